Background: an optimization exercise with open tools, aiming at small area, a short achievable clock period and few clock cycles per item. Do not read the settings as production practice. RTL that was checked went through simulation tests only; none was proved equivalent to the original. Runs are listed by start time; runs that overlapped did not see each other's results, and the first one shown may already differ from the original design. The series may have gaps, and a smaller design here may also do less where the tests do not look. Function not checked in runs 3 to 6 and 15: the RTL went through the layout flow alone.

$ cat flow/config.mk
export PLATFORM = sky130hd
export DESIGN_NAME = crsf_cmd
export DESIGN_NICKNAME = crsf_cmd
export VERILOG_FILES = /design/flow/design.v
export SDC_FILE = /design/flow/constraint.sdc
export NUM_CORES = 4
export LEC_CHECK = 0
export CAP_MARGIN = 20
export CORE_MARGIN = 2
export CORE_UTILIZATION = 40
export SLEW_MARGIN = 20
$ cat flow/design.v
module crsf_cmd (
    input  wire       clk,
    input  wire       rst,         
    input  wire       in_valid,
    input  wire [7:0] in_data,
    output wire       in_ready,
    output wire       out_valid,
    output wire [7:0] out_data,
    input  wire       out_ready
);
    localparam [7:0] OP_NOP       = 8'h00,
                     OP_RESET     = 8'h01,
                     OP_STATUS    = 8'h02,
                     OP_CRC_INIT  = 8'h10,
                     OP_CRC_FEED  = 8'h11,
                     OP_CRC_SPAN  = 8'h12,
                     OP_PACK      = 8'h20,
                     OP_UNPACK    = 8'h21,
                     OP_US2TK     = 8'h22,
                     OP_TK2US     = 8'h23,
                     OP_SERIALIZE = 8'h40;
    localparam [3:0] C_OK        = 4'h0,
                     C_ILLEGAL   = 4'h1,
                     C_BAD_LEN   = 4'h2,
                     C_BAD_OPND  = 4'h3,
                     C_TOO_LARGE = 4'h4;
    localparam [2:0] S_OP    = 3'd0,
                     S_LEN_H = 3'd1,
                     S_LEN_L = 3'd2,
                     S_DATA  = 3'd3,
                     S_EXEC  = 3'd4,
                     S_RESP  = 3'd5;
    function automatic [7:0] crc8_step(input [7:0] r, input [7:0] d);
        integer k;
        reg [7:0] c;
        begin
            c = r ^ d;
            for (k = 0; k < 8; k = k + 1)
                c = c[7] ? ((c << 1) ^ 8'hD5) : (c << 1);
            crc8_step = c;
        end
    endfunction
    reg [2:0]  state;
    reg [7:0]  op;
    reg [15:0] nlen;
    reg [15:0] pos;                
    reg [3:0]  cause;              
    reg [7:0]  crc_run;            
    reg [7:0]  crcacc;             
    reg        st_fault, st_multi;
    reg [3:0]  st_cause;
    reg [7:0]  dbuf [0:63];        
    reg [7:0]  rlen;               
    reg [7:0]  ridx;               
    wire [7:0] status = {st_cause, 2'b00, st_multi, st_fault};
    reg        legal;
    reg        len_ok;
    always @(*) begin
        legal  = 1'b1;
        len_ok = 1'b1;
        case (op)
            OP_NOP, OP_RESET, OP_STATUS, OP_CRC_INIT: len_ok = (nlen == 16'd0);
            OP_CRC_FEED, OP_CRC_SPAN:                 len_ok = 1'b1;
            OP_PACK:                                  len_ok = (nlen == 16'd32);
            OP_UNPACK:                                len_ok = (nlen >= 16'd22);
            OP_US2TK, OP_TK2US:                       len_ok = (nlen == 16'd2);
            OP_SERIALIZE:                             len_ok = (nlen >= 16'd2);
            default: begin
                legal  = 1'b0;
                len_ok = 1'b0;
            end
        endcase
    end
    wire [3:0] header_cause = !legal  ? C_ILLEGAL :
                              !len_ok ? C_BAD_LEN :
                              (op == OP_SERIALIZE && nlen > 16'd62) ? C_TOO_LARGE :
                              C_OK;
    wire [15:0] v16    = {dbuf[0], dbuf[1]};
    wire signed [15:0] us_s = v16;
    wire signed [21:0] us_num = us_s * 16 - 22'sd14075;
    reg  [10:0] ticks;
    always @(*) begin
        if (us_s < 16'sd880)
            ticks = 11'd0;
        else if (us_s > 16'sd2159)
            ticks = 11'd2047;
        else
            ticks = us_num / 10;
    end
    wire [17:0] t_num = v16[10:0] * 5 + 18'd7044;
    wire [15:0] tk_us = t_num[17:3];
    wire        tk_bad = (v16 > 16'd2047);
    reg [175:0] packed_bits;
    integer ci;
    reg signed [15:0] pv;
    reg [10:0] pw;
    always @(*) begin
        packed_bits = 176'd0;
        for (ci = 0; ci < 16; ci = ci + 1) begin
            pv = {dbuf[2*ci], dbuf[2*ci+1]};
            if (pv < 0)
                pw = 11'd0;
            else if (pv > 16'sd2047)
                pw = 11'd2047;
            else
                pw = pv[10:0];
            packed_bits[11*ci +: 11] = pw;
        end
    end
    reg [175:0] unpack_bits;
    integer ui;
    always @(*) begin
        for (ui = 0; ui < 22; ui = ui + 1)
            unpack_bits[8*ui +: 8] = dbuf[ui];
    end
    wire [7:0] k = ridx - 8'd5;      
    reg  [7:0] data_byte;
    reg  [10:0] uv;
    always @(*) begin
        data_byte = 8'h00;
        uv = unpack_bits[11*k[7:1] +: 11];
        case (op)
            OP_STATUS:    data_byte = status;
            OP_CRC_FEED:  data_byte = crcacc;
            OP_CRC_SPAN:  data_byte = crc_run;
            OP_PACK:      data_byte = packed_bits[8*k +: 8];
            OP_UNPACK:    data_byte = k[0] ? uv[7:0] : {5'd0, uv[10:8]};
            OP_US2TK:     data_byte = k[0] ? ticks[7:0] : {5'd0, ticks[10:8]};
            OP_TK2US:     data_byte = k[0] ? tk_us[7:0] : tk_us[15:8];
            OP_SERIALIZE: begin
                if (k == 8'd0)
                    data_byte = dbuf[0];
                else if (k == 8'd1)
                    data_byte = nlen[7:0];
                else if (k == nlen[7:0] + 8'd1)
                    data_byte = crc_run;
                else
                    data_byte = dbuf[k - 8'd1];
            end
            default:      data_byte = 8'h00;
        endcase
    end
    reg [7:0] resp_byte;
    always @(*) begin
        case (ridx)
            8'd0:    resp_byte = op;
            8'd1:    resp_byte = {4'd0, cause};
            8'd2:    resp_byte = 8'h00;
            8'd3:    resp_byte = 8'h00;
            8'd4:    resp_byte = rlen;
            default: resp_byte = data_byte;
        endcase
    end
    wire in_fire  = in_valid && in_ready;
    wire out_fire = out_valid && out_ready;
    always @(posedge clk) begin
        if (in_fire && state == S_DATA && pos < 16'd64)
            dbuf[pos[5:0]] <= in_data;
    end
    always @(posedge clk) begin
        if (rst) begin
            state    <= S_OP;
            op       <= 8'h00;
            nlen     <= 16'd0;
            pos      <= 16'd0;
            cause    <= C_OK;
            crc_run  <= 8'h00;
            crcacc   <= 8'h00;
            st_fault <= 1'b0;
            st_multi <= 1'b0;
            st_cause <= 4'd0;
            rlen     <= 8'd0;
            ridx     <= 8'd0;
        end else begin
            case (state)
                S_OP: if (in_fire) begin
                    op    <= in_data;
                    state <= S_LEN_H;
                end
                S_LEN_H: if (in_fire) begin
                    nlen[15:8] <= in_data;
                    state      <= S_LEN_L;
                end
                S_LEN_L: if (in_fire) begin
                    nlen[7:0] <= in_data;
                    pos       <= 16'd0;
                    crc_run   <= (op == OP_CRC_FEED) ? crcacc : 8'h00;
                    state     <= ({nlen[15:8], in_data} == 16'd0) ? S_EXEC : S_DATA;
                end
                S_DATA: if (in_fire) begin
                    if (op == OP_CRC_FEED || op == OP_CRC_SPAN || (op == OP_SERIALIZE && pos != 16'd0))
                        crc_run <= crc8_step(crc_run, in_data);
                    pos <= pos + 16'd1;
                    if (pos + 16'd1 == nlen)
                        state <= S_EXEC;
                end
                S_EXEC: begin
                    ridx  <= 8'd0;
                    state <= S_RESP;
                    if (header_cause != C_OK || (op == OP_TK2US && tk_bad)) begin
                        cause <= (header_cause != C_OK) ? header_cause : C_BAD_OPND;
                        rlen  <= 8'd0;
                        if (!st_fault) begin
                            st_fault <= 1'b1;
                            st_cause <= (header_cause != C_OK) ? header_cause : C_BAD_OPND;
                        end else begin
                            st_multi <= 1'b1;
                        end
                    end else begin
                        cause <= C_OK;
                        case (op)
                            OP_RESET: begin
                                crcacc   <= 8'h00;
                                st_fault <= 1'b0;
                                st_multi <= 1'b0;
                                st_cause <= 4'd0;
                                rlen     <= 8'd0;
                            end
                            OP_STATUS:    rlen <= 8'd1;
                            OP_CRC_INIT: begin
                                crcacc <= 8'h00;
                                rlen   <= 8'd0;
                            end
                            OP_CRC_FEED: begin
                                crcacc <= crc_run;
                                rlen   <= 8'd1;
                            end
                            OP_CRC_SPAN:  rlen <= 8'd1;
                            OP_PACK:      rlen <= 8'd22;
                            OP_UNPACK:    rlen <= 8'd32;
                            OP_US2TK:     rlen <= 8'd2;
                            OP_TK2US:     rlen <= 8'd2;
                            OP_SERIALIZE: rlen <= nlen[7:0] + 8'd2;
                            default:      rlen <= 8'd0;
                        endcase
                    end
                end
                S_RESP: if (out_fire) begin
                    ridx <= ridx + 8'd1;
                    if (ridx == rlen + 8'd4)
                        state <= S_OP;
                end
                default: state <= S_OP;
            endcase
        end
    end
    assign in_ready  = (state == S_OP) || (state == S_LEN_H) || (state == S_LEN_L) || (state == S_DATA);
    assign out_valid = (state == S_RESP);
    assign out_data  = resp_byte;
endmodule
$ cat flow/constraint.sdc
create_clock -name core_clock -period 16.0 [get_ports {clk}]
set_input_delay 3.2000 -clock core_clock [delete_from_list [all_inputs] [get_ports {clk}]]
set_output_delay 3.2000 -clock core_clock [all_outputs]
set_load 0.01 [all_outputs]
$ cat flow/run.sh
#!/bin/bash
# synth_recipe.tcl (not shown) runs the flow's synth.tcl, then flattens the netlist and writes it again
# the make line also repeats each setting of config.mk as NAME=value (left out here)
make -C /OpenROAD-flow-scripts/flow DESIGN_CONFIG=/design/flow/config.mk WORK_HOME=/design/flow/orfs CLKGATE_MAP_FILE= SYNTH_SCRIPT=/design/flow/synth_recipe.tcl finish
==> flow_summary.yaml, run 1 <==
critical_path:
  cpPeakStageDelay_ns: 0.65
  critical_path_class: "reg2out"
  reg2reg_depth: 6
  arrival_ns: 11.98
  cp.depth: 44
  worst-path-buf-inv: 7
  cp-endpoint: "out_data[0]"
  startpoint: "dbuf[1][7]$_DFFE_PP_"
  ff2ff_setup_slack_ns: 11.38
  reg2reg_from: "state[0]$_SDFFE_PP0P_"
  critPathLaunchType: "flop"
  cp-end-kind: "primary output"
  r2r-end: "dbuf[46][5]$_DFFE_PP_"
  worstPathRequired_ns: 12.80
  crit_path_top_delay_cell: "edfxtp_1"
  critPathMaxFanout: 30
  critical-path-top-delay-family: "compound AO/OA/AOI/OAI gates"
logic_synthesis:
  syn-num-nets: 2919
  synth.area.mux_share: 0.141
  syn_inst: 2856
  ys_seq_area_frac: 0.508
  synthesis.area_um2: 33600
  yosys.area.top_type: "edfxtp_1"
  yosys_warnings: 1
  synth-simple-area-share: 0.121
  synth_common_cells: "edfxtp_1 (512), nor2_1 (285), nand2_1 (193)"
  ys_async_sr_fraction: 0
  yosysMostFrequentCell: "edfxtp_1"
  synth_top_area_frac: 0.458
  syn_area_per_cell_um2: 11.7
  synth_xor_area_frac: 0.0367
  synth-edff-count: 512
  netlist_top_cells_area: "edfxtp_1 (46%), mux4_2 (12%), dfxtp_1 (5.0%), nor2_1 (3.2%), a21oi_1 (2.7%)"
  ys.flop_type: "edfxtp_1"
  synth-seq-cells: 595
  synth.distinct_cells: 109
  synth-compound-area-share: 0.143
  synth_comb_area_leader: "compound AO/OA/AOI/OAI gates"
  synthAdderAreaFrac: 0.0209
global_route:
  antenna_found_initial: 1
  grt_pass1_vias: 24100
  use_met2: 0.378
  grt_use_met3: 0.0384
  met1_usage: 0.333
  grt.overflow.total: 0
  grt-busiest-layer: "met2"
  grt_use_total: 0.238
  grt_pass1_wl_mm: 156
  grt_max_degree: 134
cells_and_area:
  fin_nets: 2834
  nFillCells: 7610
  antenna_cells: 0
  drive_above_1_share: 0.135
  multi_input_area_um2: 15600
  finalInstanceArea_um2: 36600
  syn2layout_area_growth_pct: 8.98
  regArea_um2: 17000
place:
  hpwl_mm: 71.2
  numPortBuffers: 21
  post_dp_cell_area_um2: 34600
  finalWeightedCongestion: 0.953
routing:
  wire_per_inst_um: 26.7
  postRouteAntennaNets: 0
  via_per_inst: 6.39
  num_vias: 24900
  drt-initial-drc-count: 3200
  drc: 0
  route.final.wire_length_mm: 104
  firstDrtPassIters: 9
cts:
  root_buffer: "clkbuf_16"
  cts.htree.levels: 2
  cts.sinks: 595
  clk_latency_ns: 0.67
  cts_tree: "built"
  ctsHoldBuffers: 0
  cts_max_path_buffers: 3
  clkTransAtPathRegs_ns: 0.07
  cts_buffers: 59
worst_hold_path:
  min_from: "cause[1]$_SDFFE_PP0P_"
  holdCritPathClass: "reg2reg"
timing:
  setup_viol: 0
  grt_setup_unrepaired: "false"
  tns_ns: 0
  worstMarginPinSlew_ns: 1.19
  slew_viol_final: 0
  relSlewSlack: 0.186
  fin_crit_ns: 15.18
  hold_viol_final: 0
  max_freq_mhz: 65.9
  layout_worst_path_cycle_share: 0.948
  fin_worst_skew_ns: 0.0454
run_status:
  status: "no timing/DRC/antenna violations"
floorplan:
  die_area_um2: 86200
  start_util: 0.403
  die_w_um: 294
  coreArea_um2: 83300
  ioPinCount: 22
  placementRows: 106
  dieHeight_um: 294
job:
  drv_cap: 0
## timing repair
| action | CTS | global route |
|---|---|---|
| setup buffers | 0 | 3 |
| setup endpoints to repair | 0 | 1 |
| resized for setup | 0 | 2 |
## worst min-delay path, cell delays in order (launching register included)
cell	delay (ns)
dfxtp_1	0.31
nand2_1	0.05
a21oi_1	0.05
## layer usage
metal / vias to the layer above / share of wire
met4: 0 / 0.034
met1: 12400 / 0.41
met2: 1353 / 0.46
li1: 10900 / -
met3: 214 / 0.090
met5: - / 0
## area by class of cell
cell class	count	area share
clock buffers	68	0.0413
clock inverters	43	0.0113
inverters	44	0.00462
multi-input cells	2008	0.426
flip-flops and latches	595	0.466
well taps	1080	0.0370
repair buffers	62	0.0133
repair inverters	1	0.000137
## sequential cells by signal, summed over array words and instances (netlist names)
register  flops
state         3
rlen          8
crc_run       8
st_multi      1
cause         3
st_cause      3
dbuf        512
nlen         16
st_fault      1
pos          16
crcacc        8
op            8
ridx          8
## metrics by stage
stage	utilization	cells	setup slack, ns	hold WS (ns)
global route	0.439	3901	0.0188	0.505
CTS	0.439	3897	0.472	0.460
finish	0.439	3901	0.825	0.464
floorplan	-	2856	3.95	0.436
detailed placement	0.416	3786	1.17	0.453
global placement	0.416	3786	1.70	0.454
## worst min-delay path by stage
stage          slack, ns                       end  cells past startpoint
6_report            0.46     cause[1]$_SDFFE_PP0P_                      2
5_1_grt             0.50     cause[1]$_SDFFE_PP0P_                      2
4_1_cts             0.46     cause[1]$_SDFFE_PP0P_                      2
3_5_place_dp        0.45     cause[1]$_SDFFE_PP0P_                      2
3_3_place_gp        0.45     cause[1]$_SDFFE_PP0P_                      2
2_1_floorplan       0.44  st_cause[2]$_SDFFE_PP0P_                      2
## cell families after synthesis
group                      Yosys count
buffers and inverters              253
DFF                                595
xor gates and xnor gates           139
muxes                              254
adders and majority gates           54
AOI/OAI and AO/OA                  720
and+or+nand+nor                    841
## layout by cell type (no fill, tap or decap), types with 11 or more instances in the layout
cell,n
a211oi_1,101
a21o_1,19
a21oi_1,179
a22oi_1,13
a311oi_1,18
a31oi_1,26
and2_1,20
and3_1,26
buf_4,40
clkbuf_16,59
clkdlybuf4s50_1,12
clkinv_1,16
clkinv_2,11
dfxtp_1,82
edfxtp_1,512
ha_1,46
inv_1,41
mux2i_1,75
mux4_2,175
nand2_1,193
nand3_1,84
nand3b_1,11
nand4_1,19
nor2_1,285
nor2b_1,56
nor3_1,45
nor4_1,25
o211ai_1,22
o21ai_0,174
o221ai_1,11
o22ai_1,15
or3_1,14
or4_1,19
xnor2_1,96
xor2_1,33
Testbench counts, summed over its fixed seeds: cycles 190,490, cmds 4,800.
Power of run 1 is not shown: the default activity estimate is doubtful for this run.
==> inputs of run 2 (changes only) <==
==> flow/design.v (replaced) <==
module crsf_cmd (
    input  wire       clk,
    input  wire       rst,         
    input  wire       in_valid,
    input  wire [7:0] in_data,
    output wire       in_ready,
    output wire       out_valid,
    output wire [7:0] out_data,
    input  wire       out_ready
);
    localparam [3:0] K_NOP  = 4'd0,
                     K_RST  = 4'd1,
                     K_STA  = 4'd2,
                     K_INI  = 4'd3,
                     K_FEED = 4'd4,
                     K_SPAN = 4'd5,
                     K_PACK = 4'd6,
                     K_UNP  = 4'd7,
                     K_U2T  = 4'd8,
                     K_T2U  = 4'd9,
                     K_SER  = 4'd10,
                     K_ILL  = 4'd15;
    localparam [1:0] I_OP = 2'd0, I_LH = 2'd1, I_LL = 2'd2, I_DATA = 2'd3;
    localparam integer W = 21;
    function automatic [7:0] crc8_step(input [7:0] r, input [7:0] d);
        integer k;
        reg [7:0] c;
        begin
            c = r ^ d;
            for (k = 0; k < 8; k = k + 1)
                c = c[7] ? ((c << 1) ^ 8'hD5) : (c << 1);
            crc8_step = c;
        end
    endfunction
    function automatic [3:0] op_class(input [7:0] op);
        case (op)
            8'h00:   op_class = K_NOP;
            8'h01:   op_class = K_RST;
            8'h02:   op_class = K_STA;
            8'h10:   op_class = K_INI;
            8'h11:   op_class = K_FEED;
            8'h12:   op_class = K_SPAN;
            8'h20:   op_class = K_PACK;
            8'h21:   op_class = K_UNP;
            8'h22:   op_class = K_U2T;
            8'h23:   op_class = K_T2U;
            8'h40:   op_class = K_SER;
            default: op_class = K_ILL;
        endcase
    endfunction
    reg  [1:0]   ip;           
    reg  [3:0]   cls;          
    reg          f;            
    reg  [15:0]  rem;          
    reg  [4:0]   dcnt;         
    reg  [6:0]   oc;           
    reg  [7:0]   crc;          
    reg  [7:0]   crcacc;       
    reg          st_fault, st_multi;
    reg  [2:0]   st_cause;
    reg  [W-1:0] acc;          
    reg  [4:0]   p;            
    reg  [7:0]   hb;           
    reg  [7:0]   lb;           
    reg  [1:0]   cv;           
    reg  [11:0]  res;          
    reg          o_v, s_v;
    reg  [7:0]   o_d, s_d;
    reg          in_rdy;
    wire [7:0] status = {1'b0, st_cause, 2'b00, st_multi, st_fault};
    wire in_fire = in_valid & in_rdy;
    wire pop     = o_v & out_ready;
    wire       nh0  = (rem[15:8] == 8'd0);
    wire [15:0] nlen = {rem[15:8], in_data};
    reg  [2:0] hcause;
    always @(*) begin
        case (cls)
            K_NOP, K_RST, K_STA, K_INI: hcause = (nlen == 16'd0)  ? 3'd0 : 3'd2;
            K_FEED, K_SPAN:             hcause = 3'd0;
            K_PACK:                     hcause = (nlen == 16'd32) ? 3'd0 : 3'd2;
            K_UNP:                      hcause = (nlen >= 16'd22) ? 3'd0 : 3'd2;
            K_U2T, K_T2U:               hcause = (nlen == 16'd2)  ? 3'd0 : 3'd2;
            K_SER:                      hcause = (nlen < 16'd2)   ? 3'd2 :
                                                 (nlen > 16'd62)  ? 3'd4 : 3'd0;
            default:                    hcause = 3'd1;
        endcase
    end
    wire [W+10:0] accx = {11'd0, acc} >> p;
    wire [10:0]   ext  = accx[10:0];
    wire [15:0] us16 = {hb, lb};
    wire        u_lo = hb[7] | (us16 < 16'd880);
    wire        u_hi = !hb[7] & (us16 > 16'd2159);
    wire [5:0]  l_q5 = lb / 8'd5;
    wire [2:0]  l_r5 = lb % 8'd5;
    reg  [3:0]  rh;
    always @(*) begin
        case (hb[3:0])
            4'd3:    rh = 4'd3;
            4'd4:    rh = 4'd9;
            4'd5:    rh = 4'd5;
            4'd6:    rh = 4'd1;
            4'd7:    rh = 4'd7;
            default: rh = 4'd3;
        endcase
    end
    wire [6:0]  fr = {l_r5, 4'd0} + {3'd0, rh};
    wire [2:0]  ff = fr / 7'd10;
    wire [11:0] u2t_s1 = {1'b0, u_hi, u_lo, l_q5, ff};
    reg  [11:0] qh;
    always @(*) begin
        case (hb[3:0])
            4'd3:    qh = -12'sd179;
            4'd4:    qh = 12'd230;
            4'd5:    qh = 12'd640;
            4'd6:    qh = 12'd1050;
            4'd7:    qh = 12'd1459;
            default: qh = 12'd1869;
        endcase
    end
    wire [11:0] u2t_sum = qh + {3'd0, res[8:0]};
    wire [11:0] u2t_q   = res[9] ? 12'd0 : res[10] ? 12'd2047 : {1'b0, u2t_sum[10:0]};
    wire [7:0]  t_m = {hb[2:0], lb[7:3]};
    reg  [2:0]  t_g;
    always @(*) begin
        case (lb[2:0])
            3'd0: t_g = 3'd0;
            3'd1: t_g = 3'd1;
            3'd2: t_g = 3'd1;
            3'd3: t_g = 3'd2;
            3'd4: t_g = 3'd3;
            3'd5: t_g = 3'd3;
            3'd6: t_g = 3'd4;
            default: t_g = 3'd4;
        endcase
    end
    wire [11:0] t2u_us = {2'd0, t_m, 2'd0} + {4'd0, t_m} + 12'd880 + {9'd0, t_g};
    wire [11:0] cv_out = (cls == K_U2T) ? u2t_q : res;
    reg        rp;         
    reg  [7:0] rb;         
    reg        fin;        
    reg        p_pop8;     
    reg        p_pop11;    
    reg        cv_take;    
    reg  [7:0] rlen;
    wire [6:0] rem_inc = rem[6:0] + ((oc == 7'd4) ? 7'd2 : 7'd1);
    always @(*) begin
        case (cls)
            K_STA, K_FEED, K_SPAN: rlen = 8'd1;
            K_PACK:                rlen = 8'd22;
            K_UNP:                 rlen = 8'd32;
            K_U2T, K_T2U:          rlen = 8'd2;
            K_SER:                 rlen = {1'b0, rem_inc};
            default:               rlen = 8'd0;
        endcase
        if (f) rlen = 8'd0;
    end
    always @(*) begin
        rp = 1'b0; rb = 8'h00; fin = 1'b0;
        p_pop8 = 1'b0; p_pop11 = 1'b0; cv_take = 1'b0;
        if (oc == 7'd2 || oc == 7'd3) begin
            rp = 1'b1;
        end else if (oc == 7'd4) begin
            rp  = 1'b1;
            rb  = rlen;
            fin = f || cls == K_NOP || cls == K_RST || cls == K_INI;
        end else if (oc >= 7'd5) begin
            case (cls)
                K_STA: begin
                    rp = 1'b1; rb = status; fin = 1'b1;
                end
                K_FEED, K_SPAN: if (ip != I_DATA) begin
                    rp = 1'b1; rb = crc; fin = 1'b1;
                end
                K_PACK: if (p <= 5'd13) begin
                    rp = 1'b1; rb = ext[7:0]; p_pop8 = 1'b1;
                    fin = (oc == 7'd26);
                end
                K_UNP: if (oc[0]) begin
                    if (p <= 5'd10) begin
                        rp = 1'b1; rb = {5'd0, ext[10:8]};
                    end
                end else begin
                    rp = 1'b1; rb = ext[7:0]; p_pop11 = 1'b1;
                    fin = (oc == 7'd36);
                end
                K_U2T, K_T2U: if (oc == 7'd5) begin
                    if (cv == 2'd2) begin
                        rp = 1'b1; rb = {4'd0, cv_out[11:8]}; cv_take = 1'b1;
                    end
                end else begin
                    rp = 1'b1; rb = res[7:0]; fin = 1'b1;
                end
                K_SER: if (oc == 7'd6) begin
                    rp = 1'b1; rb = {1'b0, rem_inc};
                end else if (oc >= 7'd7 && ip != I_DATA) begin
                    rp = 1'b1; rb = crc; fin = 1'b1;
                end
                default: ;
            endcase
        end
    end
    wire rpush = rp & !s_v;
    reg  [1:0]   ip_n;
    reg  [3:0]   cls_n;
    reg          f_n;
    reg  [15:0]  rem_n;
    reg  [4:0]   dcnt_n;
    reg  [6:0]   oc_n;
    reg  [7:0]   crc_n, crcacc_n;
    reg          st_fault_n, st_multi_n;
    reg  [2:0]   st_cause_n;
    reg  [W-1:0] acc_n;
    reg  [4:0]   p_n;
    reg  [7:0]   hb_n, lb_n;
    reg  [1:0]   cv_n;
    reg  [11:0]  res_n;
    reg          ipush;        
    reg  [7:0]   ib;
    reg          flt;          
    reg  [2:0]   flt_c;
    reg  [10:0]  pw;
    always @(*) begin
        ip_n = ip; cls_n = cls; f_n = f; rem_n = rem; dcnt_n = dcnt; oc_n = oc;
        crc_n = crc; crcacc_n = crcacc;
        st_fault_n = st_fault; st_multi_n = st_multi; st_cause_n = st_cause;
        acc_n = acc; p_n = p; hb_n = hb; lb_n = lb; cv_n = cv; res_n = res;
        ipush = 1'b0; ib = in_data; flt = 1'b0; flt_c = 3'd0;
        pw = hb[7] ? 11'd0 : (|hb[6:3]) ? 11'd2047 : {hb[2:0], in_data};
        if (cv == 2'd1) begin
            cv_n  = 2'd2;
            res_n = (cls == K_U2T) ? u2t_s1 : t2u_us;
        end
        if (rpush) begin
            oc_n = fin ? 7'd0 : oc + 7'd1;
            if (p_pop8)  p_n = p + 5'd8;
            if (p_pop11) p_n = p + 5'd11;
            if (cv_take) res_n = cv_out;
            if (fin && cls == K_FEED) crcacc_n = crc;
        end
        if (in_fire) begin
            case (ip)
                I_OP: begin
                    cls_n  = op_class(in_data);
                    f_n    = 1'b0;
                    dcnt_n = 5'd0;
                    cv_n   = 2'd0;
                    p_n    = W;
                    ipush  = 1'b1;
                    oc_n   = 7'd1;
                    ip_n   = I_LH;
                end
                I_LH: begin
                    rem_n[15:8] = in_data;
                    ip_n = I_LL;
                end
                I_LL: begin
                    rem_n[7:0] = in_data;
                    ip_n = (nlen == 16'd0) ? I_OP : I_DATA;
                    crc_n = (cls == K_FEED) ? crcacc : 8'h00;
                    if (hcause != 3'd0) begin
                        f_n = 1'b1; flt = 1'b1; flt_c = hcause;
                        ipush = 1'b1; ib = {5'd0, hcause};
                        oc_n = 7'd2;
                    end else if (cls != K_T2U) begin
                        ipush = 1'b1; ib = 8'h00;
                        oc_n = 7'd2;
                        if (cls == K_RST) begin
                            crcacc_n = 8'h00;
                            st_fault_n = 1'b0; st_multi_n = 1'b0; st_cause_n = 3'd0;
                        end
                        if (cls == K_INI) crcacc_n = 8'h00;
                    end
                end
                default: begin  
                    rem_n  = rem - 16'd1;
                    dcnt_n = dcnt + {4'd0, dcnt != 5'd31};
                    if (rem == 16'd1) ip_n = I_OP;
                    if (!f) begin
                        case (cls)
                            K_FEED, K_SPAN: crc_n = crc8_step(crc, in_data);
                            K_SER: begin
                                ipush = 1'b1;
                                oc_n  = oc + 7'd1;
                                if (dcnt != 5'd0) crc_n = crc8_step(crc, in_data);
                            end
                            K_PACK: begin
                                if (!dcnt[0]) hb_n = in_data;
                                else begin
                                    acc_n = {pw, acc[W-1:11]};
                                    p_n   = p_n - 5'd11;
                                end
                            end
                            K_UNP: if (dcnt < 5'd22) begin
                                acc_n = {in_data, acc[W-1:8]};
                                p_n   = p_n - 5'd8;
                            end
                            K_U2T, K_T2U: begin
                                if (dcnt == 5'd0) begin
                                    hb_n = in_data;
                                    if (cls == K_T2U) begin
                                        ipush = 1'b1;
                                        oc_n  = 7'd2;
                                        if (|in_data[7:3]) begin
                                            f_n = 1'b1; flt = 1'b1; flt_c = 3'd3;
                                            ib  = 8'h03;
                                        end else
                                            ib  = 8'h00;
                                    end
                                end else begin
                                    lb_n = in_data;
                                    cv_n = 2'd1;
                                end
                            end
                            default: ;
                        endcase
                    end
                end
            endcase
        end
        if (flt) begin
            if (!st_fault) begin
                st_fault_n = 1'b1;
                st_cause_n = flt_c;
            end else
                st_multi_n = 1'b1;
        end
    end
    wire       push = rpush | ipush;
    wire [7:0] pb   = ipush ? ib : rb;
    reg in_rdy_n;
    wire s_v_n = s_v ? !pop : (push & o_v & !pop);
    always @(*) begin
        in_rdy_n = 1'b0;
        case (ip_n)
            I_OP: in_rdy_n = (oc_n == 7'd0) && !s_v_n;
            I_LH: in_rdy_n = 1'b1;
            I_LL: in_rdy_n = !s_v_n;
            default: begin
                if (f_n)
                    in_rdy_n = 1'b1;
                else case (cls_n)
                    K_PACK: in_rdy_n = !dcnt_n[0] ||
                                       (p_n >= 5'd11) ||
                                       (p_n >= 5'd3 && oc_n >= 7'd5 && p_n <= 5'd13 && !s_v_n);
                    K_UNP:  in_rdy_n = (dcnt_n >= 5'd22) || (p_n >= 5'd8) ||
                                       (oc_n >= 7'd5 && !oc_n[0] && !s_v_n);
                    K_T2U:  in_rdy_n = (dcnt_n != 5'd0) || (oc_n == 7'd1 && !s_v_n);
                    K_SER:  in_rdy_n = (oc_n == 7'd5 || oc_n >= 7'd7) && !s_v_n;
                    default: in_rdy_n = 1'b1;
                endcase
            end
        endcase
    end
    always @(posedge clk) begin
        if (rst) begin
            ip <= I_OP; cls <= K_NOP; f <= 1'b0; rem <= 16'd0; dcnt <= 5'd0;
            oc <= 7'd0; crc <= 8'h00; crcacc <= 8'h00;
            st_fault <= 1'b0; st_multi <= 1'b0; st_cause <= 3'd0;
            p <= W; cv <= 2'd0;
            o_v <= 1'b0; s_v <= 1'b0;
            in_rdy <= 1'b1;
        end else begin
            ip <= ip_n; cls <= cls_n; f <= f_n; rem <= rem_n; dcnt <= dcnt_n;
            oc <= oc_n; crc <= crc_n; crcacc <= crcacc_n;
            st_fault <= st_fault_n; st_multi <= st_multi_n; st_cause <= st_cause_n;
            p <= p_n; cv <= cv_n;
            in_rdy <= in_rdy_n;
            if (!o_v || pop) begin
                if (s_v) begin
                    o_v <= 1'b1; o_d <= s_d;
                    s_v <= push;
                    if (push) s_d <= pb;
                end else begin
                    o_v <= push;
                    if (push) o_d <= pb;
                end
            end else if (push) begin
                s_v <= 1'b1; s_d <= pb;
            end
        end
    end
    always @(posedge clk) begin
        acc <= acc_n; hb <= hb_n; lb <= lb_n; res <= res_n;
    end
    assign in_ready  = in_rdy;
    assign out_valid = o_v;
    assign out_data  = o_d;
endmodule
==> run 2 against run 1 <==
Effect of this change: sequential share of layout area is 21 points lower; die area is 65% lower; area after synthesis fell by 65%; final area shrank 66%; largest cell class is now multi-input gates; non-clock buffer count shrank 18; highest routed layer unchanged; flip-flop and latch count fell by 464; still clean on timing, DRC and antenna; global-route usage rose by 1.2 points; register-to-register slack worse by 1.0 ns.
==> flow_summary.yaml, run 2 <==
cells_and_area:
  finalInstanceArea_um2: 12600
  final_util: 0.440
  drive_above_1_share: 0.0764
  antenna_cells: 0
  regArea_um2: 3230
  final_cells: 1850
  final_cell_mix: "nor2_1 (187), nand2_1 (150), a21oi_1 (127)"
  syn2layout_area_growth_pct: 8.63
  multi_input_area_um2: 7710
  final_common_cell: "nor2_1"
  largest_register_ffs: 21
  fin_nets: 1518
  nFillCells: 2810
logic_synthesis:
  synth_xor_area_frac: 0.0422
  netlist_top_cells_area: "edfxtp_1 (16%), dfxtp_1 (12%), nor2_1 (6.1%), a21oi_1 (5.5%), ha_1 (5.3%)"
  ys_seq_area_frac: 0.279
  yosysMostFrequentCell: "nor2_1"
  synth_comb_area_leader: "compound AO/OA/AOI/OAI gates"
  syn_area_per_cell_um2: 7.76
  synth-simple-area-share: 0.226
  syn_inst: 1493
  synth-seq-cells: 131
  synth-compound-area-share: 0.281
  synth.area.mux_share: 0.0551
  synthAdderAreaFrac: 0.0598
  synthesis.area_um2: 11600
  yosys.area.top_type: "edfxtp_1"
  ys_async_sr_fraction: 0
  syn-num-nets: 1558
  synth_common_cells: "nor2_1 (187), nand2_1 (150), a21oi_1 (127)"
  synth.distinct_cells: 103
  ys.flop_type: "dfxtp_1"
  yosys_warnings: 1
  synth_top_area_frac: 0.158
  synth-edff-count: 61
critical_path:
  critPathLaunchType: "primary input"
  crit_chain: "clkdlybuf4s50_1 -> nor4_1 -> nand4_1 -> nor2_1 -> o32ai_1 -> nor3_1 -> and3_1 -> a31oi_1 -> nand2_1 -> nor3b_2 -> a311o_1 -> a31oi_1 -> a31oi_1"
  crit_path_top_delay_cell: "clkdlybuf4s50_1"
  cpPeakStageDelay_ns: 0.79
  worstPathRequired_ns: 16.32
  cp-end-kind: "flop"
  critPathMaxFanout: 14
  crit_top_cell: "a31oi_1"
  critical_path_class: "in2reg"
  ff2ff_setup_slack_ns: 10.37
  arrival_ns: 6.77
place:
  post_dp_cell_area_um2: 12000
  numPortBuffers: 21
  finalWeightedCongestion: 0.922
  hpwl_mm: 27.6
  dp.cells: 1818
floorplan:
  ioPinCount: 22
  dieHeight_um: 174
  die_area_um2: 30300
  start_util: 0.405
  coreArea_um2: 28600
  die_w_um: 174
  placementRows: 62
timing:
  worstMarginPinSlew_ns: 1.06
  relSlewSlack: 0.286
  tns_ns: 0
  layout_worst_path_cycle_share: 0.403
  max_freq_mhz: 155
  fin_worst_skew_ns: 0.0123
  hold_viol_final: 0
  slew_viol_final: 0
  fin_crit_ns: 6.45
  setup_viol: 0
  grt_setup_unrepaired: "false"
cts:
  cts.htree.levels: 4
  cts_max_path_buffers: 2
  cts.sinks: 131
  ctsResizeCount: 0
  post_cts_buffers: 0
  cts_buffers: 17
  clkTransAtPathRegs_ns: 0.06
  clk_latency_ns: 0.43
  ctsHoldBuffers: 0
  root_buffer: "clkbuf_16"
  cts_tree: "built"
run_status:
  status: "no timing/DRC/antenna violations"
job:
  drv_cap: 0
routing:
  route.final.wire_length_mm: 37.9
  firstDrtPassIters: 9
  wire_per_inst_um: 20.5
  drt-initial-drc-count: 1456
  postRouteAntennaNets: 0
  num_vias: 11500
  via_per_inst: 6.21
  drc: 0
global_route:
  grt_pass1_wl_mm: 60.2
  antenna_found_initial: 0
  grt.overflow.total: 0
  grt_pass1_vias: 10600
  grt_max_degree: 53
  grt_use_total: 0.249
worst_hold_path:
  holdCritPathClass: "reg2reg"
-- run 2: worst paths after layout --
| kind | from | end | cells after the start |
|---|---|---|---|
| worst max register to register | lb[4]$_DFFE_PP_ | res[0]$_DFFE_PP_ | 20 |
| worst min-delay path | res[11]$_DFF_P_ | res[11]$_DFF_P_ | 2 |
| worst max-delay path | in_data[3] | in_rdy$_SDFF_PP1_ | 13 |
| worst min register to register | res[11]$_DFF_P_ | res[11]$_DFF_P_ | 2 |
-- run 2: cell type report --
| cell class | instances | area share |
|---|---|---|
| Multi-Input combinational cell | 1200 | 0.613 |
| Tap cell | 384 | 0.0382 |
| Inverter | 59 | 0.0176 |
| Timing Repair Buffer | 44 | 0.0300 |
| Sequential cell | 131 | 0.257 |
| Clock inverter | 9 | 0.00626 |
| Clock buffer | 23 | 0.0384 |
-- run 2: metal layers --
layer  track usage  share of wire  up-vias
li1              -              -     5421
met1         0.345           0.45     5526
met5             0              0        -
met4        0.0718          0.022        0
met3        0.0475          0.075       59
met2         0.395           0.46      490
-- run 2: kinds of logic after synthesis --
kind of cell,count (synthesis)
simple gates,547
fa+ha+maj,53
mux,57
flops,131
compound gates,488
xor+xnor,55
buf+inv,162
-- run 2: critical path, delay by kind of cell --
kind                   cells  cell delay, ns
AOI/OAI and AO/OA          5            0.83
buffers and inverters      1            0.79
and+or+nand+nor            7            1.94
-- run 2: stage by stage --
| stage | hold WS [ns] | worst slack [ns] |
|---|---|---|
| 2_1_floorplan | 0.425 | 8.33 |
| 3_3_place_gp | 0.449 | 9.25 |
| 3_5_place_dp | 0.458 | 9.20 |
| 4_1_cts | 0.469 | 9.64 |
| 5_1_grt | 0.508 | 9.27 |
| 6_report | 0.481 | 9.55 |
Testbench counts for the RTL of run 2, summed over its fixed seeds: cycles 114,322, cmds 4,800.
Power of run 2 is not shown: the default activity estimate is doubtful for this run.
==> inputs of run 3 (changes only) <==
--- a/flow/design.v
+++ b/flow/design.v
@@ -70,6 +70,10 @@
     wire [7:0] status = {1'b0, st_cause, 2'b00, st_multi, st_fault};
+    reg          h0v, h1v;
+    reg  [7:0]   hd, h1d;
+    reg          can_acc;      
     wire in_fire = in_valid & in_rdy;
+    wire cons    = h0v & can_acc;
     wire pop     = o_v & out_ready;
     wire       nh0  = (rem[15:8] == 8'd0);
-    wire [15:0] nlen = {rem[15:8], in_data};
+    wire [15:0] nlen = {rem[15:8], hd};
     reg  [2:0] hcause;
@@ -201,2 +205,23 @@
     end
+    always @(*) begin
+        can_acc = 1'b0;
+        case (ip)
+            I_OP: can_acc = (oc == 7'd0) && !s_v;
+            I_LH: can_acc = 1'b1;
+            I_LL: can_acc = !s_v;
+            default: begin
+                if (f)
+                    can_acc = 1'b1;
+                else case (cls)
+                    K_PACK: can_acc = !dcnt[0] || (p >= 5'd11) ||
+                                      (p >= 5'd3 && oc >= 7'd5 && p <= 5'd13 && !s_v);
+                    K_UNP:  can_acc = (dcnt >= 5'd22) || (p >= 5'd8) ||
+                                      (oc >= 7'd5 && !oc[0] && !s_v);
+                    K_T2U:  can_acc = (dcnt != 5'd0) || (oc == 7'd1 && !s_v);
+                    K_SER:  can_acc = (oc == 7'd5 || oc >= 7'd7) && !s_v;
+                    default: can_acc = 1'b1;
+                endcase
+            end
+        endcase
+    end
     wire rpush = rp & !s_v;
@@ -226,4 +251,4 @@
         acc_n = acc; p_n = p; hb_n = hb; lb_n = lb; cv_n = cv; res_n = res;
-        ipush = 1'b0; ib = in_data; flt = 1'b0; flt_c = 3'd0;
-        pw = hb[7] ? 11'd0 : (|hb[6:3]) ? 11'd2047 : {hb[2:0], in_data};
+        ipush = 1'b0; ib = hd; flt = 1'b0; flt_c = 3'd0;
+        pw = hb[7] ? 11'd0 : (|hb[6:3]) ? 11'd2047 : {hb[2:0], hd};
         if (cv == 2'd1) begin
@@ -239,6 +264,6 @@
         end
-        if (in_fire) begin
+        if (cons) begin
             case (ip)
                 I_OP: begin
-                    cls_n  = op_class(in_data);
+                    cls_n  = op_class(hd);
                     f_n    = 1'b0;
@@ -252,3 +277,3 @@
                 I_LH: begin
-                    rem_n[15:8] = in_data;
+                    rem_n[15:8] = hd;
                     ip_n = I_LL;
@@ -256,3 +281,3 @@
                 I_LL: begin
-                    rem_n[7:0] = in_data;
+                    rem_n[7:0] = hd;
                     ip_n = (nlen == 16'd0) ? I_OP : I_DATA;
@@ -279,3 +304,3 @@
                         case (cls)
-                            K_FEED, K_SPAN: crc_n = crc8_step(crc, in_data);
+                            K_FEED, K_SPAN: crc_n = crc8_step(crc, hd);
                             K_SER: begin
@@ -283,6 +308,6 @@
                                 oc_n  = oc + 7'd1;
-                                if (dcnt != 5'd0) crc_n = crc8_step(crc, in_data);
+                                if (dcnt != 5'd0) crc_n = crc8_step(crc, hd);
                             end
                             K_PACK: begin
-                                if (!dcnt[0]) hb_n = in_data;
+                                if (!dcnt[0]) hb_n = hd;
                                 else begin
@@ -293,3 +318,3 @@
                             K_UNP: if (dcnt < 5'd22) begin
-                                acc_n = {in_data, acc[W-1:8]};
+                                acc_n = {hd, acc[W-1:8]};
                                 p_n   = p_n - 5'd8;
@@ -298,3 +323,3 @@
                                 if (dcnt == 5'd0) begin
-                                    hb_n = in_data;
+                                    hb_n = hd;
                                     if (cls == K_T2U) begin
@@ -302,3 +327,3 @@
                                         oc_n  = 7'd2;
-                                        if (|in_data[7:3]) begin
+                                        if (|hd[7:3]) begin
                                             f_n = 1'b1; flt = 1'b1; flt_c = 3'd3;
@@ -309,3 +334,3 @@
                                 end else begin
-                                    lb_n = in_data;
+                                    lb_n = hd;
                                     cv_n = 2'd1;
@@ -329,26 +354,2 @@
     wire [7:0] pb   = ipush ? ib : rb;
-    reg in_rdy_n;
-    wire s_v_n = s_v ? !pop : (push & o_v & !pop);
-    always @(*) begin
-        in_rdy_n = 1'b0;
-        case (ip_n)
-            I_OP: in_rdy_n = (oc_n == 7'd0) && !s_v_n;
-            I_LH: in_rdy_n = 1'b1;
-            I_LL: in_rdy_n = !s_v_n;
-            default: begin
-                if (f_n)
-                    in_rdy_n = 1'b1;
-                else case (cls_n)
-                    K_PACK: in_rdy_n = !dcnt_n[0] ||
-                                       (p_n >= 5'd11) ||
-                                       (p_n >= 5'd3 && oc_n >= 7'd5 && p_n <= 5'd13 && !s_v_n);
-                    K_UNP:  in_rdy_n = (dcnt_n >= 5'd22) || (p_n >= 5'd8) ||
-                                       (oc_n >= 7'd5 && !oc_n[0] && !s_v_n);
-                    K_T2U:  in_rdy_n = (dcnt_n != 5'd0) || (oc_n == 7'd1 && !s_v_n);
-                    K_SER:  in_rdy_n = (oc_n == 7'd5 || oc_n >= 7'd7) && !s_v_n;
-                    default: in_rdy_n = 1'b1;
-                endcase
-            end
-        endcase
-    end
     always @(posedge clk) begin
@@ -361,2 +362,3 @@
             in_rdy <= 1'b1;
+            h0v <= 1'b0; h1v <= 1'b0;
         end else begin
@@ -366,3 +368,10 @@
             p <= p_n; cv <= cv_n;
-            in_rdy <= in_rdy_n;
+            if (!h0v || cons) begin
+                h0v <= h1v | in_fire;
+                h1v <= 1'b0;
+                in_rdy <= 1'b1;
+            end else if (in_fire) begin
+                h1v <= 1'b1;
+                in_rdy <= 1'b0;
+            end
             if (!o_v || pop) begin
@@ -383,2 +392,4 @@
         acc <= acc_n; hb <= hb_n; lb <= lb_n; res <= res_n;
+        if (!h0v || cons) hd <= h1v ? h1d : in_data;
+        if (in_fire) h1d <= in_data;
     end
==> run 3 against run 2 <==
Effect of this change: final area up 2.5%; via count down 3.0%; register-to-register slack better by 0.48 ns; fmax up 25%; highest routed layer is now met5; largest cell class unchanged; worst setup slack better by 1.3 ns; global-route usage down 1.1 points.
==> flow_summary.yaml, run 3 <==
cells_and_area:
  final_common_cell: "nor2_1"
  drive_above_1_share: 0.0751
  antenna_cells: 0
  final_cell_mix: "nor2_1 (179), nand2_1 (137), a21oi_1 (107)"
  finalInstanceArea_um2: 12900
  final_cells: 1823
  fin_nets: 1493
  largest_register_ffs: 21
  syn2layout_area_growth_pct: 9.01
critical_path:
  cp-end-kind: "flop"
  reg2reg_depth: 9
  critPathLaunchType: "flop"
  arrival_ns: 5.20
  ff2ff_setup_slack_ns: 10.85
  critPathMaxFanout: 21
  worstPathRequired_ns: 16.06
  critical_path_class: "reg2reg"
  reg2reg_from: "cls[0]$_SDFFE_PP0P_"
  r2r-end: "s_d[1]$_DFFE_PP_"
floorplan:
  ioPinCount: 22
  dieHeight_um: 176
  start_util: 0.409
  placementRows: 62
  coreArea_um2: 28900
  die_w_um: 176
  die_area_um2: 31000
routing:
  num_vias: 11200
  drc: 0
  firstDrtPassIters: 6
  via_per_inst: 6.12
  drt-initial-drc-count: 1219
  wire_per_inst_um: 20.1
  route.final.wire_length_mm: 36.6
  postRouteAntennaNets: 0
logic_synthesis:
  synth_top_area_frac: 0.195
  syn-num-nets: 1535
  ys_seq_area_frac: 0.317
  syn_area_per_cell_um2: 8.06
  synth_common_cells: "nor2_1 (179), nand2_1 (137), a21oi_1 (107)"
  ys.flop_type: "edfxtp_1"
  synthesis.area_um2: 11800
  synth-edff-count: 77
  synth.distinct_cells: 92
  synth-seq-cells: 149
  yosys.area.top_type: "edfxtp_1"
  yosysMostFrequentCell: "nor2_1"
  yosys_warnings: 1
  netlist_top_cells_area: "edfxtp_1 (20%), dfxtp_1 (12%), nor2_1 (5.7%), ha_1 (5.4%), a21oi_1 (4.5%)"
  ys_async_sr_fraction: 0
  syn_inst: 1468
timing:
  hold_viol_final: 0
  grt_setup_unrepaired: "false"
  fin_crit_ns: 5.15
  worstMarginPinSlew_ns: 1.04
  setup_viol: 0
  layout_worst_path_cycle_share: 0.322
  tns_ns: 0
  relSlewSlack: 0.304
  max_freq_mhz: 194
  fin_worst_skew_ns: 0.0151
  slew_viol_final: 0
cts:
  root_buffer: "clkbuf_16"
  clk_latency_ns: 0.45
  ctsResizeCount: 0
  cts_tree: "built"
  ctsHoldBuffers: 0
  cts.sinks: 149
  clkTransAtPathRegs_ns: 0.07
  cts_max_path_buffers: 2
  cts_buffers: 17
  cts.htree.levels: 4
  post_cts_buffers: 0
run_status:
  status: "no timing/DRC/antenna violations"
job:
  drv_cap: 0
worst_hold_path:
  min_from: "in_rdy$_SDFFE_PP1P_"
  holdPathStages: 2
  hold_path_end: "in_rdy$_SDFFE_PP1P_"
  holdCritPathClass: "reg2reg"
global_route:
  grt_pass1_wl_mm: 57.8
  grt.overflow.total: 0
  antenna_found_initial: 1
  grt_max_degree: 64
  grt_pass1_vias: 10400
  grt_use_total: 0.238
place:
  hpwl_mm: 26.2
  numPortBuffers: 21
  post_dp_cell_area_um2: 12300
  dp.cells: 1791
  finalWeightedCongestion: 0.979
-- run 3: logic make-up (layout without fill, tap and decap cells) --
kind of cell,count (synthesis),count (layout),synth area share
AOI/OAI and AO/OA,434,434,0.241
muxes,65,65,0.0594
buffers and inverters,158,129,0.0514
DFF,149,149,0.317
and+or+nand+nor,552,552,0.229
xor gates and xnor gates,54,54,0.0400
adders and majority gates,56,56,0.0615
-- run 3: critical path: stages, from the launching register on --
cell and delay [ns]:
dfxtp_1 0.76, nand4b_1 0.81, a311oi_1 0.68, a21oi_1 0.09, o2111ai_1 0.31, o22ai_1 0.12, a21oi_1 0.40, o31a_1 0.56
a21oi_1 0.16, nor3_1 0.87
-- run 3: per-layer routing --
metal  GRT usage  vias to the layer above  wire [µm]
met1       0.316                     5355      16400
met3      0.0433                       73       2460
met2       0.389                      378      16700
li1            -                     5344          -
met5           0                        -         17
met4      0.0857                        2       1060
-- run 3: cell type report --
class / count / area, µm²
clock buffer: 17 / 425
clock inverter: 15 / 175
fill: 2898 / 16000
inverter: 55 / 206
multi-input combinational: 1161 / 7500
sequential: 149 / 3750
tap: 384 / 480
timing repair buffer: 42 / 363
-- run 3: how the worst max path moves through the flow --
stage	startpoint	end	slack, ns	depth (start not counted)
2_1_floorplan	cls[0]$_SDFFE_PP0P_	acc[0]$_DFFE_PP_	10.10	7
3_3_place_gp	out_ready	s_d[0]$_DFFE_PP_	10.98	4
3_5_place_dp	out_ready	s_d[1]$_DFFE_PP_	10.93	4
4_1_cts	cls[0]$_SDFFE_PP0P_	s_d[1]$_DFFE_PP_	10.93	9
5_1_grt	cls[0]$_SDFFE_PP0P_	crc[6]$_SDFFE_PP0P_	10.41	11
6_report	cls[0]$_SDFFE_PP0P_	s_d[1]$_DFFE_PP_	10.85	9
-- run 3: through the flow --
step           hold slack, ns  worst slack [ns]  utilization
4_1_cts                 0.493             10.93        0.446
2_1_floorplan           0.439             10.10            -
3_3_place_gp            0.465             10.98        0.425
6_report                0.481             10.85        0.446
3_5_place_dp            0.482             10.93        0.425
5_1_grt                 0.529             10.41        0.446
Power of run 3 is not shown: the default activity estimate is doubtful for this run.
==> inputs of run 4 (changes only) <==
==> flow/flow/run.sh (new file) <==
#!/bin/bash
# Standard layout, with timing repair aimed below the clock period.
set -euo pipefail
bash standard.sh SETUP_SLACK_MARGIN=11.5 finish > standard.log 2>&1
==> flow/standard.sh (new file) <==
#!/bin/bash
# synth_recipe.tcl (not shown) runs the flow's synth.tcl, then flattens the netlist and writes it again
# the make line also repeats each setting of config.mk as NAME=value (left out here)
make -C /OpenROAD-flow-scripts/flow DESIGN_CONFIG=/design/flow/config.mk WORK_HOME=/design/flow/orfs CLKGATE_MAP_FILE= SYNTH_SCRIPT=/design/flow/synth_recipe.tcl "${@:-finish}"
removed: flow/run.sh
==> run 4 against run 3 <==
Effect of this change: highest routed layer unchanged; critical endpoint unchanged; clock skew increased by 0.010 ns; via count increased by 1.1%; non-clock buffer count increased by 24; core utilization up 0.84 points; hold slack hardly changed; critical path depth down 5; final area grew 1.9%; sequential share of layout area is 0.52 points lower.
==> flow_summary.yaml, run 4 <==
run_status:
  status: "no timing/DRC/antenna violations"
cells_and_area:
  final_common_cell: "nor2_1"
  regArea_um2: 3760
  multi_input_area_um2: 7570
  nFillCells: 2902
  final_cells: 1848
  syn2layout_area_growth_pct: 11.1
  drive_above_1_share: 0.101
  fin_nets: 1517
  final_cell_mix: "nor2_1 (177), nand2_1 (137), a21oi_1 (107)"
  largest_register_ffs: 21
critical_path:
  critical_path_class: "in2reg"
  worst-path-buf-inv: 1
  ff2ff_setup_slack_ns: 11.66
  worstPathRequired_ns: 16.06
  r2r-end: "p[4]$_SDFF_PP1_"
  critical-path-top-delay-family: "simple AND/OR/NAND/NOR gates"
  crit_path_top_delay_cell: "nor3_2"
  reg2reg_from: "oc[0]$_SDFF_PP0_"
  critPathMaxFanout: 8
  cp-end-kind: "flop"
  crit_chain: "clkdlybuf4s50_1 -> nor2b_1 -> nor2_1 -> nor3_2"
  reg2reg_depth: 17
  cp.depth: 4
  critPathLaunchType: "primary input"
  arrival_ns: 4.44
  cpPeakStageDelay_ns: 0.50
logic_synthesis:
  syn_area_per_cell_um2: 8.06
  synth-edff-count: 77
  yosys.area.top_type: "edfxtp_1"
  ys_async_sr_fraction: 0
  syn_inst: 1468
  synth-seq-cells: 149
  synthesis.area_um2: 11800
  syn-num-nets: 1535
  ys_seq_area_frac: 0.317
  yosys_warnings: 1
  synth_top_area_frac: 0.195
  yosysMostFrequentCell: "nor2_1"
  netlist_top_cells_area: "edfxtp_1 (20%), dfxtp_1 (12%), nor2_1 (5.7%), ha_1 (5.4%), a21oi_1 (4.5%)"
  ys.flop_type: "edfxtp_1"
  synth.distinct_cells: 92
  synth_common_cells: "nor2_1 (179), nand2_1 (137), a21oi_1 (107)"
worst_hold_path:
  hold_path_end: "in_rdy$_SDFFE_PP1P_"
  holdPathStages: 2
  holdCritPathClass: "reg2reg"
  min_from: "in_rdy$_SDFFE_PP1P_"
timing:
  slew_viol_final: 0
  tns_ns: 0
  max_freq_mhz: 228
  setup_viol: 0
  worstMarginPinSlew_ns: 1.00
  grt_setup_unrepaired: "true"
  fin_worst_skew_ns: 0.0251
  fin_crit_ns: 4.38
  relSlewSlack: 0.326
  hold_viol_final: 0
  layout_worst_path_cycle_share: 0.274
global_route:
  grt_pass1_vias: 10600
  grt_max_degree: 64
  grt_pass1_wl_mm: 58.5
  antenna_found_initial: 4
  grt.overflow.total: 0
  grt_use_total: 0.241
floorplan:
  start_util: 0.409
  die_area_um2: 31000
  dieHeight_um: 176
  ioPinCount: 22
  placementRows: 62
  coreArea_um2: 28900
  die_w_um: 176
routing:
  drc: 0
  num_vias: 11300
  wire_per_inst_um: 20.3
  firstDrtPassIters: 6
  drt-initial-drc-count: 1131
  route.final.wire_length_mm: 37.5
  via_per_inst: 6.10
  postRouteAntennaNets: 0
place:
  hpwl_mm: 26.5
  dp.cells: 1790
  numPortBuffers: 21
  finalWeightedCongestion: 0.988
job:
  drv_cap: 0
cts:
  cts.htree.levels: 4
  root_buffer: "clkbuf_16"
  ctsHoldBuffers: 0
  clkTransAtPathRegs_ns: 0.07
  cts_buffers: 17
  cts.sinks: 149
  cts_max_path_buffers: 2
  clk_latency_ns: 0.45
  cts_tree: "built"
## run 4: cell count changes in the layout (fill, tap and decap cells not counted), sizes merged
cell / change
buf: +23
bufinv: -1
clkbuf: +4
clkdlybuf4s50: -10
clkinv: +5
clkinvlp: -1
diode: +1
dlygate4sd2: +9
dlymetal6s2s: +1
inv: -6
## run 4: tightest hold or removal path, stage by stage, from the launching register on
cell	delay [ns]
dfxtp_1	0.32
inv_1	0.05
o21ai_0	0.07
## run 4: what timing repair did
action / CTS / global route
hold endpoints to repair: 0 / 0
pin swaps: 1 / 1
setup buffers: 8 / 17
gates resized for setup: 10 / 18
setup endpoints to repair: 37 / 35
## run 4: layer usage
layer	vias to the layer above	global-route usage	wire, µm
met3	100	0.0553	2740
li1	5397	-	-
met2	410	0.383	17000
met5	-	0	21
met1	5359	0.315	16300
met4	4	0.106	1460
## run 4: worst max-delay path by stage
stage	start	slack, ns	endpoint
5_1_grt	oc[0]$_SDFF_PP0_	11.37	p[4]$_SDFF_PP1_
3_5_place_dp	lb[6]$_DFFE_PP_	11.10	res[0]$_DFFE_PP_
3_3_place_gp	rst	11.22	o_d[0]$_DFFE_PP_
4_1_cts	lb[5]$_DFFE_PP_	11.42	res[0]$_DFFE_PP_
2_1_floorplan	rst	11.62	s_d[0]$_DFFE_PP_
6_report	out_ready	11.62	s_d[1]$_DFFE_PP_
## run 4: layout make-up
class,count,share of cell area
Tap cell,384,0.0366
Clock inverter,12,0.00828
Sequential cell,149,0.286
Inverter,55,0.0161
Multi-Input combinational cell,1161,0.576
Antenna cell,1,0.000190
Timing Repair Buffer,66,0.0405
Clock buffer,20,0.0364
## run 4: cell families after synthesis
group	share of synthesized area
compound gates	0.241
xor+xnor	0.0400
fa+ha+maj	0.0615
buf+inv	0.0514
flops	0.317
mux	0.0594
simple gates	0.229
## run 4: per-stage QoR
step                utilization  hold slack (ns)  instance area, µm²  worst slack [ns]
detailed placement        0.425            0.472               12300             11.10
floorplan                     -            0.439               11800             11.62
CTS                       0.447            0.488               12900             11.42
finish                    0.454            0.481               13100             11.62
global placement          0.425            0.465               12300             11.22
global route              0.454            0.508               13100             11.37
Power of run 4 is not shown: the default activity estimate is doubtful for this run.
==> inputs of run 5 (changes only) <==
==> flow/design.v (replaced) <==
module crsf_cmd (
    input  wire       clk,
    input  wire       rst,         
    input  wire       in_valid,
    input  wire [7:0] in_data,
    output wire       in_ready,
    output wire       out_valid,
    output wire [7:0] out_data,
    input  wire       out_ready
);
    localparam [1:0] I_OP = 2'd0, I_LH = 2'd1, I_LL = 2'd2, I_DATA = 2'd3;
    localparam [4:0] W = 5'd21;
    function automatic [7:0] crc8_step(input [7:0] r, input [7:0] d);
        integer k;
        reg [7:0] c;
        begin
            c = r ^ d;
            for (k = 0; k < 8; k = k + 1)
                c = c[7] ? ((c << 1) ^ 8'hD5) : (c << 1);
            crc8_step = c;
        end
    endfunction
    function automatic [4:0] add5(input [4:0] x, input [4:0] y);
        integer i; reg c;
        begin
            c = 1'b0;
            for (i = 0; i < 5; i = i + 1) begin
                add5[i] = x[i] ^ y[i] ^ c;
                c = (x[i] & y[i]) | (c & (x[i] ^ y[i]));
            end
        end
    endfunction
    function automatic [5:0] add6(input [5:0] x, input [5:0] y);
        integer i; reg c;
        begin
            c = 1'b0;
            for (i = 0; i < 6; i = i + 1) begin
                add6[i] = x[i] ^ y[i] ^ c;
                c = (x[i] & y[i]) | (c & (x[i] ^ y[i]));
            end
        end
    endfunction
    function automatic [11:0] add12(input [11:0] x, input [11:0] y);
        integer i; reg c;
        begin
            c = 1'b0;
            for (i = 0; i < 12; i = i + 1) begin
                add12[i] = x[i] ^ y[i] ^ c;
                c = (x[i] & y[i]) | (c & (x[i] ^ y[i]));
            end
        end
    endfunction
    function automatic [15:0] dec16(input [15:0] x);
        integer i; reg b;
        begin
            b = 1'b1;
            for (i = 0; i < 16; i = i + 1) begin
                dec16[i] = x[i] ^ b;
                b = b & ~x[i];
            end
        end
    endfunction
    function automatic [6:0] inc7(input [6:0] x);
        integer i; reg c;
        begin
            c = 1'b1;
            for (i = 0; i < 7; i = i + 1) begin
                inc7[i] = x[i] ^ c;
                c = c & x[i];
            end
        end
    endfunction
    reg  [1:0]   ip;           
    reg          c_nop, c_rst, c_sta, c_ini, c_feed, c_span,
                 c_pack, c_unp, c_u2t, c_t2u, c_ser;
    reg          f;            
    reg  [15:0]  rem;          
    reg  [6:0]   oc;           
    reg  [7:0]   crc;          
    reg  [7:0]   crcacc;       
    reg          st_fault, st_multi;
    reg  [2:0]   st_cause;
    reg  [20:0]  acc;          
    reg  [4:0]   p;            
    reg  [7:0]   hb;           
    reg  [1:0]   cv;           
    reg  [11:0]  res;          
    reg          o_v, s_v;
    reg  [7:0]   o_d, s_d;
    reg          in_rdy;
    reg          h0v, h1v;     
    reg  [7:0]   hd, h1d;
    wire c_zl   = c_nop | c_rst | c_sta | c_ini;
    wire c_crc  = c_feed | c_span;
    wire c_conv = c_u2t | c_t2u;
    wire [7:0] status = {1'b0, st_cause, 2'b00, st_multi, st_fault};
    reg  can_acc;              
    wire in_fire = in_valid & in_rdy;
    wire cons    = h0v & can_acc;
    wire pop     = o_v & out_ready;
    wire       nh0  = (rem[15:8] == 8'd0);
    wire       nl0  = nh0 && hd == 8'd0;
    reg  [2:0] hcause;
    always @(*) begin
        hcause = 3'd1;
        if (c_zl)   hcause = nl0 ? 3'd0 : 3'd2;
        if (c_crc)  hcause = 3'd0;
        if (c_pack) hcause = (nh0 && hd == 8'd32) ? 3'd0 : 3'd2;
        if (c_unp)  hcause = (!nh0 || hd >= 8'd22) ? 3'd0 : 3'd2;
        if (c_conv) hcause = (nh0 && hd == 8'd2) ? 3'd0 : 3'd2;
        if (c_ser)  hcause = (nh0 && hd < 8'd2) ? 3'd2 :
                             (!nh0 || hd > 8'd62) ? 3'd4 : 3'd0;
    end
    wire [31:0] accx = {11'd0, acc} >> p;
    wire [10:0] ext  = accx[10:0];
    wire [3:0]  lh = hd[7:4];
    wire [4:0]  sl = add5({1'b0, lh}, {1'b0, hd[3:0]});
    reg  [2:0]  sd, sj;
    always @(*) begin
        case (sl)
            5'd0,  5'd1,  5'd2,  5'd3,  5'd4:  sd = 3'd0;
            5'd5,  5'd6,  5'd7,  5'd8,  5'd9:  sd = 3'd1;
            5'd10, 5'd11, 5'd12, 5'd13, 5'd14: sd = 3'd2;
            5'd15, 5'd16, 5'd17, 5'd18, 5'd19: sd = 3'd3;
            5'd20, 5'd21, 5'd22, 5'd23, 5'd24: sd = 3'd4;
            5'd25, 5'd26, 5'd27, 5'd28, 5'd29: sd = 3'd5;
            default:                           sd = 3'd6;
        endcase
        case (sl)
            5'd0, 5'd5, 5'd10, 5'd15, 5'd20, 5'd25, 5'd30: sj = 3'd0;
            5'd1, 5'd6, 5'd11, 5'd16, 5'd21, 5'd26:        sj = 3'd1;
            5'd2, 5'd7, 5'd12, 5'd17, 5'd22, 5'd27:        sj = 3'd2;
            5'd3, 5'd8, 5'd13, 5'd18, 5'd23, 5'd28:        sj = 3'd3;
            default:                                       sj = 3'd4;
        endcase
    end
    wire [5:0]  lk = add6(add6({1'b0, lh, 1'b0}, {2'b00, lh}), {3'd0, sd});
    reg  [2:0]  ff;
    always @(*) begin
        case (hb[3:0])
            4'd4:    case (sj) 3'd0: ff = 0; 3'd1: ff = 2; 3'd2: ff = 4; 3'd3: ff = 5; default: ff = 7; endcase
            4'd5:    case (sj) 3'd0: ff = 0; 3'd1: ff = 2; 3'd2: ff = 3; 3'd3: ff = 5; default: ff = 6; endcase
            4'd6:    case (sj) 3'd0: ff = 0; 3'd1: ff = 1; 3'd2: ff = 3; 3'd3: ff = 4; default: ff = 6; endcase
            4'd7:    case (sj) 3'd0: ff = 0; 3'd1: ff = 2; 3'd2: ff = 3; 3'd3: ff = 5; default: ff = 7; endcase
            default: case (sj) 3'd0: ff = 0; 3'd1: ff = 1; 3'd2: ff = 3; 3'd3: ff = 5; default: ff = 6; endcase
        endcase
    end
    wire        u_lo = hb[7] | (hb[6:0] < 7'd3) | (hb[6:0] == 7'd3 && !hd[7] && hd[6:4] != 3'b111);
    wire        u_hi = !hb[7] & ((hb[6:0] > 7'd8) | (hb[6:0] == 7'd8 && (hd[7] || hd[6:4] == 3'b111)));
    reg  [2:0]  t_g;
    always @(*) begin
        case (hd[2:0])
            3'd0:    t_g = 3'd0;
            3'd1:    t_g = 3'd1;
            3'd2:    t_g = 3'd1;
            3'd3:    t_g = 3'd2;
            3'd4:    t_g = 3'd3;
            3'd5:    t_g = 3'd3;
            3'd6:    t_g = 3'd4;
            default: t_g = 3'd4;
        endcase
    end
    wire [11:0] cv_s1 = c_u2t ? {1'b0, u_hi, u_lo, lk, ff}
                              : {t_g, 1'b0, hb[2:0], hd[7:3]};
    reg  [11:0] qh;
    always @(*) begin
        case (hb[3:0])
            4'd3:    qh = 12'hF4D;   
            4'd4:    qh = 12'd230;
            4'd5:    qh = 12'd640;
            4'd6:    qh = 12'd1050;
            4'd7:    qh = 12'd1459;
            default: qh = 12'd1869;
        endcase
    end
    wire [11:0] s2a = c_u2t ? qh : {2'd0, res[7:0], 2'd0};
    wire [11:0] s2b = {3'd0, res[8:0]};
    wire [11:0] s2c = c_u2t ? 12'd0 : {9'b001101110, res[11:9]};
    wire [11:0] s2x = s2a ^ s2b ^ s2c;
    wire [11:0] s2y = {(s2a[10:0] & s2b[10:0]) | (s2a[10:0] & s2c[10:0]) | (s2b[10:0] & s2c[10:0]), 1'b0};
    wire [11:0] s2s = add12(s2x, s2y);
    wire [11:0] cv_s2 = !c_u2t ? s2s :
                        res[9] ? 12'd0 : res[10] ? 12'd2047 : {1'b0, s2s[10:0]};
    reg        rp;         
    reg  [7:0] rb;         
    reg        fin;        
    reg        p_pop8;     
    reg        p_pop11;    
    reg  [7:0] rlen;
    wire [5:0] nl2 = add6({1'b0, hb[6:1]}, 6'd1);    
    always @(*) begin
        rlen = 8'd0;
        if (c_sta | c_crc) rlen = 8'd1;
        if (c_pack)        rlen = 8'd22;
        if (c_unp)         rlen = 8'd32;
        if (c_conv)        rlen = 8'd2;
        if (c_ser)         rlen = {1'b0, nl2, hb[0]};
        if (f)             rlen = 8'd0;
    end
    wire oc_ge5 = (oc >= 7'd5);
    always @(*) begin
        rp = 1'b0; rb = 8'h00; fin = 1'b0;
        p_pop8 = 1'b0; p_pop11 = 1'b0;
        if (oc == 7'd2 || oc == 7'd3) begin
            rp = 1'b1;
        end else if (oc == 7'd4) begin
            rp  = 1'b1;
            rb  = rlen;
            fin = f | c_nop | c_rst | c_ini;
        end else if (oc_ge5) begin
            if (c_sta) begin
                rp = 1'b1; rb = status; fin = 1'b1;
            end
            if (c_crc && ip != I_DATA) begin
                rp = 1'b1; rb = crc; fin = 1'b1;
            end
            if (c_pack && p <= 5'd13) begin
                rp = 1'b1; rb = ext[7:0]; p_pop8 = 1'b1;
                fin = (oc == 7'd26);
            end
            if (c_unp) begin
                if (oc[0]) begin
                    if (p <= 5'd10) begin
                        rp = 1'b1; rb = {5'd0, ext[10:8]};
                    end
                end else begin
                    rp = 1'b1; rb = ext[7:0]; p_pop11 = 1'b1;
                    fin = (oc == 7'd36);
                end
            end
            if (c_conv) begin
                if (oc == 7'd5) begin
                    if (cv == 2'd2) begin
                        rp = 1'b1; rb = {4'd0, res[11:8]};
                    end
                end else begin
                    rp = 1'b1; rb = res[7:0]; fin = 1'b1;
                end
            end
            if (c_ser) begin
                if (oc == 7'd6) begin
                    rp = 1'b1; rb = hb;
                end else if (oc != 7'd5 && ip != I_DATA) begin
                    rp = 1'b1; rb = crc; fin = 1'b1;
                end
            end
        end
    end
    always @(*) begin
        can_acc = 1'b1;
        case (ip)
            I_OP: can_acc = (oc == 7'd0) && !s_v;
            I_LH: can_acc = 1'b1;
            I_LL: can_acc = !s_v;
            default: if (!f) begin
                if (c_pack) can_acc = !rem[0] || (p >= 5'd11) ||
                                      (p >= 5'd3 && oc_ge5 && p <= 5'd13 && !s_v);
                if (c_unp)  can_acc = (oc == 7'd0) || (p >= 5'd8) ||
                                      (oc_ge5 && !oc[0] && !s_v);
                if (c_t2u)  can_acc = rem[0] || (oc == 7'd1 && !s_v);
                if (c_ser)  can_acc = (oc == 7'd5 || oc >= 7'd7) && !s_v;
            end
        endcase
    end
    wire rpush = rp & !s_v;
    reg  [1:0]   ip_n;
    reg          f_n;
    reg  [15:0]  rem_n;
    reg  [6:0]   oc_n;
    reg  [7:0]   crc_n, crcacc_n;
    reg          st_fault_n, st_multi_n;
    reg  [2:0]   st_cause_n;
    reg  [20:0]  acc_n;
    reg  [4:0]   p_n;
    reg  [7:0]   hb_n;
    reg  [1:0]   cv_n;
    reg  [11:0]  res_n;
    reg          ipush;        
    reg  [7:0]   ib;
    reg          flt;          
    reg  [2:0]   flt_c;
    reg  [10:0]  pw;
    always @(*) begin
        ip_n = ip; f_n = f; rem_n = rem; oc_n = oc;
        crc_n = crc; crcacc_n = crcacc;
        st_fault_n = st_fault; st_multi_n = st_multi; st_cause_n = st_cause;
        acc_n = acc; p_n = p; hb_n = hb; cv_n = cv; res_n = res;
        ipush = 1'b0; ib = hd; flt = 1'b0; flt_c = 3'd0;
        pw = hb[7] ? 11'd0 : (|hb[6:3]) ? 11'd2047 : {hb[2:0], hd};
        if (cv == 2'd1) begin
            cv_n  = 2'd2;
            res_n = cv_s2;
        end
        if (rpush) begin
            oc_n = fin ? 7'd0 : inc7(oc);
            if (p_pop8)  p_n = p + 5'd8;
            if (p_pop11) p_n = p + 5'd11;
            if (fin && c_feed) crcacc_n = crc;
        end
        if (cons) begin
            case (ip)
                I_OP: begin
                    f_n   = 1'b0;
                    cv_n  = 2'd0;
                    p_n   = W;
                    ipush = 1'b1;
                    oc_n  = 7'd1;
                    ip_n  = I_LH;
                end
                I_LH: begin
                    rem_n[15:8] = hd;
                    ip_n = I_LL;
                end
                I_LL: begin
                    rem_n[7:0] = hd;
                    hb_n = hd;
                    ip_n = nl0 ? I_OP : I_DATA;
                    crc_n = c_feed ? crcacc : 8'h00;
                    if (hcause != 3'd0) begin
                        f_n = 1'b1; flt = 1'b1; flt_c = hcause;
                        ipush = 1'b1; ib = {5'd0, hcause};
                        oc_n = 7'd2;
                    end else if (!c_t2u) begin
                        ipush = 1'b1; ib = 8'h00;
                        oc_n = 7'd2;
                        if (c_rst) begin
                            crcacc_n = 8'h00;
                            st_fault_n = 1'b0; st_multi_n = 1'b0; st_cause_n = 3'd0;
                        end
                        if (c_ini) crcacc_n = 8'h00;
                    end
                end
                default: begin  
                    rem_n = dec16(rem);
                    if (rem == 16'd1) ip_n = I_OP;
                    if (!f) begin
                        if (c_crc) crc_n = crc8_step(crc, hd);
                        if (c_ser) begin
                            ipush = 1'b1;
                            oc_n  = inc7(oc);
                            if (oc != 7'd5) crc_n = crc8_step(crc, hd);
                        end
                        if (c_pack) begin
                            if (!rem[0]) hb_n = hd;
                            else begin
                                acc_n = {pw, acc[20:11]};
                                p_n   = p_n - 5'd11;
                            end
                        end
                        if (c_unp) begin
                            acc_n = {hd, acc[20:8]};
                            p_n   = p_n - 5'd8;
                        end
                        if (c_conv) begin
                            if (!rem[0]) begin
                                hb_n = hd;
                                if (c_t2u) begin
                                    ipush = 1'b1;
                                    oc_n  = 7'd2;
                                    if (|hd[7:3]) begin
                                        f_n = 1'b1; flt = 1'b1; flt_c = 3'd3;
                                        ib  = 8'h03;
                                    end else
                                        ib  = 8'h00;
                                end
                            end else begin
                                res_n = cv_s1;
                                cv_n  = 2'd1;
                            end
                        end
                    end
                end
            endcase
        end
        if (flt) begin
            if (!st_fault) begin
                st_fault_n = 1'b1;
                st_cause_n = flt_c;
            end else
                st_multi_n = 1'b1;
        end
    end
    wire       push = rpush | ipush;
    wire [7:0] pb   = ipush ? ib : rb;
    always @(posedge clk) begin
        if (rst) begin
            ip <= I_OP; f <= 1'b0; rem <= 16'd0;
            oc <= 7'd0; crc <= 8'h00; crcacc <= 8'h00;
            st_fault <= 1'b0; st_multi <= 1'b0; st_cause <= 3'd0;
            p <= W; cv <= 2'd0;
            o_v <= 1'b0; s_v <= 1'b0;
            in_rdy <= 1'b1;
            h0v <= 1'b0; h1v <= 1'b0;
        end else begin
            ip <= ip_n; f <= f_n; rem <= rem_n;
            oc <= oc_n; crc <= crc_n; crcacc <= crcacc_n;
            st_fault <= st_fault_n; st_multi <= st_multi_n; st_cause <= st_cause_n;
            p <= p_n; cv <= cv_n;
            if (!h0v || cons) begin
                h0v <= h1v | in_fire;
                h1v <= 1'b0;
                in_rdy <= 1'b1;
            end else if (in_fire) begin
                h1v <= 1'b1;
                in_rdy <= 1'b0;
            end
            if (!o_v || pop) begin
                if (s_v) begin
                    o_v <= 1'b1; o_d <= s_d;
                    s_v <= push;
                    if (push) s_d <= pb;
                end else begin
                    o_v <= push;
                    if (push) o_d <= pb;
                end
            end else if (push) begin
                s_v <= 1'b1; s_d <= pb;
            end
        end
    end
    always @(posedge clk) begin
        if (cons && ip == I_OP) begin
            c_nop  <= (hd == 8'h00);
            c_rst  <= (hd == 8'h01);
            c_sta  <= (hd == 8'h02);
            c_ini  <= (hd == 8'h10);
            c_feed <= (hd == 8'h11);
            c_span <= (hd == 8'h12);
            c_pack <= (hd == 8'h20);
            c_unp  <= (hd == 8'h21);
            c_u2t  <= (hd == 8'h22);
            c_t2u  <= (hd == 8'h23);
            c_ser  <= (hd == 8'h40);
        end
    end
    always @(posedge clk) begin
        acc <= acc_n; hb <= hb_n; res <= res_n;
        if (!h0v || cons) hd <= h1v ? h1d : in_data;
        if (in_fire) h1d <= in_data;
    end
    assign in_ready  = in_rdy;
    assign out_valid = o_v;
    assign out_data  = o_d;
endmodule
==> run 5 against run 4 <==
Effect of this change: still clean; global-route usage shrank 0.59 points; first-iteration DRC count is 5.6% higher; synthesized cell count is 10% lower; cell count down 7.5%; register-to-register slack got worse by 0.34 ns; worst setup slack worse by 0.30 ns; clock skew decreased by 0.0099 ns; count of clock-buffer cells in the layout fell by 3; critical path depth grew 18; non-clock buffer count up 10; final area decreased by 0.84%.
==> flow_summary.yaml, run 5 <==
logic_synthesis:
  synthesis.area_um2: 11500
  synth_common_cells: "nor2_1 (128), nand2_1 (111), a21oi_1 (92)"
  ys_seq_area_frac: 0.311
  synth-edff-count: 72
  ys_async_sr_fraction: 0
  yosys.area.top_type: "edfxtp_1"
  synthAdderAreaFrac: 0.104
  synth.area.mux_share: 0.110
  syn-num-nets: 1410
  synth-seq-cells: 143
  yosysMostFrequentCell: "nor2_1"
  synth-simple-area-share: 0.178
  ys.flop_type: "edfxtp_1"
  synth-compound-area-share: 0.208
  synth_comb_area_leader: "compound AO/OA/AOI/OAI gates"
  netlist_top_cells_area: "edfxtp_1 (19%), dfxtp_1 (12%), ha_1 (7.1%), nor2_1 (4.2%), mux4_2 (4.1%)"
  synth.distinct_cells: 88
  synth_xor_area_frac: 0.0305
  syn_inst: 1314
  yosys_warnings: 1
  synth_top_area_frac: 0.188
  syn_area_per_cell_um2: 8.77
global_route:
  grt_use_total: 0.236
  antenna_found_initial: 0
  grt_pass1_vias: 9701
  grt.overflow.total: 0
  grt_max_degree: 56
  grt_pass1_wl_mm: 55.6
cts:
  cts.sinks: 143
  cts_tree: "built"
  clk_latency_ns: 0.45
  ctsHoldBuffers: 0
  cts_buffers: 17
  cts.htree.levels: 4
  root_buffer: "clkbuf_16"
  cts_max_path_buffers: 2
  clkTransAtPathRegs_ns: 0.07
cells_and_area:
  largest_register_ffs: 21
  nFillCells: 2821
  final_util: 0.457
  fin_nets: 1408
  final_cell_mix: "nor2_1 (125), nand2_1 (109), a21oi_1 (90)"
  final_common_cell: "nor2_1"
  drive_above_1_share: 0.156
  syn2layout_area_growth_pct: 13.1
  antenna_cells: 0
critical_path:
  critical_path_class: "reg2reg"
  critPathLaunchType: "flop"
  cpPeakStageDelay_ns: 0.45
  worstPathRequired_ns: 16.32
  arrival_ns: 5.00
  crit_top_cell: "fa_2"
  crit_path_top_delay_cell: "fa_1"
  crit_chain: "buf_12 -> clkinvlp_4 -> nand2_2 -> fa_1 -> inv_1 -> ha_2 -> inv_2 -> fa_2 -> fa_2 -> fa_2 -> inv_2 -> fa_2 -> fa_2 -> inv_2 -> fa_2 -> fa_2 -> inv_2 -> fa_2 -> nor2_1 -> nor2_1 -> o211ai_1 -> o21ai_0"
  critPathMaxFanout: 7
  cp-end-kind: "flop"
floorplan:
  dieHeight_um: 174
  die_w_um: 174
  start_util: 0.404
  ioPinCount: 22
  placementRows: 62
  coreArea_um2: 28500
  die_area_um2: 30200
timing:
  tns_ns: 0
  worstMarginPinSlew_ns: 1.05
  fin_crit_ns: 4.68
  grt_setup_unrepaired: "true"
  slew_viol_final: 0
  setup_viol: 0
  layout_worst_path_cycle_share: 0.293
  hold_viol_final: 0
  max_freq_mhz: 214
  fin_worst_skew_ns: 0.0152
  relSlewSlack: 0.296
routing:
  postRouteAntennaNets: 0
  drt-initial-drc-count: 1194
  num_vias: 10300
  firstDrtPassIters: 5
  drc: 0
  via_per_inst: 6.02
  wire_per_inst_um: 20.8
  route.final.wire_length_mm: 35.6
place:
  numPortBuffers: 21
  finalWeightedCongestion: 0.963
  hpwl_mm: 24.8
run_status:
  status: "no timing/DRC/antenna violations"
job:
  drv_cap: 0
worst_hold_path:
  holdCritPathClass: "reg2reg"
## run 5: final timing paths
path | startpoint | end | slack, ns | cells after the start
setup / recovery | c_u2t$_DFFE_PP_ | res[9]$_DFF_P_ | 11.32 | 22
hold / removal | in_rdy$_SDFFE_PP1P_ | in_rdy$_SDFFE_PP1P_ | 0.48 | 2
setup reg to reg | c_u2t$_DFFE_PP_ | res[9]$_DFF_P_ | 11.32 | 22
hold reg to reg | in_rdy$_SDFFE_PP1P_ | in_rdy$_SDFFE_PP1P_ | 0.48 | 2
## run 5: cells by family (layout without fill, tap and decap cells)
logic type	Yosys count	after routing
buffers and inverters	169	180
AND/OR/NAND/NOR	425	425
multiplexers	96	96
AO/OA/AOI/OAI	359	359
XOR/XNOR	37	37
adder cells (fa/ha/maj)	85	85
flip-flops	143	143
## run 5: stage by stage
stage | setup slack [ns] | hold slack (ns) | instances | instance area (µm²)
after floorplan | 11.36 | 0.444 | 1314 | 11600
after global placement | 10.94 | 0.459 | 1635 | 12000
after detailed placement | 10.89 | 0.468 | 1635 | 12000
after CTS | 11.38 | 0.479 | 1691 | 12800
after global routing | 11.10 | 0.515 | 1709 | 13000
final | 11.32 | 0.478 | 1709 | 13000
## run 5: worst max-delay path: cells and delay by family (launching register included)
family	cells	cell delay [ns]
AO/OA/AOI/OAI	2	0.29
adder cells (fa/ha/maj)	10	3.11
buffers and inverters	7	0.53
flip-flops	1	0.43
AND/OR/NAND/NOR	3	0.19
## run 5: final cells by class
cell class,instances,area [µm²],share of cell area
clock buffer,17,425,0.0326
clock inverter,15,175,0.0134
inverter,72,274,0.0210
multi-input combinational,1002,7390,0.567
sequential,143,3580,0.275
tap,384,480,0.0369
timing repair buffer,76,703,0.0540
## run 5: routing by layer
layer	vias to the layer above	wire length, µm	global-route usage	part of all wire
met4	0	1320	0.104	0.037
met2	409	16000	0.358	0.45
li1	4833	-	-	-
met1	4976	16000	0.329	0.45
met3	69	2290	0.0406	0.064
met5	-	0	0	0
## run 5: what timing repair did
action / in CTS / in global routing
pin swaps: 2 / 7
resized for setup: 20 / 21
setup buffers: 22 / 18
cloned: 2 / 0
setup endpoints to repair: 20 / 35
Power of run 5 is not shown: the default activity estimate is doubtful for this run.
==> inputs of run 6 (changes only) <==
==> flow/flow/run.sh (replaced) <==
#!/bin/bash
# Standard layout, with timing repair aimed below the clock period and
# plain buffers on the ports.
set -euo pipefail
bash standard.sh SETUP_SLACK_MARGIN=12.5 "BUFFER_PORTS_ARGS=-buffer_cell sky130_fd_sc_hd__buf_4" finish > standard.log 2>&1
==> run 6 against run 5 <==
Effect of this change: still clean; register-to-register slack better by 0.02 ns; worst setup slack better by 0.022 ns; count of clock-buffer cells in the layout up 7; critical path depth unchanged; sequential share of layout area down 1.7 points; cell count up 1.8%; die area unchanged; area after synthesis unchanged; flip-flop and latch count unchanged; synthesized cell count unchanged; fmax up 0.47%; final area up 7.3%; largest cell class unchanged.
==> flow_summary.yaml, run 6 <==
global_route:
  grt.overflow.total: 0
  grt_pass1_wl_mm: 58.0
  antenna_found_initial: 0
  grt_pass1_vias: 10200
  grt_use_total: 0.246
  grt_max_degree: 42
logic_synthesis:
  syn-num-nets: 1410
  synth_common_cells: "nor2_1 (128), nand2_1 (111), a21oi_1 (92)"
  synth_top_area_frac: 0.188
  ys.flop_type: "edfxtp_1"
  synth-seq-cells: 143
  netlist_top_cells_area: "edfxtp_1 (19%), dfxtp_1 (12%), ha_1 (7.1%), nor2_1 (4.2%), mux4_2 (4.1%)"
  synth-edff-count: 72
  yosys.area.top_type: "edfxtp_1"
  synth.distinct_cells: 88
  ys_async_sr_fraction: 0
  syn_inst: 1314
  yosys_warnings: 1
  yosysMostFrequentCell: "nor2_1"
  syn_area_per_cell_um2: 8.77
  synthesis.area_um2: 11500
  ys_seq_area_frac: 0.311
cts:
  cts.htree.levels: 4
  clk_latency_ns: 0.45
  cts_max_path_buffers: 2
  cts_tree: "built"
  cts.sinks: 143
  root_buffer: "clkbuf_16"
  cts_buffers: 17
  clkTransAtPathRegs_ns: 0.07
cells_and_area:
  final_cell_mix: "nor2_1 (119), nand2_1 (110), buf_4 (79)"
  nFillCells: 2736
  final_util: 0.490
  fin_nets: 1439
  syn2layout_area_growth_pct: 21.4
  antenna_cells: 0
  largest_register_ffs: 21
  drive_above_1_share: 0.258
  final_common_cell: "nor2_1"
timing:
  grt_setup_unrepaired: "true"
  tns_ns: 0
  slew_viol_final: 0
  max_freq_mhz: 215
  worstMarginPinSlew_ns: 0.860
  hold_viol_final: 0
  relSlewSlack: 0.426
  fin_crit_ns: 4.66
  fin_worst_skew_ns: 0.0142
  setup_viol: 0
  layout_worst_path_cycle_share: 0.291
routing:
  drt-initial-drc-count: 1148
  num_vias: 10600
  route.final.wire_length_mm: 37.1
  wire_per_inst_um: 21.3
  drc: 0
  postRouteAntennaNets: 0
  via_per_inst: 6.10
  firstDrtPassIters: 5
worst_hold_path:
  holdPathStages: 2
  holdCritPathClass: "reg2reg"
job:
  drv_cap: 0
run_status:
  status: "no timing/DRC/antenna violations"
place:
  hpwl_mm: 24.5
  finalWeightedCongestion: 0.957
  numPortBuffers: 21
critical_path:
  worstPathRequired_ns: 16.33
  critical_path_class: "reg2reg"
  arrival_ns: 4.99
  cp-end-kind: "flop"
  critPathMaxFanout: 7
  reg2reg_depth: 22
  critPathLaunchType: "flop"
floorplan:
  start_util: 0.404
  placementRows: 62
  ioPinCount: 22
  die_area_um2: 30200
  die_w_um: 174
  dieHeight_um: 174
  coreArea_um2: 28500
[run 6: cell types whose count changed in the layout (fill, tap and decap cells not counted), moves of 9 or more]
cell             change
o21ai_1             +12
a21oi_2             +12
clkdlybuf4s50_1     -10
buf_4               +30
o21ai_0             -14
ha_1                -12
nor3_2               +9
nor3_1              -12
a21oi_1             -12
[run 6: path summary, 6_finish.rpt]
check / slack [ns] / startpoint / end
worst max-delay path: 11.34 / c_u2t$_DFFE_PP_ / res[9]$_DFF_P_
worst min-delay path: 0.49 / st_cause[2]$_SDFF_PP0_ / st_cause[2]$_SDFF_PP0_
worst max register to register: 11.34 / c_u2t$_DFFE_PP_ / res[9]$_DFF_P_
worst min register to register: 0.49 / st_cause[2]$_SDFF_PP0_ / st_cause[2]$_SDFF_PP0_
[run 6: routing by layer]
metal | GRT usage | share of wire
met3 | 0.0423 | 0.072
met2 | 0.397 | 0.46
met4 | 0.0837 | 0.030
met1 | 0.335 | 0.44
met5 | 0 | 0
[run 6: through the flow]
step | setup slack [ns] | area [µm²] | cells | hold slack [ns]
after floorplan | 11.41 | 12000 | 1314 | 0.453
after global placement | 11.09 | 12100 | 1634 | 0.446
after detailed placement | 11.01 | 12100 | 1634 | 0.450
after CTS | 11.37 | 13600 | 1723 | 0.490
after global routing | 11.16 | 14000 | 1740 | 0.518
final | 11.34 | 14000 | 1740 | 0.495
[run 6: critical path, stage by stage (launching register included)]
cell and delay [ns]:
edfxtp_1 0.43, buf_12 0.17, clkinvlp_4 0.08, nand2_1 0.06
fa_1 0.44, inv_1 0.07, ha_2 0.16, inv_2 0.03
fa_2 0.33, fa_2 0.35, fa_2 0.34, inv_2 0.07
fa_2 0.20, fa_2 0.19, inv_2 0.04, fa_2 0.33
fa_2 0.34, inv_2 0.07, fa_2 0.43, nor2_1 0.11
nor2_1 0.05, o211ai_1 0.17, o21ai_1 0.08
[run 6: repair_timing]
item,4_1_cts,5_1_grt
gates cloned,7,0
pin swaps,20,21
setup buffers,50,17
endpoints found under the setup margin,141,96
hold buffers,0,0
resized for setup,63,54
[run 6: kinds of logic after synthesis]
family / count (synthesis) / share of synthesized area
xor gates and xnor gates: 37 / 0.0305
DFF: 143 / 0.311
and+or+nand+nor: 425 / 0.178
AOI/OAI and AO/OA: 359 / 0.208
adders and majority gates: 85 / 0.104
muxes: 96 / 0.110
buffers and inverters: 169 / 0.0578
[run 6: area by class of cell]
cell class / instances / area, µm² / share of cell area
Clock buffer: 24 / 568 / 0.0406
Clock inverter: 8 / 72.6 / 0.00519
Inverter: 72 / 297 / 0.0212
Multi-Input combinational cell: 1004 / 7900 / 0.565
Sequential cell: 143 / 3600 / 0.258
Tap cell: 384 / 480 / 0.0344
Timing Repair Buffer: 104 / 1050 / 0.0753
Timing Repair inverter: 1 / 7.51 / 0.000537
Power of run 6 is not shown: the default activity estimate is doubtful for this run.
==> inputs of run 7 (changes only) <==
--- a/flow/design.v
+++ b/flow/design.v
@@ -91,2 +91,5 @@
     reg          h0v, h1v;     
+    reg  [7:0]   opq;          
+    reg          sw;           
+    reg          hq;           
     reg  [7:0]   hd, h1d;
@@ -100,4 +103,5 @@
     wire pop     = o_v & out_ready;
+    wire [7:0] lo   = hq ? rem[7:0] : hd;    
     wire       nh0  = (rem[15:8] == 8'd0);
-    wire       nl0  = nh0 && hd == 8'd0;
+    wire       nl0  = nh0 && lo == 8'd0;
     reg  [2:0] hcause;
@@ -107,7 +111,7 @@
         if (c_crc)  hcause = 3'd0;
-        if (c_pack) hcause = (nh0 && hd == 8'd32) ? 3'd0 : 3'd2;
-        if (c_unp)  hcause = (!nh0 || hd >= 8'd22) ? 3'd0 : 3'd2;
-        if (c_conv) hcause = (nh0 && hd == 8'd2) ? 3'd0 : 3'd2;
-        if (c_ser)  hcause = (nh0 && hd < 8'd2) ? 3'd2 :
-                             (!nh0 || hd > 8'd62) ? 3'd4 : 3'd0;
+        if (c_pack) hcause = (nh0 && lo == 8'd32) ? 3'd0 : 3'd2;
+        if (c_unp)  hcause = (!nh0 || lo >= 8'd22) ? 3'd0 : 3'd2;
+        if (c_conv) hcause = (nh0 && lo == 8'd2) ? 3'd0 : 3'd2;
+        if (c_ser)  hcause = (nh0 && lo < 8'd2) ? 3'd2 :
+                             (!nh0 || lo > 8'd62) ? 3'd4 : 3'd0;
     end
@@ -180,3 +184,3 @@
     wire [11:0] s2y = {(s2a[10:0] & s2b[10:0]) | (s2a[10:0] & s2c[10:0]) | (s2b[10:0] & s2c[10:0]), 1'b0};
-    wire [11:0] s2s = add12(s2x, s2y);
+    wire [11:0] s2s = s2x + s2y;
     wire [11:0] cv_s2 = !c_u2t ? s2s :
@@ -251,5 +255,5 @@
         case (ip)
-            I_OP: can_acc = (oc == 7'd0) && !s_v;
+            I_OP: can_acc = 1'b1;
             I_LH: can_acc = 1'b1;
-            I_LL: can_acc = !s_v;
+            I_LL: can_acc = !hq && (!sw || !s_v);
             default: if (!f) begin
@@ -265,2 +269,4 @@
     wire rpush = rp & !s_v;
+    wire do_sw = !sw && (ip == I_LH || ip == I_LL) && oc == 7'd0 && !s_v;
+    wire do_ll = sw && ip == I_LL && (hq ? !s_v : cons);
     reg  [1:0]   ip_n;
@@ -299,19 +305,13 @@
         end
-        if (cons) begin
-            case (ip)
-                I_OP: begin
-                    f_n   = 1'b0;
-                    cv_n  = 2'd0;
-                    p_n   = W;
-                    ipush = 1'b1;
-                    oc_n  = 7'd1;
-                    ip_n  = I_LH;
-                end
-                I_LH: begin
-                    rem_n[15:8] = hd;
-                    ip_n = I_LL;
-                end
-                I_LL: begin
-                    rem_n[7:0] = hd;
-                    hb_n = hd;
+        if (do_sw) begin
+            f_n   = 1'b0;
+            cv_n  = 2'd0;
+            p_n   = W;
+            ipush = 1'b1;
+            ib    = opq;
+            oc_n  = 7'd1;
+        end
+        if (do_ll) begin
+                    rem_n[7:0] = lo;
+                    hb_n = lo;
                     ip_n = nl0 ? I_OP : I_DATA;
@@ -331,5 +331,17 @@
                     end
+        end
+        if (cons) begin
+            case (ip)
+                I_OP: begin
+                    ip_n  = I_LH;
+                end
+                I_LH: begin
+                    rem_n[15:8] = hd;
+                    ip_n = I_LL;
+                end
+                I_LL: begin
+                    rem_n[7:0] = hd;
                 end
                 default: begin  
-                    rem_n = dec16(rem);
+                    rem_n = rem - 16'd1;
                     if (rem == 16'd1) ip_n = I_OP;
@@ -393,3 +405,8 @@
             h0v <= 1'b0; h1v <= 1'b0;
+            sw <= 1'b1; hq <= 1'b0;
         end else begin
+            if (cons && ip == I_OP) sw <= 1'b0;
+            else if (do_sw) sw <= 1'b1;
+            if (do_ll) hq <= 1'b0;
+            else if (cons && ip == I_LL) hq <= 1'b1;
             ip <= ip_n; f <= f_n; rem <= rem_n;
@@ -406,14 +423,7 @@
             end
-            if (!o_v || pop) begin
-                if (s_v) begin
-                    o_v <= 1'b1; o_d <= s_d;
-                    s_v <= push;
-                    if (push) s_d <= pb;
-                end else begin
-                    o_v <= push;
-                    if (push) o_d <= pb;
-                end
-            end else if (push) begin
-                s_v <= 1'b1; s_d <= pb;
-            end
+            if (!o_v || out_ready) begin
+                o_v <= s_v | push;
+                s_v <= s_v & push;
+            end else if (push)
+                s_v <= 1'b1;
         end
@@ -421,14 +431,15 @@
     always @(posedge clk) begin
-        if (cons && ip == I_OP) begin
-            c_nop  <= (hd == 8'h00);
-            c_rst  <= (hd == 8'h01);
-            c_sta  <= (hd == 8'h02);
-            c_ini  <= (hd == 8'h10);
-            c_feed <= (hd == 8'h11);
-            c_span <= (hd == 8'h12);
-            c_pack <= (hd == 8'h20);
-            c_unp  <= (hd == 8'h21);
-            c_u2t  <= (hd == 8'h22);
-            c_t2u  <= (hd == 8'h23);
-            c_ser  <= (hd == 8'h40);
+        if (cons && ip == I_OP) opq <= hd;
+        if (do_sw) begin
+            c_nop  <= (opq == 8'h00);
+            c_rst  <= (opq == 8'h01);
+            c_sta  <= (opq == 8'h02);
+            c_ini  <= (opq == 8'h10);
+            c_feed <= (opq == 8'h11);
+            c_span <= (opq == 8'h12);
+            c_pack <= (opq == 8'h20);
+            c_unp  <= (opq == 8'h21);
+            c_u2t  <= (opq == 8'h22);
+            c_t2u  <= (opq == 8'h23);
+            c_ser  <= (opq == 8'h40);
         end
@@ -438,3 +449,5 @@
         if (!h0v || cons) hd <= h1v ? h1d : in_data;
-        if (in_fire) h1d <= in_data;
+        if (!h1v) h1d <= in_data;
+        if (!o_v || out_ready) o_d <= s_v ? s_d : pb;
+        if (!s_v) s_d <= pb;
     end
==> flow/flow/run.sh (replaced) <==
#!/bin/bash
# Standard layout, with timing repair aimed below the clock period and
# plain buffers on the ports.
set -euo pipefail
bash standard.sh SETUP_SLACK_MARGIN=12 "BUFFER_PORTS_ARGS=-buffer_cell sky130_fd_sc_hd__buf_4" finish > standard.log 2>&1
==> run 7 against run 6 <==
Effect of this change: still clean on timing, DRC and antenna; synthesized cell count is 0.91% higher; core utilization is 4.2 points lower; register-to-register slack better by 0.75 ns; die area is 0.44% higher; clock skew is 0.0012 ns higher; global-route usage is 0.31 points lower; final area is 8.2% lower; worst setup slack better by 0.47 ns; hold slack worse by 0.029 ns; cell count is 1.4% lower; first-iteration DRC count is 0.26% higher; sequential share of layout area is 2.6 points higher; critical path type is now reg2out; critical endpoint is now out_data[7].
==> flow_summary.yaml, run 7 <==
cts:
  root_buffer: "clkbuf_16"
  clk_latency_ns: 0.45
  cts_tree: "built"
  ctsHoldBuffers: 0
  cts_max_path_buffers: 2
  cts_buffers: 17
  cts.htree.levels: 4
  cts.sinks: 153
  clkTransAtPathRegs_ns: 0.08
logic_synthesis:
  synth_common_cells: "nor2_1 (139), nand2_1 (107), dfxtp_1 (97)"
  synth-seq-cells: 153
  synth.distinct_cells: 94
  synthAdderAreaFrac: 0.0789
  synthesis.area_um2: 11600
  netlist_top_cells_area: "dfxtp_1 (17%), edfxtp_1 (15%), ha_1 (5.7%), mux4_2 (4.9%), nor2_1 (4.5%)"
  ys_seq_area_frac: 0.313
  syn_inst: 1326
  ys.flop_type: "dfxtp_1"
  synth-edff-count: 56
  synth-compound-area-share: 0.226
  syn-num-nets: 1403
  synth_comb_area_leader: "compound AO/OA/AOI/OAI gates"
  synth-simple-area-share: 0.193
  synth_top_area_frac: 0.168
  yosys_warnings: 1
  synth.area.mux_share: 0.100
  yosysMostFrequentCell: "nor2_1"
  synth_xor_area_frac: 0.0378
  syn_area_per_cell_um2: 8.73
  yosys.area.top_type: "dfxtp_1"
  ys_async_sr_fraction: 0
critical_path:
  reg2reg_from: "hd[0]$_DFFE_PP_"
  critical-path-top-delay-family: "flip-flops"
  worstPathRequired_ns: 12.80
  cp-end-kind: "primary output"
  crit_chain: "buf_6"
  worst-path-buf-inv: 1
  reg2reg_depth: 15
  r2r-end: "res[7]$_DFF_P_"
  ff2ff_setup_slack_ns: 12.09
  critical_path_class: "reg2out"
  arrival_ns: 0.99
  critPathMaxFanout: 1
  critPathLaunchType: "flop"
  cp.depth: 1
  crit_path_top_delay_cell: "edfxtp_1"
  cpPeakStageDelay_ns: 0.40
cells_and_area:
  final_cell_mix: "nor2_1 (138), nand2_1 (107), a21oi_1 (92)"
  final_cells: 1715
  syn2layout_area_growth_pct: 10.9
  antenna_cells: 0
  fin_nets: 1395
  multi_input_area_um2: 7430
  largest_register_ffs: 21
  final_common_cell: "nor2_1"
  nFillCells: 2777
  regArea_um2: 3630
  drive_above_1_share: 0.147
place:
  numPortBuffers: 21
  hpwl_mm: 26.4
  dp.cells: 1659
  finalWeightedCongestion: 0.911
routing:
  wire_per_inst_um: 21.5
  drc: 0
  via_per_inst: 6.20
  firstDrtPassIters: 10
  num_vias: 10600
  route.final.wire_length_mm: 36.8
  drt-initial-drc-count: 1151
  postRouteAntennaNets: 0
floorplan:
  coreArea_um2: 28600
  placementRows: 62
  ioPinCount: 22
  dieHeight_um: 174
  die_w_um: 174
  start_util: 0.404
  die_area_um2: 30300
global_route:
  grt_pass1_wl_mm: 58.2
  grt_max_degree: 46
  antenna_found_initial: 0
  grt.overflow.total: 0
  grt_use_total: 0.243
  grt_pass1_vias: 9957
timing:
  max_freq_mhz: 239
  whs_ns: 0.466
  fin_worst_skew_ns: 0.0154
  hold_viol_final: 0
  grt_setup_unrepaired: "true"
  tns_ns: 0
  setup_viol: 0
  relSlewSlack: 0.213
  slew_viol_final: 0
  fin_crit_ns: 4.19
  worstMarginPinSlew_ns: 1.18
  layout_worst_path_cycle_share: 0.262
worst_hold_path:
  min_from: "s_d[4]$_DFF_P_"
  holdCritPathClass: "reg2reg"
  holdPathStages: 2
  hold_path_end: "s_d[4]$_DFF_P_"
run_status:
  status: "no timing/DRC/antenna violations"
job:
  drv_cap: 0
run 7: what timing repair did:
action,in CTS,in global routing
endpoints found under the setup margin,91,40
resized for setup,19,18
cloned,1,0
setup buffers,7,16
pin swaps,2,7
run 7: worst max-delay path by stage:
stage                           startpoint                to  slack (ns)
after floorplan                  out_ready  s_v$_SDFFE_PP0P_       12.01
after global placement                 rst  oc[5]$_SDFF_PP0_       11.33
after detailed placement               rst  oc[2]$_SDFF_PP0_       11.28
after CTS                 o_d[0]$_DFFE_PN_       out_data[0]       11.79
after global routing      o_d[0]$_DFFE_PN_       out_data[0]       11.76
final                     o_d[7]$_DFFE_PN_       out_data[7]       11.81
run 7: cells by family after synthesis:
| kind of cell | count (synthesis) |
|---|---|
| and+or+nand+nor | 453 |
| AOI/OAI and AO/OA | 380 |
| DFF | 153 |
| buffers and inverters | 142 |
| muxes | 82 |
| adders and majority gates | 66 |
| xor gates and xnor gates | 50 |
run 7: through the flow:
step,utilization,area (µm²),setup WS [ns]
floorplan,-,11600,12.01
global placement,0.417,11900,11.33
detailed placement,0.417,11900,11.28
CTS,0.442,12700,11.79
global route,0.448,12800,11.76
finish,0.448,12800,11.81
run 7: routing by layer:
metal	global-route usage	part of all wire	vias to the layer above
met5	0	0	-
met2	0.373	0.45	527
met1	0.337	0.43	5086
met3	0.0435	0.084	83
met4	0.100	0.036	0
li1	-	-	4931
run 7: cell type report:
cell class / count / share of cell area
well taps: 384 / 0.0374
inverters: 58 / 0.0173
multi-input cells: 1032 / 0.579
flip-flops and latches: 153 / 0.283
repair buffers: 56 / 0.0361
clock inverters: 15 / 0.0137
clock buffers: 17 / 0.0332
Testbench counts for the RTL of run 7, summed over its fixed seeds: cycles 109,743, cmds 4,800.
Power of run 7 is not shown: the default activity estimate is doubtful for this run.
==> inputs of run 8 (changes only) <==
==> flow/flow/run.sh (replaced) <==
#!/bin/bash
# Standard layout, with timing repair aimed below the clock period.
set -euo pipefail
bash standard.sh SETUP_SLACK_MARGIN=12 finish > standard.log 2>&1
==> run 8 against run 7 <==
Effect of this change: critical path depth is the same; highest routed layer is now met5; clock skew is 0.0015 ns lower; synthesized cell count did not move; still clean; die area unchanged; final area is 0.61% higher; via count down 0.45%.
==> flow_summary.yaml, run 8 <==
cells_and_area:
  finalInstanceArea_um2: 12900
  largest_register_ffs: 21
  syn2layout_area_growth_pct: 11.6
  multi_input_area_um2: 7480
  regArea_um2: 3630
  drive_above_1_share: 0.152
  nFillCells: 2780
  final_cell_mix: "nor2_1 (138), nand2_1 (106), a21oi_1 (91), dfxtp_1 (91), o21ai_0 (73)"
  final_common_cell: "nor2_1"
  fin_nets: 1402
  antenna_cells: 0
floorplan:
  coreArea_um2: 28600
  dieHeight_um: 174
  die_area_um2: 30300
  start_util: 0.404
  ioPinCount: 22
  die_w_um: 174
  placementRows: 62
critical_path:
  crit_path_top_delay_cell: "edfxtp_1"
  crit_chain: "buf_2"
  critical_path_class: "reg2out"
  reg2reg_from: "hd[0]$_DFFE_PP_"
  cp.depth: 1
  critical-path-top-delay-family: "flip-flops"
  arrival_ns: 0.97
  cpPeakStageDelay_ns: 0.38
  critPathMaxFanout: 1
  worst-path-buf-inv: 1
  r2r-end: "res[7]$_DFF_P_"
  critPathLaunchType: "flop"
  ff2ff_setup_slack_ns: 11.94
  reg2reg_depth: 15
  worstPathRequired_ns: 12.80
  cp-end-kind: "primary output"
cts:
  root_buffer: "clkbuf_16"
  cts.htree.levels: 4
  ctsHoldBuffers: 0
  cts.sinks: 153
  cts_max_path_buffers: 2
  cts_buffers: 17
  clkTransAtPathRegs_ns: 0.07
  cts_tree: "built"
  clk_latency_ns: 0.44
routing:
  postRouteAntennaNets: 0
  drc: 0
  via_per_inst: 6.14
  firstDrtPassIters: 5
  num_vias: 10600
  wire_per_inst_um: 20.4
  route.final.wire_length_mm: 35.2
  drt-initial-drc-count: 1206
worst_hold_path:
  hold_path_end: "s_d[1]$_DFF_P_"
  min_from: "s_d[1]$_DFF_P_"
  holdPathStages: 2
  holdCritPathClass: "reg2reg"
logic_synthesis:
  yosys.area.top_type: "dfxtp_1"
  ys.flop_type: "dfxtp_1"
  syn_inst: 1326
  yosysMostFrequentCell: "nor2_1"
  synth-edff-count: 56
  syn-num-nets: 1403
  synthesis.area_um2: 11600
  synth-seq-cells: 153
  synth.distinct_cells: 94
  ys_seq_area_frac: 0.313
  yosys_warnings: 1
  synth_common_cells: "nor2_1 (139), nand2_1 (107), dfxtp_1 (97)"
  ys_async_sr_fraction: 0
  netlist_top_cells_area: "dfxtp_1 (17%), edfxtp_1 (15%), ha_1 (5.7%), mux4_2 (4.9%), nor2_1 (4.5%)"
  synth_top_area_frac: 0.168
  syn_area_per_cell_um2: 8.73
place:
  numPortBuffers: 21
  post_dp_cell_area_um2: 12000
  finalWeightedCongestion: 0.948
  hpwl_mm: 25.0
global_route:
  grt_use_total: 0.232
  grt_max_degree: 46
  grt.overflow.total: 0
  grt_pass1_wl_mm: 56.0
  antenna_found_initial: 2
  grt_pass1_vias: 9958
run_status:
  status: "no timing/DRC/antenna violations"
job:
  drv_cap: 0
timing:
  layout_worst_path_cycle_share: 0.261
  worstMarginPinSlew_ns: 0.848
  slew_viol_final: 0
  grt_setup_unrepaired: "true"
  fin_crit_ns: 4.17
  max_freq_mhz: 240
  fin_worst_skew_ns: 0.0138
  hold_viol_final: 0
  tns_ns: 0
  relSlewSlack: 0.433
  setup_viol: 0
run 8: cell counts after synthesis:
Identical to the previous run, type by type.
run 8: logic make-up (layout without fill, tap and decap cells):
logic type               after synthesis  after routing  synth area share
AND/OR/NAND/NOR                      453            453             0.193
AO/OA/AOI/OAI                        380            380             0.226
flip-flops                           153            153             0.313
buffers and inverters                142            154            0.0514
multiplexers                          82             82             0.100
adder cells (fa/ha/maj)               66             66            0.0789
XOR/XNOR                              50             50            0.0378
run 8: layout make-up:
cell class                 instances  area share
timing repair buffer              64      0.0391
inverter                          58      0.0177
clock inverter                    15      0.0124
sequential                       153       0.281
clock buffer                      17      0.0330
tap                              384      0.0372
multi-input combinational       1031       0.579
run 8: how the worst max path moves through the flow:
stage                                start               end  slack [ns]
after CTS                 o_d[7]$_DFFE_PN_       out_data[7]       11.80
after global placement                 rst  oc[5]$_SDFF_PP0_       11.29
after detailed placement   hd[4]$_DFFE_PP_    res[7]$_DFF_P_       11.24
after floorplan                  out_ready  s_v$_SDFFE_PP0P_       12.01
final                     o_d[7]$_DFFE_PN_       out_data[7]       11.83
after global routing       hd[0]$_DFFE_PP_    res[7]$_DFF_P_       11.70
run 8: layer usage:
metal	routed length, µm	up-vias	global-route usage
li1	-	4947	-
met1	16000	5113	0.331
met2	15800	449	0.361
met3	2490	66	0.0337
met4	846	4	0.0784
met5	25	-	0
run 8: timing repair:
| item | CTS | global route |
|---|---|---|
| pin swaps | 1 | 6 |
| setup endpoints to repair | 111 | 98 |
| setup buffers | 8 | 22 |
| resized for setup | 63 | 24 |
run 8: stage by stage:
| stage | util | setup WS, ns | cells | hold slack [ns] |
|---|---|---|---|---|
| after floorplan | - | 12.01 | 1326 | 0.435 |
| after global placement | 0.419 | 11.29 | 1660 | 0.456 |
| after detailed placement | 0.419 | 11.24 | 1660 | 0.460 |
| after CTS | 0.442 | 11.80 | 1700 | 0.476 |
| after global routing | 0.451 | 11.70 | 1722 | 0.485 |
| final | 0.451 | 11.83 | 1722 | 0.472 |
Power of run 8 is not shown: the default activity estimate is doubtful for this run.
==> inputs of run 9 (changes only) <==
==> flow/flow/run.sh (replaced) <==
#!/bin/bash
# Standard layout, with timing repair aimed below the clock period and
# plain buffers on the ports.
set -euo pipefail
bash standard.sh SETUP_SLACK_MARGIN=11.8 "BUFFER_PORTS_ARGS=-buffer_cell sky130_fd_sc_hd__buf_4" finish > standard.log 2>&1
--- a/flow/config.mk
+++ b/flow/config.mk
@@ -7,2 +7,3 @@
 export LEC_CHECK = 0
+export ABC_AREA = 1
 export CAP_MARGIN = 20
==> run 9 against run 8 <==
Effect of this change: first-iteration DRC count increased by 14%; clock skew is 0.0027 ns higher; via count is 14% higher; die area increased by 2.4%; cell count up 27%; critical endpoint is now res[7]$_DFF_P_.
==> flow_summary.yaml, run 9 <==
routing:
  via_per_inst: 5.53
  firstDrtPassIters: 6
  drc: 0
  num_vias: 12100
  route.final.wire_length_mm: 39.5
  drt-initial-drc-count: 1375
  wire_per_inst_um: 18.1
  postRouteAntennaNets: 0
timing:
  tns_ns: 0
  fin_worst_skew_ns: 0.0165
  whs_ns: 0.452
  slew_viol_final: 0
  worstMarginPinSlew_ns: 0.906
  relSlewSlack: 0.391
  setup_viol: 0
  grt_setup_unrepaired: "true"
  fin_crit_ns: 4.22
  hold_viol_final: 0
  max_freq_mhz: 237
  layout_worst_path_cycle_share: 0.264
run_status:
  status: "no timing/DRC/antenna violations"
critical_path:
  arrival_ns: 4.52
  crit_chain: "ha_2 -> fa_2 -> fa_2 -> inv_1 -> fa_2 -> inv_2 -> nand3_2 -> a21oi_2 -> ha_2 -> inv_1 -> fa_2 -> fa_1 -> inv_1 -> ha_1 -> fa_1 -> nand2_1 -> o21ai_0 -> nor2_1 -> a31oi_1"
  crit_top_cell: "fa_2"
  cp-end-kind: "flop"
  crit_path_top_delay_cell: "fa_2"
  worstPathRequired_ns: 16.30
  cpPeakStageDelay_ns: 0.51
  critPathMaxFanout: 8
  ff2ff_setup_slack_ns: 11.78
  critPathLaunchType: "flop"
  critical_path_class: "reg2reg"
cts:
  cts.htree.levels: 4
  ctsHoldBuffers: 0
  cts.sinks: 153
  clkTransAtPathRegs_ns: 0.07
  clk_latency_ns: 0.44
  root_buffer: "clkbuf_16"
  cts_buffers: 17
  cts_max_path_buffers: 2
  cts_tree: "built"
floorplan:
  start_util: 0.403
  dieHeight_um: 176
  ioPinCount: 22
  coreArea_um2: 29400
  die_area_um2: 31000
  placementRows: 63
  die_w_um: 176
logic_synthesis:
  synthesis.area_um2: 11900
  synth-edff-count: 56
  yosysMostFrequentCell: "nand2_1"
  netlist_top_cells_area: "dfxtp_1 (16%), edfxtp_1 (14%), nand2_1 (14%), o21ai_0 (7.3%), inv_1 (6.8%)"
  yosys_warnings: 1
  ys_async_sr_fraction: 0
  synth.distinct_cells: 50
  ys.flop_type: "dfxtp_1"
  synth-seq-cells: 153
  syn_inst: 1779
  synth_common_cells: "nand2_1 (438), inv_1 (215), nor2_1 (178)"
  yosys.area.top_type: "dfxtp_1"
  ys_seq_area_frac: 0.305
  synth_top_area_frac: 0.164
  syn-num-nets: 1856
  syn_area_per_cell_um2: 6.67
cells_and_area:
  drive_above_1_share: 0.0743
  final_cell_mix: "nand2_1 (438), inv_1 (211), nor2_1 (177)"
  finalInstanceArea_um2: 13000
  final_util: 0.443
  syn2layout_area_growth_pct: 9.71
  final_common_cell: "nand2_1"
  fin_nets: 1854
  largest_register_ffs: 21
place:
  post_dp_cell_area_um2: 12300
  numPortBuffers: 21
  hpwl_mm: 29.7
  finalWeightedCongestion: 0.999
global_route:
  grt_pass1_vias: 11100
  met1_usage: 0.347
  grt_use_total: 0.256
  grt_use_met3: 0.0383
  antenna_found_initial: 1
  grt_max_degree: 49
  grt-busiest-layer: "met2"
  grt.overflow.total: 0
  grt_pass1_wl_mm: 62.1
  use_met2: 0.412
worst_hold_path:
  holdCritPathClass: "reg2reg"
job:
  drv_cap: 0
-- run 9: cell count changes after synthesis, moves of 22 or more --
cell      before  now
nand2_1      107  438
inv_1         55  215
o21ai_0       75  174
nand3_1       52  118
nor2_1       139  178
mux2i_1       35    7
mux4_2        25    0
nand2b_1      23    0
o211ai_1       4   27
o21ai_1        6   28
o22ai_1        5   27
-- run 9: metrics by stage --
stage	instances	setup WS (ns)
final	2181	11.78
after global routing	2180	11.55
after CTS	2168	11.62
after detailed placement	2128	11.07
after global placement	2128	11.13
after floorplan	1779	11.81
-- run 9: final timing paths --
kind / from / to / cells past startpoint
worst max register to register: hd[4]$_DFFE_PP_ / res[7]$_DFF_P_ / 19
worst min-delay path: s_d[6]$_DFF_P_ / s_d[6]$_DFF_P_ / 2
worst max-delay path: hd[4]$_DFFE_PP_ / res[7]$_DFF_P_ / 19
worst min register to register: s_d[6]$_DFF_P_ / s_d[6]$_DFF_P_ / 2
-- run 9: layer usage --
metal / part of all wire / wire (µm)
met5: 0 / 0
met4: 0.032 / 1280
met3: 0.067 / 2670
met2: 0.45 / 18000
met1: 0.45 / 17600
-- run 9: cell type report --
| cell class | count | area, µm² |
|---|---|---|
| Tap cell | 390 | 488 |
| Clock buffer | 17 | 425 |
| Inverter | 224 | 853 |
| Multi-Input combinational cell | 1334 | 7130 |
| Antenna cell | 1 | 2.50 |
| Timing Repair Buffer | 45 | 338 |
| Clock inverter | 15 | 140 |
| Timing Repair inverter | 2 | 12.5 |
| Sequential cell | 153 | 3620 |
| Fill cell | 3109 | 16400 |
-- run 9: cell families (layout without fill, tap and decap cells) --
| logic type | count (synthesis) | count (layout) | share of synthesized area |
|---|---|---|---|
| AOI/OAI and AO/OA | 399 | 399 | 0.184 |
| xor gates and xnor gates | 46 | 46 | 0.0376 |
| adders and majority gates | 65 | 65 | 0.0762 |
| buffers and inverters | 292 | 303 | 0.0969 |
| DFF | 153 | 153 | 0.305 |
| muxes | 15 | 15 | 0.0135 |
| other | 0 | 1 | 0 |
| and+or+nand+nor | 809 | 809 | 0.286 |
-- run 9: what timing repair did --
| item | CTS | global route |
|---|---|---|
| hold endpoints to repair | 0 | 0 |
| cloned | 1 | 1 |
| endpoints found under the setup margin | 23 | 20 |
| resized for setup | 1 | 10 |
| pin swaps | 0 | 1 |
| setup buffers | 7 | 11 |
-- run 9: critical path, delay by kind of cell, from the launching register on --
kind	cells	cell delay, ns
DFF	1	0.41
and+or+nand+nor	3	0.27
AOI/OAI and AO/OA	3	0.29
buffers and inverters	4	0.31
adders and majority gates	9	2.80
Power of run 9 is not shown: the default activity estimate is doubtful for this run.
==> inputs of run 10 (changes only) <==
--- a/flow/design.v
+++ b/flow/design.v
@@ -236,7 +236,7 @@
                 if (oc == 7'd5) begin
-                    if (cv == 2'd2) begin
-                        rp = 1'b1; rb = {4'd0, res[11:8]};
+                    if (cv == 2'd1) begin
+                        rp = 1'b1; rb = {4'd0, cv_s2[11:8]};
                     end
                 end else begin
-                    rp = 1'b1; rb = res[7:0]; fin = 1'b1;
+                    rp = 1'b1; rb = cv_s2[7:0]; fin = 1'b1;
                 end
@@ -288,2 +288,4 @@
     reg  [10:0]  pw;
+    reg          ins8, ins11;  
+    reg  [4:0]   pd;
     always @(*) begin
@@ -294,11 +296,6 @@
         ipush = 1'b0; ib = hd; flt = 1'b0; flt_c = 3'd0;
+        ins8 = 1'b0; ins11 = 1'b0;
         pw = hb[7] ? 11'd0 : (|hb[6:3]) ? 11'd2047 : {hb[2:0], hd};
-        if (cv == 2'd1) begin
-            cv_n  = 2'd2;
-            res_n = cv_s2;
-        end
         if (rpush) begin
             oc_n = fin ? 7'd0 : inc7(oc);
-            if (p_pop8)  p_n = p + 5'd8;
-            if (p_pop11) p_n = p + 5'd11;
             if (fin && c_feed) crcacc_n = crc;
@@ -358,3 +355,3 @@
                                 acc_n = {pw, acc[20:11]};
-                                p_n   = p_n - 5'd11;
+                                ins11 = 1'b1;
                             end
@@ -363,3 +360,3 @@
                             acc_n = {hd, acc[20:8]};
-                            p_n   = p_n - 5'd8;
+                            ins8  = 1'b1;
                         end
@@ -386,2 +383,12 @@
         end
+        case ({rpush & p_pop8, rpush & p_pop11, ins11, ins8})
+            4'b1000: pd = 5'd8;
+            4'b0100: pd = 5'd11;
+            4'b0010: pd = 5'd21;     
+            4'b0001: pd = 5'd24;     
+            4'b1010: pd = 5'd29;     
+            4'b0101: pd = 5'd3;
+            default: pd = 5'd0;
+        endcase
+        if (!do_sw) p_n = p + pd;
         if (flt) begin
==> flow/flow/run.sh (replaced) <==
#!/bin/bash
# Standard layout, with timing repair aimed below the clock period and
# plain buffers on the ports.
set -euo pipefail
bash standard.sh SETUP_SLACK_MARGIN=12 "BUFFER_PORTS_ARGS=-buffer_cell sky130_fd_sc_hd__buf_4" finish > standard.log 2>&1
--- a/flow/config.mk
+++ b/flow/config.mk
@@ -7,3 +7,2 @@
 export LEC_CHECK = 0
-export ABC_AREA = 1
 export CAP_MARGIN = 20
==> run 10 against run 9 <==
Effect of this change: worst setup slack better by 0.023 ns; highest routed layer unchanged; non-clock buffer count is 21 higher; fmax up 0.54%; global-route usage fell by 1.6 points; flip-flop and latch count did not move; critical path type is now reg2out.
==> flow_summary.yaml, run 10 <==
cells_and_area:
  finalInstanceArea_um2: 12900
  drive_above_1_share: 0.156
  final_util: 0.462
  largest_register_ffs: 21
  fin_nets: 1368
  antenna_cells: 0
  final_common_cell: "nor2_1"
  final_cell_mix: "nor2_1 (142), nand2_1 (121), dfxtp_1 (78)"
  syn2layout_area_growth_pct: 13.6
  final_cells: 1685
critical_path:
  crit_path_top_delay_cell: "edfxtp_1"
  arrival_ns: 1.00
  critPathMaxFanout: 1
  critical-path-top-delay-family: "flip-flops"
  critical_path_class: "reg2out"
  cp-end-kind: "primary output"
  startpoint: "o_d[2]$_DFFE_PN_"
  crit_chain: "buf_6"
  reg2reg_from: "c_u2t$_DFFE_PP_"
  cpPeakStageDelay_ns: 0.42
  critPathLaunchType: "flop"
  worstPathRequired_ns: 12.80
  worst-path-buf-inv: 1
logic_synthesis:
  synth_common_cells: "nor2_1 (147), nand2_1 (123), dfxtp_1 (85)"
  ys_seq_area_frac: 0.331
  synth_top_area_frac: 0.180
  ys.flop_type: "dfxtp_1"
  synth-seq-cells: 153
  syn_inst: 1297
  syn_area_per_cell_um2: 8.73
  synthesis.area_um2: 11300
  synth-edff-count: 68
  yosys.area.top_type: "edfxtp_1"
  yosysMostFrequentCell: "nor2_1"
  yosys_warnings: 1
  ys_async_sr_fraction: 0
  netlist_top_cells_area: "edfxtp_1 (18%), dfxtp_1 (15%), ha_1 (5.5%), nor2_1 (4.9%), nand2_1 (4.1%)"
  synth.distinct_cells: 89
  syn-num-nets: 1371
floorplan:
  placementRows: 61
  ioPinCount: 22
  die_area_um2: 29700
  dieHeight_um: 172
  die_w_um: 172
  coreArea_um2: 27900
  start_util: 0.406
global_route:
  grt_pass1_wl_mm: 55.2
  grt.overflow.total: 0
  grt_pass1_vias: 9568
  grt_max_degree: 48
  antenna_found_initial: 0
  grt_use_total: 0.240
place:
  hpwl_mm: 24.6
  post_dp_cell_area_um2: 11700
  numPortBuffers: 21
  dp.cells: 1621
  finalWeightedCongestion: 0.918
timing:
  grt_setup_unrepaired: "true"
  layout_worst_path_cycle_share: 0.262
  fin_worst_skew_ns: 0.0145
  worstMarginPinSlew_ns: 0.875
  hold_viol_final: 0
  slew_viol_final: 0
  tns_ns: 0
  fin_crit_ns: 4.20
  relSlewSlack: 0.416
  setup_viol: 0
  max_freq_mhz: 238
routing:
  via_per_inst: 6.07
  postRouteAntennaNets: 0
  drt-initial-drc-count: 1091
  num_vias: 10200
  wire_per_inst_um: 20.8
  drc: 0
  firstDrtPassIters: 6
  route.final.wire_length_mm: 35.0
cts:
  ctsHoldBuffers: 0
  cts_max_path_buffers: 2
  clkTransAtPathRegs_ns: 0.07
  cts_buffers: 17
  root_buffer: "clkbuf_16"
  clk_latency_ns: 0.45
  cts_tree: "built"
  cts.sinks: 153
  cts.htree.levels: 4
run_status:
  status: "no timing/DRC/antenna violations"
job:
  drv_cap: 0
worst_hold_path:
  min_from: "cv[0]$_SDFF_PP0_"
  holdCritPathClass: "reg2reg"
==> run 10: metrics by stage <==
step	hold slack, ns	setup WS (ns)
2_1_floorplan	0.417	11.96
3_3_place_gp	0.428	11.31
3_5_place_dp	0.446	11.29
4_1_cts	0.456	11.80
5_1_grt	0.480	11.78
6_report	0.457	11.80
==> run 10: final cells by class <==
cell class / instances / area [µm²]
clock buffers: 17 / 425
clock inverters: 15 / 195
fillers: 2691 / 15000
inverters: 59 / 225
multi-input cells: 997 / 7190
flip-flops and latches: 153 / 3760
well taps: 378 / 473
repair buffers: 66 / 592
==> run 10: path summary, 6_finish.rpt <==
path / depth (start not counted) / slack, ns / endpoint
max: 1 / 11.80 / out_data[2]
max reg2reg: 16 / 12.07 / o_d[2]$_DFFE_PN_
min reg2reg: 2 / 0.46 / cv[0]$_SDFF_PP0_
min: 2 / 0.46 / cv[0]$_SDFF_PP0_
==> run 10: logic make-up (layout without fill, tap and decap cells) <==
kind of cell	Yosys count	after routing	share of synthesized area
flops	153	153	0.331
compound gates	347	347	0.212
fa+ha+maj	63	63	0.0774
mux	80	80	0.0956
xor+xnor	51	51	0.0395
buf+inv	147	157	0.0505
simple gates	456	456	0.194
==> run 10: worst reg2reg max path, delay by kind of cell (launching register included) <==
family	cells	cell delay [ns]
AO/OA/AOI/OAI	8	1.69
adder cells (fa/ha/maj)	2	0.84
flip-flops	1	0.45
buffers and inverters	4	0.45
XOR/XNOR	1	0.17
AND/OR/NAND/NOR	1	0.09
==> run 10: repair_timing <==
action / CTS / global route
endpoints found under the setup margin: 46 / 34
pin swaps: 4 / 9
setup buffers: 22 / 8
gates resized for setup: 37 / 24
cloned: 1 / 1
==> run 10: per-layer routing <==
layer  share of wire  track usage  routed length (µm)
met4           0.019       0.0632                 680
met1            0.46        0.351               15900
met5               0            0                   0
met3           0.082       0.0414                2870
met2            0.44        0.367               15500
Testbench counts for the RTL of run 10, summed over its fixed seeds: cycles 109,743, cmds 4,800.
Power of run 10 is not shown: the default activity estimate is doubtful for this run.
==> inputs of run 11 (changes only) <==
--- a/flow/design.v
+++ b/flow/design.v
@@ -73,4 +73,7 @@
     reg  [1:0]   ip;           
-    reg          c_nop, c_rst, c_sta, c_ini, c_feed, c_span,
-                 c_pack, c_unp, c_u2t, c_t2u, c_ser;
+    reg  [3:0]   kc;           
+    wire         c_nop  = (kc == 4'd1), c_rst  = (kc == 4'd2), c_sta  = (kc == 4'd3),
+                 c_ini  = (kc == 4'd4), c_feed = (kc == 4'd5), c_span = (kc == 4'd6),
+                 c_pack = (kc == 4'd7), c_unp  = (kc == 4'd8), c_u2t  = (kc == 4'd9),
+                 c_t2u  = (kc == 4'd10), c_ser = (kc == 4'd11);
     reg          f;            
@@ -405,6 +408,5 @@
         if (rst) begin
-            ip <= I_OP; f <= 1'b0; rem <= 16'd0;
-            oc <= 7'd0; crc <= 8'h00; crcacc <= 8'h00;
+            ip <= I_OP;
+            oc <= 7'd0; crcacc <= 8'h00;
             st_fault <= 1'b0; st_multi <= 1'b0; st_cause <= 3'd0;
-            p <= W; cv <= 2'd0;
             o_v <= 1'b0; s_v <= 1'b0;
@@ -418,6 +420,5 @@
             else if (cons && ip == I_LL) hq <= 1'b1;
-            ip <= ip_n; f <= f_n; rem <= rem_n;
-            oc <= oc_n; crc <= crc_n; crcacc <= crcacc_n;
+            ip <= ip_n;
+            oc <= oc_n; crcacc <= crcacc_n;
             st_fault <= st_fault_n; st_multi <= st_multi_n; st_cause <= st_cause_n;
-            p <= p_n; cv <= cv_n;
             if (!h0v || cons) begin
@@ -440,13 +441,16 @@
         if (do_sw) begin
-            c_nop  <= (opq == 8'h00);
-            c_rst  <= (opq == 8'h01);
-            c_sta  <= (opq == 8'h02);
-            c_ini  <= (opq == 8'h10);
-            c_feed <= (opq == 8'h11);
-            c_span <= (opq == 8'h12);
-            c_pack <= (opq == 8'h20);
-            c_unp  <= (opq == 8'h21);
-            c_u2t  <= (opq == 8'h22);
-            c_t2u  <= (opq == 8'h23);
-            c_ser  <= (opq == 8'h40);
+            case (opq)
+                8'h00:   kc <= 4'd1;
+                8'h01:   kc <= 4'd2;
+                8'h02:   kc <= 4'd3;
+                8'h10:   kc <= 4'd4;
+                8'h11:   kc <= 4'd5;
+                8'h12:   kc <= 4'd6;
+                8'h20:   kc <= 4'd7;
+                8'h21:   kc <= 4'd8;
+                8'h22:   kc <= 4'd9;
+                8'h23:   kc <= 4'd10;
+                8'h40:   kc <= 4'd11;
+                default: kc <= 4'd0;
+            endcase
         end
@@ -455,2 +459,3 @@
         acc <= acc_n; hb <= hb_n; res <= res_n;
+        f <= f_n; rem <= rem_n; crc <= crc_n; p <= p_n; cv <= cv_n;
         if (!h0v || cons) hd <= h1v ? h1d : in_data;
==> run 11 against run 10 <==
Effect of this change: critical path depth grew 18; register-to-register slack got worse by 0.24 ns; die area down 2.6%; first-iteration DRC count fell by 14%; clock skew is 0.00070 ns lower; sequential share of layout area decreased by 1.5 points; wire length grew 0.14%; core utilization up 2.1 points; count of clock-buffer cells in the layout did not move; worst setup slack better by 0.023 ns.
==> flow_summary.yaml, run 11 <==
timing:
  hold_viol_final: 0
  tns_ns: 0
  grt_setup_unrepaired: "true"
  setup_viol: 0
  layout_worst_path_cycle_share: 0.261
  worstMarginPinSlew_ns: 0.866
  max_freq_mhz: 240
  slew_viol_final: 0
  relSlewSlack: 0.420
  fin_worst_skew_ns: 0.0138
  fin_crit_ns: 4.17
global_route:
  grt_pass1_vias: 9517
  grt_use_total: 0.243
  antenna_found_initial: 1
  grt_pass1_wl_mm: 54.0
  grt_max_degree: 36
  grt.overflow.total: 0
place:
  finalWeightedCongestion: 0.973
  hpwl_mm: 24.0
  numPortBuffers: 21
  post_dp_cell_area_um2: 11500
cts:
  root_buffer: "clkbuf_16"
  clk_latency_ns: 0.45
  cts.sinks: 146
  clkTransAtPathRegs_ns: 0.08
  ctsHoldBuffers: 0
  cts_max_path_buffers: 2
  cts_buffers: 17
  cts.htree.levels: 4
  cts_tree: "built"
floorplan:
  die_area_um2: 28900
  dieHeight_um: 170
  die_w_um: 170
  ioPinCount: 22
  placementRows: 60
  coreArea_um2: 27000
  start_util: 0.408
routing:
  postRouteAntennaNets: 0
  firstDrtPassIters: 5
  wire_per_inst_um: 20.9
  drc: 0
  drt-initial-drc-count: 935
  via_per_inst: 6.09
  num_vias: 10200
  route.final.wire_length_mm: 35.0
cells_and_area:
  fin_nets: 1399
  drive_above_1_share: 0.197
  finalInstanceArea_um2: 13000
  largest_register_ffs: 21
  syn2layout_area_growth_pct: 18.3
  final_common_cell: "nand2_1"
  final_cell_mix: "nand2_1 (151), nor2_1 (128), buf_4 (82)"
  nFillCells: 2542
  final_util: 0.482
worst_hold_path:
  holdCritPathClass: "reg2reg"
critical_path:
  cp-end-kind: "flop"
  critical_path_class: "reg2reg"
  crit_chain: "buf_12 -> ha_4 -> fa_2 -> fa_2 -> inv_2 -> fa_2 -> xnor2_2 -> nor2_1 -> a31oi_1 -> o21ai_2 -> ha_2 -> inv_2 -> fa_2 -> fa_2 -> inv_2 -> ha_4 -> inv_2 -> fa_1 -> a21oi_2"
  arrival_ns: 4.38
  worstPathRequired_ns: 16.21
  crit_top_cell: "fa_2"
  cpPeakStageDelay_ns: 0.51
  critPathMaxFanout: 5
  critPathLaunchType: "flop"
  crit_path_top_delay_cell: "fa_1"
logic_synthesis:
  synth-simple-area-share: 0.201
  synth_comb_area_leader: "compound AO/OA/AOI/OAI gates"
  ys.flop_type: "dfxtp_1"
  ys_async_sr_fraction: 0
  yosysMostFrequentCell: "nand2_1"
  synth-seq-cells: 146
  synthesis.area_um2: 11000
  synthAdderAreaFrac: 0.0813
  synth.distinct_cells: 91
  synth_top_area_frac: 0.188
  synth-compound-area-share: 0.218
  syn-num-nets: 1359
  yosys_warnings: 1
  synth_xor_area_frac: 0.0437
  syn_area_per_cell_um2: 8.58
  yosys.area.top_type: "edfxtp_1"
  synth_common_cells: "nand2_1 (152), nor2_1 (133), a21oi_1 (83)"
  synth-edff-count: 69
  syn_inst: 1284
  synth.area.mux_share: 0.0814
  netlist_top_cells_area: "edfxtp_1 (19%), dfxtp_1 (14%), ha_1 (5.7%), nand2_1 (5.2%), nor2_1 (4.5%)"
  ys_seq_area_frac: 0.328
job:
  drv_cap: 0
run_status:
  status: "no timing/DRC/antenna violations"
[run 11: cell types whose count changed after synthesis, sizes merged, moves of 9 or more]
cell	delta
a21oi	+9
inv	-12
mux2	-10
nand2	+30
nand3	+9
nor2	-15
nor3	-11
o221ai	-10
o22ai	+21
o31ai	-10
[run 11: cells by family (layout without fill, tap and decap cells)]
kind of cell,Yosys count,after routing
AO/OA/AOI/OAI,359,359
XOR/XNOR,55,55
adder cells (fa/ha/maj),64,64
buffers and inverters,132,185
flip-flops,146,146
multiplexers,69,69
other,0,1
AND/OR/NAND/NOR,459,459
[run 11: final timing paths]
kind | end | depth (start not counted) | from | slack (ns)
hold / removal | cv[1]$_DFF_P_ | 2 | cv[1]$_DFF_P_ | 0.43
setup reg to reg | res[7]$_DFFE_PP_ | 19 | hd[4]$_DFFE_PP_ | 11.83
setup / recovery | res[7]$_DFFE_PP_ | 19 | hd[4]$_DFFE_PP_ | 11.83
hold reg to reg | cv[1]$_DFF_P_ | 2 | cv[1]$_DFF_P_ | 0.43
[run 11: cell type report]
cell class / instances / area [µm²] / area share
Antenna cell: 1 / 2.50 / 0.000192
Clock buffer: 17 / 425 / 0.0326
Clock inverter: 15 / 176 / 0.0135
Inverter: 48 / 188 / 0.0144
Multi-Input combinational cell: 1006 / 7290 / 0.559
Sequential cell: 146 / 3620 / 0.278
Tap cell: 341 / 427 / 0.0327
Timing Repair Buffer: 105 / 910 / 0.0698
[run 11: routing by layer]
layer / GRT usage / wire, µm / vias up
met3: 0.0572 / 2870 / 71
met4: 0.0933 / 896 / 0
li1: - / - / 4809
met5: 0 / 0 / -
met2: 0.372 / 15900 / 429
met1: 0.333 / 15400 / 4916
[run 11: worst max-delay path, delay by kind of cell, from the launching register on]
kind | cells | cell delay, ns
AOI/OAI and AO/OA | 3 | 0.27
adders and majority gates | 9 | 2.69
and+or+nand+nor | 1 | 0.11
xor gates and xnor gates | 1 | 0.08
buffers and inverters | 5 | 0.37
DFF | 1 | 0.43
[run 11: metrics by stage]
| stage | hold WS, ns | std cells | worst slack (ns) |
|---|---|---|---|
| floorplan | 0.405 | 1284 | 11.98 |
| global placement | 0.411 | 1581 | 11.00 |
| detailed placement | 0.420 | 1581 | 10.79 |
| CTS | 0.431 | 1653 | 11.81 |
| global route | 0.446 | 1678 | 11.63 |
| finish | 0.434 | 1679 | 11.83 |
[run 11: repair_timing]
item / in CTS / in global routing
pin swaps: 10 / 38
setup buffers: 39 / 25
endpoints found under the setup margin: 77 / 36
gates resized for setup: 41 / 69
gates cloned: 1 / 0
endpoints found under the hold margin: 0 / 0
Testbench counts for the RTL of run 11, summed over its fixed seeds: cycles 109,743, cmds 4,800.
Power of run 11 is not shown: the default activity estimate is doubtful for this run.
==> inputs of run 12 (changes only) <==
==> flow/flow/run.sh (replaced) <==
#!/bin/bash
# Standard layout, with timing repair aimed below the clock period and
# plain buffers on the ports.
set -euo pipefail
bash standard.sh SETUP_SLACK_MARGIN=11.8 "BUFFER_PORTS_ARGS=-buffer_cell sky130_fd_sc_hd__buf_4" finish > standard.log 2>&1
==> run 12 against run 11 <==
Effect of this change: still clean; critical path depth fell by 18; flip-flop and latch count is the same; worst setup slack improved by 0.021 ns; register-to-register slack better by 0.02 ns; count of clock-buffer cells in the layout is 1 higher; fmax rose by 0.50%; cell count fell by 1.8%; non-clock buffer count is 29 lower; sequential share of layout area increased by 1.2 points; final area is 4.3% lower; via count fell by 0.92%; first-iteration DRC count grew 9.5%; critical path type is now reg2out; critical endpoint is now out_data[1]; largest cell class unchanged; highest routed layer unchanged.
==> flow_summary.yaml, run 12 <==
run_status:
  status: "no timing/DRC/antenna violations"
job:
  drv_cap: 0
logic_synthesis:
  ys.flop_type: "dfxtp_1"
  synthesis.area_um2: 11000
  yosysMostFrequentCell: "nand2_1"
  yosys_warnings: 1
  synth-seq-cells: 146
  synth_top_area_frac: 0.188
  syn_inst: 1284
  ys_async_sr_fraction: 0
  synth-edff-count: 69
  yosys.area.top_type: "edfxtp_1"
  ys_seq_area_frac: 0.328
  syn_area_per_cell_um2: 8.58
  synth.distinct_cells: 91
  netlist_top_cells_area: "edfxtp_1 (19%), dfxtp_1 (14%), ha_1 (5.7%), nand2_1 (5.2%), nor2_1 (4.5%)"
  syn-num-nets: 1359
  synth_common_cells: "nand2_1 (152), nor2_1 (133), a21oi_1 (83)"
timing:
  worstMarginPinSlew_ns: 0.913
  slew_viol_final: 0
  relSlewSlack: 0.389
  hold_viol_final: 0
  fin_worst_skew_ns: 0.0224
  setup_viol: 0
  grt_setup_unrepaired: "true"
  fin_crit_ns: 4.15
  tns_ns: 0
  max_freq_mhz: 241
  layout_worst_path_cycle_share: 0.260
routing:
  wire_per_inst_um: 20.9
  postRouteAntennaNets: 0
  via_per_inst: 6.14
  firstDrtPassIters: 6
  route.final.wire_length_mm: 34.5
  drc: 0
  drt-initial-drc-count: 1024
  num_vias: 10100
global_route:
  grt_use_total: 0.239
  grt_max_degree: 36
  grt.overflow.total: 0
  antenna_found_initial: 1
  grt_pass1_wl_mm: 53.5
  grt_pass1_vias: 9371
cells_and_area:
  fin_nets: 1370
  final_common_cell: "nand2_1"
  final_cell_mix: "nand2_1 (152), nor2_1 (129), a21oi_1 (80)"
  syn2layout_area_growth_pct: 13.2
  drive_above_1_share: 0.148
  largest_register_ffs: 21
  antenna_cells: 0
critical_path:
  crit_path_top_delay_cell: "edfxtp_1"
  cpPeakStageDelay_ns: 0.37
  critical-path-top-delay-family: "flip-flops"
  crit_chain: "buf_4"
  critPathLaunchType: "flop"
  critical_path_class: "reg2out"
  arrival_ns: 0.95
  cp-end-kind: "primary output"
  worst-path-buf-inv: 1
  worstPathRequired_ns: 12.80
  critPathMaxFanout: 1
cts:
  ctsHoldBuffers: 0
  clk_latency_ns: 0.45
  root_buffer: "clkbuf_16"
  cts.htree.levels: 4
  cts_buffers: 17
  cts_tree: "built"
  clkTransAtPathRegs_ns: 0.07
  cts_max_path_buffers: 2
  cts.sinks: 146
floorplan:
  start_util: 0.408
  die_area_um2: 28900
  ioPinCount: 22
  coreArea_um2: 27000
  die_w_um: 170
  dieHeight_um: 170
  placementRows: 60
worst_hold_path:
  holdCritPathClass: "reg2reg"
place:
  numPortBuffers: 21
  hpwl_mm: 24.4
  finalWeightedCongestion: 0.957
-- run 12: changes by cell type in the layout (fill, tap and decap cells not counted), moves of 4 or more --
| cell | change |
|---|---|
| a21oi_2 | -6 |
| buf_6 | -16 |
| buf_4 | -12 |
| a21oi_1 | +9 |
| ha_1 | +4 |
| inv_1 | +5 |
| ha_4 | -4 |
-- run 12: timing repair --
| action | CTS | global route |
|---|---|---|
| setup endpoints to repair | 22 | 19 |
| endpoints found under the hold margin | 0 | 0 |
| gates cloned | 0 | 1 |
| pin swaps | 4 | 9 |
| gates resized for setup | 15 | 29 |
| setup buffers | 23 | 12 |
-- run 12: kinds of logic after synthesis --
kind of cell    count (synthesis)  share of synthesized area
compound gates                359                      0.218
xor+xnor                       55                     0.0437
fa+ha+maj                      64                     0.0813
buf+inv                       132                     0.0467
flops                         146                      0.328
mux                            69                     0.0814
simple gates                  459                      0.201
-- run 12: path summary, 6_finish.rpt --
| check | slack, ns | from | to | cells after the start |
|---|---|---|---|---|
| setup reg to reg | 11.85 | ip[0]$_SDFF_PP0_ | o_d[0]$_DFFE_PN_ | 12 |
| hold reg to reg | 0.43 | cv[1]$_DFF_P_ | cv[1]$_DFF_P_ | 2 |
| hold / removal | 0.43 | cv[1]$_DFF_P_ | cv[1]$_DFF_P_ | 2 |
| setup / recovery | 11.85 | o_d[1]$_DFFE_PN_ | out_data[1] | 1 |
-- run 12: per-layer routing --
layer | vias to the layer above | track usage | wire length, µm
met2 | 435 | 0.359 | 15200
met4 | 0 | 0.0788 | 867
met1 | 4886 | 0.345 | 15800
li1 | 4755 | - | -
met3 | 55 | 0.0430 | 2590
met5 | - | 0 | 0
-- run 12: metrics by stage --
step                cell area (µm²)  cells  utilization  setup slack (ns)  hold slack (ns)
global route                  12500   1649        0.462             11.77            0.451
floorplan                     11000   1284            -             11.74            0.405
global placement              11400   1581        0.423             10.99            0.420
CTS                           12200   1636        0.453             11.80            0.432
detailed placement            11400   1581        0.423             10.77            0.421
finish                        12500   1649        0.462             11.85            0.434
-- run 12: cell type report --
class	instances	area [µm²]
Fill cell	2659	14600
Multi-Input combinational cell	1006	7040
Sequential cell	146	3620
Timing Repair Buffer	76	622
Clock buffer	18	450
Tap cell	341	427
Inverter	48	180
Clock inverter	14	138
-- run 12: worst min-delay path: stages, from the launching register on --
cell     delay [ns]
dfxtp_1        0.31
nand2_1        0.05
nor2_1         0.03
Power of run 12 is not shown: the default activity estimate is doubtful for this run.
==> inputs of run 13 (changes only) <==
--- a/flow/config.mk
+++ b/flow/config.mk
@@ -10,2 +10,4 @@
 export CORE_UTILIZATION = 40
+export CTS_CLUSTER_DIAMETER = 100
+export CTS_CLUSTER_SIZE = 40
 export SLEW_MARGIN = 20
==> run 13 against run 12 <==
Effect of this change: worst setup slack did not move; die area did not move; hold slack did not move; register-to-register slack barely moved; highest routed layer unchanged; synthesized cell count did not move; first-iteration DRC count did not move; count of clock-buffer cells in the layout did not move; wire length did not move; still clean.
==> flow_summary.yaml, run 13 <==
critical_path:
  critical-path-top-delay-family: "flip-flops"
  worst-path-buf-inv: 1
  critPathLaunchType: "flop"
  critPathMaxFanout: 1
  critical_path_class: "reg2out"
  crit_path_top_delay_cell: "edfxtp_1"
  crit_chain: "buf_4"
  cp-end-kind: "primary output"
  worstPathRequired_ns: 12.80
  cpPeakStageDelay_ns: 0.37
  arrival_ns: 0.95
logic_synthesis:
  synth.distinct_cells: 91
  synthesis.area_um2: 11000
  ys_async_sr_fraction: 0
  synth_comb_area_leader: "compound AO/OA/AOI/OAI gates"
  synth_top_area_frac: 0.188
  synth.area.mux_share: 0.0814
  syn_area_per_cell_um2: 8.58
  ys_seq_area_frac: 0.328
  syn-num-nets: 1359
  yosysMostFrequentCell: "nand2_1"
  synth-simple-area-share: 0.201
  syn_inst: 1284
  yosys_warnings: 1
  ys.flop_type: "dfxtp_1"
  netlist_top_cells_area: "edfxtp_1 (19%), dfxtp_1 (14%), ha_1 (5.7%), nand2_1 (5.2%), nor2_1 (4.5%)"
  synthAdderAreaFrac: 0.0813
  synth-seq-cells: 146
  synth-edff-count: 69
  synth-compound-area-share: 0.218
  yosys.area.top_type: "edfxtp_1"
  synth_xor_area_frac: 0.0437
  synth_common_cells: "nand2_1 (152), nor2_1 (133), a21oi_1 (83)"
timing:
  worstMarginPinSlew_ns: 0.913
  hold_viol_final: 0
  fin_crit_ns: 4.15
  layout_worst_path_cycle_share: 0.260
  post-route-worst-setup-slack_ns: 11.85
  setup_viol: 0
  grt_setup_unrepaired: "true"
  relSlewSlack: 0.389
  slew_viol_final: 0
  tns_ns: 0
  max_freq_mhz: 241
  fin_worst_skew_ns: 0.0224
floorplan:
  die_area_um2: 28900
  die_w_um: 170
  placementRows: 60
  ioPinCount: 22
  dieHeight_um: 170
  coreArea_um2: 27000
  start_util: 0.408
cells_and_area:
  final_cell_mix: "nand2_1 (152), nor2_1 (129), a21oi_1 (80)"
  final_common_cell: "nand2_1"
  drive_above_1_share: 0.148
  fin_nets: 1370
  final_cells: 1649
  syn2layout_area_growth_pct: 13.2
  finalInstanceArea_um2: 12500
  antenna_cells: 0
  largest_register_ffs: 21
place:
  numPortBuffers: 21
  hpwl_mm: 24.4
  finalWeightedCongestion: 0.957
  place_ws_ns: 10.77
  post_dp_cell_area_um2: 11400
  dp.cells: 1581
global_route:
  grt_use_total: 0.239
  met1_usage: 0.345
  use_met2: 0.359
  grt_use_met3: 0.0430
  grt_max_degree: 36
  grt.overflow.total: 0
  antenna_found_initial: 1
  grt_pass1_wl_mm: 53.5
  grt-busiest-layer: "met2"
  grt_pass1_vias: 9371
cts:
  root_buffer: "clkbuf_16"
  cts.sinks: 146
  cts_tree: "built"
  clk_latency_ns: 0.45
  cts_max_path_buffers: 2
  cts.htree.levels: 4
  ctsHoldBuffers: 0
  clkTransAtPathRegs_ns: 0.07
  cts_buffers: 17
routing:
  firstDrtPassIters: 6
  drc: 0
  drt-initial-drc-count: 1024
  route.final.wire_length_mm: 34.5
  wire_per_inst_um: 20.9
  num_vias: 10100
  postRouteAntennaNets: 0
  via_per_inst: 6.14
run_status:
  status: "no timing/DRC/antenna violations"
worst_hold_path:
  holdCritPathClass: "reg2reg"
job:
  drv_cap: 0
[run 13: cell counts after synthesis]
Identical to the previous run, type by type.
[run 13: what timing repair did]
item | in CTS | in global routing
pin swaps | 4 | 9
gates resized for setup | 15 | 29
setup buffers | 23 | 12
cloned | 0 | 1
setup endpoints to repair | 22 | 19
[run 13: cell families after synthesis]
family                     count (synthesis)
buffers and inverters                    132
and+or+nand+nor                          459
xor gates and xnor gates                  55
AOI/OAI and AO/OA                        359
DFF                                      146
adders and majority gates                 64
muxes                                     69
[run 13: stage by stage]
stage / hold WS, ns / util
final: 0.434 / 0.462
after CTS: 0.432 / 0.453
after global routing: 0.451 / 0.462
after floorplan: 0.405 / -
after global placement: 0.420 / 0.423
after detailed placement: 0.421 / 0.423
[run 13: layout make-up]
type	instances	area [µm²]
clock buffer	18	450
clock inverter	14	138
fill	2659	14600
inverter	48	180
multi-input combinational	1006	7040
sequential	146	3620
tap	341	427
timing repair buffer	76	622
[run 13: path summary, 6_finish.rpt]
path              slack (ns)  cells past startpoint          endpoint        startpoint
setup reg to reg       11.85                     12  o_d[0]$_DFFE_PN_  ip[0]$_SDFF_PP0_
hold reg to reg         0.43                      2     cv[1]$_DFF_P_     cv[1]$_DFF_P_
hold / removal          0.43                      2     cv[1]$_DFF_P_     cv[1]$_DFF_P_
setup / recovery       11.85                      1       out_data[1]  o_d[1]$_DFFE_PN_
[run 13: routing by layer]
layer | vias to the layer above | share of wire
met5 | - | 0
li1 | 4755 | -
met4 | 0 | 0.025
met1 | 4886 | 0.46
met3 | 55 | 0.075
met2 | 435 | 0.44
Power of run 13 is not shown: the default activity estimate is doubtful for this run.
==> inputs of run 14 (changes only) <==
==> flow/design.v: back to that of run 10 <==
--- a/flow/config.mk
+++ b/flow/config.mk
@@ -10,4 +10,2 @@
 export CORE_UTILIZATION = 40
-export CTS_CLUSTER_DIAMETER = 100
-export CTS_CLUSTER_SIZE = 40
 export SLEW_MARGIN = 20
==> run 14 against run 13 <==
Effect of this change: still clean on timing, DRC and antenna; count of clock-buffer cells in the layout increased by 2; cell count increased by 2.1%; final area increased by 1.8%.
==> flow_summary.yaml, run 14 <==
run_status:
  status: "no timing/DRC/antenna violations"
critical_path:
  critical_path_class: "reg2out"
  cp-endpoint: "out_data[2]"
  critPathMaxFanout: 1
  worst-path-buf-inv: 1
  reg2reg_from: "hb[0]$_DFF_P_"
  cp.depth: 1
  startpoint: "o_d[2]$_DFFE_PN_"
  arrival_ns: 0.94
  cpPeakStageDelay_ns: 0.37
  cp-end-kind: "primary output"
  critical-path-top-delay-family: "flip-flops"
  reg2reg_depth: 14
  critPathLaunchType: "flop"
  crit_chain: "buf_4"
  ff2ff_setup_slack_ns: 11.88
  crit_path_top_delay_cell: "edfxtp_1"
  r2r-end: "o_d[2]$_DFFE_PN_"
  worstPathRequired_ns: 12.80
logic_synthesis:
  synth.distinct_cells: 89
  syn_inst: 1297
  ys_async_sr_fraction: 0
  synth_common_cells: "nor2_1 (147), nand2_1 (123), dfxtp_1 (85)"
  synth_top_area_frac: 0.180
  syn_area_per_cell_um2: 8.73
  ys_seq_area_frac: 0.331
  ys.flop_type: "dfxtp_1"
  synth-edff-count: 68
  netlist_top_cells_area: "edfxtp_1 (18%), dfxtp_1 (15%), ha_1 (5.5%), nor2_1 (4.9%), nand2_1 (4.1%)"
  synth-seq-cells: 153
  yosys.area.top_type: "edfxtp_1"
  yosys_warnings: 1
  syn-num-nets: 1371
  yosysMostFrequentCell: "nor2_1"
  synthesis.area_um2: 11300
cells_and_area:
  final_util: 0.456
  final_common_cell: "nor2_1"
  drive_above_1_share: 0.145
  fin_nets: 1365
  final_cell_mix: "nor2_1 (143), nand2_1 (122), dfxtp_1 (78)"
  largest_register_ffs: 21
  syn2layout_area_growth_pct: 12.2
global_route:
  antenna_found_initial: 0
  use_met2: 0.360
  grt-busiest-layer: "met2"
  grt_max_degree: 48
  grt_use_total: 0.236
  grt_pass1_vias: 9617
  grt_use_met3: 0.0300
  met1_usage: 0.349
  grt.overflow.total: 0
  grt_pass1_wl_mm: 54.0
timing:
  hold_viol_final: 0
  relSlewSlack: 0.434
  fin_crit_ns: 4.14
  worstMarginPinSlew_ns: 0.828
  layout_worst_path_cycle_share: 0.259
  fin_worst_skew_ns: 0.0133
  setup_viol: 0
  grt_setup_unrepaired: "true"
  slew_viol_final: 0
  max_freq_mhz: 241
  tns_ns: 0
cts:
  cts_buffers: 17
  cts_tree: "built"
  root_buffer: "clkbuf_16"
  clkTransAtPathRegs_ns: 0.06
  clk_latency_ns: 0.43
  cts.sinks: 153
  cts_max_path_buffers: 2
  ctsHoldBuffers: 0
  cts.htree.levels: 4
floorplan:
  ioPinCount: 22
  placementRows: 61
  dieHeight_um: 172
  coreArea_um2: 27900
  start_util: 0.406
  die_w_um: 172
  die_area_um2: 29700
routing:
  postRouteAntennaNets: 0
  via_per_inst: 6.08
  route.final.wire_length_mm: 34.7
  drt-initial-drc-count: 1127
  wire_per_inst_um: 20.6
  drc: 0
  num_vias: 10200
  firstDrtPassIters: 5
place:
  numPortBuffers: 21
  hpwl_mm: 24.4
  finalWeightedCongestion: 0.930
job:
  drv_cap: 0
worst_hold_path:
  holdCritPathClass: "reg2reg"
  min_from: "s_d[1]$_DFF_P_"
==> run 14: cells by family after synthesis <==
| family | synth area share |
|---|---|
| xor gates and xnor gates | 0.0395 |
| DFF | 0.331 |
| buffers and inverters | 0.0505 |
| AOI/OAI and AO/OA | 0.212 |
| and+or+nand+nor | 0.194 |
| adders and majority gates | 0.0774 |
| muxes | 0.0956 |
==> run 14: worst min-delay path by stage <==
stage	cells past startpoint	slack, ns	end
global placement	2	0.44	s_d[1]$_DFF_P_
floorplan	2	0.42	s_d[7]$_DFF_P_
finish	2	0.45	s_d[1]$_DFF_P_
detailed placement	2	0.44	s_d[1]$_DFF_P_
CTS	2	0.45	s_d[1]$_DFF_P_
global route	2	0.48	s_d[1]$_DFF_P_
==> run 14: final cells by class <==
type                       instances  area, µm²
fill                            2700      15200
inverter                          59        225
antenna                            1       2.50
clock inverter                    12        143
timing repair buffer              63        503
multi-input combinational        997       7170
tap                              378        473
clock buffer                      20        437
sequential                       153       3750
==> run 14: metrics by stage <==
step                      hold WS, ns  cell area [µm²]  setup WS (ns)  cells
final                           0.450            12700          11.86   1683
after CTS                       0.450            12400          11.76   1664
after global routing            0.483            12700          11.78   1682
after floorplan                 0.417            11300          11.79   1297
after global placement          0.442            11700          11.23   1622
after detailed placement        0.438            11700          11.14   1622
==> run 14: timing repair <==
action	CTS	global route
resized for setup	20	27
setup endpoints to repair	33	12
setup buffers	10	17
gates cloned	0	1
pin swaps	1	5
==> run 14: per-layer routing <==
layer | wire length, µm | share of wire | vias up
li1 | - | - | 4807
met1 | 16000 | 0.46 | 4909
met2 | 15400 | 0.44 | 464
met3 | 2600 | 0.075 | 52
met4 | 748 | 0.022 | 0
met5 | 0 | 0 | -
Testbench counts for the RTL of run 14, summed over its fixed seeds: cycles 109,743, cmds 4,800.
Power of run 14 is not shown: the default activity estimate is doubtful for this run.
==> inputs of run 15 (changes only) <==
--- a/flow/design.v
+++ b/flow/design.v
@@ -73,4 +73,7 @@
     reg  [1:0]   ip;           
-    reg          c_nop, c_rst, c_sta, c_ini, c_feed, c_span,
-                 c_pack, c_unp, c_u2t, c_t2u, c_ser;
+    reg  [3:0]   kc;           
+    wire         c_nop  = (kc == 4'd1), c_rst  = (kc == 4'd2), c_sta  = (kc == 4'd3),
+                 c_ini  = (kc == 4'd4), c_feed = (kc == 4'd5), c_span = (kc == 4'd6),
+                 c_pack = (kc == 4'd7), c_unp  = (kc == 4'd8), c_u2t  = (kc == 4'd9),
+                 c_t2u  = (kc == 4'd10), c_ser = (kc == 4'd11);
     reg          f;            
@@ -119,36 +122,31 @@
     wire [10:0] ext  = accx[10:0];
-    wire [3:0]  lh = hd[7:4];
-    wire [4:0]  sl = add5({1'b0, lh}, {1'b0, hd[3:0]});
-    reg  [2:0]  sd, sj;
+    wire        u_lo = hb[7] | (hb[6:0] < 7'd3) | (hb[6:0] == 7'd3 && !hd[7] && hd[6:4] != 3'b111);
+    wire        u_hi = !hb[7] & ((hb[6:0] > 7'd8) | (hb[6:0] == 7'd8 && (hd[7] || hd[6:4] == 3'b111)));
+    wire        u_s3 = (cv == 2'd1);                
+    wire [2:0]  d_r  = (u_s3 || rem[0]) ? res[2:0] : 3'd0;
+    wire [3:0]  d_x  = u_s3 ? res[11:8] : rem[0] ? hd[7:4] : hd[3:0];
+    reg  [3:0]  d_q;
+    reg  [2:0]  d_o;
+    reg  [3:0]  d_t;
+    integer     di;
     always @(*) begin
-        case (sl)
-            5'd0,  5'd1,  5'd2,  5'd3,  5'd4:  sd = 3'd0;
-            5'd5,  5'd6,  5'd7,  5'd8,  5'd9:  sd = 3'd1;
-            5'd10, 5'd11, 5'd12, 5'd13, 5'd14: sd = 3'd2;
-            5'd15, 5'd16, 5'd17, 5'd18, 5'd19: sd = 3'd3;
-            5'd20, 5'd21, 5'd22, 5'd23, 5'd24: sd = 3'd4;
-            5'd25, 5'd26, 5'd27, 5'd28, 5'd29: sd = 3'd5;
-            default:                           sd = 3'd6;
-        endcase
-        case (sl)
-            5'd0, 5'd5, 5'd10, 5'd15, 5'd20, 5'd25, 5'd30: sj = 3'd0;
-            5'd1, 5'd6, 5'd11, 5'd16, 5'd21, 5'd26:        sj = 3'd1;
-            5'd2, 5'd7, 5'd12, 5'd17, 5'd22, 5'd27:        sj = 3'd2;
-            5'd3, 5'd8, 5'd13, 5'd18, 5'd23, 5'd28:        sj = 3'd3;
-            default:                                       sj = 3'd4;
-        endcase
+        d_o = d_r;
+        for (di = 3; di >= 0; di = di - 1) begin
+            d_t = {d_o, d_x[di]};
+            d_q[di] = (d_t >= 4'd5);
+            d_o = (d_t >= 4'd5) ? d_t[2:0] - 3'd5 : d_t[2:0];
+        end
     end
-    wire [5:0]  lk = add6(add6({1'b0, lh, 1'b0}, {2'b00, lh}), {3'd0, sd});
-    reg  [2:0]  ff;
+    reg  [2:0]  u_q0;                               
     always @(*) begin
-        case (hb[3:0])
-            4'd4:    case (sj) 3'd0: ff = 0; 3'd1: ff = 2; 3'd2: ff = 4; 3'd3: ff = 5; default: ff = 7; endcase
-            4'd5:    case (sj) 3'd0: ff = 0; 3'd1: ff = 2; 3'd2: ff = 3; 3'd3: ff = 5; default: ff = 6; endcase
-            4'd6:    case (sj) 3'd0: ff = 0; 3'd1: ff = 1; 3'd2: ff = 3; 3'd3: ff = 4; default: ff = 6; endcase
-            4'd7:    case (sj) 3'd0: ff = 0; 3'd1: ff = 2; 3'd2: ff = 3; 3'd3: ff = 5; default: ff = 7; endcase
-            default: case (sj) 3'd0: ff = 0; 3'd1: ff = 1; 3'd2: ff = 3; 3'd3: ff = 5; default: ff = 6; endcase
+        case (res[2:0])
+            3'd0:    u_q0 = 3'd0;
+            3'd1:    u_q0 = 3'd2;
+            3'd2:    u_q0 = 3'd3;
+            3'd3:    u_q0 = 3'd5;
+            default: u_q0 = 3'd6;
         endcase
     end
-    wire        u_lo = hb[7] | (hb[6:0] < 7'd3) | (hb[6:0] == 7'd3 && !hd[7] && hd[6:4] != 3'b111);
-    wire        u_hi = !hb[7] & ((hb[6:0] > 7'd8) | (hb[6:0] == 7'd8 && (hd[7] || hd[6:4] == 3'b111)));
+    wire [4:0]  u_th = {res[3], res[7:4]} + 5'd21;   
+    wire [11:0] u2t_q = hb[0] ? 12'd0 : hb[1] ? 12'd2047 : {1'b0, u_th[3:0], res[11:8], u_q0};
     reg  [2:0]  t_g;
@@ -166,23 +164,9 @@
     end
-    wire [11:0] cv_s1 = c_u2t ? {1'b0, u_hi, u_lo, lk, ff}
-                              : {t_g, 1'b0, hb[2:0], hd[7:3]};
-    reg  [11:0] qh;
-    always @(*) begin
-        case (hb[3:0])
-            4'd3:    qh = 12'hF4D;   
-            4'd4:    qh = 12'd230;
-            4'd5:    qh = 12'd640;
-            4'd6:    qh = 12'd1050;
-            4'd7:    qh = 12'd1459;
-            default: qh = 12'd1869;
-        endcase
-    end
-    wire [11:0] s2a = c_u2t ? qh : {2'd0, res[7:0], 2'd0};
-    wire [11:0] s2b = {3'd0, res[8:0]};
-    wire [11:0] s2c = c_u2t ? 12'd0 : {9'b001101110, res[11:9]};
+    wire [11:0] s2a = {2'd0, res[7:0], 2'd0};
+    wire [11:0] s2b = {4'd0, res[7:0]};
+    wire [11:0] s2c = {9'b001101110, res[11:9]};
     wire [11:0] s2x = s2a ^ s2b ^ s2c;
     wire [11:0] s2y = {(s2a[10:0] & s2b[10:0]) | (s2a[10:0] & s2c[10:0]) | (s2b[10:0] & s2c[10:0]), 1'b0};
-    wire [11:0] s2s = s2x + s2y;
-    wire [11:0] cv_s2 = !c_u2t ? s2s :
-                        res[9] ? 12'd0 : res[10] ? 12'd2047 : {1'b0, s2s[10:0]};
+    wire [11:0] t2u_us = s2x + s2y;
+    wire [11:0] cv_s2 = c_u2t ? u2t_q : t2u_us;
     reg        rp;         
@@ -236,3 +220,3 @@
                 if (oc == 7'd5) begin
-                    if (cv == 2'd1) begin
+                    if (cv == 2'd2) begin
                         rp = 1'b1; rb = {4'd0, cv_s2[11:8]};
@@ -298,2 +282,7 @@
         pw = hb[7] ? 11'd0 : (|hb[6:3]) ? 11'd2047 : {hb[2:0], hd};
+        if (u_s3) begin
+            res_n[11:8] = d_q;
+            res_n[2:0]  = d_o;
+            cv_n = 2'd2;
+        end
         if (rpush) begin
@@ -365,2 +354,3 @@
                                 hb_n = hd;
+                                if (c_u2t) res_n[3:0] = {d_q[0], d_o};
                                 if (c_t2u) begin
@@ -374,5 +364,9 @@
                                 end
-                            end else begin
-                                res_n = cv_s1;
+                            end else if (c_u2t) begin
+                                res_n = {hd[3:0], d_q, 1'b0, d_o} | {8'd0, res[3], 3'd0};
+                                hb_n[1:0] = {u_hi, u_lo};
                                 cv_n  = 2'd1;
+                            end else begin
+                                res_n = {t_g, 1'b0, hb[2:0], hd[7:3]};
+                                cv_n  = 2'd2;
                             end
@@ -405,6 +399,5 @@
         if (rst) begin
-            ip <= I_OP; f <= 1'b0; rem <= 16'd0;
-            oc <= 7'd0; crc <= 8'h00; crcacc <= 8'h00;
+            ip <= I_OP;
+            oc <= 7'd0; crcacc <= 8'h00;
             st_fault <= 1'b0; st_multi <= 1'b0; st_cause <= 3'd0;
-            p <= W; cv <= 2'd0;
             o_v <= 1'b0; s_v <= 1'b0;
@@ -418,6 +411,5 @@
             else if (cons && ip == I_LL) hq <= 1'b1;
-            ip <= ip_n; f <= f_n; rem <= rem_n;
-            oc <= oc_n; crc <= crc_n; crcacc <= crcacc_n;
+            ip <= ip_n;
+            oc <= oc_n; crcacc <= crcacc_n;
             st_fault <= st_fault_n; st_multi <= st_multi_n; st_cause <= st_cause_n;
-            p <= p_n; cv <= cv_n;
             if (!h0v || cons) begin
@@ -440,13 +432,16 @@
         if (do_sw) begin
-            c_nop  <= (opq == 8'h00);
-            c_rst  <= (opq == 8'h01);
-            c_sta  <= (opq == 8'h02);
-            c_ini  <= (opq == 8'h10);
-            c_feed <= (opq == 8'h11);
-            c_span <= (opq == 8'h12);
-            c_pack <= (opq == 8'h20);
-            c_unp  <= (opq == 8'h21);
-            c_u2t  <= (opq == 8'h22);
-            c_t2u  <= (opq == 8'h23);
-            c_ser  <= (opq == 8'h40);
+            case (opq)
+                8'h00:   kc <= 4'd1;
+                8'h01:   kc <= 4'd2;
+                8'h02:   kc <= 4'd3;
+                8'h10:   kc <= 4'd4;
+                8'h11:   kc <= 4'd5;
+                8'h12:   kc <= 4'd6;
+                8'h20:   kc <= 4'd7;
+                8'h21:   kc <= 4'd8;
+                8'h22:   kc <= 4'd9;
+                8'h23:   kc <= 4'd10;
+                8'h40:   kc <= 4'd11;
+                default: kc <= 4'd0;
+            endcase
         end
@@ -455,2 +450,3 @@
         acc <= acc_n; hb <= hb_n; res <= res_n;
+        f <= f_n; rem <= rem_n; crc <= crc_n; p <= p_n; cv <= cv_n;
         if (!h0v || cons) hd <= h1v ? h1d : in_data;
==> run 15 against run 14 <==
Effect of this change: synthesized cell count is 0.46% lower; cell count is 0.24% higher; via count is 0.66% higher; fmax is 16% lower; count of clock-buffer cells in the layout is 3 lower; sequential share of layout area is 1.8 points lower; flip-flop and latch count is 7 lower; worst setup slack worse by 0.80 ns; area after synthesis is 1.9% lower; non-clock buffer count is 13 higher; largest cell class unchanged.
==> flow_summary.yaml, run 15 <==
floorplan:
  start_util: 0.410
  die_area_um2: 29100
  dieHeight_um: 171
  placementRows: 60
  die_w_um: 171
  coreArea_um2: 27100
  ioPinCount: 22
logic_synthesis:
  synth-edff-count: 62
  synthesis.area_um2: 11100
  synthAdderAreaFrac: 0.0617
  synth-simple-area-share: 0.215
  ys_seq_area_frac: 0.319
  synth_comb_area_leader: "simple AND/OR/NAND/NOR gates"
  ys_async_sr_fraction: 0
  synth_xor_area_frac: 0.0434
  synth-compound-area-share: 0.212
  syn_inst: 1291
  netlist_top_cells_area: "edfxtp_1 (17%), dfxtp_1 (15%), mux4_2 (5.7%), ha_1 (5.6%), nand2_1 (4.6%)"
  syn-num-nets: 1356
  synth_top_area_frac: 0.168
  synth-seq-cells: 146
  synth.distinct_cells: 85
  yosysMostFrequentCell: "nand2_1"
  synth.area.mux_share: 0.104
  syn_area_per_cell_um2: 8.60
  ys.flop_type: "dfxtp_1"
  yosys.area.top_type: "edfxtp_1"
  yosys_warnings: 1
  synth_common_cells: "nand2_1 (137), nor2_1 (112), a21oi_1 (94)"
cts:
  cts_max_path_buffers: 2
  clk_latency_ns: 0.45
  cts_buffers: 17
  clkTransAtPathRegs_ns: 0.07
  cts_tree: "built"
  cts.sinks: 146
  cts.htree.levels: 4
  root_buffer: "clkbuf_16"
timing:
  grt_setup_unrepaired: "true"
  tns_ns: 0
  setup_viol: 0
  relSlewSlack: 0.381
  slew_viol_final: 0
  fin_crit_ns: 4.94
  hold_viol_final: 0
  max_freq_mhz: 202
  whs_ns: 0.450
  worstMarginPinSlew_ns: 0.927
  layout_worst_path_cycle_share: 0.309
  fin_worst_skew_ns: 0.0148
routing:
  drc: 0
  route.final.wire_length_mm: 35.0
  num_vias: 10300
  postRouteAntennaNets: 0
  via_per_inst: 6.11
  wire_per_inst_um: 20.8
  drt-initial-drc-count: 1151
  firstDrtPassIters: 5
cells_and_area:
  antenna_cells: 0
  nFillCells: 2592
  fin_nets: 1367
  drive_above_1_share: 0.179
  syn2layout_area_growth_pct: 15.4
  final_cells: 1687
  final_cell_mix: "nand2_1 (133), nor2_1 (111), a21oi_1 (89)"
  largest_register_ffs: 21
  multi_input_area_um2: 7390
  final_common_cell: "nand2_1"
  regArea_um2: 3560
critical_path:
  crit_path_top_delay_cell: "edfxtp_1"
  arrival_ns: 5.28
  critical_path_class: "reg2reg"
  critPathMaxFanout: 4
  worstPathRequired_ns: 16.33
  cp-end-kind: "flop"
  worst-path-buf-inv: 3
  cp.depth: 29
  cpPeakStageDelay_ns: 0.42
  critical-path-top-delay-family: "compound AO/OA/AOI/OAI gates"
  critPathLaunchType: "flop"
  reg2reg_depth: 29
worst_hold_path:
  holdPathStages: 2
  holdCritPathClass: "reg2reg"
place:
  finalWeightedCongestion: 0.895
  dp.cells: 1617
  numPortBuffers: 21
  hpwl_mm: 24.1
global_route:
  antenna_found_initial: 1
  grt_use_total: 0.242
  grt_pass1_wl_mm: 54.9
  grt_pass1_vias: 9643
  grt_max_degree: 37
  grt.overflow.total: 0
run_status:
  status: "no timing/DRC/antenna violations"
job:
  drv_cap: 0
[run 15: changes by cell type after synthesis, moves of 13 or more]
| cell | before | now |
|---|---|---|
| a21oi_1 | 73 | 94 |
| inv_1 | 56 | 42 |
| nand2_1 | 123 | 137 |
| nand2b_1 | 11 | 25 |
| nor2_1 | 147 | 112 |
| nor3b_1 | 1 | 14 |
[run 15: path summary, 6_finish.rpt]
check | startpoint | to | slack, ns
setup / recovery | hd[7]$_DFFE_PP_ | res[0]$_DFF_P_ | 11.06
hold / removal | s_d[1]$_DFF_P_ | s_d[1]$_DFF_P_ | 0.45
setup reg to reg | hd[7]$_DFFE_PP_ | res[0]$_DFF_P_ | 11.06
hold reg to reg | s_d[1]$_DFF_P_ | s_d[1]$_DFF_P_ | 0.45
[run 15: tightest hold or removal path, cell delays in order, from the launching register on]
cell	delay, ns
dfxtp_1	0.30
inv_1	0.04
a32oi_1	0.05
[run 15: cell type report]
cell class                      count  area share
Multi-Input combinational cell   1015       0.577
Inverter                           46      0.0136
Clock buffer                       17      0.0332
Tap cell                          372      0.0363
Timing Repair Buffer               76      0.0499
Sequential cell                   146       0.277
Clock inverter                     15      0.0129
[run 15: stage by stage]
stage	instance area, µm²	utilization	worst slack [ns]
floorplan	11200	-	10.84
global placement	11600	0.429	10.37
detailed placement	11600	0.430	10.17
CTS	12600	0.466	11.11
global route	12800	0.473	10.82
finish	12800	0.473	11.06
[run 15: metal layers]
layer | vias up | part of all wire | GRT usage
li1 | 4857 | - | -
met1 | 4990 | 0.45 | 0.338
met2 | 392 | 0.46 | 0.377
met3 | 61 | 0.075 | 0.0483
met4 | 0 | 0.023 | 0.0725
met5 | - | 0 | 0
[run 15: cell families after synthesis]
| kind of cell | after synthesis |
|---|---|
| and+or+nand+nor | 470 |
| AOI/OAI and AO/OA | 358 |
| DFF | 146 |
| buffers and inverters | 130 |
| muxes | 79 |
| xor gates and xnor gates | 55 |
| adders and majority gates | 53 |
[run 15: repair_timing]
| item | 4_1_cts | 5_1_grt |
|---|---|---|
| hold buffers | 0 | 0 |
| pin swaps | 13 | 3 |
| hold endpoints to repair | 0 | 0 |
| setup buffers | 31 | 7 |
| setup endpoints to repair | 71 | 28 |
| resized for setup | 51 | 27 |
Power of run 15 is not shown: the default activity estimate is doubtful for this run.
==> inputs of run 16 (changes only) <==
==> flow/design.v: back to that of run 10 <==
==> flow/flow/run.sh (replaced) <==
#!/bin/bash
# Standard layout, with timing repair aimed below the clock period and
# plain buffers on the ports.
set -euo pipefail
bash standard.sh SETUP_SLACK_MARGIN=11.7 "BUFFER_PORTS_ARGS=-buffer_cell sky130_fd_sc_hd__buf_4" finish > standard.log 2>&1
==> run 16 against run 15 <==
Effect of this change: critical endpoint is now out_data[1]; final area decreased by 1.1%; still clean on timing, DRC and antenna; register-to-register slack better by 0.82 ns; wire length shrank 2.0%; flip-flop and latch count is 7 higher; die area is 1.9% higher; cell count down 0.18%; hold slack better by 0.0047 ns.
==> flow_summary.yaml, run 16 <==
run_status:
  status: "no timing/DRC/antenna violations"
cells_and_area:
  finalInstanceArea_um2: 12700
  multi_input_area_um2: 7140
  antenna_cells: 0
  regArea_um2: 3750
  largest_register_ffs: 21
  drive_above_1_share: 0.145
  syn2layout_area_growth_pct: 11.9
  final_cell_mix: "nor2_1 (143), nand2_1 (123), dfxtp_1 (78)"
  fin_nets: 1367
  final_common_cell: "nor2_1"
  nFillCells: 2730
timing:
  whs_ns: 0.454
  worstMarginPinSlew_ns: 0.828
  fin_worst_skew_ns: 0.0126
  post-route-worst-setup-slack_ns: 11.85
  slew_viol_final: 0
  fin_crit_ns: 4.15
  hold_viol_final: 0
  tns_ns: 0
  grt_setup_unrepaired: "true"
  layout_worst_path_cycle_share: 0.259
  max_freq_mhz: 241
  relSlewSlack: 0.447
  setup_viol: 0
cts:
  cts.sinks: 153
  cts_tree: "built"
  root_buffer: "clkbuf_16"
  cts_max_path_buffers: 2
  cts_buffers: 17
  clkTransAtPathRegs_ns: 0.07
  clk_latency_ns: 0.44
  cts.htree.levels: 4
  ctsHoldBuffers: 0
global_route:
  use_met2: 0.358
  antenna_found_initial: 0
  grt-busiest-layer: "met2"
  grt_max_degree: 48
  met1_usage: 0.339
  grt_use_total: 0.234
  grt_use_met3: 0.0444
  grt_pass1_vias: 9472
  grt.overflow.total: 0
  grt_pass1_wl_mm: 53.6
place:
  hpwl_mm: 24.2
  place_ws_ns: 11.12
  finalWeightedCongestion: 0.942
  post_dp_cell_area_um2: 11700
  numPortBuffers: 21
critical_path:
  arrival_ns: 0.95
  cpPeakStageDelay_ns: 0.37
  crit_chain: "buf_4"
  worst-path-buf-inv: 1
  cp-end-kind: "primary output"
  worstPathRequired_ns: 12.80
  reg2reg_depth: 16
  crit_path_top_delay_cell: "edfxtp_1"
  critPathMaxFanout: 1
  critPathLaunchType: "flop"
  cp.depth: 1
  critical-path-top-delay-family: "flip-flops"
  critical_path_class: "reg2out"
floorplan:
  placementRows: 61
  die_w_um: 172
  start_util: 0.406
  ioPinCount: 22
  coreArea_um2: 27900
  dieHeight_um: 172
  die_area_um2: 29700
logic_synthesis:
  ys.flop_type: "dfxtp_1"
  syn_inst: 1297
  ys_seq_area_frac: 0.331
  yosys_warnings: 1
  netlist_top_cells_area: "edfxtp_1 (18%), dfxtp_1 (15%), ha_1 (5.5%), nor2_1 (4.9%), nand2_1 (4.1%)"
  syn_area_per_cell_um2: 8.73
  synth_top_area_frac: 0.180
  yosysMostFrequentCell: "nor2_1"
  synth_common_cells: "nor2_1 (147), nand2_1 (123), dfxtp_1 (85)"
  synthesis.area_um2: 11300
  yosys.area.top_type: "edfxtp_1"
  ys_async_sr_fraction: 0
  synth-seq-cells: 153
  syn-num-nets: 1371
  synth-edff-count: 68
  synth.distinct_cells: 89
routing:
  postRouteAntennaNets: 0
  via_per_inst: 6.04
  wire_per_inst_um: 20.4
  num_vias: 10200
  firstDrtPassIters: 5
  route.final.wire_length_mm: 34.3
  drc: 0
  drt-initial-drc-count: 1076
worst_hold_path:
  holdCritPathClass: "reg2reg"
  holdPathStages: 2
job:
  drv_cap: 0
## run 16: cell types whose count changed in the layout (fill, tap and decap cells not counted), sizes merged, moves of 9 or more
| cell | previous run | this run |
|---|---|---|
| nor3b | 14 | 1 |
| nand2 | 138 | 123 |
| fa | 3 | 12 |
| nand2b | 25 | 11 |
| mux2 | 14 | 25 |
| buf | 76 | 63 |
| a31oi | 13 | 24 |
| inv | 55 | 66 |
| a21oi | 95 | 74 |
| nor2 | 112 | 148 |
## run 16: layout make-up
type                            count  area share
Multi-Input combinational cell    997       0.563
Sequential cell                   153       0.296
Timing Repair Buffer               65      0.0407
Tap cell                          378      0.0373
Clock buffer                       20      0.0369
Inverter                           59      0.0178
Clock inverter                     12     0.00780
## run 16: what timing repair did
item,4_1_cts,5_1_grt
pin swaps,1,3
gates resized for setup,10,31
setup buffers,7,21
cloned,0,1
endpoints found under the setup margin,27,15
## run 16: stage by stage
step	utilization	instances
after floorplan	-	1297
after global placement	0.421	1623
after detailed placement	0.421	1623
after CTS	0.444	1662
after global routing	0.455	1684
final	0.455	1684
## run 16: cell families after synthesis
group / after synthesis / share of synthesized area
AND/OR/NAND/NOR: 456 / 0.194
AO/OA/AOI/OAI: 347 / 0.212
flip-flops: 153 / 0.331
buffers and inverters: 147 / 0.0505
multiplexers: 80 / 0.0956
adder cells (fa/ha/maj): 63 / 0.0774
XOR/XNOR: 51 / 0.0395
## run 16: path summary, 6_finish.rpt
path | start | end | slack, ns
hold / removal | cv[0]$_SDFF_PP0_ | cv[0]$_SDFF_PP0_ | 0.45
hold reg to reg | cv[0]$_SDFF_PP0_ | cv[0]$_SDFF_PP0_ | 0.45
setup / recovery | o_d[1]$_DFFE_PN_ | out_data[1] | 11.85
setup reg to reg | c_u2t$_DFFE_PP_ | o_d[2]$_DFFE_PN_ | 11.88
## run 16: metal layers
metal,part of all wire,vias to the layer above
met5,0,-
met4,0.014,0
met3,0.070,36
met2,0.45,396
met1,0.46,4915
li1,-,4819
Testbench counts for the RTL of run 16, summed over its fixed seeds: cycles 109,743, cmds 4,800.
Power of run 16 is not shown: the default activity estimate is doubtful for this run.
==> inputs of run 17 (changes only) <==
==> flow/flow/run.sh (replaced) <==
#!/bin/bash
# Standard layout, with timing repair aimed below the clock period and
# plain buffers on the ports.
set -euo pipefail
bash standard.sh SETUP_SLACK_MARGIN=11.9 "BUFFER_PORTS_ARGS=-buffer_cell sky130_fd_sc_hd__buf_4" finish > standard.log 2>&1
==> run 17 against run 16 <==
Effect of this change: core utilization grew 0.71 points; final area increased by 1.6%; critical path type unchanged; fmax fell by 0.61%; critical endpoint unchanged; area after synthesis unchanged.
==> flow_summary.yaml, run 17 <==
run_status:
  status: "no timing/DRC/antenna violations"
cells_and_area:
  regArea_um2: 3760
  final_cell_mix: "nor2_1 (143), nand2_1 (122), dfxtp_1 (74)"
  drive_above_1_share: 0.159
  fin_nets: 1369
  nFillCells: 2695
  syn2layout_area_growth_pct: 13.7
  antenna_cells: 0
  multi_input_area_um2: 7190
  largest_register_ffs: 21
  final_common_cell: "nor2_1"
cts:
  clk_latency_ns: 0.44
  cts_tree: "built"
  cts.sinks: 153
  cts.htree.levels: 4
  ctsHoldBuffers: 0
  cts_max_path_buffers: 2
  cts_buffers: 17
  clkTransAtPathRegs_ns: 0.07
  root_buffer: "clkbuf_16"
critical_path:
  critPathMaxFanout: 1
  worstPathRequired_ns: 12.80
  cpPeakStageDelay_ns: 0.41
  crit_chain: "buf_6"
  critPathLaunchType: "flop"
  arrival_ns: 0.98
  worst-path-buf-inv: 1
  cp-end-kind: "primary output"
  crit_path_top_delay_cell: "edfxtp_1"
  critical_path_class: "reg2out"
  critical-path-top-delay-family: "flip-flops"
place:
  numPortBuffers: 21
  finalWeightedCongestion: 0.912
  hpwl_mm: 24.4
routing:
  drt-initial-drc-count: 1043
  drc: 0
  firstDrtPassIters: 5
  postRouteAntennaNets: 0
  wire_per_inst_um: 20.6
  via_per_inst: 6.12
  route.final.wire_length_mm: 34.7
  num_vias: 10300
logic_synthesis:
  syn_area_per_cell_um2: 8.73
  ys_seq_area_frac: 0.331
  ys.flop_type: "dfxtp_1"
  synth_top_area_frac: 0.180
  synth_xor_area_frac: 0.0395
  yosysMostFrequentCell: "nor2_1"
  synthAdderAreaFrac: 0.0774
  ys_async_sr_fraction: 0
  netlist_top_cells_area: "edfxtp_1 (18%), dfxtp_1 (15%), ha_1 (5.5%), nor2_1 (4.9%), nand2_1 (4.1%)"
  synthesis.area_um2: 11300
  synth-seq-cells: 153
  synth_common_cells: "nor2_1 (147), nand2_1 (123), dfxtp_1 (85)"
  synth_comb_area_leader: "compound AO/OA/AOI/OAI gates"
  synth-edff-count: 68
  yosys_warnings: 1
  synth-compound-area-share: 0.212
  syn-num-nets: 1371
  synth.area.mux_share: 0.0956
  yosys.area.top_type: "edfxtp_1"
  synth-simple-area-share: 0.194
  synth.distinct_cells: 89
  syn_inst: 1297
floorplan:
  start_util: 0.406
  placementRows: 61
  die_w_um: 172
  dieHeight_um: 172
  ioPinCount: 22
  die_area_um2: 29700
  coreArea_um2: 27900
timing:
  relSlewSlack: 0.416
  whs_ns: 0.449
  max_freq_mhz: 239
  fin_crit_ns: 4.18
  worstMarginPinSlew_ns: 0.875
  slew_viol_final: 0
  grt_setup_unrepaired: "true"
  setup_viol: 0
  hold_viol_final: 0
  tns_ns: 0
  fin_worst_skew_ns: 0.0150
  layout_worst_path_cycle_share: 0.261
global_route:
  grt.overflow.total: 0
  antenna_found_initial: 0
  grt_max_degree: 48
  grt_pass1_wl_mm: 54.8
  grt_pass1_vias: 9640
  grt_use_total: 0.238
worst_hold_path:
  holdCritPathClass: "reg2reg"
job:
  drv_cap: 0
## run 17: cell counts after synthesis
No cell type changed its count.
## run 17: metrics by stage
step	utilization	instance area [µm²]	instances	setup slack [ns]
final	0.462	12900	1686	11.82
after global routing	0.462	12900	1686	11.78
after CTS	0.452	12600	1672	11.80
after detailed placement	0.421	11700	1622	11.34
after global placement	0.421	11700	1622	11.34
after floorplan	-	11400	1297	11.87
## run 17: per-layer routing
| layer | share of wire | track usage | up-vias | routed length [µm] |
|---|---|---|---|---|
| li1 | - | - | 4823 | - |
| met1 | 0.46 | 0.347 | 4991 | 15800 |
| met2 | 0.44 | 0.359 | 439 | 15400 |
| met3 | 0.077 | 0.0467 | 70 | 2660 |
| met4 | 0.022 | 0.0643 | 0 | 767 |
| met5 | 0 | 0 | - | 0 |
## run 17: path summary, 6_finish.rpt
| check | startpoint | endpoint | slack (ns) | cells after the start |
|---|---|---|---|---|
| worst min register to register | s_d[7]$_DFF_P_ | s_d[7]$_DFF_P_ | 0.45 | 2 |
| worst max-delay path | o_d[1]$_DFFE_PN_ | out_data[1] | 11.82 | 1 |
| worst max register to register | oc[0]$_SDFF_PP0_ | o_d[2]$_DFFE_PN_ | 12.02 | 13 |
| worst min-delay path | s_d[7]$_DFF_P_ | s_d[7]$_DFF_P_ | 0.45 | 2 |
## run 17: final cells by class
class	instances	share of cell area
clock inverter	14	0.0154
clock buffer	18	0.0350
sequential	153	0.292
tap	378	0.0368
multi-input combinational	997	0.559
inverter	59	0.0175
timing repair buffer	67	0.0443
## run 17: kinds of logic after synthesis
logic type                 Yosys count
AOI/OAI and AO/OA                  347
xor gates and xnor gates            51
adders and majority gates           63
buffers and inverters              147
DFF                                153
muxes                               80
and+or+nand+nor                    456
## run 17: repair_timing
| action | CTS | global route |
|---|---|---|
| cloned | 0 | 1 |
| resized for setup | 25 | 41 |
| endpoints found under the hold margin | 0 | 0 |
| pin swaps | 4 | 8 |
| setup endpoints to repair | 40 | 36 |
| setup buffers | 18 | 13 |
Power of run 17 is not shown: the default activity estimate is doubtful for this run.
==> inputs of run 18 (changes only) <==
==> flow/design.v: back to that of run 11 <==
==> flow/flow/run.sh (replaced) <==
#!/bin/bash
# Standard layout, with timing repair aimed below the clock period and
# plain buffers on the ports.
set -euo pipefail
bash standard.sh SETUP_SLACK_MARGIN=11.8 "BUFFER_PORTS_ARGS=-buffer_cell sky130_fd_sc_hd__buf_4" finish > standard.log 2>&1
--- a/flow/config.mk
+++ b/flow/config.mk
@@ -9,3 +9,4 @@
 export CORE_MARGIN = 2
-export CORE_UTILIZATION = 40
+export CORE_UTILIZATION = 65
+export PLACE_DENSITY = 0.75
 export SLEW_MARGIN = 20
==> run 18 against run 17 <==
Effect of this change: critical endpoint is now out_data[5]; first-iteration DRC count is 40% higher; area after synthesis is 2.6% lower; final area is 4.0% lower; core utilization is 28 points higher; global-route usage is 13 points higher; still clean; via count is 2.0% higher; highest routed layer unchanged; hold slack worse by 0.021 ns.
==> flow_summary.yaml, run 18 <==
run_status:
  status: "no timing/DRC/antenna violations"
routing:
  drt-initial-drc-count: 1456
  wire_per_inst_um: 22.0
  drc: 0
  route.final.wire_length_mm: 33.8
  postRouteAntennaNets: 0
  num_vias: 10500
  via_per_inst: 6.84
  firstDrtPassIters: 8
timing:
  fin_worst_skew_ns: 0.0146
  max_freq_mhz: 240
  hold_viol_final: 0
  setup_viol: 0
  slew_viol_final: 0
  worstMarginPinSlew_ns: 0.881
  grt_setup_unrepaired: "true"
  fin_crit_ns: 4.16
  layout_worst_path_cycle_share: 0.260
  relSlewSlack: 0.412
  tns_ns: 0
logic_synthesis:
  synth.distinct_cells: 91
  synth_top_area_frac: 0.188
  synth-seq-cells: 146
  synth-edff-count: 69
  yosys.area.top_type: "edfxtp_1"
  synth_common_cells: "nand2_1 (152), nor2_1 (133), a21oi_1 (83)"
  syn_area_per_cell_um2: 8.58
  ys_async_sr_fraction: 0
  yosysMostFrequentCell: "nand2_1"
  netlist_top_cells_area: "edfxtp_1 (19%), dfxtp_1 (14%), ha_1 (5.7%), nand2_1 (5.2%), nor2_1 (4.5%)"
  ys_seq_area_frac: 0.328
  synthesis.area_um2: 11000
  syn-num-nets: 1359
  syn_inst: 1284
  yosys_warnings: 1
  ys.flop_type: "dfxtp_1"
critical_path:
  startpoint: "o_d[5]$_DFFE_PN_"
  critPathLaunchType: "flop"
  critical-path-top-delay-family: "flip-flops"
  arrival_ns: 0.96
  reg2reg_from: "rem[0]$_DFF_P_"
  cpPeakStageDelay_ns: 0.37
  critical_path_class: "reg2out"
  cp-end-kind: "primary output"
  cp.depth: 1
  ff2ff_setup_slack_ns: 11.89
  crit_chain: "buf_4"
  reg2reg_depth: 14
  worstPathRequired_ns: 12.80
  cp-endpoint: "out_data[5]"
  worst-path-buf-inv: 1
  r2r-end: "p[4]$_SDFF_PP1_"
  crit_path_top_delay_cell: "edfxtp_1"
  critPathMaxFanout: 1
cells_and_area:
  drive_above_1_share: 0.151
  syn2layout_area_growth_pct: 12.1
  final_cell_mix: "nand2_1 (152), nor2_1 (130), a21oi_1 (81), buf_4 (81), dfxtp_1 (75)"
  antenna_cells: 0
  finalInstanceArea_um2: 12400
  largest_register_ffs: 21
  fin_nets: 1381
  multi_input_area_um2: 7030
  final_common_cell: "nand2_1"
  regArea_um2: 3620
  nFillCells: 1282
global_route:
  grt_pass1_vias: 9446
  grt_pass1_wl_mm: 51.5
  grt_use_total: 0.368
  antenna_found_initial: 0
  grt_max_degree: 37
  grt.overflow.total: 0
floorplan:
  die_area_um2: 18000
  start_util: 0.665
  dieHeight_um: 134
  die_w_um: 134
  coreArea_um2: 16600
  ioPinCount: 22
  placementRows: 47
cts:
  clkTransAtPathRegs_ns: 0.06
  ctsHoldBuffers: 0
  root_buffer: "clkbuf_16"
  cts.sinks: 146
  cts.htree.levels: 4
  cts_buffers: 17
  clk_latency_ns: 0.45
  cts_tree: "built"
  cts_max_path_buffers: 2
place:
  hpwl_mm: 22.9
  post_dp_cell_area_um2: 11300
  numPortBuffers: 21
  finalWeightedCongestion: 1.01
worst_hold_path:
  holdCritPathClass: "reg2reg"
  min_from: "cv[1]$_DFF_P_"
  holdPathStages: 2
job:
  drv_cap: 0
-- run 18: changes by cell type after synthesis, sizes merged, moves of 8 or more --
cell,delta
inv,-12
nand2,+30
dfxtp,-8
o22ai,+21
o221ai,-10
nand3,+9
or3,-8
mux2,-10
nor3,-11
nor2,-15
o31ai,-10
nor2b,+8
and3,-8
a21oi,+9
-- run 18: stage by stage --
step | utilization | setup slack (ns) | cells | hold slack (ns)
final | 0.745 | 11.84 | 1539 | 0.428
after global routing | 0.745 | 11.77 | 1539 | 0.464
after CTS | 0.725 | 11.80 | 1512 | 0.429
after detailed placement | 0.680 | 10.77 | 1458 | 0.420
after global placement | 0.680 | 10.98 | 1458 | 0.411
after floorplan | - | 11.74 | 1284 | 0.405
-- run 18: worst min-delay path by stage --
stage,endpoint,slack [ns]
2_1_floorplan,cv[1]$_DFF_P_,0.40
3_3_place_gp,cv[1]$_DFF_P_,0.41
3_5_place_dp,cv[1]$_DFF_P_,0.42
4_1_cts,cv[1]$_DFF_P_,0.43
5_1_grt,cv[1]$_DFF_P_,0.46
6_report,cv[1]$_DFF_P_,0.43
-- run 18: final cells by class --
type                    count  area share
clock inverters            13     0.00891
clock buffers              19      0.0368
inverters                  48      0.0146
well taps                 220      0.0223
repair buffers             87      0.0555
multi-input cells        1006       0.569
flip-flops and latches    146       0.293
-- run 18: what timing repair did --
| action | CTS | global route |
|---|---|---|
| resized for setup | 9 | 27 |
| setup buffers | 22 | 25 |
| pin swaps | 3 | 15 |
| endpoints found under the setup margin | 22 | 19 |
| gates cloned | 0 | 1 |
-- run 18: layer usage --
| metal | wire [µm] | part of all wire | GRT usage |
|---|---|---|---|
| met1 | 13700 | 0.41 | 0.514 |
| met2 | 14900 | 0.44 | 0.561 |
| met3 | 3730 | 0.11 | 0.0797 |
| met4 | 1450 | 0.043 | 0.142 |
| met5 | 0 | 0 | 0 |
-- run 18: logic make-up (layout without fill, tap and decap cells) --
logic type	after synthesis	count (layout)	synth area share
and+or+nand+nor	459	459	0.201
AOI/OAI and AO/OA	359	359	0.218
DFF	146	146	0.328
buffers and inverters	132	167	0.0467
muxes	69	69	0.0814
adders and majority gates	64	64	0.0813
xor gates and xnor gates	55	55	0.0437
Testbench counts for the RTL of run 18, summed over its fixed seeds: cycles 109,743, cmds 4,800.
Power of run 18 is not shown: the default activity estimate is doubtful for this run.

[what the ideal ports hide]
The results above use ideal ports. As a check the final layouts listed here were re-extracted and re-timed, cells and wires unchanged.
Step 1, drivers: a clkbuf_16 drives clk and a buf_2 each remaining input, both assumed.
Step 2 times the ports against the registers' clock, not the clock port: input delays grow and output delays shrink by t, the midpoint of the rising clock arrivals with the driver on.
a / b / c = ideal / step 1 / step 2; a / b = the first two.
| run | shift t [ns] | setup slack, ns | hold slack, ns | worst setup path at the end | worst register clock-pin slew, ns |
|---|---|---|---|---|---|
| run 1 | 0.710 | 0.825 / 0.761 / 1.471 | 0.464 / 0.464 / 0.464 | register to output | 0.07 / 0.07 |
| run 2 | 0.475 | 9.546 / 9.573 / 9.099 | 0.481 / 0.481 / 0.481 | input to register | 0.07 / 0.07 |
| run 3 | 0.490 | 10.855 / 10.855 / 10.855 | 0.481 / 0.481 / 0.481 | register to register | 0.08 / 0.08 |
| run 4 | 0.489 | 11.619 / 11.650 / 11.161 | 0.481 / 0.481 / 0.481 | input to register | 0.07 / 0.07 |
| run 5 | 0.487 | 11.317 / 11.317 / 11.178 | 0.478 / 0.478 / 0.478 | input to register | 0.08 / 0.08 |
| run 6 | 0.491 | 11.339 / 11.339 / 11.339 | 0.495 / 0.495 / 0.495 | register to register | 0.07 / 0.07 |
| run 7 | 0.489 | 11.810 / 11.762 / 11.648 | 0.466 / 0.466 / 0.466 | input to register | 0.08 / 0.08 |
| run 8 | 0.486 | 11.827 / 11.778 / 11.625 | 0.472 / 0.472 / 0.472 | input to register | 0.07 / 0.07 |
| run 9 | 0.478 | 11.779 / 11.779 / 11.543 | 0.452 / 0.452 / 0.452 | input to register | 0.07 / 0.07 |
| run 10 | 0.490 | 11.802 / 11.755 / 11.725 | 0.457 / 0.457 / 0.457 | input to register | 0.08 / 0.08 |
| run 11 | 0.494 | 11.825 / 11.782 / 11.555 | 0.434 / 0.434 / 0.434 | input to register | 0.08 / 0.08 |
| run 12 | 0.487 | 11.846 / 11.796 / 11.439 | 0.434 / 0.434 / 0.434 | input to register | 0.07 / 0.07 |
| run 13 | 0.487 | 11.846 / 11.796 / 11.439 | 0.434 / 0.434 / 0.434 | input to register | 0.07 / 0.07 |
| run 14 | 0.476 | 11.857 / 11.804 / 11.457 | 0.450 / 0.450 / 0.450 | input to register | 0.07 / 0.07 |
| run 15 | 0.487 | 11.056 / 11.056 / 11.056 | 0.450 / 0.450 / 0.450 | register to register | 0.08 / 0.08 |
| run 16 | 0.483 | 11.849 / 11.802 / 11.453 | 0.454 / 0.454 / 0.454 | input to register | 0.07 / 0.07 |
| run 17 | 0.479 | 11.824 / 11.776 / 11.530 | 0.449 / 0.449 / 0.449 | input to register | 0.08 / 0.08 |
| run 18 | 0.483 | 11.840 / 11.795 / 11.507 | 0.428 / 0.428 / 0.428 | input to register | 0.07 / 0.07 |
After both steps every run listed still meets setup and hold. For run 4, which loses most, drivers alone change the setup slack by +0.031 ns; drivers and shift together by -0.458 ns.
